Background: an optimization exercise with open tools, aiming at small area, a short achievable clock period and few clock cycles per item. Do not read the settings as production practice. Only simulation tests tie the RTL to the original design; equivalence was not proved. Order is by start time. A run may have started before the one above it ended, and the first run may already hold edits. Not every run is shown, and edits may drop behaviour that the tests do not exercise. No activity file was given, so power comes from the tool's default toggle rates.

**flow/design.v**
```verilog
module cvt_gen (
    input  wire        clk,
    input  wire        rst,
    input  wire        i_valid,
    output wire        o_ready,
    input  wire [11:0] i_h_active,
    input  wire [11:0] i_v_active,
    input  wire [7:0]  i_refresh,
    input  wire [7:0]  i_rb,
    input  wire        i_interlaced,
    input  wire        i_margins,
    output wire        o_valid,
    input  wire        i_ready,
    output wire [3:0]  o_status,
    output wire [15:0] o_h_active,
    output wire [15:0] o_h_border,
    output wire [15:0] o_h_front_porch,
    output wire [15:0] o_h_sync,
    output wire [15:0] o_h_back_porch,
    output wire [15:0] o_h_blank,
    output wire [15:0] o_h_total,
    output wire [15:0] o_v_active,
    output wire [15:0] o_v_border,
    output wire [15:0] o_v_front_porch,
    output wire [15:0] o_v_sync,
    output wire [15:0] o_v_back_porch,
    output wire [15:0] o_v_blank,
    output wire [15:0] o_v_total,
    output wire [31:0] o_pixel_clock_khz,
    output wire        o_interlaced,
    output wire        o_h_sync_positive,
    output wire        o_v_sync_positive
);
    localparam [3:0] ST_OK = 4'd0, ST_USAGE = 4'd6, ST_DOMAIN = 4'd7;
    localparam DW = 42;    
    localparam VW = 35;    
    localparam [3:0] S_IDLE  = 4'd0,
                     S_LEFT  = 4'd1,   
                     S_TOP   = 4'd2,   
                     S_SETUP = 4'd3,   
                     S_VBI   = 4'd4,   
                     S_BLANK = 4'd5,   
                     S_HTOT  = 4'd6,   
                     S_PCLK  = 4'd7,   
                     S_HSYNC = 4'd8,   
                     S_FIN   = 4'd9,   
                     S_DIV   = 4'd10,  
                     S_DONE  = 4'd11;
    reg [3:0]  state, ret_state;
    reg [11:0] v_in;
    reg [8:0]  f;           
    reg [1:0]  rb;
    reg        il, mg;
    reg [11:0] hr, vr;
    reg [6:0]  left;
    reg [6:0]  top;
    reg [12:0] tap;
    reg [3:0]  vsync;
    reg [22:0] q;           
    reg [19:0] n;           
    reg [12:0] den;         
    reg [11:0] vsbp;        
    reg [11:0] hb;
    reg [12:0] ht;
    reg [31:0] pclk;
    reg [12:0] hs;
    reg [3:0]  status;
    reg [DW-1:0] dq;        
    reg [VW-1:0] rem;
    reg [VW-1:0] dvs;
    reg [5:0]    cnt;
    wire [VW:0]  rem_sh = {rem, dq[DW-1]};
    wire [VW:0]  trial  = rem_sh - {1'b0, dvs};
    wire         fits   = ~trial[VW];
    wire is_std = (rb == 2'd0);
    wire [13:0] tap_c = {2'b00, hr} + {6'd0, left, 1'b0};
    wire [15:0] v4  = v_in * 4'd4;
    wire [15:0] v16 = v_in * 5'd16;
    wire [15:0] v5  = v_in * 4'd5;
    wire [15:0] v15 = v_in * 5'd15;
    wire [15:0] h3  = hr * 4'd3;
    wire [15:0] h9  = hr * 4'd9;
    wire [15:0] h10 = hr * 4'd10;
    wire [15:0] h4  = hr * 4'd4;
    reg  [3:0]  vsync_c;
    always @(*) begin
        if      (v4  == h3)  vsync_c = 4'd4;
        else if (v16 == h9)  vsync_c = 4'd5;
        else if (v16 == h10) vsync_c = 4'd6;
        else if (v5  == h4)  vsync_c = 4'd7;
        else if (v15 == h9)  vsync_c = 4'd7;
        else                 vsync_c = 4'd10;
        if (rb[1]) vsync_c = 4'd8;
    end
    wire [12:0] den_c = {1'b0, vr} + {5'd0, top, 1'b0};
    wire [13:0] d2_c  = {den_c + 13'd3, il};             
    wire [22:0] q_c   = f * d2_c;
    wire [20:0] n_std = 21'd1000000 - f * 10'd550;
    wire [20:0] n_red = 21'd1000000 - f * 9'd460;
    wire [35:0] q150   = q * 8'd150;
    wire [35:0] q350   = q * 9'd350;
    wire [35:0] n3     = n * 2'd3;
    wire        floor20 = (n3 > q * 6'd50);
    wire [DW-1:0] hb_num = tap * (q150 - n3);
    wire [VW-1:0] hb_den = {q350 + n3, 4'b0000};
    wire [13:0]   vt2     = {{1'b0, vsbp} + den, il};    
    wire [DW-1:0] pc_std  = ht * q * 2'd2;
    wire [DW-1:0] pc_red  = f * vt2 * ht;
    wire [VW-1:0] pc_div  = (rb == 2'd1) ? 35'd500000 :
                            (rb == 2'd2) ? 35'd2000 : 35'd2002;
    assign o_ready = (state == S_IDLE);
    assign o_valid = (state == S_DONE);
    always @(posedge clk) begin
        if (rst) begin
            state <= S_IDLE;
        end else begin
            case (state)
            S_IDLE: if (i_valid) begin
                v_in <= i_v_active;
                f    <= i_interlaced ? {i_refresh, 1'b0} : {1'b0, i_refresh};
                rb   <= i_rb[1:0];
                il   <= i_interlaced;
                mg   <= i_margins;
                hr   <= {i_h_active[11:3], 3'b000};
                vr   <= i_interlaced ? {1'b0, i_v_active[11:1]} : i_v_active;
                if (i_rb > 8'd3) begin
                    status <= ST_USAGE;
                    state  <= S_DONE;
                end else if (i_refresh == 8'd0) begin
                    status <= ST_DOMAIN;
                    state  <= S_DONE;
                end else begin
                    status <= ST_OK;
                    state  <= S_LEFT;
                end
            end
            S_LEFT: begin
                dq        <= hr * 4'd9;
                dvs       <= 35'd4000;
                ret_state <= S_TOP;
                state     <= S_DIV;
            end
            S_TOP: begin
                left      <= mg ? {dq[3:0], 3'b000} : 7'd0;
                dq        <= vr * 4'd9;
                dvs       <= 35'd500;
                ret_state <= S_SETUP;
                state     <= S_DIV;
            end
            S_SETUP: begin
                top   <= mg ? dq[6:0] : 7'd0;
                state <= S_VBI;
            end
            S_VBI: begin
                tap   <= tap_c[12:0];
                vsync <= vsync_c;
                den   <= den_c;
                q     <= q_c;
                if (is_std) begin
                    if (n_std[20] || n_std == 21'd0) begin
                        status <= ST_DOMAIN;
                        state  <= S_DONE;
                    end else begin
                        n         <= n_std[19:0];
                        dq        <= q_c * 9'd275;
                        dvs       <= {15'd0, n_std[19:0]};
                        ret_state <= S_BLANK;
                        state     <= S_DIV;
                    end
                end else begin
                    if (den_c == 13'd0 || n_red[20] || n_red == 21'd0) begin
                        status <= ST_DOMAIN;
                        state  <= S_DONE;
                    end else begin
                        n         <= n_red[19:0];
                        dq        <= f * den_c * 9'd460;
                        dvs       <= {15'd0, n_red[19:0]};
                        ret_state <= S_BLANK;
                        state     <= S_DIV;
                    end
                end
            end
            S_BLANK: begin
                if (is_std) begin
                    vsbp <= (dq[11:0] + 12'd1 < vsync + 12'd6) ? vsync + 12'd6 : dq[11:0] + 12'd1;
                    if (floor20) begin
                        dq    <= {35'd0, tap[12:6]};
                        state <= S_HTOT;
                    end else begin
                        dq        <= hb_num;
                        dvs       <= hb_den;
                        ret_state <= S_HTOT;
                        state     <= S_DIV;
                    end
                end else begin
                    if (rb == 2'd1)
                        vsbp <= (dq[11:0] + 12'd1 < vsync + 12'd9) ? vsync + 12'd9 : dq[11:0] + 12'd1;
                    else
                        vsbp <= (dq[11:0] + 12'd1 < 12'd15) ? 12'd15 : dq[11:0] + 12'd1;
                    dq    <= 42'd0;
                    state <= S_HTOT;
                end
            end
            S_HTOT: begin
                if (is_std) begin
                    hb <= {dq[7:0], 4'b0000};
                    ht <= tap + {dq[8:0], 4'b0000};
                    if (tap == 13'd0 && dq[8:0] == 9'd0) begin
                        status <= ST_DOMAIN;
                        state  <= S_DONE;
                    end else begin
                        state <= S_PCLK;
                    end
                end else begin
                    hb    <= (rb == 2'd1) ? 12'd160 : 12'd80;
                    ht    <= tap + ((rb == 2'd1) ? 13'd160 : 13'd80);
                    state <= S_PCLK;
                end
            end
            S_PCLK: begin
                if (is_std) begin
                    dq  <= pc_std;
                    dvs <= {15'd0, n};
                end else begin
                    dq  <= pc_red;
                    dvs <= pc_div;
                end
                ret_state <= S_HSYNC;
                state     <= S_DIV;
            end
            S_HSYNC: begin
                if (rb == 2'd2 || rb == 2'd3)
                    pclk <= dq[31:0];
                else
                    pclk <= dq[31:0] * 8'd250;
                if (is_std) begin
                    dq        <= {29'd0, ht};
                    dvs       <= 35'd100;
                    ret_state <= S_FIN;
                    state     <= S_DIV;
                end else begin
                    hs    <= 13'd32;
                    state <= S_DONE;
                end
            end
            S_FIN: begin
                hs    <= {dq[9:0], 3'b000};
                state <= S_DONE;
            end
            S_DIV: begin
                dq <= {dq[DW-2:0], fits};
                if (cnt == DW - 1)
                    state <= ret_state;
            end
            S_DONE: if (i_ready) begin
                state <= S_IDLE;
            end
            default: state <= S_IDLE;
            endcase
        end
    end
    always @(posedge clk) begin
        if (state == S_DIV) begin
            cnt <= cnt + 6'd1;
            rem <= fits ? trial[VW-1:0] : rem_sh[VW-1:0];
        end else begin
            cnt <= 6'd0;
            rem <= {VW{1'b0}};
        end
    end
    wire [15:0] hbp = {5'd0, hb[11:1]};
    wire [15:0] vfp = is_std ? 16'd3 : (rb == 2'd1) ? 16'd3 : {4'd0, vsbp} - 16'd14;
    wire [15:0] vbp = is_std ? {4'd0, vsbp} - {12'd0, vsync} :
                      (rb == 2'd1) ? {4'd0, vsbp} - 16'd3 - {12'd0, vsync} : 16'd6;
    assign o_status          = status;
    assign o_h_active        = {4'd0, hr};
    assign o_h_border        = {9'd0, left};
    assign o_h_front_porch   = {4'd0, hb} - {3'd0, hs} - hbp;
    assign o_h_sync          = {3'd0, hs};
    assign o_h_back_porch    = hbp;
    assign o_h_blank         = {4'd0, hb};
    assign o_h_total         = {3'd0, ht};
    assign o_v_active        = {4'd0, vr};
    assign o_v_border        = {9'd0, top};
    assign o_v_front_porch   = vfp;
    assign o_v_sync          = {12'd0, vsync};
    assign o_v_back_porch    = vbp;
    assign o_v_blank         = vfp + {12'd0, vsync} + vbp;
    assign o_v_total         = is_std ? {3'd0, den} + {4'd0, vsbp} + 16'd3 : {3'd0, den} + {4'd0, vsbp};
    assign o_pixel_clock_khz = pclk;
    assign o_interlaced      = il;
    assign o_h_sync_positive = ~is_std;
    assign o_v_sync_positive = is_std;
endmodule
```
**flow/config.mk**
```make
export PLATFORM = sky130hd
export DESIGN_NAME = cvt_gen
export DESIGN_NICKNAME = cvt_gen
export VERILOG_FILES = /design/flow/design.v
export SDC_FILE = /design/flow/constraint.sdc
export NUM_CORES = 4
export LEC_CHECK = 0
export CAP_MARGIN = 20
export CORE_MARGIN = 2
export CORE_UTILIZATION = 40
export SLEW_MARGIN = 20
```
**flow/run.sh**
```bash
#!/bin/bash
# synth_recipe.tcl (not shown) runs the flow's synth.tcl, then flattens the netlist and writes it again
# the make line also repeats each setting of config.mk as NAME=value (left out here)
make -C /OpenROAD-flow-scripts/flow DESIGN_CONFIG=/design/flow/config.mk WORK_HOME=/design/flow/orfs CLKGATE_MAP_FILE= SYNTH_SCRIPT=/design/flow/synth_recipe.tcl finish
```
**flow/constraint.sdc**
```tcl
create_clock -name core_clock -period 12.5 [get_ports {clk}]
set_input_delay 2.5000 -clock core_clock [delete_from_list [all_inputs] [get_ports {clk}]]
set_output_delay 2.5000 -clock core_clock [all_outputs]
set_load 0.01 [all_outputs]
```
==> results_dict.tcl, run 1 <==
set metrics [dict create \
    detail_route.wl_per_cell_um 21.31 \
    syn_to_final_growth_pct 9.881 \
    crit-reg2reg-capture "dq[41]$_SDFFCE_PP0P_" \
    num-nets-final 12033 \
    grt_first_pass_wirelength_mm 408.8 \
    synth.yosys.seq_area_share_pct 11.04 \
    totalNegativeSetupSlack_ns 0 \
    drt-total-wl_mm 264.1 \
    worstSetupEndpointType "flip-flop" \
    half_perimeter_wire_length_after_detailed_placement_mm 217.4 \
    postLayoutCoreUtil_pct 44.20 \
    die_height_um 463.1 \
    synth-main-ff-cell "sky130_fd_sc_hd__edfxtp_1" \
    ant_nets 0 \
    floorplan.die_area_sq_mm 0.2144 \
    grt_max_degree 60 \
    finalHoldViolations 0 \
    ys_types 98 \
    grt_overflow 0 \
    drt_iter0_drc 5134 \
    port_buffers 229 \
    combined_global_route_utilization_of_all_metal_layers_pct 24.46 \
    outcome "no timing/DRC/antenna violations" \
    fin_skew_ns 0.04308 \
    period_utilisation_layout_pct 96.62 \
    synth_top_area_share_pct 28.88 \
    cts_root_buf "sky130_fd_sc_hd__clkbuf_16" \
    worst-endpoint-arrival_ns 12.48 \
    max_clock_freq_mhz 82.80 \
    yosys_warnings 1 \
    syn_area_per_cell_sq_um 9.080 \
    syn_inst 9285 \
    cp-startpoint "q[5]$_DFFE_PP_" \
    worst-path-max-fanout 5 \
    worst-r2r-cell-count 43 \
    cp_data_required_time_ns 12.91 \
    synth_commonest_cells "sky130_fd_sc_hd__inv_1 (1572), sky130_fd_sc_hd__ha_1 (1224), sky130_fd_sc_hd__fa_1 (1216), sky130_fd_sc_hd__nand2_1 (816), sky130_fd_sc_hd__and2_1 (506)" \
    tritoncts_buffers 43 \
    initial_utilization_pct 40.23 \
    worstSetupStartpointType "flip-flop" \
    synth_edf_count 280 \
    fin_cells 12390 \
    critPathSlowestCell "sky130_fd_sc_hd__or4b_2" \
    cts-root-to-sink-buffers 3 \
    vias_in_the_first_global_route 69176 \
    holdCritPathClass "flip-flop to flip-flop" \
    worstReg2RegStart "q[5]$_DFFE_PP_" \
    r2r_slack_ns 0.42 \
    setup_violations 0 \
    final-max-slew-violation-count 0 \
    worstMarginPinSlew_ns 1.215 \
    core_area_sq_mm 0.2096 \
    firstDrtPassIters 6 \
    cp_common_cell "sky130_fd_sc_hd__fa_1" \
    clock_latency_ns 0.67 \
    grt_antenna_before_repair 14 \
    std_cell_rows 168 \
    routed_via_density 5.406 \
    timing.critical_path.slowest_cell_delay_ns 0.66 \
    postSynth.asyncResetShare_pct 0 \
    replace_congestion 0.9692 \
    whs_endpoint "cnt[0]$_SDFF_PN0_" \
    cap_viol_max_count 0 \
    count_of_placed_standard_cells_including_taps 12292 \
    ys_ff_latch 325 \
    share_of_layout_cells_above_drive_strength_1_pct 4.895 \
    synth.top_cells.by_area "sky130_fd_sc_hd__fa_1 (29%), sky130_fd_sc_hd__ha_1 (18%), sky130_fd_sc_hd__edfxtp_1 (10%)" \
    post-route-min-period_ns 12.08 \
    placement.setup.worst_slack_ns -0.03167 \
    post-synth-top-area-cell "sky130_fd_sc_hd__fa_1" \
    holdPathStages 1 \
    io-pin-count 311 \
    maxSlewHeadroom_pct 18.12 \
    route.vias.total 66979 \
    timing.final.ws_setup_ns 0.4229 \
    h-tree-depth 2 \
    clkSinkCount 325 \
    cts.clk_slew.worst_paths_ns 0.06 \
    die_x_um 463.1 \
    synthesis.area_sq_mm 0.08430 \
    min_from "cnt[0]$_SDFF_PN0_" \
    critPathKind "flip-flop to flip-flop" \
    post-synth-top-count-cell "sky130_fd_sc_hd__inv_1" \
    cts_tree "done" \
    drc 0 \
]
critical path, delay by kind of cell, from the launching register on:
kind | cells | cell delay (ns)
flip-flops | 1 | 0.50
AO/OA/AOI/OAI | 14 | 3.01
AND/OR/NAND/NOR | 8 | 2.37
XOR/XNOR | 3 | 0.60
adder cells (fa/ha/maj) | 12 | 4.93
buffers and inverters | 6 | 0.42
per-stage QoR:
step | cell area, sq um | hold WS (ns)
final | 92640 | 0.4639
after global routing | 92630 | 0.4947
after global placement | 90630 | 0.4445
after CTS | 92190 | 0.4734
after detailed placement | 90650 | 0.4599
after floorplan | 84590 | 0.4295
registers in the layout (all words and copies together), names as in the netlist, 4 cells and up:
signal and count:
dvs 34, vr 12, dq 42, hb 8, left 4, pclk 32, state 4, tap 10
v_in 12, top 7, n 19, hs 10, rem 35, den 13, hr 9, vsync 4
ht 10, ret_state 4, f 9, cnt 6, q 23, vsbp 12
logic make-up after synthesis:
family / share of synthesized area (%)
xor+xnor: 6.769
buf+inv: 9.059
other cells: 0.008908
simple gates: 13.77
mux: 0.8296
fa+ha+maj: 47.04
compound gates: 11.48
flops: 11.04
layout by cell type, fill, tap and decap left out, drive strengths merged, types with 37 or more instances in the layout:
cell              n
a211oi           46
a21o            200
a21oi           442
a31oi            37
and2            507
and3             43
buf             266
clkbuf           52
clkdlybuf4s50   229
conb             79
dfxtp            45
edfxtp          280
fa             1216
ha             1224
inv            1578
mux2i            44
nand2           816
nand2b           85
nand3            89
nand4            39
nor2            419
nor2b           105
nor3            124
o21a             61
o21ai           306
o21bai           95
xnor2           420
xor2            229
cell type report:
cell class / instances / area, sq um
repair buffers: 495 / 4309
clock buffers: 52 / 1162
diodes: 4 / 10.01
flip-flops and latches: 325 / 9309
inverters: 1574 / 5908
well taps: 2805 / 3510
clock inverters: 27 / 352.8
fillers: 20435 / 116900
multi-input cells: 7108 / 68070
worst max-delay path by stage:
stage	end	slack, ns
global route	dq[28]$_SDFFCE_PP0P_	-0.07
floorplan	dq[41]$_SDFFCE_PP0P_	0.70
detailed placement	dq[29]$_SDFFCE_PP0P_	-0.03
finish	dq[41]$_SDFFCE_PP0P_	0.42
global placement	dq[35]$_SDFFCE_PP0P_	0.1
CTS	dq[28]$_SDFFCE_PP0P_	-0.02
routing by layer:
| metal | vias to the layer above | GRT usage, % | routed length [um] |
|---|---|---|---|
| met3 | 460 | 3.666 | 18190 |
| met2 | 2176 | 39.33 | 118600 |
| met5 | - | 0 | 49 |
| li1 | 30706 | - | - |
| met1 | 33629 | 33.07 | 114800 |
| met4 | 8 | 9.517 | 12350 |
timing repair:
| item | 4_1_cts | 5_1_grt |
|---|---|---|
| hold buffers | 0 | 0 |
| hold endpoints to repair | 0 | 0 |
| setup buffers | 0 | 14 |
| pin swaps | 0 | 12 |
| endpoints found under the setup margin | 3 | 19 |
| resized for setup | 4 | 55 |
Testbench counts, summed over its fixed seeds: cycles 633,734, items 3,200.
Power of run 1 is left out: the tool's default activity adds up to more than one toggle a clock period on the data nets, which glitch-free logic cannot reach.
==> inputs of run 2 (changes only) <==
==> flow/design.v (replaced) <==
module cvt_gen (
    input  wire        clk,
    input  wire        rst,
    input  wire        i_valid,
    output wire        o_ready,
    input  wire [11:0] i_h_active,
    input  wire [11:0] i_v_active,
    input  wire [7:0]  i_refresh,
    input  wire [7:0]  i_rb,
    input  wire        i_interlaced,
    input  wire        i_margins,
    output wire        o_valid,
    input  wire        i_ready,
    output wire [3:0]  o_status,
    output wire [15:0] o_h_active,
    output wire [15:0] o_h_border,
    output wire [15:0] o_h_front_porch,
    output wire [15:0] o_h_sync,
    output wire [15:0] o_h_back_porch,
    output wire [15:0] o_h_blank,
    output wire [15:0] o_h_total,
    output wire [15:0] o_v_active,
    output wire [15:0] o_v_border,
    output wire [15:0] o_v_front_porch,
    output wire [15:0] o_v_sync,
    output wire [15:0] o_v_back_porch,
    output wire [15:0] o_v_blank,
    output wire [15:0] o_v_total,
    output wire [31:0] o_pixel_clock_khz,
    output wire        o_interlaced,
    output wire        o_h_sync_positive,
    output wire        o_v_sync_positive
);
    localparam AW = 34;
    localparam [4:0] S_IDLE = 5'd0,  S_DONE = 5'd1,  S_RUN  = 5'd2,
                     S_TOP  = 5'd3,  S_DEN  = 5'd4,  S_W    = 5'd5,
                     S_VS   = 5'd6,  S_HB   = 5'd7,  S_HS   = 5'd8,
                     S_PC   = 5'd9,  S_X250 = 5'd10, S_AV   = 5'd11,
                     S_AVX  = 5'd12, S_X    = 5'd13, S_PCR  = 5'd14;
    localparam [3:0] O_LEFT = 4'd0, O_TOP = 4'd1, O_W = 4'd2, O_VS = 4'd3,
                     O_HB = 4'd4, O_HS = 4'd5, O_PC = 4'd6, O_X250 = 4'd7,
                     O_AV = 4'd8, O_X = 4'd9, O_PCR = 4'd10;
    reg [4:0]  state;
    reg [3:0]  op;
    reg [4:0]  mcnt, dcnt;    
    reg [1:0]  st;            
    reg [1:0]  rbq;
    reg        il, mg, v0;
    reg [8:0]  h8;
    reg [11:0] vr;
    reg [7:0]  r;
    reg [3:0]  left8;
    reg [6:0]  top;
    reg [12:0] den;
    reg [3:0]  vs;
    reg [11:0] vb;            
    reg [6:0]  hb16;
    reg [5:0]  hs6;
    reg [9:0]  ht8;
    reg [20:0] wr;            
    reg [AW-1:0] A, D;
    reg [23:0]   Q;
    wire is_std = (rbq == 2'd0);
    wire rb1    = (rbq == 2'd1);
    wire [8:0]  F    = il ? {r, 1'b0} : {1'b0, r};
    wire [9:0]  tap8 = {1'b0, h8} + {5'd0, left8, 1'b0};
    wire [13:0] E    = il ? {den, 1'b0} + 14'd7 : {1'b0, den} + 14'd3;
    wire [14:0] M    = 15'd20000 - F * 4'd11;
    wire [15:0] Mr   = 16'd50000 - F * 5'd23;
    wire        fl20 = ({M, 1'b0} + M) > {wr, 1'b0};
    wire [23:0] G3   = {wr, 2'b0} + {wr, 1'b0} - {M, 1'b0} - M;      
    wire [25:0] H    = {wr, 5'b0} - {wr, 2'b0} + {M, 2'b0} + {M, 1'b0};  
    wire [20:0] M25  = {M, 4'b0} + {M, 3'b0} + M;
    wire [11:0] vraw = il ? {vr[10:0], v0} : vr;
    wire [13:0] h8x  = {5'd0, h8};
    wire [14:0] v5   = {3'd0, vraw} + {1'b0, vraw, 2'b0};
    reg  [3:0]  vs_c;
    always @(*) begin
        if      ({2'd0, vraw} == h8x * 3'd6)          vs_c = 4'd4;
        else if ({1'b0, vraw, 1'b0} == h8x * 4'd9)    vs_c = 4'd5;
        else if ({2'd0, vraw} == h8x * 3'd5)          vs_c = 4'd6;
        else if (v5 == {1'b0, h8x, 5'b0})             vs_c = 4'd7;
        else if (v5 == {1'b0, h8x * 5'd24})           vs_c = 4'd7;
        else                                          vs_c = 4'd10;
        if (rbq[1]) vs_c = 4'd8;
    end
    wire mul_ph = (mcnt != 5'd0);
    reg [AW-1:0] a1, a2, d1;
    reg          q1, q2;
    reg [AW:0]   t1, t2;
    always @(*) begin
        if (mul_ph) begin
            a1 = {A[AW-2:0], 1'b0} + (Q[23] ? D : {AW{1'b0}});
            a2 = {a1[AW-2:0], 1'b0} + (Q[22] ? D : {AW{1'b0}});
            q1 = 1'b0; q2 = 1'b0; d1 = D;
            t1 = {(AW+1){1'b0}}; t2 = {(AW+1){1'b0}};
        end else begin
            t1 = {1'b0, A} - {1'b0, D};
            q1 = ~t1[AW];
            a1 = q1 ? t1[AW-1:0] : A;
            d1 = {1'b0, D[AW-1:1]};
            t2 = {1'b0, a1} - {1'b0, d1};
            q2 = ~t2[AW];
            a2 = q2 ? t2[AW-1:0] : a1;
        end
    end
    reg [AW-1:0] dv;
    always @(*) begin
        case (op)
        O_VS:    dv = {10'd0, M, 9'd0};
        O_HB:    dv = {1'b0, H, 7'd0};
        O_PC:    dv = {M25, 13'd0} << 2;
        O_AV:    dv = {9'd0, Mr, 9'd0};
        default: dv = rb1 ? (34'd31250 << 15) : (rbq == 2'd2) ? (34'd125 << 23) : (34'd1001 << 23);
        endcase
    end
    wire [11:0] qv1   = Q[11:0] + 12'd1;
    wire [11:0] vsbp  = (qv1 < {8'd0, vs} + 12'd6) ? {8'd0, vs} + 12'd6 : qv1;
    wire [11:0] avmin = rb1 ? {8'd0, vs} + 12'd9 : 12'd15;
    wire [11:0] av    = (qv1 < avmin) ? avmin : qv1;
    wire [6:0]  hb_c  = fl20 ? tap8[9:3] : Q[6:0];
    wire [9:0]  ht8_s = tap8 + {2'd0, hb_c, 1'b0};
    wire [13:0] vt    = {1'b0, den} + {2'd0, vb};
    wire [14:0] vtp   = il ? {vt, 1'b1} : {1'b0, vt};
    wire [11:0] vr_in = i_interlaced ? {1'b0, i_v_active[11:1]} : i_v_active;
    assign o_ready = (state == S_IDLE);
    assign o_valid = (state == S_DONE);
    always @(posedge clk) begin
        if (rst) begin
            state <= S_IDLE;
        end else begin
            case (state)
            S_IDLE: if (i_valid) begin
                rbq   <= i_rb[1:0];
                il    <= i_interlaced;
                mg    <= i_margins;
                v0    <= i_v_active[0];
                h8    <= i_h_active[11:3];
                vr    <= vr_in;
                r     <= i_refresh;
                left8 <= 4'd0;
                top   <= 7'd0;
                den   <= {1'b0, vr_in};
                if (i_rb > 8'd3) begin
                    st <= 2'd1; state <= S_DONE;
                end else if (i_refresh == 8'd0 ||
                             (i_rb == 8'd0 && i_h_active[11:3] == 9'd0) ||
                             (i_rb != 8'd0 && vr_in == 12'd0)) begin
                    st <= 2'd2; state <= S_DONE;
                end else begin
                    st <= 2'd0;
                    if (i_margins) begin
                        A <= {21'd0, i_h_active[11:3], 3'd0} + {25'd0, i_h_active[11:3]};
                        D <= 34'd500 << 3;
                        mcnt <= 5'd0; dcnt <= 5'd4; op <= O_LEFT;
                        state <= S_RUN;
                    end else begin
                        state <= (i_rb == 8'd0) ? S_W : S_AV;
                    end
                end
            end
            S_TOP: begin
                left8 <= Q[3:0];
                A <= {19'd0, vr, 3'd0} + {22'd0, vr};
                D <= 34'd500 << 7;
                mcnt <= 5'd0; dcnt <= 5'd8; op <= O_TOP;
                state <= S_RUN;
            end
            S_DEN: begin
                top   <= Q[6:0];
                den   <= {1'b0, vr} + {5'd0, Q[6:0], 1'b0};
                state <= is_std ? S_W : S_AV;
            end
            S_W: begin
                vs <= vs_c;
                A <= {AW{1'b0}}; Q <= {r, 16'd0}; D <= {20'd0, E};
                mcnt <= 5'd8; dcnt <= 5'd0; op <= O_W;
                state <= S_RUN;
            end
            S_VS: begin
                wr <= A[20:0];
                D  <= A; A <= {AW{1'b0}}; Q <= {4'd11, 20'd0};
                mcnt <= 5'd4; dcnt <= 5'd10; op <= O_VS;
                state <= S_RUN;
            end
            S_HB: begin
                vb <= vsbp + 12'd3;
                if (fl20) begin
                    state <= S_HS;
                end else begin
                    A <= {AW{1'b0}}; Q <= {tap8, 14'd0}; D <= {10'd0, G3};
                    mcnt <= 5'd10; dcnt <= 5'd8; op <= O_HB;
                    state <= S_RUN;
                end
            end
            S_HS: begin
                hb16 <= hb_c;
                ht8  <= ht8_s;
                A <= {23'd0, ht8_s, 1'b0}; D <= 34'd25 << 5;
                mcnt <= 5'd0; dcnt <= 5'd6; op <= O_HS;
                state <= S_RUN;
            end
            S_PC: begin
                hs6 <= Q[5:0];
                A <= {AW{1'b0}}; Q <= {ht8, 14'd0}; D <= {9'd0, wr, 4'd0};
                mcnt <= 5'd10; dcnt <= 5'd16; op <= O_PC;
                state <= S_RUN;
            end
            S_X250: begin
                A <= {AW{1'b0}}; Q <= {8'd250, 16'd0}; D <= {18'd0, Q[15:0]};
                mcnt <= 5'd8; dcnt <= 5'd0; op <= O_X250;
                state <= S_RUN;
            end
            S_AV: begin
                vs <= vs_c;
                ht8 <= tap8 + (rb1 ? 10'd20 : 10'd10);
                A <= {AW{1'b0}}; Q <= {1'b0, F, 14'd0};
                D <= {16'd0, {den, 4'd0} + {den, 2'd0} + {den, 1'b0} + den};
                mcnt <= 5'd10; dcnt <= 5'd10; op <= O_AV;
                state <= S_RUN;
            end
            S_AVX: begin
                vb <= av;
                state <= S_X;
            end
            S_X: begin
                A <= {AW{1'b0}}; Q <= {r, 16'd0}; D <= {19'd0, vtp};
                mcnt <= 5'd8; dcnt <= 5'd0; op <= O_X;
                state <= S_RUN;
            end
            S_PCR: begin
                A <= {AW{1'b0}}; Q <= {ht8, 14'd0};
                D <= (rbq == 2'd3) ? {A[AW-4:0], 3'd0} : A;
                mcnt <= 5'd10; dcnt <= rb1 ? 5'd16 : 5'd24; op <= O_PCR;
                state <= S_RUN;
            end
            S_RUN: begin
                A <= a2;
                Q <= {Q[21:0], q1, q2};
                if (mul_ph) begin
                    mcnt <= mcnt - 5'd2;
                    if (mcnt == 5'd2) D <= dv;
                end else begin
                    dcnt <= dcnt - 5'd2;
                    D <= {2'b0, D[AW-1:2]};
                end
                if ((mul_ph && mcnt == 5'd2 && dcnt == 5'd0) ||
                    (!mul_ph && dcnt == 5'd2)) begin
                    case (op)
                    O_LEFT:  state <= S_TOP;
                    O_TOP:   state <= S_DEN;
                    O_W:     state <= S_VS;
                    O_VS:    state <= S_HB;
                    O_HB:    state <= S_HS;
                    O_HS:    state <= S_PC;
                    O_PC:    state <= S_X250;
                    O_AV:    state <= S_AVX;
                    O_X:     state <= S_PCR;
                    O_PCR:   state <= rb1 ? S_X250 : S_DONE;
                    default: state <= S_DONE;
                    endcase
                end
            end
            S_DONE: if (i_ready) state <= S_IDLE;
            default: state <= S_IDLE;
            endcase
        end
    end
    wire [15:0] hfp_std = {{6{1'b0}}, hb16, 3'd0} - {7'd0, hs6, 3'd0};
    wire [15:0] vb16    = {4'd0, vb};
    assign o_status          = (st == 2'd0) ? 4'd0 : (st == 2'd1) ? 4'd6 : 4'd7;
    assign o_h_active        = {4'd0, h8, 3'd0};
    assign o_h_border        = {9'd0, left8, 3'd0};
    assign o_h_front_porch   = is_std ? hfp_std : rb1 ? 16'd48 : 16'd8;
    assign o_h_sync          = is_std ? {7'd0, hs6, 3'd0} : 16'd32;
    assign o_h_back_porch    = is_std ? {6'd0, hb16, 3'd0} : rb1 ? 16'd80 : 16'd40;
    assign o_h_blank         = is_std ? {5'd0, hb16, 4'd0} : rb1 ? 16'd160 : 16'd80;
    assign o_h_total         = {3'd0, ht8, 3'd0};
    assign o_v_active        = {4'd0, vr};
    assign o_v_border        = {9'd0, top};
    assign o_v_front_porch   = (is_std || rb1) ? 16'd3 : vb16 - 16'd14;
    assign o_v_sync          = {12'd0, vs};
    assign o_v_back_porch    = (is_std || rb1) ? vb16 - 16'd3 - {12'd0, vs} : 16'd6;
    assign o_v_blank         = vb16;
    assign o_v_total         = {3'd0, den} + vb16;
    assign o_pixel_clock_khz = {8'd0, (is_std || rb1) ? A[23:0] : Q[23:0]};
    assign o_interlaced      = il;
    assign o_h_sync_positive = ~is_std;
    assign o_v_sync_positive = is_std;
endmodule
==> run 2 against run 1 <==
  * First-iteration DRC count shrank 39%
  * Largest cell class unchanged
  * Maximum frequency grew 14%
  * Wire length shrank 53%
  * Cell count shrank 56%
  * Sequential share of layout area grew 7.4 points
  * Critical endpoint is now A[10]$_DFFE_PP_
==> results_dict.tcl, run 2 <==
set metrics [dict create \
    maxSlewHeadroom_pct 19.90 \
    timing.final.ws_setup_ns 1.911 \
    final_cell_mix "sky130_fd_sc_hd__ha_1 (450), sky130_fd_sc_hd__a21oi_1 (373), sky130_fd_sc_hd__nand2_1 (332)" \
    worst-endpoint-arrival_ns 10.97 \
    setup_violations 0 \
    finalHoldViolations 0 \
    synthesis.area_sq_mm 0.03492 \
    worstSetupEndpointType "flip-flop" \
    num-nets-final 4914 \
    layout.cells.most_common "sky130_fd_sc_hd__ha_1" \
    cts_root_buf "sky130_fd_sc_hd__clkbuf_16" \
    postSynth.asyncResetShare_pct 0 \
    n_fill_cell 8616 \
    grt_antenna_before_repair 6 \
    critPathBufInv 5 \
    post-synth-top-count-cell "sky130_fd_sc_hd__ha_1" \
    drt_iter0_drc 3136 \
    timing.critical_path.slowest_cell_delay_ns 0.79 \
    cts_post_setup_buffers_inserted 0 \
    port_buffers 211 \
    floorplan.die_area_sq_mm 0.08968 \
    firstDrtPassIters 6 \
    cp_data_required_time_ns 12.88 \
    vias_in_the_first_global_route 30262 \
    core_area_sq_mm 0.08662 \
    half_perimeter_wire_length_after_detailed_placement_mm 98.78 \
    syn_inst 4157 \
    synth_commonest_cells "sky130_fd_sc_hd__ha_1 (450), sky130_fd_sc_hd__a21oi_1 (374), sky130_fd_sc_hd__nand2_1 (333), sky130_fd_sc_hd__inv_1 (325)" \
    outcome "no timing/DRC/antenna violations" \
    grt_max_degree 56 \
    min_from "D[33]$_SDFFCE_PN0P_" \
    totalNegativeSetupSlack_ns 0 \
    synth-main-ff-cell "sky130_fd_sc_hd__edfxtp_1" \
    combined_global_route_utilization_of_all_metal_layers_pct 26.58 \
    yosys_warnings 1 \
    worst-r2r-cell-count 40 \
    holdCritPathClass "flip-flop to flip-flop" \
    synth_top_area_share_pct 19.18 \
    std_cell_rows 108 \
    biggestRegsByFlops "A: 34 flops, D: 34 flops, Q: 24 flops" \
    ys_ff_latch 227 \
    ys_types 88 \
    critical_path.top_delay_family "compound AO/OA/AOI/OAI gates" \
    h-tree-depth 1 \
    initial_utilization_pct 40.31 \
    cts_hold_repair.buffers 0 \
    worstReg2RegStart "il$_DFFE_PP_" \
    clock_latency_ns 0.63 \
    cp-startpoint "il$_DFFE_PP_" \
    grt_first_pass_wirelength_mm 185.0 \
    clkSinkCount 227 \
    cts-root-to-sink-buffers 3 \
    holdPathStages 2 \
    syn_area_per_cell_sq_um 8.400 \
    vdd.ir_drop.worst_v 0.0002427 \
    drt-total-wl_mm 122.9 \
    post-synth-top-area-cell "sky130_fd_sc_hd__edfxtp_1" \
    critPathKind "flip-flop to flip-flop" \
    cts.clk_slew.worst_paths_ns 0.07 \
    grt_overflow 0 \
    routed_via_density 5.782 \
    setup_repair_after_global_routing_missed_its_margin "false" \
    drc 0 \
    static-leakage-power_nw 16.56 \
    die_x_um 299.5 \
    die_height_um 299.5 \
    worst-path-max-fanout 38 \
    final-max-slew-violation-count 0 \
    critPathSlowestCell "sky130_fd_sc_hd__xnor2_1" \
    synth.top_cells.by_area "sky130_fd_sc_hd__edfxtp_1 (19%), sky130_fd_sc_hd__ha_1 (16%), sky130_fd_sc_hd__fa_1 (6.9%)" \
    worstSetupPathDepth 40 \
    synth_edf_count 223 \
    tritoncts_buffers 28 \
    number_of_antenna_repair_diodes 0 \
    synth.yosys.seq_area_share_pct 19.41 \
    worstMarginPinSlew_ns 1.186 \
    placement.setup.worst_slack_ns 1.911 \
    cap_viol_max_count 0 \
    worstSetupStartpointType "flip-flop" \
    detail_route.wl_per_cell_um 22.46 \
    replace_congestion 0.9569 \
    fin_skew_ns 0.07550 \
    power_density_mw_per_mm2 188.7 \
    share_of_layout_cells_above_drive_strength_1_pct 4.377 \
    period_utilisation_layout_pct 84.72 \
    syn_to_final_growth_pct 11.29 \
    max_clock_freq_mhz 94.43 \
    post_cts_resized 0 \
    ant_nets 0 \
    cts_tree "done" \
    post-route-min-period_ns 10.59 \
    route.vias.total 31644 \
    io-pin-count 311 \
]
run 2: cell count changes after synthesis, sizes merged, moves of 145 or more:
cell   before  now
and2      507   91
inv      1572  325
ha       1224  450
xnor2     420  275
nand2     816  333
nor2      419  273
fa       1216  120
run 2: final cells by class:
| cell class | instances | area (sq um) | area share [%] |
|---|---|---|---|
| Timing Repair Buffer | 265 | 2517 | 6.478 |
| Sequential cell | 227 | 6777 | 17.44 |
| Clock buffer | 32 | 725.7 | 1.867 |
| Inverter | 328 | 1231 | 3.168 |
| Multi-Input combinational cell | 3448 | 25950 | 66.78 |
| Clock inverter | 18 | 214.0 | 0.5506 |
| Tap cell | 1155 | 1445 | 3.719 |
run 2: tightest hold or removal path: cells and delay by family (launching register included):
kind / cells / cell delay, ns
DFF: 1 / 0.38
AOI/OAI and AO/OA: 2 / 0.13
run 2: cell families after synthesis:
| logic type | Yosys count | synth area share, % |
|---|---|---|
| compound gates | 1166 | 21.42 |
| simple gates | 1102 | 15.15 |
| buf+inv | 577 | 7.553 |
| fa+ha+maj | 570 | 23.00 |
| xor+xnor | 417 | 10.50 |
| flops | 227 | 19.41 |
| mux | 97 | 2.952 |
| other cells | 1 | 0.01074 |
run 2: final timing paths:
kind                                            end  slack [ns]
worst max register to register      A[10]$_DFFE_PP_        1.91
worst min register to register  D[31]$_SDFFCE_PN0P_        0.63
worst max-delay path                A[10]$_DFFE_PP_        1.91
worst min-delay path            D[31]$_SDFFCE_PN0P_        0.63
run 2: through the flow:
stage / area [sq um] / total power, mW / std cells / utilization [%] / hold WS, ns
after floorplan: 35280 / 4.982 / 4252 / - / 0.4512
after global routing: 38860 / 7.929 / 5473 / 44.86 / 0.6464
after global placement: 37920 / 6.318 / 5423 / 43.77 / 0.6054
after detailed placement: 37920 / 6.355 / 5423 / 43.77 / 0.6041
after CTS: 38860 / 7.257 / 5473 / 44.86 / 0.6176
final: 38860 / 7.333 / 5473 / 44.86 / 0.6279
run 2: power breakdown:
| part | internal [mW] | leakage (nW) | switching (mW) |
|---|---|---|---|
| Clock | 0.482 | 0.449 | 0.375 |
| Sequential | 0.864 | 2.07 | 0.0546 |
| Combinational | 2.32 | 14.0 | 3.24 |
| Total | 3.66 | 16.6 | 3.67 |
run 2: layer usage:
metal  vias to the layer above  wire (um)  part of all wire (%)  global-route usage (%)
met1                     15043      53250                    43                   36.25
li1                      14992          -                     -                       -
met4                         4       4750                   3.9                   9.202
met2                      1389      54580                    44                   42.41
met3                       216      10290                   8.4                   4.552
met5                         -         27                 0.022                       0
Testbench counts for the RTL of run 2, summed over its fixed seeds: cycles 133,942, items 3,200.
==> inputs of run 3 (changes only) <==
==> flow/design.v (replaced) <==
module cvt_gen (
    input  wire        clk,
    input  wire        rst,
    input  wire        i_valid,
    output wire        o_ready,
    input  wire [11:0] i_h_active,
    input  wire [11:0] i_v_active,
    input  wire [7:0]  i_refresh,
    input  wire [7:0]  i_rb,
    input  wire        i_interlaced,
    input  wire        i_margins,
    output wire        o_valid,
    input  wire        i_ready,
    output wire [3:0]  o_status,
    output wire [15:0] o_h_active,
    output wire [15:0] o_h_border,
    output wire [15:0] o_h_front_porch,
    output wire [15:0] o_h_sync,
    output wire [15:0] o_h_back_porch,
    output wire [15:0] o_h_blank,
    output wire [15:0] o_h_total,
    output wire [15:0] o_v_active,
    output wire [15:0] o_v_border,
    output wire [15:0] o_v_front_porch,
    output wire [15:0] o_v_sync,
    output wire [15:0] o_v_back_porch,
    output wire [15:0] o_v_blank,
    output wire [15:0] o_v_total,
    output wire [31:0] o_pixel_clock_khz,
    output wire        o_interlaced,
    output wire        o_h_sync_positive,
    output wire        o_v_sync_positive
);
    localparam AW = 35;
    function [23:0] radd;
        input [23:0] a, b;
        input        ci;
        integer i;
        reg c;
        begin
            c = ci;
            for (i = 0; i < 24; i = i + 1) begin
                radd[i] = a[i] ^ b[i] ^ c;
                c = (a[i] & b[i]) | (a[i] & c) | (b[i] & c);
            end
        end
    endfunction
    localparam [4:0] S_IDLE = 5'd0,  S_DONE = 5'd1,  S_RUN  = 5'd2,
                     S_TOP  = 5'd3,  S_DEN  = 5'd4,  S_M    = 5'd5,
                     S_W    = 5'd6,  S_VS   = 5'd7,  S_H    = 5'd8,
                     S_G    = 5'd9,  S_HB   = 5'd10, S_HS   = 5'd11,
                     S_M25  = 5'd12, S_PC   = 5'd13, S_X250 = 5'd14,
                     S_AV   = 5'd15, S_AVX  = 5'd16, S_X    = 5'd17,
                     S_PCR  = 5'd18;
    localparam [3:0] O_LEFT = 4'd0, O_TOP = 4'd1,  O_M   = 4'd2,  O_W    = 4'd3,
                     O_VS   = 4'd4, O_H   = 4'd5,  O_G   = 4'd6,  O_HB   = 4'd7,
                     O_HS   = 4'd8, O_M25 = 4'd9,  O_PC  = 4'd10, O_X250 = 4'd11,
                     O_AV   = 4'd12, O_X  = 4'd13, O_PCR = 4'd14;
    reg [4:0]  state;
    reg [3:0]  op;
    reg [3:0]  n1, n2;        
    reg [4:0]  kc;            
    reg [1:0]  st;            
    reg [1:0]  rbq;
    reg        il, mg, v0;
    reg        f20;           
    reg [8:0]  h8;
    reg [11:0] vr;
    reg [7:0]  r;
    reg [3:0]  left8;
    reg [6:0]  top;
    reg [12:0] den;           
    reg [3:0]  vs;
    reg [11:0] vb;            
    reg [11:0] vx;            
    reg [6:0]  hb16;
    reg [5:0]  hs6;
    reg [9:0]  ht8;
    reg [14:0] mreg;          
    reg [20:0] wr;            
    reg [24:0] hreg;          
    reg [AW-1:0] A, D;
    reg [23:0]   Q;
    wire is_std = (rbq == 2'd0);
    wire rb1    = (rbq == 2'd1);
    wire [8:0]  F     = il ? {r, 1'b0} : {1'b0, r};
    wire [9:0]  tap8  = radd({15'd0, h8}, {19'd0, left8, 1'b0}, 1'b0);
    wire [13:0] E     = il ? radd({10'd0, den, 1'b1}, 24'd6, 1'b0)              
                         : radd({11'd0, den}, 24'd3, 1'b0);                  
    wire [13:0] T23   = radd(radd({11'd0, F, 4'd0}, {12'd0, F, 3'd0}, 1'b0),
                             {15'd0, ~F} | 24'hFFFE00, 1'b1);                 
    wire [11:0] tap3  = radd({14'd0, tap8, 1'b0}, {14'd0, tap8}, 1'b0);      
    wire [11:0] vraw = il ? {vr[10:0], v0} : vr;
    wire [10:0] h3   = radd({14'd0, h8, 1'b0}, {15'd0, h8}, 1'b0);
    wire [11:0] h5   = radd({13'd0, h8, 2'b0}, {15'd0, h8}, 1'b0);
    wire [12:0] h9   = radd({12'd0, h8, 3'b0}, {15'd0, h8}, 1'b0);
    wire [14:0] v5   = radd({10'd0, vraw, 2'b0}, {12'd0, vraw}, 1'b0);
    reg  [3:0]  vs_c;
    always @(*) begin
        if      ({1'b0, vraw} == {h3, 1'b0})        vs_c = 4'd4;    
        else if ({vraw, 1'b0} == h9)                vs_c = 4'd5;    
        else if (vraw == h5)                        vs_c = 4'd6;    
        else if (v5 == {1'b0, h8, 5'b0})            vs_c = 4'd7;    
        else if (v5 == {1'b0, h3, 3'b0})            vs_c = 4'd7;    
        else                                        vs_c = 4'd10;
        if (rbq[1]) vs_c = 4'd8;
    end
    wire mul_ph = (n1 != 4'd0) || (n2 != 4'd0);
    reg  sgn;
    always @(*) begin
        case (op)
        O_M, O_G: sgn = 1'b1;
        default:  sgn = 1'b0;
        endcase
    end
    wire          b1 = Q[23], b2 = Q[22];
    wire [AW-1:0] x1 = mul_ph ? {A[AW-2:0], 1'b0} : A;
    wire          c1 = mul_ph ? (sgn & b1) : 1'b1;
    wire [AW-1:0] y1 = ((mul_ph & ~b1) ? {AW{1'b0}} : D) ^ {AW{c1}};
    wire [AW:0]   s1w = {x1, 1'b1} + {y1, c1};
    wire [AW-1:0] s1 = s1w[AW:1];
    wire          q1 = ~mul_ph & ~s1[AW-1];
    wire [AW-1:0] a1 = (mul_ph | q1) ? s1 : A;
    wire [AW-1:0] d1 = mul_ph ? D : {1'b0, D[AW-1:1]};
    wire [AW-1:0] x2 = mul_ph ? {a1[AW-2:0], 1'b0} : a1;
    wire          c2 = mul_ph ? (sgn & b2) : 1'b1;
    wire [AW-1:0] y2 = ((mul_ph & ~b2) ? {AW{1'b0}} : d1) ^ {AW{c2}};
    wire [AW:0]   s2w = {x2, 1'b1} + {y2, c2};
    wire [AW-1:0] s2 = s2w[AW:1];
    wire          q2 = ~mul_ph & ~s2[AW-1];
    wire [AW-1:0] a2 = (mul_ph | q2) ? s2 : a1;
    wire [15:0] mr = radd(24'd50000, {10'h3FF, ~D[13:0]}, 1'b1);    
    reg [AW-1:0] dnext;
    always @(*) begin
        if (n1 == 4'd2 && n2 != 4'd0)
            dnext = {19'd0, mreg, 1'b0};                  
        else case (op)
        O_LEFT:  dnext = 35'd500 << 3;
        O_TOP:   dnext = 35'd500 << 7;
        O_VS:    dnext = {9'd0, mreg, 11'd0};
        O_HB:    dnext = {2'd0, hreg, 8'd0};
        O_HS:    dnext = 35'd25 << 5;
        O_PC:    dnext = {hreg[19:0], 15'd0};
        O_AV:    dnext = {10'd0, mr, 9'd0};
        default: dnext = rb1 ? (35'd31250 << 15) : (rbq == 2'd2) ? (35'd125 << 23) : (35'd1001 << 23);
        endcase
    end
    wire [11:0] qv1   = radd({12'd0, Q[11:0]}, 24'd1, 1'b0);
    wire [11:0] vs6   = {8'd0, vs} + 12'd6;
    wire [11:0] vsbp  = ({1'b0, Q[11:1]} + 12'd1 < vs6) ? vs6 : {1'b0, Q[11:1]} + 12'd1;
    wire        fl20  = (Q[11:0] < 12'd33);
    wire [11:0] avmin = rb1 ? {8'd0, vs} + 12'd9 : 12'd15;
    wire [11:0] av    = (qv1 < avmin) ? avmin : qv1;
    wire [6:0]  hb_c  = f20 ? tap8[9:3] : Q[6:0];
    wire [9:0]  ht8_s = radd({14'd0, tap8}, {16'd0, hb_c, 1'b0}, 1'b0);
    wire [11:0] vbp_c = radd({12'd0, vb}, {12'hFFF, ~({8'd0, vs} + 12'd3)}, 1'b1);   
    wire [11:0] vfp_c = radd({12'd0, vb}, {12'hFFF, ~12'd14}, 1'b1);                 
    wire [12:0] vtot  = radd({11'd0, den}, {12'd0, vb}, 1'b0);
    wire [11:0] vr_in = i_interlaced ? {1'b0, i_v_active[11:1]} : i_v_active;
    assign o_ready = (state == S_IDLE);
    assign o_valid = (state == S_DONE);
    task start;
        input [3:0] o;
        input [3:0] m1;
        input [3:0] m2;
        input [4:0] k;
        begin
            op <= o; n1 <= m1; n2 <= m2; kc <= k; state <= S_RUN;
        end
    endtask
    always @(posedge clk) begin
        if (rst) begin
            state <= S_IDLE;
        end else begin
            case (state)
            S_IDLE: if (i_valid) begin
                rbq   <= i_rb[1:0];
                il    <= i_interlaced;
                mg    <= i_margins;
                v0    <= i_v_active[0];
                h8    <= i_h_active[11:3];
                vr    <= vr_in;
                r     <= i_refresh;
                left8 <= 4'd0;
                top   <= 7'd0;
                den   <= {1'b0, vr_in};
                if (i_rb > 8'd3) begin
                    st <= 2'd1; state <= S_DONE;
                end else if (i_refresh == 8'd0 ||
                             (i_rb == 8'd0 && i_h_active[11:3] == 9'd0) ||
                             (i_rb != 8'd0 && vr_in == 12'd0)) begin
                    st <= 2'd2; state <= S_DONE;
                end else begin
                    st <= 2'd0;
                    if (i_margins) begin
                        A <= {AW{1'b0}}; D <= {26'd0, i_h_active[11:3]}; Q <= {4'b1001, 20'd0};
                        start(O_LEFT, 4'd4, 4'd0, 5'd4);
                    end else begin
                        state <= (i_rb == 8'd0) ? S_M : S_AV;
                    end
                end
            end
            S_TOP: begin
                left8 <= Q[3:0];
                A <= {AW{1'b0}}; D <= {23'd0, vr}; Q <= {4'b1001, 20'd0};
                start(O_TOP, 4'd4, 4'd0, 5'd8);
            end
            S_DEN: begin
                top   <= Q[6:0];
                den   <= radd({12'd0, vr}, {16'd0, Q[6:0], 1'b0}, 1'b0);
                state <= is_std ? S_M : S_AV;
            end
            S_M: begin
                A <= 35'd1250; D <= {26'd0, F}; Q <= {4'b1011, 20'd0};
                start(O_M, 4'd4, 4'd0, 5'd0);
            end
            S_W: begin
                mreg <= A[14:0];
                vs   <= vs_c;
                A <= {AW{1'b0}}; D <= {21'd0, E}; Q <= {r, 16'd0};
                start(O_W, 4'd8, 4'd0, 5'd0);
            end
            S_VS: begin
                wr <= A[20:0];
                A <= {AW{1'b0}}; D <= A; Q <= {6'b010110, 18'd0};
                start(O_VS, 4'd6, 4'd0, 5'd12);
            end
            S_H: begin
                vb  <= radd({12'd0, vsbp}, 24'd3, 1'b0);
                f20 <= fl20;
                if (fl20) begin
                    state <= S_HS;
                end else begin
                    A <= {AW{1'b0}}; D <= {14'd0, wr}; Q <= {6'b011111, 18'd0};
                    start(O_H, 4'd4, 4'd2, 5'd0);
                end
            end
            S_G: begin
                hreg <= A[24:0];
                A <= {14'd0, wr}; D <= {19'd0, mreg, 1'b0}; Q <= {2'b01, 22'd0};
                start(O_G, 4'd2, 4'd0, 5'd0);
            end
            S_HB: begin
                A <= {AW{1'b0}}; D <= A; Q <= {tap3, 12'd0};
                start(O_HB, 4'd12, 4'd0, 5'd8);
            end
            S_HS: begin
                hb16 <= hb_c;
                ht8  <= ht8_s;
                vx   <= vbp_c;
                A <= {24'd0, ht8_s, 1'b0}; D <= 35'd25 << 5;
                start(O_HS, 4'd0, 4'd0, 5'd6);
            end
            S_M25: begin
                hs6 <= Q[5:0];
                den <= vtot;
                A <= {AW{1'b0}}; D <= {20'd0, mreg}; Q <= {6'b011001, 18'd0};
                start(O_M25, 4'd6, 4'd0, 5'd0);
            end
            S_PC: begin
                hreg <= A[24:0];
                A <= {AW{1'b0}}; D <= {10'd0, wr, 4'd0}; Q <= {ht8, 14'd0};
                start(O_PC, 4'd10, 4'd0, 5'd16);
            end
            S_X250: begin
                A <= {AW{1'b0}}; D <= {19'd0, Q[15:0]}; Q <= {8'd250, 16'd0};
                start(O_X250, 4'd8, 4'd0, 5'd0);
            end
            S_AV: begin
                vs  <= vs_c;
                ht8 <= radd({14'd0, tap8}, rb1 ? 24'd20 : 24'd10, 1'b0);
                A <= {AW{1'b0}}; D <= {21'd0, T23}; Q <= {1'b0, den, 10'd0};
                start(O_AV, 4'd14, 4'd0, 5'd10);
            end
            S_AVX: begin
                vb    <= av;
                state <= S_X;
            end
            S_X: begin
                den <= vtot;
                vx  <= rb1 ? vbp_c : vfp_c;
                A <= {AW{1'b0}}; D <= il ? {21'd0, vtot, 1'b1} : {22'd0, vtot};
                Q <= {r, 16'd0};
                start(O_X, 4'd8, 4'd0, 5'd0);
            end
            S_PCR: begin
                A <= {AW{1'b0}}; D <= (rbq == 2'd3) ? {A[AW-4:0], 3'd0} : A;
                Q <= {ht8, 14'd0};
                start(O_PCR, 4'd10, 4'd0, rb1 ? 5'd16 : 5'd24);
            end
            S_RUN: begin
                A <= a2;
                Q <= {Q[21:0], q1, q2};
                if (n1 != 4'd0) begin
                    n1 <= n1 - 4'd2;
                    if (n1 == 4'd2) D <= dnext;
                end else if (n2 != 4'd0) begin
                    n2 <= n2 - 4'd2;
                    if (n2 == 4'd2) D <= dnext;
                end else begin
                    kc <= kc - 5'd2;
                    D  <= {2'b0, D[AW-1:2]};
                end
                if ((n1 == 4'd2 && n2 == 4'd0 && kc == 5'd0) ||
                    (n1 == 4'd0 && n2 == 4'd2 && kc == 5'd0) ||
                    (!mul_ph && kc == 5'd2)) begin
                    case (op)
                    O_LEFT:  state <= S_TOP;
                    O_TOP:   state <= S_DEN;
                    O_M:     state <= S_W;
                    O_W:     state <= S_VS;
                    O_VS:    state <= S_H;
                    O_H:     state <= S_G;
                    O_G:     state <= S_HB;
                    O_HB:    state <= S_HS;
                    O_HS:    state <= S_M25;
                    O_M25:   state <= S_PC;
                    O_PC:    state <= S_X250;
                    O_AV:    state <= S_AVX;
                    O_X:     state <= S_PCR;
                    O_PCR:   state <= rb1 ? S_X250 : S_DONE;
                    default: state <= S_DONE;
                    endcase
                end
            end
            S_DONE: if (i_ready) state <= S_IDLE;
            default: state <= S_IDLE;
            endcase
        end
    end
    wire [7:0]  hfp8 = radd({17'd0, hb16}, {18'hFFFFF, ~hs6}, 1'b1);    
    wire        red23 = rbq[1];
    assign o_status          = (st == 2'd0) ? 4'd0 : (st == 2'd1) ? 4'd6 : 4'd7;
    assign o_h_active        = {4'd0, h8, 3'd0};
    assign o_h_border        = {9'd0, left8, 3'd0};
    assign o_h_front_porch   = is_std ? {{5{hfp8[7]}}, hfp8, 3'd0} : rb1 ? 16'd48 : 16'd8;
    assign o_h_sync          = is_std ? {7'd0, hs6, 3'd0} : 16'd32;
    assign o_h_back_porch    = is_std ? {6'd0, hb16, 3'd0} : rb1 ? 16'd80 : 16'd40;
    assign o_h_blank         = is_std ? {5'd0, hb16, 4'd0} : rb1 ? 16'd160 : 16'd80;
    assign o_h_total         = {3'd0, ht8, 3'd0};
    assign o_v_active        = {4'd0, vr};
    assign o_v_border        = {9'd0, top};
    assign o_v_front_porch   = red23 ? {{4{vx[11]}}, vx} : 16'd3;
    assign o_v_sync          = {12'd0, vs};
    assign o_v_back_porch    = red23 ? 16'd6 : {{4{vx[11]}}, vx};
    assign o_v_blank         = {4'd0, vb};
    assign o_v_total         = {3'd0, den};
    assign o_pixel_clock_khz = {8'd0, (is_std || rb1) ? A[23:0] : Q[23:0]};
    assign o_interlaced      = il;
    assign o_h_sync_positive = ~is_std;
    assign o_v_sync_positive = is_std;
endmodule
==> run 3 against run 2 <==
  * Synthesized area decreased by 22%
  * Maximum frequency increased by 14%
  * Die area decreased by 22%
  * First-iteration DRC count decreased by 4.7%
  * Flip-flop and latch count increased by 58
  * Critical endpoint is now A[8]$_SDFFCE_PN0P_
  * Largest cell class unchanged
  * Highest routed layer unchanged
==> results_dict.tcl, run 3 <==
set metrics [dict create \
    post_cts_resized 0 \
    die_height_um 264.8 \
    critical_path.top_delay_family "compound AO/OA/AOI/OAI gates" \
    worst-endpoint-arrival_ns 9.53 \
    critPathKind "flip-flop to flip-flop" \
    period_utilisation_layout_pct 74.04 \
    combined_global_route_utilization_of_all_metal_layers_pct 29.68 \
    layout.cells.most_common "sky130_fd_sc_hd__nand2_1" \
    outcome "no timing/DRC/antenna violations" \
    grt_overflow 0 \
    core_area_sq_mm 0.06728 \
    share_of_total_power_consumed_by_net_switching_pct 47.96 \
    io-pin-count 311 \
    cts_hold_repair.buffers 0 \
    drc 0 \
    final_cell_mix "sky130_fd_sc_hd__nand2_1 (355), sky130_fd_sc_hd__edfxtp_1 (280), sky130_fd_sc_hd__nor2_1 (219)" \
    power_density_mw_per_mm2 215.0 \
    port_buffers 210 \
    p_sw_mw 3.196 \
    replace_congestion 1.002 \
    seq_area_sq_mm 0.008508 \
    synth.yosys.seq_area_share_pct 31.27 \
    synth_commonest_cells "sky130_fd_sc_hd__nand2_1 (356), sky130_fd_sc_hd__edfxtp_1 (280), sky130_fd_sc_hd__nor2_1 (226), sky130_fd_sc_hd__ha_1 (196), sky130_fd_sc_hd__a21oi_1 (182)" \
    drt_iter0_drc 2989 \
    syn_area_per_cell_sq_um 9.045 \
    cap_viol_max_count 0 \
    die_x_um 264.8 \
    post-route-min-period_ns 9.255 \
    n_fill_cell 6412 \
    post-synth-top-count-cell "sky130_fd_sc_hd__nand2_1" \
    initial_utilization_pct 40.44 \
    cp_data_required_time_ns 12.77 \
    grt_first_pass_wirelength_mm 155.2 \
    clock_latency_ns 0.56 \
    syn_inst 3008 \
    postSynth.asyncResetShare_pct 0 \
    synth_edf_count 280 \
    setup_violations 0 \
    route.vias.total 24405 \
    clock_network_fraction_of_design_power_pct 15.9 \
    ys_ff_latch 285 \
    static-leakage-power_nw 12.53 \
    grt_antenna_before_repair 3 \
    ys_types 97 \
    drt-total-wl_mm 106.9 \
    cts_tree "done" \
    final-max-slew-violation-count 0 \
    worstMarginPinSlew_ns 1.240 \
    ant_nets 0 \
    timing.critical_path.slowest_cell_delay_ns 0.59 \
    cts_root_buf "sky130_fd_sc_hd__clkbuf_16" \
    critPathSlowestCell "sky130_fd_sc_hd__or3_1" \
    synth-main-ff-cell "sky130_fd_sc_hd__edfxtp_1" \
    maxSlewHeadroom_pct 16.75 \
    post-synth-top-area-cell "sky130_fd_sc_hd__edfxtp_1" \
    vias_in_the_first_global_route 23527 \
    biggestRegsByFlops "A: 35 flops, D: 35 flops, hreg: 25 flops" \
    multiInputGateArea_sq_mm 0.01695 \
    firstDrtPassIters 8 \
    synth_top_area_share_pct 30.90 \
    syn_to_final_growth_pct 13.97 \
    vdd.ir_drop.worst_v 0.0001156 \
    fin_skew_ns 0.02659 \
    placement.setup.worst_slack_ns 3.418 \
    detail_route.wl_per_cell_um 26.49 \
    max_clock_freq_mhz 108.1 \
    yosys_warnings 2 \
    total_power_mw 6.665 \
    timing.final.ws_setup_ns 3.245 \
    routed_via_density 6.044 \
    fin_cells 4038 \
    worstSetupEndpointType "flip-flop" \
    synthesis.area_sq_mm 0.02721 \
    cts-root-to-sink-buffers 3 \
    holdCritPathClass "flip-flop to flip-flop" \
    critPathBufInv 4 \
    synth.top_cells.by_area "sky130_fd_sc_hd__edfxtp_1 (31%), sky130_fd_sc_hd__ha_1 (9.0%), sky130_fd_sc_hd__fa_1 (6.1%)" \
    floorplan.die_area_sq_mm 0.07012 \
    cellInternalPower_mw 3.469 \
    std_cell_rows 95 \
    share_of_layout_cells_above_drive_strength_1_pct 7.206 \
    totalNegativeSetupSlack_ns 0 \
    cts.clk_slew.worst_paths_ns 0.06 \
    worst-path-max-fanout 58 \
    power.share.sequential_pct 22.7 \
    h-tree-depth 2 \
    half_perimeter_wire_length_after_detailed_placement_mm 83.56 \
    clkSinkCount 285 \
    count_of_placed_standard_cells_including_taps 3972 \
    setup_repair_after_global_routing_missed_its_margin "false" \
    finalHoldViolations 0 \
    cts_post_setup_buffers_inserted 0 \
    power.share.combinational_pct 61.4 \
    num-nets-final 3463 \
    grt_max_degree 64 \
    worstSetupStartpointType "flip-flop" \
    tritoncts_buffers 37 \
]
run 3: changes by cell type after synthesis, sizes merged, moves of 37 or more:
cell and delta:
a21o -65, a21oi -191, and2 -61, edfxtp +57, fa -37, ha -254, inv -153, nor2 -47
nor3 -45, o21ai -43, o21bai -39, xnor2 -156, xor2 -41
run 3: worst register-to-register path: cells and delay by family (launching register included):
| family | cells | cell delay (ns) |
|---|---|---|
| AOI/OAI and AO/OA | 12 | 2.80 |
| xor gates and xnor gates | 1 | 0.17 |
| adders and majority gates | 2 | 0.70 |
| buffers and inverters | 4 | 1.51 |
| DFF | 1 | 0.42 |
| muxes | 1 | 0.53 |
| and+or+nand+nor | 13 | 2.82 |
run 3: path summary, 6_finish.rpt:
path | startpoint | endpoint | slack (ns) | cells past startpoint
hold reg to reg | hreg[18]$_DFFE_PP_ | D[33]$_SDFFCE_PP0P_ | 0.58 | 2
setup reg to reg | n2[3]$_SDFFCE_PN0P_ | A[8]$_SDFFCE_PN0P_ | 3.25 | 33
setup / recovery | n2[3]$_SDFFCE_PN0P_ | A[8]$_SDFFCE_PN0P_ | 3.25 | 33
hold / removal | hreg[18]$_DFFE_PP_ | D[33]$_SDFFCE_PP0P_ | 0.58 | 2
run 3: metal layers:
layer | GRT usage, % | vias up | share of wire [%]
li1 | - | 10980 | -
met1 | 39.13 | 11951 | 41
met2 | 47.37 | 1267 | 46
met3 | 7.506 | 205 | 10
met4 | 10.18 | 2 | 3.5
met5 | 0 | - | 0.012
run 3: cells by family after synthesis:
kind of cell	synth area share [%]
buffers and inverters	8.154
xor gates and xnor gates	7.151
AOI/OAI and AO/OA	19.56
and+or+nand+nor	14.23
adders and majority gates	15.19
other	0.01378
muxes	4.419
DFF	31.27
run 3: power groups by stage:
stage	Clock, mW	Combinational (mW)	Sequential [mW]
floorplan	0	2.80	1.41
global route	1.10	4.44	1.52
detailed placement	0	3.99	1.53
finish	1.06	4.09	1.51
global placement	0	3.95	1.53
CTS	1.06	4.02	1.51
run 3: through the flow:
step	instance area (sq um)	hold slack, ns	util [%]
after floorplan	27570	0.5117	-
after global placement	29820	0.5729	44.33
after detailed placement	29830	0.5776	44.34
after CTS	31000	0.5850	46.07
after global routing	31000	0.6431	46.09
final	31010	0.5823	46.09
run 3: final cells by class:
type / count / share of cell area (%)
multi-input combinational: 2359 / 54.66
sequential: 285 / 27.44
timing repair buffer: 281 / 8.498
clock inverter: 24 / 0.7263
antenna: 1 / 0.008070
tap: 873 / 3.523
inverter: 174 / 2.106
clock buffer: 41 / 3.034
Testbench counts for the RTL of run 3, summed over its fixed seeds: cycles 154,258, items 3,200.
==> inputs of run 4 (changes only) <==
==> flow/design.v (replaced) <==
module cvt_gen (
    input  wire        clk,
    input  wire        rst,
    input  wire        i_valid,
    output wire        o_ready,
    input  wire [11:0] i_h_active,
    input  wire [11:0] i_v_active,
    input  wire [7:0]  i_refresh,
    input  wire [7:0]  i_rb,
    input  wire        i_interlaced,
    input  wire        i_margins,
    output wire        o_valid,
    input  wire        i_ready,
    output wire [3:0]  o_status,
    output wire [15:0] o_h_active,
    output wire [15:0] o_h_border,
    output wire [15:0] o_h_front_porch,
    output wire [15:0] o_h_sync,
    output wire [15:0] o_h_back_porch,
    output wire [15:0] o_h_blank,
    output wire [15:0] o_h_total,
    output wire [15:0] o_v_active,
    output wire [15:0] o_v_border,
    output wire [15:0] o_v_front_porch,
    output wire [15:0] o_v_sync,
    output wire [15:0] o_v_back_porch,
    output wire [15:0] o_v_blank,
    output wire [15:0] o_v_total,
    output wire [31:0] o_pixel_clock_khz,
    output wire        o_interlaced,
    output wire        o_h_sync_positive,
    output wire        o_v_sync_positive
);
    localparam AW = 36;       
    localparam DW = 35;       
    function [23:0] radd;
        input [23:0] a, b;
        input        ci;
        integer i;
        reg c;
        begin
            c = ci;
            for (i = 0; i < 24; i = i + 1) begin
                radd[i] = a[i] ^ b[i] ^ c;
                c = (a[i] & b[i]) | (a[i] & c) | (b[i] & c);
            end
        end
    endfunction
    localparam [3:0] S_IDLE = 4'd0,  S_DONE = 4'd1,  S_RUN = 4'd2,  S_DEN  = 4'd3,
                     S_W    = 4'd4,  S_VS   = 4'd5,  S_H   = 4'd6,  S_G    = 4'd7,
                     S_HB   = 4'd8,  S_HS   = 4'd9,  S_M25 = 4'd10, S_PC   = 4'd11,
                     S_X250 = 4'd12, S_AV   = 4'd13, S_X   = 4'd14, S_PCR  = 4'd15;
    localparam [3:0] O_TOP = 4'd0, O_M2 = 4'd1,  O_W  = 4'd2,  O_VS   = 4'd3,
                     O_H   = 4'd4, O_G  = 4'd5,  O_HB = 4'd6,  O_HS   = 4'd7,
                     O_M25 = 4'd8, O_PC = 4'd9,  O_X250 = 4'd10, O_AV = 4'd11,
                     O_X   = 4'd12, O_PCR = 4'd13;
    reg [3:0]  state;
    reg [3:0]  op;
    reg [1:0]  ph;            
    reg [4:0]  cnt;           
    reg [2:0]  c2;            
    reg [4:0]  kd;            
    reg        sgn;           
    reg        mreg_pend;     
    reg [1:0]  st;            
    reg [1:0]  rbq;
    reg        il, mg, v0, f20;
    reg [8:0]  h8;
    reg [11:0] vr;
    reg [7:0]  r;
    reg [3:0]  left8;
    reg [6:0]  top;
    reg [12:0] den;           
    reg [3:0]  vs;
    reg [11:0] vb;            
    reg [11:0] vx;            
    reg [6:0]  hb16;
    reg [5:0]  hs6;
    reg [9:0]  ht8;
    reg [15:0] mreg;          
    reg [20:0] wr;            
    reg [26:0] hreg;          
    reg [AW-1:0] A;
    reg [DW-1:0] D;
    reg [23:0]   Q;
    wire is_std = (rbq == 2'd0);
    wire rb1    = (rbq == 2'd1);
    wire [8:0]  F     = il ? {r, 1'b0} : {1'b0, r};
    wire [9:0]  tap8  = radd({15'd0, h8}, {19'd0, left8, 1'b0}, 1'b0);
    wire [13:0] E     = il ? radd({10'd0, den, 1'b1}, 24'd6, 1'b0)              
                           : radd({11'd0, den}, 24'd3, 1'b0);                  
    wire [13:0] T23   = radd(radd({11'd0, F, 4'd0}, {12'd0, F, 3'd0}, 1'b0),
                             {15'h7FFF, ~F}, 1'b1);                           
    wire [11:0] tap3  = radd({14'd0, tap8, 1'b0}, {14'd0, tap8}, 1'b0);      
    wire [11:0] vraw = il ? {vr[10:0], v0} : vr;
    wire [10:0] h3   = radd({14'd0, h8, 1'b0}, {15'd0, h8}, 1'b0);
    wire [11:0] h5   = radd({13'd0, h8, 2'b0}, {15'd0, h8}, 1'b0);
    wire [12:0] h9   = radd({12'd0, h8, 3'b0}, {15'd0, h8}, 1'b0);
    wire [14:0] v5   = radd({10'd0, vraw, 2'b0}, {12'd0, vraw}, 1'b0);
    reg  [3:0]  vs_c;
    always @(*) begin
        if      ({1'b0, vraw} == {h3, 1'b0})        vs_c = 4'd4;    
        else if ({vraw, 1'b0} == h9)                vs_c = 4'd5;    
        else if (vraw == h5)                        vs_c = 4'd6;    
        else if (v5 == {1'b0, h8, 5'b0})            vs_c = 4'd7;    
        else if (v5 == {1'b0, h3, 3'b0})            vs_c = 4'd7;    
        else                                        vs_c = 4'd10;
        if (rbq[1]) vs_c = 4'd8;
    end
    wire mul = ~ph[1] | ~ph[0];           
    wire two_steps = (cnt != 5'd1);
    function [2:0] booth;                 
        input [2:0] b;
        input       s;
        begin
            booth[2] = (b == 3'b000) | (b == 3'b111);
            booth[1] = (b == 3'b011) | (b == 3'b100);
            booth[0] = (b[2] ^ s) & ~booth[2];
        end
    endfunction
    wire [2:0] bd1 = booth(Q[23:21], sgn);
    wire [2:0] bd2 = booth(Q[21:19], sgn);
    wire [AW-1:0] D0 = {{(AW-DW){1'b0}}, D};
    wire [AW-1:0] x1 = mul ? {A[AW-3:0], 2'b00} : A;
    wire          c1 = mul ? bd1[0] : 1'b1;
    wire [AW-1:0] m1 = bd1[1] ? {D0[AW-2:0], 1'b0} : D0;
    wire [AW-1:0] y1 = mul ? ((bd1[2] ? {AW{1'b0}} : m1) ^ {AW{bd1[0]}}) : ~D0;
    wire [AW:0]   s1w = {x1, 1'b1} + {y1, c1};
    wire [AW-1:0] s1 = s1w[AW:1];
    wire          q1 = ~s1[AW-1];
    wire [AW-1:0] a1 = (mul | q1) ? s1 : A;
    wire [AW-1:0] e1 = mul ? D0 : {1'b0, D0[AW-1:1]};
    wire [AW-1:0] x2 = mul ? {a1[AW-3:0], 2'b00} : a1;
    wire          c2b = mul ? bd2[0] : 1'b1;
    wire [AW-1:0] m2 = bd2[1] ? {e1[AW-2:0], 1'b0} : e1;
    wire [AW-1:0] y2 = mul ? ((bd2[2] ? {AW{1'b0}} : m2) ^ {AW{bd2[0]}}) : ~e1;
    wire [AW:0]   s2w = {x2, 1'b1} + {y2, c2b};
    wire [AW-1:0] s2 = s2w[AW:1];
    wire          q2 = ~s2[AW-1];
    wire [AW-1:0] a2 = !two_steps ? a1 : (mul | q2) ? s2 : a1;
    wire [15:0] mr = radd(24'd50000, {10'h3FF, ~D[13:0]}, 1'b1);    
    reg [DW-1:0] dnext;
    always @(*) begin
        if (ph == 2'd1 && c2 != 3'd0)
            dnext = {17'd0, mreg, 2'd0};                   
        else case (op)
        O_TOP:   dnext = 35'd500 << 6;
        O_VS:    dnext = {9'd0, mreg, 10'd0};
        O_HB:    dnext = {3'd0, hreg, 5'd0};
        O_PC:    dnext = {hreg[19:0], 15'd0};
        O_AV:    dnext = {10'd0, mr, 9'd0};
        default: dnext = rb1 ? (35'd31250 << 14) : (rbq == 2'd2) ? (35'd125 << 22) : (35'd1001 << 22);
        endcase
    end
    wire [11:0] vs6   = {8'd0, vs} + 12'd6;
    wire [11:0] vq1   = radd({13'd0, Q[10:1]}, 24'd1, 1'b0);
    wire [11:0] vsbp  = (vq1 < vs6) ? vs6 : vq1;
    wire        fl20  = (Q[10:0] < 11'd33);
    wire [11:0] avmin = rb1 ? {8'd0, vs} + 12'd9 : 12'd15;
    wire [11:0] qv1   = radd({14'd0, Q[9:0]}, 24'd1, 1'b0);
    wire        avlo  = (qv1 < avmin);
    wire [11:0] av    = avlo ? avmin : qv1;
    wire [12:0] vt_q  = radd({11'd0, den}, {12'd0, qv1}, 1'b0);
    wire [12:0] vt_m  = radd({11'd0, den}, {12'd0, avmin}, 1'b0);
    wire [12:0] vt_av = avlo ? vt_m : vt_q;
    wire [6:0]  hb_c  = f20 ? tap8[9:3] : Q[6:0];
    wire [9:0]  ht8_s = radd({14'd0, tap8}, {16'd0, hb_c, 1'b0}, 1'b0);
    wire [11:0] vbp_c = radd({12'd0, vb}, {12'hFFF, ~({8'd0, vs} + 12'd3)}, 1'b1);   
    wire [11:0] vfp_c = radd({12'd0, vb}, {12'hFFF, ~12'd14}, 1'b1);                 
    wire [12:0] vtot  = radd({11'd0, den}, {12'd0, vb}, 1'b0);
    wire [11:0] vr_in = i_interlaced ? {1'b0, i_v_active[11:1]} : i_v_active;
    wire [8:0]  h8_in = i_h_active[11:3];
    wire [3:0]  left_in = (h8_in >= 9'd56)  + (h8_in >= 9'd112) + (h8_in >= 9'd167) +
                          (h8_in >= 9'd223) + (h8_in >= 9'd278) + (h8_in >= 9'd334) +
                          (h8_in >= 9'd389) + (h8_in >= 9'd445) + (h8_in >= 9'd500);
    assign o_ready = (state == S_IDLE);
    assign o_valid = (state == S_DONE);
    task start;
        input [3:0] o;
        input [2:0] n1;
        input [2:0] n2;
        input [4:0] k;
        input       s;
        begin
            op <= o; c2 <= n2; kd <= k; sgn <= s; state <= S_RUN;
            if (n1 != 3'd0) begin ph <= 2'd1; cnt <= {2'd0, n1}; end
            else            begin ph <= 2'd3; cnt <= k; end
        end
    endtask
    always @(posedge clk) begin
        if (rst) begin
            state <= S_IDLE;
        end else begin
            case (state)
            S_IDLE: if (i_valid) begin
                rbq   <= i_rb[1:0];
                il    <= i_interlaced;
                mg    <= i_margins;
                v0    <= i_v_active[0];
                h8    <= h8_in;
                vr    <= vr_in;
                r     <= i_refresh;
                left8 <= i_margins ? left_in : 4'd0;
                top   <= 7'd0;
                den   <= {1'b0, vr_in};
                mreg_pend <= 1'b0;
                if (i_rb > 8'd3) begin
                    st <= 2'd1; state <= S_DONE;
                end else if (i_refresh == 8'd0 ||
                             (i_rb == 8'd0 && h8_in == 9'd0) ||
                             (i_rb != 8'd0 && vr_in == 12'd0)) begin
                    st <= 2'd2; state <= S_DONE;
                end else begin
                    st <= 2'd0;
                    if (i_rb == 8'd0) begin
                        A <= 36'd625;
                        D <= {26'd0, i_interlaced ? {i_refresh, 1'b0} : {1'b0, i_refresh}};
                        Q <= {6'b010110, 18'd0};
                        mreg_pend <= 1'b1;
                        start(O_M2, 3'd3, 3'd0, 5'd0, 1'b1);
                    end else if (i_margins) begin
                        A <= {AW{1'b0}}; D <= {23'd0, vr_in}; Q <= {6'b001001, 18'd0};
                        start(O_TOP, 3'd3, 3'd0, 5'd7, 1'b0);
                    end else begin
                        state <= S_AV;
                    end
                end
            end
            S_DEN: begin
                top   <= Q[6:0];
                den   <= radd({12'd0, vr}, {16'd0, Q[6:0], 1'b0}, 1'b0);
                state <= is_std ? S_W : S_AV;
            end
            S_W: begin
                if (mreg_pend) mreg <= A[15:0];
                mreg_pend <= 1'b0;
                if (mg && mreg_pend) begin
                    A <= {AW{1'b0}}; D <= {23'd0, vr}; Q <= {6'b001001, 18'd0};
                    start(O_TOP, 3'd3, 3'd0, 5'd7, 1'b0);
                end else begin
                    vs <= vs_c;
                    A <= {AW{1'b0}}; D <= {21'd0, E}; Q <= {2'b00, r, 14'd0};
                    start(O_W, 3'd5, 3'd0, 5'd0, 1'b0);
                end
            end
            S_VS: begin
                wr <= A[20:0];
                D <= A[DW-1:0]; A <= {AW{1'b0}}; Q <= {8'b00101100, 16'd0};
                start(O_VS, 3'd4, 3'd0, 5'd11, 1'b0);
            end
            S_H: begin
                vb  <= radd({12'd0, vsbp}, 24'd3, 1'b0);
                f20 <= fl20;
                if (fl20) begin
                    state <= S_HS;
                end else begin
                    A <= {AW{1'b0}}; D <= {14'd0, wr}; Q <= {8'b01110011, 16'd0};
                    start(O_H, 3'd2, 3'd2, 5'd0, 1'b0);
                end
            end
            S_G: begin
                hreg <= A[26:0];
                A <= {15'd0, wr}; D <= {19'd0, mreg}; Q <= {2'b11, 22'd0};
                start(O_G, 3'd1, 3'd0, 5'd0, 1'b0);
            end
            S_HB: begin
                D <= A[DW-1:0]; A <= {AW{1'b0}}; Q <= {2'b00, tap3, 10'd0};
                start(O_HB, 3'd7, 3'd0, 5'd7, 1'b0);
            end
            S_HS: begin
                hb16 <= hb_c;
                ht8  <= ht8_s;
                vx   <= vbp_c;
                A <= {25'd0, ht8_s, 1'b0}; D <= 35'd25 << 5;
                start(O_HS, 3'd0, 3'd0, 5'd6, 1'b0);
            end
            S_M25: begin
                hs6 <= Q[5:0];
                den <= vtot;
                A <= {AW{1'b0}}; D <= {20'd0, mreg[15:1]}; Q <= {6'b011001, 18'd0};
                start(O_M25, 3'd3, 3'd0, 5'd0, 1'b0);
            end
            S_PC: begin
                hreg <= A[26:0];
                A <= {AW{1'b0}}; D <= {10'd0, wr, 4'd0}; Q <= {2'b00, ht8, 12'd0};
                start(O_PC, 3'd6, 3'd0, 5'd16, 1'b0);
            end
            S_X250: begin
                A <= {AW{1'b0}}; D <= {19'd0, Q[15:0]}; Q <= {10'b0011111010, 14'd0};
                start(O_X250, 3'd5, 3'd0, 5'd0, 1'b0);
            end
            S_AV: begin
                vs  <= vs_c;
                ht8 <= radd({14'd0, tap8}, rb1 ? 24'd20 : 24'd10, 1'b0);
                A <= {AW{1'b0}}; D <= {21'd0, T23}; Q <= {1'b0, den, 10'd0};
                start(O_AV, 3'd7, 3'd0, 5'd10, 1'b0);
            end
            S_X: begin
                vb  <= av;
                den <= vt_av;
                A <= {AW{1'b0}}; D <= il ? {21'd0, vt_av, 1'b1} : {22'd0, vt_av};
                Q <= {2'b00, r, 14'd0};
                start(O_X, 3'd5, 3'd0, 5'd0, 1'b0);
            end
            S_PCR: begin
                vx <= rb1 ? vbp_c : vfp_c;
                A <= {AW{1'b0}}; D <= (rbq == 2'd3) ? {A[DW-4:0], 3'd0} : A[DW-1:0];
                Q <= {2'b00, ht8, 12'd0};
                start(O_PCR, 3'd6, 3'd0, rb1 ? 5'd15 : 5'd23, 1'b0);
            end
            S_RUN: begin
                A <= a2;
                if (mul) Q <= two_steps ? {Q[19:0], 4'd0} : {Q[21:0], 2'd0};
                else     Q <= two_steps ? {Q[21:0], q1, q2} : {Q[22:0], q1};
                if (!mul) D <= two_steps ? {2'b0, D[DW-1:2]} : {1'b0, D[DW-1:1]};
                if (cnt > 5'd2) begin
                    cnt <= cnt - 5'd2;
                end else if (ph == 2'd1 && c2 != 3'd0) begin
                    ph <= 2'd2; cnt <= {2'd0, c2}; D <= dnext;
                end else if (mul && kd != 5'd0) begin
                    ph <= 2'd3; cnt <= kd; D <= dnext;
                end else begin
                    case (op)
                    O_TOP:   state <= S_DEN;
                    O_M2:    state <= S_W;
                    O_W:     state <= S_VS;
                    O_VS:    state <= S_H;
                    O_H:     state <= S_G;
                    O_G:     state <= S_HB;
                    O_HB:    state <= S_HS;
                    O_HS:    state <= S_M25;
                    O_M25:   state <= S_PC;
                    O_PC:    state <= S_X250;
                    O_AV:    state <= S_X;
                    O_X:     state <= S_PCR;
                    O_PCR:   state <= rb1 ? S_X250 : S_DONE;
                    default: state <= S_DONE;
                    endcase
                end
            end
            S_DONE: if (i_ready) state <= S_IDLE;
            default: state <= S_IDLE;
            endcase
        end
    end
    wire [7:0]  hfp8 = radd({17'd0, hb16}, {18'h3FFFF, ~hs6}, 1'b1);    
    wire        red23 = rbq[1];
    assign o_status          = (st == 2'd0) ? 4'd0 : (st == 2'd1) ? 4'd6 : 4'd7;
    assign o_h_active        = {4'd0, h8, 3'd0};
    assign o_h_border        = {9'd0, left8, 3'd0};
    assign o_h_front_porch   = is_std ? {{5{hfp8[7]}}, hfp8, 3'd0} : rb1 ? 16'd48 : 16'd8;
    assign o_h_sync          = is_std ? {7'd0, hs6, 3'd0} : 16'd32;
    assign o_h_back_porch    = is_std ? {6'd0, hb16, 3'd0} : rb1 ? 16'd80 : 16'd40;
    assign o_h_blank         = is_std ? {5'd0, hb16, 4'd0} : rb1 ? 16'd160 : 16'd80;
    assign o_h_total         = {3'd0, ht8, 3'd0};
    assign o_v_active        = {4'd0, vr};
    assign o_v_border        = {9'd0, top};
    assign o_v_front_porch   = red23 ? {{4{vx[11]}}, vx} : 16'd3;
    assign o_v_sync          = {12'd0, vs};
    assign o_v_back_porch    = red23 ? 16'd6 : {{4{vx[11]}}, vx};
    assign o_v_blank         = {4'd0, vb};
    assign o_v_total         = {3'd0, den};
    assign o_pixel_clock_khz = {8'd0, (is_std || rb1) ? A[23:0] : {1'b0, Q[22:0]}};
    assign o_interlaced      = il;
    assign o_h_sync_positive = ~is_std;
    assign o_v_sync_positive = is_std;
endmodule
==> run 4 against run 3 <==
  * Wire length increased by 18%
  * Worst hold slack gained 0.035 ns
  * Core utilization is 0.90 points lower
  * Critical path type unchanged
  * Critical endpoint is now A[0]$_DFFE_PP_
==> results_dict.tcl, run 4 <==
set metrics [dict create \
    outcome "no timing/DRC/antenna violations" \
    crit-reg2reg-capture "A[0]$_DFFE_PP_" \
    multiInputGateArea_sq_mm 0.02018 \
    grt_first_pass_wirelength_mm 183.8 \
    cts.clk_slew.worst_paths_ns 0.06 \
    worstReg2RegStart "sgn$_SDFFCE_PP0P_" \
    placed_cell_area_sq_mm 0.03373 \
    cap_viol_max_count 0 \
    vias_in_the_first_global_route 27246 \
    synth.yosys.seq_area_share_pct 28.14 \
    setup_repair_after_global_routing_missed_its_margin "false" \
    post-synth-top-count-cell "sky130_fd_sc_hd__nand2_1" \
    worst-endpoint-arrival_ns 10.71 \
    num-nets-final 4062 \
    ys_types 96 \
    post-route-min-period_ns 10.33 \
    fin_skew_ns 0.03953 \
    synth_top_area_share_pct 27.89 \
    initial_utilization_pct 40.38 \
    endpoint "A[0]$_DFFE_PP_" \
    half_perimeter_wire_length_after_detailed_placement_mm 94.25 \
    synth_commonest_cells "sky130_fd_sc_hd__nand2_1 (432), sky130_fd_sc_hd__nor2_1 (306), sky130_fd_sc_hd__edfxtp_1 (290), sky130_fd_sc_hd__a21oi_1 (283), sky130_fd_sc_hd__clkbuf_1 (222)" \
    floorplan.die_area_sq_mm 0.08032 \
    final_cell_mix "sky130_fd_sc_hd__nand2_1 (430), sky130_fd_sc_hd__nor2_1 (301), sky130_fd_sc_hd__edfxtp_1 (290)" \
    worst-path-max-fanout 52 \
    synth_edf_count 290 \
    cp-startpoint "sgn$_SDFFCE_PP0P_" \
    share_of_layout_cells_above_drive_strength_1_pct 6.368 \
    critPathKind "flip-flop to flip-flop" \
    die_x_um 283.4 \
    drt_iter0_drc 4617 \
    worstSetupEndpointType "flip-flop" \
    cp_common_cell "sky130_fd_sc_hd__a21oi_1" \
    grt_overflow 0 \
    io-pin-count 311 \
    cts-root-to-sink-buffers 3 \
    n_fill_cell 7699 \
    finalHoldViolations 0 \
    final-max-slew-violation-count 0 \
    r2r_slack_ns 2.17 \
    setup_violations 0 \
    critPathSlowestCell "sky130_fd_sc_hd__nor2_1" \
    clock_latency_ns 0.60 \
    cts_tree "done" \
    max_clock_freq_mhz 96.76 \
    grt_antenna_before_repair 6 \
    synth.top_cells.by_area "sky130_fd_sc_hd__edfxtp_1 (28%), sky130_fd_sc_hd__ha_1 (8.6%), sky130_fd_sc_hd__fa_1 (6.7%)" \
    tritoncts_buffers 39 \
    syn_area_per_cell_sq_um 8.534 \
    worstMarginPinSlew_ns 1.171 \
    worst-r2r-cell-count 28 \
    stdcell_area_sq_mm 0.03495 \
    totalNegativeSetupSlack_ns 0 \
    post_cts_resized 0 \
    route.vias.total 29771 \
    grt_max_degree 87 \
    ys_ff_latch 294 \
    die_height_um 283.4 \
    maxSlewHeadroom_pct 21.94 \
    firstDrtPassIters 10 \
    layout.cells.most_common "sky130_fd_sc_hd__nand2_1" \
    ant_nets 0 \
    biggestRegsByFlops "A: 36 flops, D: 35 flops, hreg: 27 flops" \
    cts_hold_repair.buffers 0 \
    cp_data_required_time_ns 12.88 \
    routed_via_density 6.249 \
    port_buffers 210 \
    synth-main-ff-cell "sky130_fd_sc_hd__edfxtp_1" \
    largest_register "A" \
    syn_inst 3659 \
    cts_root_buf "sky130_fd_sc_hd__clkbuf_16" \
    period_utilisation_layout_pct 82.68 \
    drt-total-wl_mm 126.1 \
    worstSetupStartpointType "flip-flop" \
    yosys_warnings 1 \
    holdCritPathClass "flip-flop to flip-flop" \
    std_cell_rows 102 \
    drc 0 \
    largest_register_ff_count 36 \
    synthesis.area_sq_mm 0.03123 \
    post-synth-top-area-cell "sky130_fd_sc_hd__edfxtp_1" \
    h-tree-depth 2 \
    cts_post_setup_buffers_inserted 0 \
    syn_to_final_growth_pct 11.92 \
    replace_congestion 0.9866 \
    seq_area_sq_mm 0.008788 \
    core_area_sq_mm 0.07734 \
    postSynth.asyncResetShare_pct 0 \
    timing.critical_path.slowest_cell_delay_ns 0.80 \
    detail_route.wl_per_cell_um 26.46 \
    clkSinkCount 294 \
    combined_global_route_utilization_of_all_metal_layers_pct 30.21 \
]
## run 4: changes by cell type after synthesis, sizes merged, moves of 21 or more
| cell | before | now |
|---|---|---|
| nor2 | 226 | 307 |
| a2111oi | 6 | 30 |
| fa | 83 | 104 |
| inv | 172 | 197 |
| mux2i | 60 | 105 |
| o211ai | 27 | 49 |
| nand2 | 356 | 433 |
| clkbuf | 130 | 222 |
| xor2 | 101 | 69 |
| a21oi | 184 | 287 |
| o22ai | 47 | 133 |
| a222oi | 27 | 70 |
## run 4: area by class of cell
type / count / area share, %
repair buffers: 289 / 7.747
clock inverters: 18 / 0.5263
multi-input cells: 2874 / 57.75
diodes: 2 / 0.01432
flip-flops and latches: 294 / 25.15
well taps: 1040 / 3.723
clock buffers: 48 / 2.950
inverters: 199 / 2.137
## run 4: how the worst min path moves through the flow
stage                         startpoint                 to  slack (ns)  cells after the start
final                     r[2]$_DFFE_PP_    Q[16]$_DFFE_PP_        0.62                      2
after global routing      r[2]$_DFFE_PP_    Q[16]$_DFFE_PP_        0.65                      2
after CTS                 r[2]$_DFFE_PP_    Q[16]$_DFFE_PP_        0.61                      2
after detailed placement  r[2]$_DFFE_PP_    Q[16]$_DFFE_PP_        0.60                      2
after global placement    r[2]$_DFFE_PP_    Q[16]$_DFFE_PP_        0.60                      2
after floorplan           A[9]$_DFFE_PP_  hreg[9]$_DFFE_PP_        0.46                      0
## run 4: routing by layer
metal / vias to the layer above / share of wire [%] / GRT usage, %
met5: - / 0 / 0
met4: 0 / 4.5 / 11.72
met3: 313 / 12 / 7.773
met2: 1869 / 43 / 44.75
met1: 14298 / 41 / 42.02
li1: 13291 / - / -
## run 4: cell families after synthesis
logic type	synth area share, %
AOI/OAI and AO/OA	22.83
xor gates and xnor gates	5.101
adders and majority gates	15.28
buffers and inverters	8.719
DFF	28.14
muxes	5.012
other	0.01201
and+or+nand+nor	14.91
## run 4: per-stage QoR
| step | instances | worst slack (ns) | hold slack, ns | utilization, % |
|---|---|---|---|---|
| 2_1_floorplan | 3755 | 5.176 | 0.4616 | - |
| 3_3_place_gp | 4696 | 2.611 | 0.5999 | 43.60 |
| 3_5_place_dp | 4696 | 2.545 | 0.6001 | 43.61 |
| 4_1_cts | 4762 | 2.521 | 0.6139 | 45.18 |
| 5_1_grt | 4763 | 1.662 | 0.6543 | 45.19 |
| 6_report | 4764 | 2.165 | 0.6177 | 45.19 |
## run 4: critical path: cells and delay by family, from the launching register on
kind,cells,cell delay [ns]
compound gates,15,4.53
xor+xnor,1,0.10
fa+ha+maj,2,0.81
buf+inv,1,0.28
flops,1,0.59
mux,1,0.35
simple gates,8,3.33
Testbench counts for the RTL of run 4, summed over its fixed seeds: cycles 124,944, items 3,200.
Power of run 4 is not shown: the default activity estimate is doubtful for this run.
==> inputs of run 5 (changes only) <==
--- a/flow/config.mk
+++ b/flow/config.mk
@@ -8,4 +8,5 @@
 export CAP_MARGIN = 20
 export CORE_MARGIN = 2
 export CORE_UTILIZATION = 40
+export SETUP_SLACK_MARGIN = 5
 export SLEW_MARGIN = 20
==> run 5 against run 4 <==
  * Worst hold slack improved by 0.0020 ns
  * Core utilization increased by 2.3 points
  * Critical path depth up 9
  * Design area grew 5.1%
  * Via count up 2.0%
  * Cell count up 1.8%
  * Synthesized area unchanged
  * Synthesized cell count did not move
==> results_dict.tcl, run 5 <==
set metrics [dict create \
    drc 0 \
    postLayoutCoreUtil_pct 47.48 \
    postSynth.asyncResetShare_pct 0 \
    half_perimeter_wire_length_after_detailed_placement_mm 94.25 \
    post-synth-top-count-cell "sky130_fd_sc_hd__nand2_1" \
    clkSinkCount 294 \
    h-tree-depth 2 \
    synth_top_area_share_pct 27.89 \
    port_buffers 210 \
    routed_via_density 6.258 \
    clock_latency_ns 0.60 \
    worst-path-max-fanout 7 \
    maxSlewHeadroom_pct 19.66 \
    finalHoldViolations 0 \
    setup_repair_after_global_routing_missed_its_margin "true" \
    yosys_warnings 1 \
    worst-endpoint-arrival_ns 7.88 \
    post-route-min-period_ns 7.577 \
    holdCritPathClass "flip-flop to flip-flop" \
    drt_iter0_drc 4713 \
    route.vias.total 30363 \
    die_x_um 283.4 \
    synth.yosys.seq_area_share_pct 28.14 \
    period_utilisation_layout_pct 60.62 \
    share_of_layout_cells_above_drive_strength_1_pct 11.76 \
    syn_to_final_growth_pct 17.59 \
    cap_viol_max_count 0 \
    layout.cells.most_common "sky130_fd_sc_hd__nand2_1" \
    totalNegativeSetupSlack_ns 0 \
    std_cell_rows 102 \
    grt_max_degree 87 \
    hold_ws_ns 0.6196 \
    worstSetupStartpointType "flip-flop" \
    ys_types 96 \
    cts.clk_slew.worst_paths_ns 0.06 \
    setup_violations 0 \
    detail_route.wl_per_cell_um 26.85 \
    grt_overflow 0 \
    ys_ff_latch 294 \
    synth-main-ff-cell "sky130_fd_sc_hd__edfxtp_1" \
    syn_inst 3659 \
    multiInputGateArea_sq_mm 0.02108 \
    max_clock_freq_mhz 132.0 \
    cts-root-to-sink-buffers 3 \
    grt_first_pass_wirelength_mm 187.5 \
    grt_antenna_before_repair 6 \
    synthesis.area_sq_mm 0.03123 \
    initial_utilization_pct 40.38 \
    n_fill_cell 7521 \
    io-pin-count 311 \
    vias_in_the_first_global_route 27727 \
    cp_data_required_time_ns 12.80 \
    seq_area_sq_mm 0.008788 \
    combined_global_route_utilization_of_all_metal_layers_pct 30.89 \
    critPathKind "flip-flop to flip-flop" \
    synth_commonest_cells "sky130_fd_sc_hd__nand2_1 (432), sky130_fd_sc_hd__nor2_1 (306), sky130_fd_sc_hd__edfxtp_1 (290), sky130_fd_sc_hd__a21oi_1 (283), sky130_fd_sc_hd__clkbuf_1 (222)" \
    final_cell_mix "sky130_fd_sc_hd__nand2_1 (420), sky130_fd_sc_hd__nor2_1 (297), sky130_fd_sc_hd__edfxtp_1 (290)" \
    biggestRegsByFlops "A: 36 flops, D: 35 flops, hreg: 27 flops" \
    worstSetupEndpointType "flip-flop" \
    die_height_um 283.4 \
    synth.top_cells.by_area "sky130_fd_sc_hd__edfxtp_1 (28%), sky130_fd_sc_hd__ha_1 (8.6%), sky130_fd_sc_hd__fa_1 (6.7%)" \
    replace_congestion 0.9866 \
    largest_register_ff_count 36 \
    floorplan.die_area_sq_mm 0.08032 \
    synth_edf_count 290 \
    outcome "no timing/DRC/antenna violations" \
    critPathSlowestCell "sky130_fd_sc_hd__edfxtp_1" \
    cts_tree "done" \
    syn_area_per_cell_sq_um 8.534 \
    firstDrtPassIters 9 \
    largest_register "A" \
    drt-total-wl_mm 130.3 \
    timing.critical_path.slowest_cell_delay_ns 0.52 \
    worstMarginPinSlew_ns 1.205 \
    core_area_sq_mm 0.07734 \
    cts_root_buf "sky130_fd_sc_hd__clkbuf_16" \
    final-max-slew-violation-count 0 \
    fin_skew_ns 0.03971 \
    ant_nets 0 \
    post-synth-top-area-cell "sky130_fd_sc_hd__edfxtp_1" \
    num-nets-final 4150 \
    tritoncts_buffers 39 \
]
-- run 5: cell counts after synthesis --
No cell type changed its count.
-- run 5: per-layer routing --
metal / track usage, % / vias to the layer above / part of all wire (%)
li1: - / 13469 / -
met1: 43.31 / 14577 / 41
met2: 45.15 / 1977 / 43
met3: 7.540 / 340 / 11
met4: 13.13 / 0 / 4.8
met5: 0 / - / 0
-- run 5: critical path: cells and delay by family (launching register included) --
family	cells	cell delay [ns]
compound gates	16	3.25
mux	2	0.44
fa+ha+maj	2	0.68
xor+xnor	1	0.21
buf+inv	9	1.28
simple gates	7	0.89
flops	1	0.52
-- run 5: per-stage QoR --
stage	instances	area [sq um]	setup slack, ns
finish	4852	36720	4.923
global route	4851	36720	4.763
CTS	4809	35840	5.005
detailed placement	4696	33730	2.545
global placement	4696	33720	2.611
floorplan	3755	31590	5.176
-- run 5: cell type report --
cell class | instances | share of cell area (%)
multi-input combinational | 2880 | 57.40
inverter | 199 | 2.034
clock inverter | 18 | 0.5009
clock buffer | 48 | 2.808
sequential | 294 | 23.93
timing repair buffer | 371 | 9.762
antenna | 2 | 0.01363
tap | 1040 | 3.544
-- run 5: path summary, 6_finish.rpt --
| path | startpoint | to | slack, ns | depth (start not counted) |
|---|---|---|---|---|
| hold / removal | r[0]$_DFFE_PP_ | Q[14]$_DFFE_PP_ | 0.62 | 1 |
| setup reg to reg | Q[23]$_DFFE_PP_ | A[20]$_DFFE_PP_ | 4.92 | 37 |
| setup / recovery | Q[23]$_DFFE_PP_ | A[20]$_DFFE_PP_ | 4.92 | 37 |
| hold reg to reg | r[0]$_DFFE_PP_ | Q[14]$_DFFE_PP_ | 0.62 | 1 |
-- run 5: logic make-up (layout without fill, tap and decap cells) --
family                   after synthesis  count (layout)  synth area share (%)
adder cells (fa/ha/maj)              319             319                 15.28
other                                  1              99               0.01201
XOR/XNOR                             181             181                 5.101
buffers and inverters                587             636                 8.719
multiplexers                         150             150                 5.012
AND/OR/NAND/NOR                     1052            1058                 14.91
flip-flops                           294             294                 28.14
AO/OA/AOI/OAI                       1075            1075                 22.83
-- run 5: repair_timing --
item | in CTS | in global routing
pin swaps | 26 | 75
setup endpoints to repair | 37 | 35
resized for setup | 94 | 147
hold buffers | 0 | 0
setup buffers | 37 | 39
gates cloned | 10 | 2
Power of run 5 is not shown: the default activity estimate is doubtful for this run.
==> inputs of run 6 (changes only) <==
--- a/flow/design.v
+++ b/flow/design.v
@@ -107,8 +107,9 @@
         else                                        vs_c = 4'd10;
         if (rbq[1]) vs_c = 4'd8;
     end
-    wire mul = ~ph[1] | ~ph[0];           
-    wire two_steps = (cnt != 5'd1);
+    reg  mul;                             
+    reg  one;                             
+    wire two_steps = ~one;
     function [2:0] booth;                 
         input [2:0] b;
         input       s;
@@ -121,23 +122,24 @@
     wire [2:0] bd1 = booth(Q[23:21], sgn);
     wire [2:0] bd2 = booth(Q[21:19], sgn);
     wire [AW-1:0] D0 = {{(AW-DW){1'b0}}, D};
+    wire          n1 = A[AW-1];
     wire [AW-1:0] x1 = mul ? {A[AW-3:0], 2'b00} : A;
-    wire          c1 = mul ? bd1[0] : 1'b1;
-    wire [AW-1:0] m1 = bd1[1] ? {D0[AW-2:0], 1'b0} : D0;
-    wire [AW-1:0] y1 = mul ? ((bd1[2] ? {AW{1'b0}} : m1) ^ {AW{bd1[0]}}) : ~D0;
+    wire          c1 = mul ? bd1[0] : ~n1;
+    wire [AW-1:0] m1 = (mul & bd1[1]) ? {D0[AW-2:0], 1'b0} : D0;
+    wire [AW-1:0] y1 = ((mul & bd1[2]) ? {AW{1'b0}} : m1) ^ {AW{c1}};
     wire [AW:0]   s1w = {x1, 1'b1} + {y1, c1};
-    wire [AW-1:0] s1 = s1w[AW:1];
-    wire          q1 = ~s1[AW-1];
-    wire [AW-1:0] a1 = (mul | q1) ? s1 : A;
+    wire [AW-1:0] a1 = s1w[AW:1];
+    wire          q1 = ~a1[AW-1];
     wire [AW-1:0] e1 = mul ? D0 : {1'b0, D0[AW-1:1]};
+    wire          n2 = a1[AW-1];
     wire [AW-1:0] x2 = mul ? {a1[AW-3:0], 2'b00} : a1;
-    wire          c2b = mul ? bd2[0] : 1'b1;
-    wire [AW-1:0] m2 = bd2[1] ? {e1[AW-2:0], 1'b0} : e1;
-    wire [AW-1:0] y2 = mul ? ((bd2[2] ? {AW{1'b0}} : m2) ^ {AW{bd2[0]}}) : ~e1;
+    wire          c2b = mul ? bd2[0] : ~n2;
+    wire [AW-1:0] m2 = (mul & bd2[1]) ? {e1[AW-2:0], 1'b0} : e1;
+    wire [AW-1:0] y2 = ((mul & bd2[2]) ? {AW{1'b0}} : m2) ^ {AW{c2b}};
     wire [AW:0]   s2w = {x2, 1'b1} + {y2, c2b};
     wire [AW-1:0] s2 = s2w[AW:1];
     wire          q2 = ~s2[AW-1];
-    wire [AW-1:0] a2 = !two_steps ? a1 : (mul | q2) ? s2 : a1;
+    wire [AW-1:0] a2 = two_steps ? s2 : a1;
     wire [15:0] mr = radd(24'd50000, {10'h3FF, ~D[13:0]}, 1'b1);    
     reg [DW-1:0] dnext;
     always @(*) begin
@@ -154,11 +156,13 @@
     end
     wire [11:0] vs6   = {8'd0, vs} + 12'd6;
     wire [11:0] vq1   = radd({13'd0, Q[10:1]}, 24'd1, 1'b0);
-    wire [11:0] vsbp  = (vq1 < vs6) ? vs6 : vq1;
-    wire        fl20  = (Q[10:0] < 11'd33);
+    wire [11:0] vsd   = radd({12'd0, vq1}, {12'hFFF, ~vs6}, 1'b1);
+    wire [11:0] vsbp  = vsd[11] ? vs6 : vq1;                       
+    wire        fl20  = (Q[10:6] == 5'd0) & (~Q[5] | (Q[4:0] == 5'd0));    
     wire [11:0] avmin = rb1 ? {8'd0, vs} + 12'd9 : 12'd15;
     wire [11:0] qv1   = radd({14'd0, Q[9:0]}, 24'd1, 1'b0);
-    wire        avlo  = (qv1 < avmin);
+    wire [11:0] avd   = radd({12'd0, qv1}, {12'hFFF, ~avmin}, 1'b1);
+    wire        avlo  = avd[11];
     wire [11:0] av    = avlo ? avmin : qv1;
     wire [12:0] vt_q  = radd({11'd0, den}, {12'd0, qv1}, 1'b0);
     wire [12:0] vt_m  = radd({11'd0, den}, {12'd0, avmin}, 1'b0);
@@ -183,8 +187,22 @@
         input       s;
         begin
             op <= o; c2 <= n2; kd <= k; sgn <= s; state <= S_RUN;
-            if (n1 != 3'd0) begin ph <= 2'd1; cnt <= {2'd0, n1}; end
-            else            begin ph <= 2'd3; cnt <= k; end
+            if (n1 != 3'd0) begin ph <= 2'd1; cnt <= {2'd0, n1}; mul <= 1'b1; one <= (n1 == 3'd1); end
+            else            begin ph <= 2'd3; cnt <= k; mul <= 1'b0; one <= (k == 5'd1); end
+        end
+    endtask
+    task lmul;
+        input [3:0]    o;
+        input [DW-1:0] md;
+        input [23:0]   fld;
+        input [2:0]    n1;
+        input [4:0]    k;
+        begin
+            D <= md;
+            A <= (fld[22] & fld[21]) ? {md, 1'b0} :
+                 (fld[22] | fld[21]) ? {1'b0, md} : {AW{1'b0}};
+            Q <= {fld[21:0], 2'b00};
+            start(o, n1 - 3'd1, 3'd0, k, 1'b0);
         end
     endtask
     always @(posedge clk) begin
@@ -219,8 +237,7 @@
                         mreg_pend <= 1'b1;
                         start(O_M2, 3'd3, 3'd0, 5'd0, 1'b1);
                     end else if (i_margins) begin
-                        A <= {AW{1'b0}}; D <= {23'd0, vr_in}; Q <= {6'b001001, 18'd0};
-                        start(O_TOP, 3'd3, 3'd0, 5'd7, 1'b0);
+                        lmul(O_TOP, {23'd0, vr_in}, {6'b001001, 18'd0}, 3'd3, 5'd7);
                     end else begin
                         state <= S_AV;
                     end
@@ -235,18 +252,15 @@
                 if (mreg_pend) mreg <= A[15:0];
                 mreg_pend <= 1'b0;
                 if (mg && mreg_pend) begin
-                    A <= {AW{1'b0}}; D <= {23'd0, vr}; Q <= {6'b001001, 18'd0};
-                    start(O_TOP, 3'd3, 3'd0, 5'd7, 1'b0);
+                    lmul(O_TOP, {23'd0, vr}, {6'b001001, 18'd0}, 3'd3, 5'd7);
                 end else begin
                     vs <= vs_c;
-                    A <= {AW{1'b0}}; D <= {21'd0, E}; Q <= {2'b00, r, 14'd0};
-                    start(O_W, 3'd5, 3'd0, 5'd0, 1'b0);
+                    lmul(O_W, {21'd0, E}, {2'b00, r, 14'd0}, 3'd5, 5'd0);
                 end
             end
             S_VS: begin
                 wr <= A[20:0];
-                D <= A[DW-1:0]; A <= {AW{1'b0}}; Q <= {8'b00101100, 16'd0};
-                start(O_VS, 3'd4, 3'd0, 5'd11, 1'b0);
+                lmul(O_VS, {A[DW-3:0], 2'b00}, {6'b001011, 18'd0}, 3'd3, 5'd11);
             end
             S_H: begin
                 vb  <= radd({12'd0, vsbp}, 24'd3, 1'b0);
@@ -264,8 +278,7 @@
                 start(O_G, 3'd1, 3'd0, 5'd0, 1'b0);
             end
             S_HB: begin
-                D <= A[DW-1:0]; A <= {AW{1'b0}}; Q <= {2'b00, tap3, 10'd0};
-                start(O_HB, 3'd7, 3'd0, 5'd7, 1'b0);
+                lmul(O_HB, A[DW-1:0], {2'b00, tap3, 10'd0}, 3'd7, 5'd7);
             end
             S_HS: begin
                 hb16 <= hb_c;
@@ -277,36 +290,29 @@
             S_M25: begin
                 hs6 <= Q[5:0];
                 den <= vtot;
-                A <= {AW{1'b0}}; D <= {20'd0, mreg[15:1]}; Q <= {6'b011001, 18'd0};
-                start(O_M25, 3'd3, 3'd0, 5'd0, 1'b0);
+                lmul(O_M25, {20'd0, mreg[15:1]}, {6'b011001, 18'd0}, 3'd3, 5'd0);
             end
             S_PC: begin
                 hreg <= A[26:0];
-                A <= {AW{1'b0}}; D <= {10'd0, wr, 4'd0}; Q <= {2'b00, ht8, 12'd0};
-                start(O_PC, 3'd6, 3'd0, 5'd16, 1'b0);
+                lmul(O_PC, {10'd0, wr, 4'd0}, {2'b00, ht8, 12'd0}, 3'd6, 5'd16);
             end
             S_X250: begin
-                A <= {AW{1'b0}}; D <= {19'd0, Q[15:0]}; Q <= {10'b0011111010, 14'd0};
-                start(O_X250, 3'd5, 3'd0, 5'd0, 1'b0);
+                lmul(O_X250, {19'd0, Q[15:0]}, {10'b0011111010, 14'd0}, 3'd5, 5'd0);
             end
             S_AV: begin
                 vs  <= vs_c;
                 ht8 <= radd({14'd0, tap8}, rb1 ? 24'd20 : 24'd10, 1'b0);
-                A <= {AW{1'b0}}; D <= {21'd0, T23}; Q <= {1'b0, den, 10'd0};
-                start(O_AV, 3'd7, 3'd0, 5'd10, 1'b0);
+                lmul(O_AV, {21'd0, T23}, {1'b0, den, 10'd0}, 3'd7, 5'd10);
             end
             S_X: begin
                 vb  <= av;
                 den <= vt_av;
-                A <= {AW{1'b0}}; D <= il ? {21'd0, vt_av, 1'b1} : {22'd0, vt_av};
-                Q <= {2'b00, r, 14'd0};
-                start(O_X, 3'd5, 3'd0, 5'd0, 1'b0);
+                lmul(O_X, il ? {21'd0, vt_av, 1'b1} : {22'd0, vt_av}, {2'b00, r, 14'd0}, 3'd5, 5'd0);
             end
             S_PCR: begin
                 vx <= rb1 ? vbp_c : vfp_c;
-                A <= {AW{1'b0}}; D <= (rbq == 2'd3) ? {A[DW-4:0], 3'd0} : A[DW-1:0];
-                Q <= {2'b00, ht8, 12'd0};
-                start(O_PCR, 3'd6, 3'd0, rb1 ? 5'd15 : 5'd23, 1'b0);
+                lmul(O_PCR, (rbq == 2'd3) ? {A[DW-4:0], 3'd0} : A[DW-1:0], {2'b00, ht8, 12'd0},
+                     3'd6, rb1 ? 5'd15 : 5'd23);
             end
             S_RUN: begin
                 A <= a2;
@@ -315,10 +321,11 @@
                 if (!mul) D <= two_steps ? {2'b0, D[DW-1:2]} : {1'b0, D[DW-1:1]};
                 if (cnt > 5'd2) begin
                     cnt <= cnt - 5'd2;
+                    one <= (cnt == 5'd3);
                 end else if (ph == 2'd1 && c2 != 3'd0) begin
-                    ph <= 2'd2; cnt <= {2'd0, c2}; D <= dnext;
+                    ph <= 2'd2; cnt <= {2'd0, c2}; D <= dnext; one <= (c2 == 3'd1);
                 end else if (mul && kd != 5'd0) begin
-                    ph <= 2'd3; cnt <= kd; D <= dnext;
+                    ph <= 2'd3; cnt <= kd; D <= dnext; mul <= 1'b0; one <= (kd == 5'd1);
                 end else begin
                     case (op)
                     O_TOP:   state <= S_DEN;
==> run 6 against run 5 <==
  * Wire length rose by 0.53%
  * Critical path depth fell by 10
  * Highest routed layer is now met5
  * Non-clock buffer count fell by 73
  * First-iteration DRC count fell by 7.4%
==> results_dict.tcl, run 6 <==
set metrics [dict create \
    outcome "no timing/DRC/antenna violations" \
    synth.top_cells.by_area "sky130_fd_sc_hd__edfxtp_1 (27%), sky130_fd_sc_hd__ha_1 (8.0%), sky130_fd_sc_hd__fa_1 (6.3%)" \
    routed_via_density 6.219 \
    drc 0 \
    cts_root_buf "sky130_fd_sc_hd__clkbuf_16" \
    h-tree-depth 2 \
    cts.clk_slew.worst_paths_ns 0.06 \
    period_utilisation_layout_pct 58.35 \
    cts-root-to-sink-buffers 3 \
    combined_global_route_utilization_of_all_metal_layers_pct 30.93 \
    ys_ff_latch 296 \
    finalHoldViolations 0 \
    final_cell_mix "sky130_fd_sc_hd__nor2_1 (330), sky130_fd_sc_hd__nand2_1 (315), sky130_fd_sc_hd__a21oi_1 (296)" \
    synth_edf_count 292 \
    floorplan.die_area_sq_mm 0.08209 \
    clkSinkCount 296 \
    replace_congestion 1.010 \
    post-synth-top-area-cell "sky130_fd_sc_hd__edfxtp_1" \
    syn_to_final_growth_pct 13.09 \
    worstSetupStartpointType "flip-flop" \
    n_fill_cell 7695 \
    tritoncts_buffers 38 \
    post-synth-top-count-cell "sky130_fd_sc_hd__nor2_1" \
    firstDrtPassIters 9 \
    hold_ws_ns 0.6572 \
    die_x_um 286.5 \
    grt_overflow 0 \
    initial_utilization_pct 40.41 \
    detail_route.wl_per_cell_um 27.26 \
    biggestRegsByFlops "A: 36 flops, D: 35 flops, hreg: 27 flops" \
    yosys_warnings 1 \
    setup_repair_after_global_routing_missed_its_margin "true" \
    drt-total-wl_mm 130.9 \
    maxSlewHeadroom_pct 24.81 \
    synth-main-ff-cell "sky130_fd_sc_hd__edfxtp_1" \
    ant_nets 0 \
    syn_inst 3649 \
    multiInputGateArea_sq_mm 0.02104 \
    synth.yosys.seq_area_share_pct 27.72 \
    vias_in_the_first_global_route 27474 \
    io-pin-count 311 \
    worstSetupEndpointType "flip-flop" \
    setup_violations 0 \
    largest_register_ff_count 36 \
    ys_types 97 \
    port_buffers 210 \
    critPathKind "flip-flop to flip-flop" \
    cp_data_required_time_ns 12.82 \
    max_clock_freq_mhz 137.1 \
    std_cell_rows 103 \
    synth_top_area_share_pct 27.47 \
    post-route-min-period_ns 7.293 \
    worstMarginPinSlew_ns 1.119 \
    postSynth.asyncResetShare_pct 0 \
    synth_commonest_cells "sky130_fd_sc_hd__nor2_1 (342), sky130_fd_sc_hd__nand2_1 (317), sky130_fd_sc_hd__a21oi_1 (300), sky130_fd_sc_hd__edfxtp_1 (292), sky130_fd_sc_hd__ha_1 (205)" \
    cp_common_cell "sky130_fd_sc_hd__a21o_1" \
    grt_antenna_before_repair 2 \
    cap_viol_max_count 0 \
    worst-path-max-fanout 60 \
    share_of_layout_cells_above_drive_strength_1_pct 8.422 \
    die_height_um 286.5 \
    clock_latency_ns 0.59 \
    syn_area_per_cell_sq_um 8.749 \
    fin_skew_ns 0.02568 \
    grt_max_degree 124 \
    totalNegativeSetupSlack_ns 0 \
    num-nets-final 4076 \
    cts_tree "done" \
    half_perimeter_wire_length_after_detailed_placement_mm 99.29 \
    timing.critical_path.slowest_cell_delay_ns 0.64 \
    core_area_sq_mm 0.07900 \
    worst-endpoint-arrival_ns 7.61 \
    critPathSlowestCell "sky130_fd_sc_hd__or4_4" \
    seq_area_sq_mm 0.008848 \
    largest_register "A" \
    grt_first_pass_wirelength_mm 188.3 \
    holdCritPathClass "flip-flop to flip-flop" \
    final-max-slew-violation-count 0 \
    synthesis.area_sq_mm 0.03192 \
    drt_iter0_drc 4362 \
    route.vias.total 29877 \
    layout.cells.most_common "sky130_fd_sc_hd__nor2_1" \
]
[run 6: cell count changes in the layout (fill, tap and decap cells not counted), sizes merged, moves of 31 or more]
cell,before,now
mux2i,105,175
nor2,308,342
nand2,434,317
o22ai,133,34
buf,157,86
a222oi,70,39
xor2,69,121
mux2,45,80
[run 6: through the flow]
step / cells / setup slack, ns / utilization, % / cell area (sq um)
after floorplan: 3745 / 5.368 / - / 32280
after global placement: 4721 / 3.807 / 43.68 / 34510
after detailed placement: 4721 / 3.767 / 43.68 / 34510
after CTS: 4794 / 5.003 / 45.43 / 35890
after global routing: 4803 / 4.945 / 45.70 / 36100
final: 4804 / 5.207 / 45.70 / 36100
[run 6: path summary, 6_finish.rpt]
path,from,endpoint,slack (ns),cells past startpoint
min reg2reg,wr[17]$_DFFE_PP_,A[17]$_DFFE_PP_,0.66,2
max reg2reg,mul$_DFFE_PP_,A[30]$_DFFE_PP_,5.21,27
min,wr[17]$_DFFE_PP_,A[17]$_DFFE_PP_,0.66,2
max,mul$_DFFE_PP_,A[30]$_DFFE_PP_,5.21,27
[run 6: cell type report]
cell class	count	share of cell area, %
Antenna cell	2	0.01386
Clock buffer	47	2.811
Clock inverter	21	0.5788
Inverter	197	2.048
Multi-Input combinational cell	2893	58.28
Sequential cell	296	24.51
Tap cell	1050	3.639
Timing Repair Buffer	298	8.117
[run 6: cell families after synthesis]
group,share of synthesized area (%)
multiplexers,8.309
XOR/XNOR,5.789
AO/OA/AOI/OAI,20.84
flip-flops,27.72
adder cells (fa/ha/maj),14.52
other,0.01175
AND/OR/NAND/NOR,14.52
buffers and inverters,8.281
[run 6: critical path, delay by kind of cell (launching register included)]
family / cells / cell delay, ns
AOI/OAI and AO/OA: 13 / 2.74
and+or+nand+nor: 5 / 1.12
xor gates and xnor gates: 3 / 0.70
DFF: 1 / 0.51
buffers and inverters: 4 / 1.03
adders and majority gates: 2 / 0.85
[run 6: what timing repair did]
action                                  4_1_cts  5_1_grt
setup buffers                                 3        4
endpoints found under the setup margin       35       27
hold buffers                                  0        0
pin swaps                                     2        6
cloned                                        2        1
gates resized for setup                      15       25
[run 6: layer usage]
layer / track usage, % / up-vias / part of all wire [%]
met3: 7.909 / 301 / 12
met1: 44.02 / 14397 / 42
li1: - / 13275 / -
met5: 0 / - / 0.0069
met2: 44.54 / 1902 / 41
met4: 12.24 / 2 / 4.8
Testbench counts for the RTL of run 6, summed over its fixed seeds: cycles 114,634, items 3,200.
Power of run 6 is not shown: default switching activity piles up to over one toggle a cycle in this logic, so the estimate is an artifact.
==> inputs of run 7 (changes only) <==
==> flow/flow/run.sh (new file) <==
#!/bin/bash
# The standard layout, with the repair aiming for 7 ns of setup slack
# (the 12.5 ns clock and all constraints unchanged).
set -euo pipefail
sed 's/SETUP_SLACK_MARGIN=[0-9.]*/SETUP_SLACK_MARGIN=7/' standard.sh > standard_m7.sh
bash standard_m7.sh > flow.log 2>&1
==> flow/standard.sh (new file) <==
#!/bin/bash
# synth_recipe.tcl (not shown) runs the flow's synth.tcl, then flattens the netlist and writes it again
# the make line also repeats each setting of config.mk as NAME=value (left out here)
make -C /OpenROAD-flow-scripts/flow DESIGN_CONFIG=/design/flow/config.mk WORK_HOME=/design/flow/orfs CLKGATE_MAP_FILE= SYNTH_SCRIPT=/design/flow/synth_recipe.tcl "${@:-finish}"
removed: flow/run.sh
==> run 7 against run 6 <==
  * Still clean
  * Via count is 5.8% higher
  * Synthesized area did not move
  * Wire length increased by 7.2%
  * Critical path depth up 3
  * Register-to-register slack better by 0.47 ns
  * Cell count increased by 4.5%
  * Synthesized cell count stayed put
  * Sequential share of layout area down 2.5 points
  * Critical endpoint is now Q[0]$_DFFE_PP_
==> results_dict.tcl, run 7 <==
set metrics [dict create \
    outcome "no timing/DRC/antenna violations" \
    ys_ff_latch 296 \
    clock_latency_ns 0.58 \
    io-pin-count 311 \
    floorplan.die_area_sq_mm 0.08209 \
    worstSetupEndpointType "flip-flop" \
    cap_viol_max_count 0 \
    final_cell_mix "sky130_fd_sc_hd__nor2_1 (321), sky130_fd_sc_hd__nand2_1 (304), sky130_fd_sc_hd__edfxtp_1 (292)" \
    cp-startpoint "Q[21]$_DFFE_PP_" \
    synth_commonest_cells "sky130_fd_sc_hd__nor2_1 (342), sky130_fd_sc_hd__nand2_1 (317), sky130_fd_sc_hd__a21oi_1 (300), sky130_fd_sc_hd__edfxtp_1 (292), sky130_fd_sc_hd__ha_1 (205)" \
    worstMarginPinSlew_ns 1.238 \
    clkSinkCount 296 \
    finalHoldViolations 0 \
    drc 0 \
    worst-path-max-fanout 12 \
    synth.yosys.seq_area_share_pct 27.72 \
    syn_area_per_cell_sq_um 8.749 \
    layout.cells.most_common "sky130_fd_sc_hd__nor2_1" \
    critPathSlowestCell "sky130_fd_sc_hd__or4_4" \
    critPathKind "flip-flop to flip-flop" \
    vias_in_the_first_global_route 29109 \
    cts_hold_repair.buffers 0 \
    syn_inst 3649 \
    replace_congestion 1.017 \
    half_perimeter_wire_length_after_detailed_placement_mm 98.77 \
    cp_data_required_time_ns 12.83 \
    routed_via_density 6.293 \
    die_x_um 286.5 \
    synthesis.area_sq_mm 0.03192 \
    max_clock_freq_mhz 146.6 \
    initial_utilization_pct 40.41 \
    maxSlewHeadroom_pct 17.40 \
    setup_repair_after_global_routing_missed_its_margin "true" \
    fin_skew_ns 0.02252 \
    totalNegativeSetupSlack_ns 0 \
    core_area_sq_mm 0.07900 \
    die_height_um 286.5 \
    timing.critical_path.slowest_cell_delay_ns 0.62 \
    holdCritPathClass "flip-flop to flip-flop" \
    firstDrtPassIters 10 \
    biggestRegsByFlops "A: 36 flops, D: 35 flops, hreg: 27 flops" \
    tritoncts_buffers 38 \
    postSynth.asyncResetShare_pct 0 \
    min_from "hreg[19]$_DFFE_PP_" \
    post-synth-top-count-cell "sky130_fd_sc_hd__nor2_1" \
    synth_top_area_share_pct 27.47 \
    synth-main-ff-cell "sky130_fd_sc_hd__edfxtp_1" \
    setup_violations 0 \
    grt_max_degree 64 \
    drt-total-wl_mm 140.3 \
    h-tree-depth 2 \
    std_cell_rows 103 \
    cts_tree "done" \
    route.vias.total 31603 \
    ys_types 97 \
    worstSetupStartpointType "flip-flop" \
    yosys_warnings 1 \
    post-route-min-period_ns 6.821 \
    grt_first_pass_wirelength_mm 198.0 \
    worstReg2RegStart "Q[21]$_DFFE_PP_" \
    num-nets-final 4293 \
    grt_overflow 0 \
    holdPathStages 2 \
    largest_register_ff_count 36 \
    grt_antenna_before_repair 2 \
    syn_to_final_growth_pct 25.89 \
    largest_register "A" \
    worst-endpoint-arrival_ns 7.15 \
    detail_route.wl_per_cell_um 27.94 \
    cts.clk_slew.worst_paths_ns 0.06 \
    port_buffers 210 \
    drt_iter0_drc 4587 \
    cts_root_buf "sky130_fd_sc_hd__clkbuf_16" \
    final-max-slew-violation-count 0 \
    combined_global_route_utilization_of_all_metal_layers_pct 32.55 \
    share_of_layout_cells_above_drive_strength_1_pct 21.39 \
    synth_edf_count 292 \
    post-synth-top-area-cell "sky130_fd_sc_hd__edfxtp_1" \
    synth.top_cells.by_area "sky130_fd_sc_hd__edfxtp_1 (27%), sky130_fd_sc_hd__ha_1 (8.0%), sky130_fd_sc_hd__fa_1 (6.3%)" \
    cts-root-to-sink-buffers 3 \
    cp_common_cell "sky130_fd_sc_hd__a21o_1" \
    ant_nets 0 \
    period_utilisation_layout_pct 54.57 \
    worst-r2r-cell-count 30 \
]
==> run 7: layer usage <==
layer  vias up  wire [um]  GRT usage [%]
met5         -          0              0
met4         0       7926          14.38
met3       365      17760          9.134
met2      2061      59780          48.36
met1     15482      54870          43.99
li1      13695          -              -
==> run 7: layout make-up <==
type / count / area, sq um
Fill cell: 7336 / 38810
Multi-Input combinational cell: 2893 / 22870
Sequential cell: 296 / 8848
Timing Repair Buffer: 514 / 5109
Tap cell: 1050 / 1314
Clock buffer: 39 / 975.9
Inverter: 197 / 764.5
Clock inverter: 30 / 300.3
Timing Repair inverter: 1 / 7.507
Antenna cell: 2 / 5.005
==> run 7: final timing paths <==
| check | end | slack (ns) |
|---|---|---|
| worst max-delay path | Q[0]$_DFFE_PP_ | 5.68 |
| worst min register to register | D[34]$_DFFE_PP_ | 0.63 |
| worst min-delay path | D[34]$_DFFE_PP_ | 0.63 |
| worst max register to register | Q[0]$_DFFE_PP_ | 5.68 |
==> run 7: cells by family (layout without fill, tap and decap cells) <==
group / count (synthesis) / count (layout) / synth area share (%)
adder cells (fa/ha/maj): 311 / 311 / 14.52
AO/OA/AOI/OAI: 1010 / 1010 / 20.84
XOR/XNOR: 211 / 211 / 5.789
AND/OR/NAND/NOR: 1009 / 1009 / 14.52
other: 1 / 99 / 0.01175
flip-flops: 296 / 296 / 27.72
multiplexers: 255 / 255 / 8.309
buffers and inverters: 556 / 781 / 8.281
==> run 7: worst max-delay path: cells and delay by family, from the launching register on <==
family          cells  cell delay [ns]
compound gates     12             2.64
xor+xnor            2             0.32
fa+ha+maj           2             0.52
buf+inv             6             0.92
flops               1             0.37
simple gates        8             1.78
==> run 7: timing repair <==
item | 4_1_cts | 5_1_grt
endpoints found under the setup margin | 193 | 167
gates cloned | 16 | 5
gates resized for setup | 377 | 145
setup buffers | 142 | 59
pin swaps | 132 | 66
==> run 7: through the flow <==
stage	cells	hold slack, ns	cell area, sq um	setup WS (ns)	util [%]
6_report	5022	0.6302	40190	5.679	50.88
5_1_grt	5020	0.6603	40190	5.533	50.87
4_1_cts	4956	0.6228	39050	5.890	49.43
3_5_place_dp	4729	0.5983	34770	4.120	44.01
3_3_place_gp	4729	0.5981	34770	4.170	44.01
2_1_floorplan	3745	0.4244	32700	6.246	-
Power of run 7 is left out for the same reason.
==> inputs of run 8 (changes only) <==
--- a/flow/design.v
+++ b/flow/design.v
@@ -58,8 +58,6 @@
     reg [3:0]  op;
     reg [1:0]  ph;            
     reg [4:0]  cnt;           
-    reg [2:0]  c2;            
-    reg [4:0]  kd;            
     reg        sgn;           
     reg        mreg_pend;     
     reg [1:0]  st;            
@@ -107,6 +105,20 @@
         else                                        vs_c = 4'd10;
         if (rbq[1]) vs_c = 4'd8;
     end
+    wire [2:0] c2 = (op == O_H) ? 3'd2 : 3'd0;
+    reg  [4:0] kd;
+    always @(*) begin
+        case (op)
+        O_TOP, O_HB: kd = 5'd7;
+        O_VS:        kd = 5'd11;
+        O_PC:        kd = 5'd16;
+        O_AV:        kd = 5'd10;
+        O_PCR:       kd = rb1 ? 5'd15 : 5'd23;
+        default:     kd = 5'd0;
+        endcase
+    end
+    wire [23:0] ht8_fld = ht8[9] ? {2'b00, ht8, 12'd0} : {1'b0, ht8[8:0], 14'd0};
+    wire [2:0]  ht8_dig = ht8[9] ? 3'd6 : 3'd5;
     reg  mul;                             
     reg  one;                             
     wire two_steps = ~one;
@@ -154,6 +166,20 @@
         default: dnext = rb1 ? (35'd31250 << 14) : (rbq == 2'd2) ? (35'd125 << 22) : (35'd1001 << 22);
         endcase
     end
+    reg [4:0] hsr;            
+    reg [2:0] hsc;            
+    wire [5:0] hst = {hsr, (hsc == 3'd1) ? 1'b0 : ht8[hsc - 3'd2]};
+    wire       hsq = (hst >= 6'd25);
+    always @(posedge clk) begin
+        if (state == S_M25) begin
+            hsr <= ht8_s[9:5];
+            hsc <= 3'd6;
+        end else if (hsc != 3'd0) begin
+            hsr <= hsq ? hst - 6'd25 : hst[4:0];
+            hs6 <= {hs6[4:0], hsq};
+            hsc <= hsc - 3'd1;
+        end
+    end
     wire [11:0] vs6   = {8'd0, vs} + 12'd6;
     wire [11:0] vq1   = radd({13'd0, Q[10:1]}, 24'd1, 1'b0);
     wire [11:0] vsd   = radd({12'd0, vq1}, {12'hFFF, ~vs6}, 1'b1);
@@ -177,7 +203,7 @@
     wire [3:0]  left_in = (h8_in >= 9'd56)  + (h8_in >= 9'd112) + (h8_in >= 9'd167) +
                           (h8_in >= 9'd223) + (h8_in >= 9'd278) + (h8_in >= 9'd334) +
                           (h8_in >= 9'd389) + (h8_in >= 9'd445) + (h8_in >= 9'd500);
-    assign o_ready = (state == S_IDLE);
+    assign o_ready = (state == S_IDLE) | ((state == S_DONE) & i_ready);
     assign o_valid = (state == S_DONE);
     task start;
         input [3:0] o;
@@ -186,7 +212,7 @@
         input [4:0] k;
         input       s;
         begin
-            op <= o; c2 <= n2; kd <= k; sgn <= s; state <= S_RUN;
+            op <= o; sgn <= s; state <= S_RUN;
             if (n1 != 3'd0) begin ph <= 2'd1; cnt <= {2'd0, n1}; mul <= 1'b1; one <= (n1 == 3'd1); end
             else            begin ph <= 2'd3; cnt <= k; mul <= 1'b0; one <= (k == 5'd1); end
         end
@@ -208,41 +234,40 @@
     always @(posedge clk) begin
         if (rst) begin
             state <= S_IDLE;
-        end else begin
-            case (state)
-            S_IDLE: if (i_valid) begin
-                rbq   <= i_rb[1:0];
-                il    <= i_interlaced;
-                mg    <= i_margins;
-                v0    <= i_v_active[0];
-                h8    <= h8_in;
-                vr    <= vr_in;
-                r     <= i_refresh;
-                left8 <= i_margins ? left_in : 4'd0;
-                top   <= 7'd0;
-                den   <= {1'b0, vr_in};
-                mreg_pend <= 1'b0;
-                if (i_rb > 8'd3) begin
-                    st <= 2'd1; state <= S_DONE;
-                end else if (i_refresh == 8'd0 ||
-                             (i_rb == 8'd0 && h8_in == 9'd0) ||
-                             (i_rb != 8'd0 && vr_in == 12'd0)) begin
-                    st <= 2'd2; state <= S_DONE;
+        end else if (o_ready && i_valid) begin
+            rbq   <= i_rb[1:0];
+            il    <= i_interlaced;
+            mg    <= i_margins;
+            v0    <= i_v_active[0];
+            h8    <= h8_in;
+            vr    <= vr_in;
+            r     <= i_refresh;
+            left8 <= i_margins ? left_in : 4'd0;
+            top   <= 7'd0;
+            den   <= {1'b0, vr_in};
+            mreg_pend <= 1'b0;
+            if (i_rb > 8'd3) begin
+                st <= 2'd1; state <= S_DONE;
+            end else if (i_refresh == 8'd0 ||
+                         (i_rb == 8'd0 && h8_in == 9'd0) ||
+                         (i_rb != 8'd0 && vr_in == 12'd0)) begin
+                st <= 2'd2; state <= S_DONE;
+            end else begin
+                st <= 2'd0;
+                if (i_rb == 8'd0) begin
+                    A <= 36'd625;
+                    D <= {26'd0, i_interlaced ? {i_refresh, 1'b0} : {1'b0, i_refresh}};
+                    Q <= {6'b010110, 18'd0};
+                    mreg_pend <= 1'b1;
+                    start(O_M2, 3'd3, 3'd0, 5'd0, 1'b1);
+                end else if (i_margins) begin
+                    lmul(O_TOP, {23'd0, vr_in}, {6'b001001, 18'd0}, 3'd3, 5'd7);
                 end else begin
-                    st <= 2'd0;
-                    if (i_rb == 8'd0) begin
-                        A <= 36'd625;
-                        D <= {26'd0, i_interlaced ? {i_refresh, 1'b0} : {1'b0, i_refresh}};
-                        Q <= {6'b010110, 18'd0};
-                        mreg_pend <= 1'b1;
-                        start(O_M2, 3'd3, 3'd0, 5'd0, 1'b1);
-                    end else if (i_margins) begin
-                        lmul(O_TOP, {23'd0, vr_in}, {6'b001001, 18'd0}, 3'd3, 5'd7);
-                    end else begin
-                        state <= S_AV;
-                    end
+                    state <= S_AV;
                 end
             end
+        end else begin
+            case (state)
             S_DEN: begin
                 top   <= Q[6:0];
                 den   <= radd({12'd0, vr}, {16'd0, Q[6:0], 1'b0}, 1'b0);
@@ -266,7 +291,7 @@
                 vb  <= radd({12'd0, vsbp}, 24'd3, 1'b0);
                 f20 <= fl20;
                 if (fl20) begin
-                    state <= S_HS;
+                    state <= S_M25;
                 end else begin
                     A <= {AW{1'b0}}; D <= {14'd0, wr}; Q <= {8'b01110011, 16'd0};
                     start(O_H, 3'd2, 3'd2, 5'd0, 1'b0);
@@ -280,24 +305,20 @@
             S_HB: begin
                 lmul(O_HB, A[DW-1:0], {2'b00, tap3, 10'd0}, 3'd7, 5'd7);
             end
-            S_HS: begin
+            S_M25: begin
                 hb16 <= hb_c;
                 ht8  <= ht8_s;
                 vx   <= vbp_c;
-                A <= {25'd0, ht8_s, 1'b0}; D <= 35'd25 << 5;
-                start(O_HS, 3'd0, 3'd0, 5'd6, 1'b0);
-            end
-            S_M25: begin
-                hs6 <= Q[5:0];
-                den <= vtot;
+                den  <= vtot;
                 lmul(O_M25, {20'd0, mreg[15:1]}, {6'b011001, 18'd0}, 3'd3, 5'd0);
             end
             S_PC: begin
                 hreg <= A[26:0];
-                lmul(O_PC, {10'd0, wr, 4'd0}, {2'b00, ht8, 12'd0}, 3'd6, 5'd16);
+                lmul(O_PC, {10'd0, wr, 4'd0}, ht8_fld, ht8_dig, 5'd16);
             end
             S_X250: begin
-                lmul(O_X250, {19'd0, Q[15:0]}, {10'b0011111010, 14'd0}, 3'd5, 5'd0);
+                A <= {12'd0, Q[15:0], 8'd0}; D <= {17'd0, Q[15:0], 2'd0};
+                start(O_X250, 3'd0, 3'd0, 5'd2, 1'b0);
             end
             S_AV: begin
                 vs  <= vs_c;
@@ -311,8 +332,8 @@
             end
             S_PCR: begin
                 vx <= rb1 ? vbp_c : vfp_c;
-                lmul(O_PCR, (rbq == 2'd3) ? {A[DW-4:0], 3'd0} : A[DW-1:0], {2'b00, ht8, 12'd0},
-                     3'd6, rb1 ? 5'd15 : 5'd23);
+                lmul(O_PCR, (rbq == 2'd3) ? {A[DW-4:0], 3'd0} : A[DW-1:0], ht8_fld,
+                     ht8_dig, rb1 ? 5'd15 : 5'd23);
             end
             S_RUN: begin
                 A <= a2;
@@ -334,8 +355,7 @@
                     O_VS:    state <= S_H;
                     O_H:     state <= S_G;
                     O_G:     state <= S_HB;
-                    O_HB:    state <= S_HS;
-                    O_HS:    state <= S_M25;
+                    O_HB:    state <= S_M25;
                     O_M25:   state <= S_PC;
                     O_PC:    state <= S_X250;
                     O_AV:    state <= S_X;
==> flow/run.sh (new file) <==
#!/bin/bash
# synth_recipe.tcl (not shown) runs the flow's synth.tcl, then flattens the netlist and writes it again
# the make line also repeats each setting of config.mk as NAME=value (left out here)
make -C /OpenROAD-flow-scripts/flow DESIGN_CONFIG=/design/flow/config.mk WORK_HOME=/design/flow/orfs CLKGATE_MAP_FILE= SYNTH_SCRIPT=/design/flow/synth_recipe.tcl finish
removed: flow/flow/run.sh
removed: flow/standard.sh
==> run 8 against run 7 <==
  * Cell count fell by 1.3%
  * Core utilization is 4.5 points lower
  * Wire length fell by 3.3%
==> results_dict.tcl, run 8 <==
set metrics [dict create \
    critPathKind "flip-flop to flip-flop" \
    largest_register_ff_count 36 \
    initial_utilization_pct 40.47 \
    finalHoldViolations 0 \
    num-nets-final 4220 \
    std_cell_rows 104 \
    worstSetupStartpointType "flip-flop" \
    n_fill_cell 7918 \
    synth.top_cells.by_area "sky130_fd_sc_hd__edfxtp_1 (27%), sky130_fd_sc_hd__ha_1 (8.0%), sky130_fd_sc_hd__fa_1 (6.2%)" \
    post-synth-top-area-cell "sky130_fd_sc_hd__edfxtp_1" \
    maxSlewHeadroom_pct 23.06 \
    cts.clk_slew.worst_paths_ns 0.06 \
    clkSinkCount 298 \
    wl_met2_mm 57.19 \
    post-synth-top-count-cell "sky130_fd_sc_hd__nand2_1" \
    share_of_layout_cells_above_drive_strength_1_pct 9.807 \
    setup_violations 0 \
    clock_latency_ns 0.59 \
    drc 0 \
    h-tree-depth 2 \
    route.vias.total 31098 \
    floorplan.die_area_sq_mm 0.08380 \
    cts_tree "done" \
    drt_iter0_drc 4381 \
    max_clock_freq_mhz 136.2 \
    holdCritPathClass "flip-flop to flip-flop" \
    detailroute.wirelength.met3_mm 15.86 \
    postLayoutCoreUtil_pct 46.38 \
    highest_layer "met5" \
    r2r_slack_ns 5.16 \
    final-max-slew-violation-count 0 \
    replace_congestion 0.9998 \
    routed_via_density 6.275 \
    syn_inst 3769 \
    core_area_sq_mm 0.08055 \
    cts-root-to-sink-buffers 3 \
    grt_first_pass_wirelength_mm 196.0 \
    worst-endpoint-arrival_ns 7.61 \
    synthesis.area_sq_mm 0.03260 \
    tritoncts_buffers 38 \
    met1Wirelength_mm 56.11 \
    cp_data_required_time_ns 12.77 \
    placed_cell_area_sq_mm 0.03528 \
    firstDrtPassIters 15 \
    syn_area_per_cell_sq_um 8.650 \
    totalNegativeSetupSlack_ns 0 \
    setup_repair_after_global_routing_missed_its_margin "true" \
    drt-total-wl_mm 135.7 \
    stdcell_area_sq_mm 0.03736 \
    vias_in_the_first_global_route 28615 \
    combined_global_route_utilization_of_all_metal_layers_pct 31.54 \
    synth.yosys.seq_area_share_pct 27.23 \
    ant_nets 0 \
    synth_top_area_share_pct 26.80 \
    grt_overflow 0 \
    critPathSlowestCell "sky130_fd_sc_hd__or4bb_1" \
    post-route-min-period_ns 7.342 \
    biggestRegsByFlops "A: 36 flops, D: 35 flops, hreg: 27 flops" \
    worst-path-max-fanout 60 \
    cts_root_buf "sky130_fd_sc_hd__clkbuf_16" \
    io-pin-count 311 \
    postSynth.asyncResetShare_pct 0 \
    grt_antenna_before_repair 2 \
    largest_register "A" \
    syn_to_final_growth_pct 14.60 \
    die_height_um 289.5 \
    detail_route.wl_per_cell_um 27.38 \
    fin_skew_ns 0.02800 \
    ys_ff_latch 298 \
    port_buffers 210 \
    synth_commonest_cells "sky130_fd_sc_hd__nand2_1 (378), sky130_fd_sc_hd__a21oi_1 (309), sky130_fd_sc_hd__edfxtp_1 (291), sky130_fd_sc_hd__nor2_1 (287), sky130_fd_sc_hd__ha_1 (208)" \
    cap_viol_max_count 0 \
    synth_edf_count 291 \
    layout.cells.most_common "sky130_fd_sc_hd__nand2_1" \
    yosys_warnings 1 \
    period_utilisation_layout_pct 58.73 \
    worstMarginPinSlew_ns 1.145 \
    die_x_um 289.5 \
    worstSetupEndpointType "flip-flop" \
    grt_max_degree 90 \
    ys_types 97 \
    half_perimeter_wire_length_after_detailed_placement_mm 101.0 \
    timing.critical_path.slowest_cell_delay_ns 0.55 \
    final_cell_mix "sky130_fd_sc_hd__nand2_1 (375), sky130_fd_sc_hd__a21oi_1 (295), sky130_fd_sc_hd__edfxtp_1 (291)" \
    outcome "no timing/DRC/antenna violations" \
    synth-main-ff-cell "sky130_fd_sc_hd__edfxtp_1" \
]
## run 8: cell types whose count changed in the layout (fill, tap and decap cells not counted), moves of 28 or more
cell and delta:
sky130_fd_sc_hd__ha_1 +66, sky130_fd_sc_hd__buf_6 -28, sky130_fd_sc_hd__nor2_1 -54, sky130_fd_sc_hd__a21oi_1 +40, sky130_fd_sc_hd__buf_4 -137, sky130_fd_sc_hd__nand2_1 +71
sky130_fd_sc_hd__ha_4 -36, sky130_fd_sc_hd__fa_1 +41, sky130_fd_sc_hd__fa_2 -41
## run 8: cell families after synthesis
kind of cell / synth area share [%]
fa+ha+maj: 14.40
buf+inv: 7.826
simple gates: 15.33
xor+xnor: 5.799
flops: 27.23
other cells: 0.01150
mux: 8.098
compound gates: 21.30
## run 8: repair_timing
item | 4_1_cts | 5_1_grt
setup buffers | 13 | 16
endpoints found under the hold margin | 0 | 0
pin swaps | 6 | 21
cloned | 5 | 0
hold buffers | 0 | 0
gates resized for setup | 20 | 54
endpoints found under the setup margin | 34 | 29
## run 8: area by class of cell
class | instances | area (sq um) | share of cell area [%]
well taps | 1060 | 1326 | 3.550
diodes | 1 | 2.502 | 0.006698
clock inverters | 28 | 374.1 | 1.001
repair buffers | 324 | 3127 | 8.369
inverters | 191 | 720.7 | 1.929
clock buffers | 42 | 987.2 | 2.642
flip-flops and latches | 298 | 8879 | 23.76
multi-input cells | 3012 | 21940 | 58.74
## run 8: critical path, delay by kind of cell (launching register included)
family / cells / cell delay (ns)
XOR/XNOR: 3 / 0.59
AO/OA/AOI/OAI: 16 / 3.76
adder cells (fa/ha/maj): 2 / 0.64
flip-flops: 1 / 0.49
buffers and inverters: 2 / 0.38
AND/OR/NAND/NOR: 5 / 1.13
## run 8: layer usage
metal	track usage, %	vias up
met5	0	-
met4	12.85	4
met3	7.622	343
met2	46.38	1993
met1	44.20	14960
li1	-	13798
## run 8: worst paths after layout
kind,from,end,cells past startpoint
setup reg to reg,Q[22]$_DFFE_PP_,Q[0]$_SDFFCE_PP0P_,28
hold / removal,hs6[3]$_DFFE_PP_,hs6[4]$_DFFE_PP_,0
hold reg to reg,hs6[3]$_DFFE_PP_,hs6[4]$_DFFE_PP_,0
setup / recovery,Q[22]$_DFFE_PP_,Q[0]$_SDFFCE_PP0P_,28
## run 8: through the flow
step | std cells | hold slack (ns) | worst slack, ns
finish | 4956 | 0.4574 | 5.158
detailed placement | 4850 | 0.4450 | 3.394
global route | 4955 | 0.4761 | 4.922
global placement | 4850 | 0.4309 | 3.444
floorplan | 3865 | 0.4264 | 5.210
CTS | 4938 | 0.4592 | 4.990
Testbench counts for the RTL of run 8, summed over its fixed seeds: cycles 103,737, items 3,200.
Power of run 8 is left out for the same reason.
==> inputs of run 9 (changes only) <==
--- a/flow/config.mk
+++ b/flow/config.mk
@@ -7,6 +7,6 @@
 export LEC_CHECK = 0
 export CAP_MARGIN = 20
 export CORE_MARGIN = 2
-export CORE_UTILIZATION = 40
+export CORE_UTILIZATION = 60
 export SETUP_SLACK_MARGIN = 5
 export SLEW_MARGIN = 20
==> run 9 against run 8 <==
  * Flip-flop and latch count unchanged
  * Largest cell class unchanged
  * Synthesized cell count unchanged
  * Register-to-register slack lost 0.07 ns
  * Core utilization is 22 points higher
  * Non-clock buffer count is 5 higher
==> results_dict.tcl, run 9 <==
set metrics [dict create \
    ys_types 97 \
    largest_register "A" \
    maxSlewHeadroom_pct 19.26 \
    synth_top_area_share_pct 26.80 \
    worst-path-max-fanout 27 \
    largest_register_ff_count 36 \
    yosys_warnings 1 \
    worstMarginPinSlew_ns 1.207 \
    worstSetupEndpointType "flip-flop" \
    drt-total-wl_mm 136.2 \
    worstSetupStartpointType "flip-flop" \
    biggestRegsByFlops "A: 36 flops, D: 35 flops, hreg: 27 flops" \
    fin_skew_ns 0.03626 \
    post-synth-top-count-cell "sky130_fd_sc_hd__nand2_1" \
    clkSinkCount 298 \
    cp_common_cell "sky130_fd_sc_hd__a21oi_2" \
    vias_in_the_first_global_route 30304 \
    grt_overflow 0 \
    cts.clk_slew.worst_paths_ns 0.06 \
    synth.yosys.seq_area_share_pct 27.23 \
    synth_edf_count 291 \
    cts_root_buf "sky130_fd_sc_hd__clkbuf_16" \
    grt_max_degree 158 \
    floorplan.die_area_sq_mm 0.05621 \
    replace_congestion 1.056 \
    r2r_slack_ns 5.09 \
    timing.critical_path.slowest_cell_delay_ns 0.56 \
    num-nets-final 4223 \
    cts-root-to-sink-buffers 3 \
    worst-endpoint-arrival_ns 7.70 \
    firstDrtPassIters 15 \
    route.vias.total 33106 \
    drt_iter0_drc 6733 \
    synthesis.area_sq_mm 0.03260 \
    half_perimeter_wire_length_after_detailed_placement_mm 99.71 \
    fin_cells 4602 \
    std_cell_rows 85 \
    cap_viol_max_count 0 \
    tritoncts_buffers 37 \
    ys_ff_latch 298 \
    synth.top_cells.by_area "sky130_fd_sc_hd__edfxtp_1 (27%), sky130_fd_sc_hd__ha_1 (8.0%), sky130_fd_sc_hd__fa_1 (6.2%)" \
    totalNegativeSetupSlack_ns 0 \
    clock_latency_ns 0.59 \
    die_x_um 237.1 \
    synth_commonest_cells "sky130_fd_sc_hd__nand2_1 (378), sky130_fd_sc_hd__a21oi_1 (309), sky130_fd_sc_hd__edfxtp_1 (291), sky130_fd_sc_hd__nor2_1 (287), sky130_fd_sc_hd__ha_1 (208)" \
    critPathKind "flip-flop to flip-flop" \
    core_area_sq_mm 0.05381 \
    n_fill_cell 4155 \
    cts_tree "done" \
    final_cell_mix "sky130_fd_sc_hd__nand2_1 (374), sky130_fd_sc_hd__edfxtp_1 (291), sky130_fd_sc_hd__a21oi_1 (291)" \
    cp_data_required_time_ns 12.79 \
    layout.cells.most_common "sky130_fd_sc_hd__nand2_1" \
    routed_via_density 7.194 \
    ant_nets 0 \
    critPathSlowestCell "sky130_fd_sc_hd__or4bb_1" \
    count_of_placed_standard_cells_including_taps 4482 \
    grt_antenna_before_repair 5 \
    combined_global_route_utilization_of_all_metal_layers_pct 46.52 \
    postLayoutCoreUtil_pct 68.75 \
    io-pin-count 311 \
    syn_inst 3769 \
    outcome "no timing/DRC/antenna violations" \
    initial_utilization_pct 60.58 \
    detail_route.wl_per_cell_um 29.61 \
    holdCritPathClass "flip-flop to flip-flop" \
    syn_area_per_cell_sq_um 8.650 \
    port_buffers 210 \
    setup_repair_after_global_routing_missed_its_margin "false" \
    share_of_layout_cells_above_drive_strength_1_pct 10.14 \
    setup_violations 0 \
    timing.final.ws_setup_ns 5.089 \
    post-synth-top-area-cell "sky130_fd_sc_hd__edfxtp_1" \
    postSynth.asyncResetShare_pct 0 \
    drc 0 \
    grt_first_pass_wirelength_mm 196.1 \
    die_height_um 237.1 \
    final-max-slew-violation-count 0 \
    placement.setup.worst_slack_ns 3.490 \
    synth-main-ff-cell "sky130_fd_sc_hd__edfxtp_1" \
    post-route-min-period_ns 7.411 \
    finalHoldViolations 0 \
    h-tree-depth 2 \
    period_utilisation_layout_pct 59.29 \
    max_clock_freq_mhz 134.9 \
    syn_to_final_growth_pct 13.49 \
]
==> run 9: through the flow <==
stage	hold slack [ns]	instance area [sq um]
finish	0.4902	37000
global route	0.4983	36970
CTS	0.4906	36290
detailed placement	0.4556	34790
global placement	0.4556	34790
floorplan	0.4264	32960
==> run 9: repair_timing <==
action                                  CTS  global route
hold buffers                              0             0
resized for setup                        27            81
endpoints found under the setup margin   33            25
setup buffers                            10            25
cloned                                    1             3
pin swaps                                 3            37
endpoints found under the hold margin     0             0
==> run 9: cells by family after synthesis <==
logic type | synth area share [%]
compound gates | 21.30
fa+ha+maj | 14.40
other cells | 0.01150
simple gates | 15.33
mux | 8.098
flops | 27.23
buf+inv | 7.826
xor+xnor | 5.799
==> run 9: final timing paths <==
| path | start | end | cells after the start |
|---|---|---|---|
| setup / recovery | Q[21]$_SDFFCE_PP0P_ | Q[0]$_SDFFCE_PP0P_ | 29 |
| hold / removal | hs6[4]$_DFFE_PP_ | hs6[5]$_DFFE_PP_ | 0 |
| setup reg to reg | Q[21]$_SDFFCE_PP0P_ | Q[0]$_SDFFCE_PP0P_ | 29 |
| hold reg to reg | hs6[4]$_DFFE_PP_ | hs6[5]$_DFFE_PP_ | 0 |
==> run 9: worst max-delay path: cells and delay by family (launching register included) <==
family | cells | cell delay [ns]
flip-flops | 1 | 0.52
adder cells (fa/ha/maj) | 2 | 0.62
XOR/XNOR | 3 | 0.58
buffers and inverters | 2 | 0.37
AND/OR/NAND/NOR | 6 | 1.36
AO/OA/AOI/OAI | 16 | 3.61
==> run 9: per-layer routing <==
metal | wire length (um) | share of wire, % | up-vias | track usage [%]
li1 | - | - | 13801 | -
met1 | 49790 | 37 | 15540 | 62.99
met5 | 7 | 0.0051 | - | 0
met2 | 55000 | 40 | 3151 | 65.90
met4 | 9170 | 6.7 | 2 | 24.09
met3 | 22280 | 16 | 612 | 15.66
==> run 9: cell type report <==
| type | count | area [sq um] | area share, % |
|---|---|---|---|
| inverter | 191 | 723.2 | 1.955 |
| timing repair buffer | 329 | 3183 | 8.603 |
| antenna | 10 | 25.02 | 0.06763 |
| clock buffer | 44 | 973.4 | 2.631 |
| sequential | 298 | 8879 | 24.00 |
| tap | 696 | 870.8 | 2.354 |
| multi-input combinational | 3011 | 22040 | 59.57 |
| clock inverter | 23 | 306.5 | 0.8285 |
Power of run 9 is left out for the same reason.
==> inputs of run 10 (changes only) <==
--- a/flow/design.v
+++ b/flow/design.v
@@ -31,8 +31,8 @@
     output wire        o_h_sync_positive,
     output wire        o_v_sync_positive
 );
-    localparam AW = 36;       
-    localparam DW = 35;       
+    localparam AW = 35;       
+    localparam DW = 34;       
     function [23:0] radd;
         input [23:0] a, b;
         input        ci;
@@ -120,6 +120,7 @@
     wire [23:0] ht8_fld = ht8[9] ? {2'b00, ht8, 12'd0} : {1'b0, ht8[8:0], 14'd0};
     wire [2:0]  ht8_dig = ht8[9] ? 3'd6 : 3'd5;
     reg  mul;                             
+    reg  divy;                            
     reg  one;                             
     wire two_steps = ~one;
     function [2:0] booth;                 
@@ -136,18 +137,18 @@
     wire [AW-1:0] D0 = {{(AW-DW){1'b0}}, D};
     wire          n1 = A[AW-1];
     wire [AW-1:0] x1 = mul ? {A[AW-3:0], 2'b00} : A;
-    wire          c1 = mul ? bd1[0] : ~n1;
-    wire [AW-1:0] m1 = (mul & bd1[1]) ? {D0[AW-2:0], 1'b0} : D0;
-    wire [AW-1:0] y1 = ((mul & bd1[2]) ? {AW{1'b0}} : m1) ^ {AW{c1}};
+    wire          c1 = divy ? ~n1 : bd1[0];
+    wire [AW-1:0] m1 = (~divy & bd1[1]) ? {D0[AW-2:0], 1'b0} : D0;
+    wire [AW-1:0] y1 = ((~divy & bd1[2]) ? {AW{1'b0}} : m1) ^ {AW{c1}};
     wire [AW:0]   s1w = {x1, 1'b1} + {y1, c1};
     wire [AW-1:0] a1 = s1w[AW:1];
     wire          q1 = ~a1[AW-1];
-    wire [AW-1:0] e1 = mul ? D0 : {1'b0, D0[AW-1:1]};
+    wire [AW-1:0] e1 = divy ? {1'b0, D0[AW-1:1]} : D0;
     wire          n2 = a1[AW-1];
     wire [AW-1:0] x2 = mul ? {a1[AW-3:0], 2'b00} : a1;
-    wire          c2b = mul ? bd2[0] : ~n2;
-    wire [AW-1:0] m2 = (mul & bd2[1]) ? {e1[AW-2:0], 1'b0} : e1;
-    wire [AW-1:0] y2 = ((mul & bd2[2]) ? {AW{1'b0}} : m2) ^ {AW{c2b}};
+    wire          c2b = divy ? ~n2 : bd2[0];
+    wire [AW-1:0] m2 = (~divy & bd2[1]) ? {e1[AW-2:0], 1'b0} : e1;
+    wire [AW-1:0] y2 = ((~divy & bd2[2]) ? {AW{1'b0}} : m2) ^ {AW{c2b}};
     wire [AW:0]   s2w = {x2, 1'b1} + {y2, c2b};
     wire [AW-1:0] s2 = s2w[AW:1];
     wire          q2 = ~s2[AW-1];
@@ -213,8 +214,8 @@
         input       s;
         begin
             op <= o; sgn <= s; state <= S_RUN;
-            if (n1 != 3'd0) begin ph <= 2'd1; cnt <= {2'd0, n1}; mul <= 1'b1; one <= (n1 == 3'd1); end
-            else            begin ph <= 2'd3; cnt <= k; mul <= 1'b0; one <= (k == 5'd1); end
+            if (n1 != 3'd0) begin ph <= 2'd1; cnt <= {2'd0, n1}; mul <= 1'b1; divy <= 1'b0; one <= (n1 == 3'd1); end
+            else            begin ph <= 2'd3; cnt <= k; mul <= 1'b0; divy <= 1'b1; one <= (k == 5'd1); end
         end
     endtask
     task lmul;
@@ -346,7 +347,7 @@
                 end else if (ph == 2'd1 && c2 != 3'd0) begin
                     ph <= 2'd2; cnt <= {2'd0, c2}; D <= dnext; one <= (c2 == 3'd1);
                 end else if (mul && kd != 5'd0) begin
-                    ph <= 2'd3; cnt <= kd; D <= dnext; mul <= 1'b0; one <= (kd == 5'd1);
+                    ph <= 2'd3; cnt <= kd; D <= dnext; mul <= 1'b0; divy <= 1'b1; one <= (kd == 5'd1);
                 end else begin
                     case (op)
                     O_TOP:   state <= S_DEN;
--- a/flow/config.mk
+++ b/flow/config.mk
@@ -7,6 +7,6 @@
 export LEC_CHECK = 0
 export CAP_MARGIN = 20
 export CORE_MARGIN = 2
-export CORE_UTILIZATION = 60
+export CORE_UTILIZATION = 40
 export SETUP_SLACK_MARGIN = 5
 export SLEW_MARGIN = 20
==> run 10 against run 9 <==
  * Flip-flop and latch count down 1
  * Die area increased by 46%
  * Synthesized cell count fell by 4.8%
  * Highest routed layer is now met4
==> results_dict.tcl, run 10 <==
set metrics [dict create \
    outcome "no timing/DRC/antenna violations" \
    synth.top_cells.by_area "sky130_fd_sc_hd__edfxtp_1 (27%), sky130_fd_sc_hd__ha_1 (8.1%), sky130_fd_sc_hd__fa_1 (6.3%)" \
    maxSlewHeadroom_pct 21.11 \
    die_x_um 286.5 \
    syn_area_per_cell_sq_um 8.896 \
    cts.clk_slew.worst_paths_ns 0.06 \
    post-synth-top-count-cell "sky130_fd_sc_hd__nand2_1" \
    fin_cells 4790 \
    grt_first_pass_wirelength_mm 186.4 \
    holdCritPathClass "flip-flop to flip-flop" \
    std_cell_rows 103 \
    grt_max_degree 129 \
    clock_latency_ns 0.59 \
    hold_ws_ns 0.4642 \
    drt-total-wl_mm 128.0 \
    setup_repair_after_global_routing_missed_its_margin "true" \
    setup_violations 0 \
    routed_via_density 6.197 \
    postLayoutCoreUtil_pct 46.54 \
    cap_viol_max_count 0 \
    synthesis.area_sq_mm 0.03192 \
    num-nets-final 4063 \
    combined_global_route_utilization_of_all_metal_layers_pct 30.21 \
    worstSetupEndpointType "flip-flop" \
    period_utilisation_layout_pct 59.48 \
    post-synth-top-area-cell "sky130_fd_sc_hd__edfxtp_1" \
    finalHoldViolations 0 \
    synth_top_area_share_pct 27.28 \
    worst-endpoint-arrival_ns 7.76 \
    port_buffers 210 \
    final-max-slew-violation-count 0 \
    cts_tree "done" \
    synth_edf_count 290 \
    synth_commonest_cells "sky130_fd_sc_hd__nand2_1 (360), sky130_fd_sc_hd__edfxtp_1 (290), sky130_fd_sc_hd__nor2_1 (259), sky130_fd_sc_hd__a21oi_1 (249), sky130_fd_sc_hd__ha_1 (206)" \
    tritoncts_buffers 37 \
    worst-path-max-fanout 19 \
    max_clock_freq_mhz 134.5 \
    detail_route.wl_per_cell_um 26.71 \
    critical_path.top_delay_family "compound AO/OA/AOI/OAI gates" \
    floorplan.die_area_sq_mm 0.08208 \
    syn_to_final_growth_pct 15.19 \
    count_of_placed_standard_cells_including_taps 4682 \
    final_cell_mix "sky130_fd_sc_hd__nand2_1 (358), sky130_fd_sc_hd__edfxtp_1 (290), sky130_fd_sc_hd__nor2_1 (244)" \
    postSynth.asyncResetShare_pct 0 \
    ys_ff_latch 297 \
    drt_iter0_drc 4422 \
    initial_utilization_pct 40.41 \
    ys_types 90 \
    worstSetupStartpointType "flip-flop" \
    io-pin-count 311 \
    ant_nets 0 \
    totalNegativeSetupSlack_ns 0 \
    largest_register_ff_count 35 \
    biggestRegsByFlops "A: 35 flops, D: 34 flops, hreg: 27 flops" \
    critPathSlowestCell "sky130_fd_sc_hd__edfxtp_1" \
    synth-main-ff-cell "sky130_fd_sc_hd__edfxtp_1" \
    core_area_sq_mm 0.07900 \
    synth.yosys.seq_area_share_pct 27.72 \
    replace_congestion 0.9885 \
    route.vias.total 29686 \
    firstDrtPassIters 10 \
    clkSinkCount 297 \
    cts_hold_repair.buffers 0 \
    h-tree-depth 2 \
    cp_data_required_time_ns 12.83 \
    largest_register "A" \
    yosys_warnings 1 \
    share_of_layout_cells_above_drive_strength_1_pct 10.46 \
    grt_antenna_before_repair 2 \
    cts-root-to-sink-buffers 3 \
    post-route-min-period_ns 7.434 \
    half_perimeter_wire_length_after_detailed_placement_mm 95.30 \
    vias_in_the_first_global_route 27650 \
    critPathKind "flip-flop to flip-flop" \
    drc 0 \
    critPathBufInv 4 \
    fin_skew_ns 0.03424 \
    timing.critical_path.slowest_cell_delay_ns 0.52 \
    layout.cells.most_common "sky130_fd_sc_hd__nand2_1" \
    worstMarginPinSlew_ns 1.183 \
    die_height_um 286.5 \
    cts_root_buf "sky130_fd_sc_hd__clkbuf_16" \
    syn_inst 3588 \
    grt_overflow 0 \
]
run 10: kinds of logic after synthesis:
family	after synthesis	synth area share, %
other cells	1	0.01175
xor+xnor	216	5.927
flops	297	27.72
simple gates	982	14.19
buf+inv	522	7.577
mux	285	9.435
fa+ha+maj	313	14.60
compound gates	972	20.54
run 10: area by class of cell:
type / count / area, sq um
inverters: 176 / 660.6
clock buffers: 45 / 975.9
diodes: 1 / 2.502
multi-input cells: 2865 / 21520
fillers: 7644 / 42230
repair buffers: 333 / 3194
well taps: 1050 / 1314
clock inverters: 23 / 252.7
flip-flops and latches: 297 / 8848
run 10: path summary, 6_finish.rpt:
path	from	end	slack [ns]	cells after the start
max	Q[22]$_DFFE_PP_	A[27]$_SDFFCE_PP0P_	5.07	30
min	hs6[3]$_DFFE_PP_	hs6[4]$_DFFE_PP_	0.46	0
max reg2reg	Q[22]$_DFFE_PP_	A[27]$_SDFFCE_PP0P_	5.07	30
min reg2reg	hs6[3]$_DFFE_PP_	hs6[4]$_DFFE_PP_	0.46	0
run 10: metal layers:
layer | GRT usage, % | vias up | share of wire [%]
met5 | 0 | - | 0
met4 | 11.30 | 0 | 4.3
met3 | 6.701 | 314 | 12
met2 | 44.92 | 1837 | 43
met1 | 42.71 | 14231 | 41
li1 | - | 13304 | -
run 10: timing repair:
| action | 4_1_cts | 5_1_grt |
|---|---|---|
| cloned | 3 | 0 |
| endpoints found under the setup margin | 30 | 25 |
| endpoints found under the hold margin | 0 | 0 |
| pin swaps | 11 | 26 |
| gates resized for setup | 35 | 60 |
| setup buffers | 17 | 19 |
run 10: metrics by stage:
step	setup WS, ns	area (sq um)
floorplan	5.145	32280
global placement	3.687	34710
detailed placement	3.576	34720
CTS	5.005	36340
global route	4.877	36770
finish	5.066	36770
Testbench counts for the RTL of run 10, summed over its fixed seeds: cycles 103,737, items 3,200.
Power of run 10 is left out for the same reason.
==> inputs of run 11 (changes only) <==
--- a/flow/design.v
+++ b/flow/design.v
@@ -58,7 +58,6 @@
     reg [3:0]  op;
     reg [1:0]  ph;            
     reg [4:0]  cnt;           
-    reg        sgn;           
     reg        mreg_pend;     
     reg [1:0]  st;            
     reg [1:0]  rbq;
@@ -125,15 +124,14 @@
     wire two_steps = ~one;
     function [2:0] booth;                 
         input [2:0] b;
-        input       s;
         begin
             booth[2] = (b == 3'b000) | (b == 3'b111);
             booth[1] = (b == 3'b011) | (b == 3'b100);
-            booth[0] = (b[2] ^ s) & ~booth[2];
+            booth[0] = b[2] & ~booth[2];
         end
     endfunction
-    wire [2:0] bd1 = booth(Q[23:21], sgn);
-    wire [2:0] bd2 = booth(Q[21:19], sgn);
+    wire [2:0] bd1 = booth(Q[23:21]);
+    wire [2:0] bd2 = booth(Q[21:19]);
     wire [AW-1:0] D0 = {{(AW-DW){1'b0}}, D};
     wire          n1 = A[AW-1];
     wire [AW-1:0] x1 = mul ? {A[AW-3:0], 2'b00} : A;
@@ -211,9 +209,8 @@
         input [2:0] n1;
         input [2:0] n2;
         input [4:0] k;
-        input       s;
         begin
-            op <= o; sgn <= s; state <= S_RUN;
+            op <= o; state <= S_RUN;
             if (n1 != 3'd0) begin ph <= 2'd1; cnt <= {2'd0, n1}; mul <= 1'b1; divy <= 1'b0; one <= (n1 == 3'd1); end
             else            begin ph <= 2'd3; cnt <= k; mul <= 1'b0; divy <= 1'b1; one <= (k == 5'd1); end
         end
@@ -229,7 +226,7 @@
             A <= (fld[22] & fld[21]) ? {md, 1'b0} :
                  (fld[22] | fld[21]) ? {1'b0, md} : {AW{1'b0}};
             Q <= {fld[21:0], 2'b00};
-            start(o, n1 - 3'd1, 3'd0, k, 1'b0);
+            start(o, n1 - 3'd1, 3'd0, k);
         end
     endtask
     always @(posedge clk) begin
@@ -258,9 +255,9 @@
                 if (i_rb == 8'd0) begin
                     A <= 36'd625;
                     D <= {26'd0, i_interlaced ? {i_refresh, 1'b0} : {1'b0, i_refresh}};
-                    Q <= {6'b010110, 18'd0};
+                    Q <= {6'b101010, 18'd0};             
                     mreg_pend <= 1'b1;
-                    start(O_M2, 3'd3, 3'd0, 5'd0, 1'b1);
+                    start(O_M2, 3'd3, 3'd0, 5'd0);
                 end else if (i_margins) begin
                     lmul(O_TOP, {23'd0, vr_in}, {6'b001001, 18'd0}, 3'd3, 5'd7);
                 end else begin
@@ -295,13 +292,13 @@
                     state <= S_M25;
                 end else begin
                     A <= {AW{1'b0}}; D <= {14'd0, wr}; Q <= {8'b01110011, 16'd0};
-                    start(O_H, 3'd2, 3'd2, 5'd0, 1'b0);
+                    start(O_H, 3'd2, 3'd2, 5'd0);
                 end
             end
             S_G: begin
                 hreg <= A[26:0];
                 A <= {15'd0, wr}; D <= {19'd0, mreg}; Q <= {2'b11, 22'd0};
-                start(O_G, 3'd1, 3'd0, 5'd0, 1'b0);
+                start(O_G, 3'd1, 3'd0, 5'd0);
             end
             S_HB: begin
                 lmul(O_HB, A[DW-1:0], {2'b00, tap3, 10'd0}, 3'd7, 5'd7);
@@ -319,7 +316,7 @@
             end
             S_X250: begin
                 A <= {12'd0, Q[15:0], 8'd0}; D <= {17'd0, Q[15:0], 2'd0};
-                start(O_X250, 3'd0, 3'd0, 5'd2, 1'b0);
+                start(O_X250, 3'd0, 3'd0, 5'd2);
             end
             S_AV: begin
                 vs  <= vs_c;
==> run 11 against run 10 <==
  * Cell count increased by 1.6%
  * Critical path depth unchanged
  * Wire length increased by 3.4%
  * Clock skew increased by 0.0037 ns
  * Setup slack got worse by 0.0017 ns
  * Count of clock-buffer cells in the layout increased by 5
  * Die area increased by 1.2%
  * Critical endpoint is now A[30]$_SDFFCE_PP0P_
  * Maximum frequency about the same
  * Non-clock buffer count decreased by 6
  * Worst hold slack improved by 0.0030 ns
==> results_dict.tcl, run 11 <==
set metrics [dict create \
    h-tree-depth 2 \
    cp-startpoint "Q[21]$_DFFE_PP_" \
    port_buffers 210 \
    half_perimeter_wire_length_after_detailed_placement_mm 97.56 \
    setup_violations 0 \
    routed_via_density 6.236 \
    post_synth_fa_ha_maj_area_fraction_pct 14.49 \
    cts_root_buf "sky130_fd_sc_hd__clkbuf_16" \
    period_utilisation_layout_pct 59.49 \
    core_area_sq_mm 0.08029 \
    io-pin-count 311 \
    stdcell_area_sq_mm 0.03662 \
    endpoint "A[30]$_SDFFCE_PP0P_" \
    syn_area_per_cell_sq_um 8.732 \
    worstSetupStartpointType "flip-flop" \
    grt_max_degree 77 \
    synth-main-ff-cell "sky130_fd_sc_hd__edfxtp_1" \
    ys_ff_latch 296 \
    die_height_um 288.2 \
    biggestRegsByFlops "A: 35 flops, D: 34 flops, hreg: 27 flops" \
    synth_compound_area_share_pct 20.89 \
    clock_latency_ns 0.60 \
    detail_route.wl_per_cell_um 27.19 \
    drt-total-wl_mm 132.3 \
    cp_common_cell "sky130_fd_sc_hd__a21oi_1" \
    worstReg2RegStart "Q[21]$_DFFE_PP_" \
    initial_utilization_pct 40.25 \
    syn_to_final_growth_pct 13.31 \
    ys_types 100 \
    synth_comb_area_leader "compound AO/OA/AOI/OAI gates" \
    synth_top_area_share_pct 26.85 \
    maxSlewHeadroom_pct 22.12 \
    finalHoldViolations 0 \
    vias_in_the_first_global_route 27992 \
    worst-path-max-fanout 17 \
    placed_cell_area_sq_mm 0.03499 \
    final-max-slew-violation-count 0 \
    syn_inst 3701 \
    fin_cells 4865 \
    worst-r2r-cell-count 30 \
    outcome "no timing/DRC/antenna violations" \
    ant_nets 0 \
    fin_skew_ns 0.03796 \
    totalNegativeSetupSlack_ns 0 \
    drc 0 \
    worstSetupPathDepth 30 \
    layout.cells.most_common "sky130_fd_sc_hd__nand2_1" \
    firstDrtPassIters 8 \
    final_cell_mix "sky130_fd_sc_hd__nand2_1 (412), sky130_fd_sc_hd__a21oi_1 (327), sky130_fd_sc_hd__edfxtp_1 (289)" \
    std_cell_rows 104 \
    post-synth-top-count-cell "sky130_fd_sc_hd__nand2_1" \
    worstSetupEndpointType "flip-flop" \
    timing.critical_path.slowest_cell_delay_ns 0.51 \
    worstMarginPinSlew_ns 1.158 \
    post_synth_xor_area_fraction_pct 5.850 \
    post-route-min-period_ns 7.436 \
    route.vias.total 30336 \
    critPathBufInv 2 \
    die_x_um 288.2 \
    postSynth.asyncResetShare_pct 0 \
    max_clock_freq_mhz 134.5 \
    grt_antenna_before_repair 2 \
    synthesis.area_sq_mm 0.03232 \
    cts_tree "done" \
    post-synth-top-area-cell "sky130_fd_sc_hd__edfxtp_1" \
    grt_overflow 0 \
    largest_register "A" \
    clkSinkCount 296 \
    crit-reg2reg-capture "A[30]$_SDFFCE_PP0P_" \
    combined_global_route_utilization_of_all_metal_layers_pct 30.90 \
    count_of_placed_standard_cells_including_taps 4771 \
    cts.clk_slew.worst_paths_ns 0.07 \
    critical_path.top_delay_family "compound AO/OA/AOI/OAI gates" \
    critPathSlowestCell "sky130_fd_sc_hd__edfxtp_1" \
    cap_viol_max_count 0 \
    drt_iter0_drc 4155 \
    cts-root-to-sink-buffers 3 \
    holdCritPathClass "flip-flop to flip-flop" \
    replace_congestion 1.003 \
    share_of_synthesized_cell_area_in_and_or_nand_and_nor_gates_pct 14.55 \
    yosys_warnings 1 \
    r2r_slack_ns 5.06 \
    synth.top_cells.by_area "sky130_fd_sc_hd__edfxtp_1 (27%), sky130_fd_sc_hd__ha_1 (8.0%), sky130_fd_sc_hd__fa_1 (6.3%)" \
    setup_repair_after_global_routing_missed_its_margin "true" \
    largest_register_ff_count 35 \
    synth_commonest_cells "sky130_fd_sc_hd__nand2_1 (413), sky130_fd_sc_hd__a21oi_1 (333), sky130_fd_sc_hd__edfxtp_1 (289), sky130_fd_sc_hd__nor2_1 (260), sky130_fd_sc_hd__clkbuf_1 (216)" \
    critPathKind "flip-flop to flip-flop" \
    synth.yosys.seq_area_share_pct 27.29 \
    share_of_layout_cells_above_drive_strength_1_pct 9.311 \
    grt_first_pass_wirelength_mm 191.5 \
    tritoncts_buffers 39 \
    synth_edf_count 289 \
    mux_contribution_to_synthesized_area_pct 9.025 \
    cp_data_required_time_ns 12.82 \
    num-nets-final 4127 \
    floorplan.die_area_sq_mm 0.08308 \
    worst-endpoint-arrival_ns 7.76 \
    cts_hold_repair.buffers 0 \
]
==> run 11: cell count changes after synthesis, moves of 13 or more <==
cell                       before  now
sky130_fd_sc_hd__a22oi_1       62   49
sky130_fd_sc_hd__a222oi_1      45   20
sky130_fd_sc_hd__xor2_1       100   63
sky130_fd_sc_hd__xnor2_1      116  146
sky130_fd_sc_hd__a21o_1        47   61
sky130_fd_sc_hd__inv_1        175  159
sky130_fd_sc_hd__a21oi_1      249  333
sky130_fd_sc_hd__mux2_2       107   91
sky130_fd_sc_hd__nand2_1      360  413
sky130_fd_sc_hd__clkbuf_1     173  216
==> run 11: per-stage QoR <==
step,util (%),setup slack [ns],hold WS (ns)
final,45.61,5.064,0.4672
after CTS,45.18,5.004,0.4665
after floorplan,-,5.444,0.4264
after global routing,45.60,4.952,0.4852
after detailed placement,43.58,3.831,0.4441
after global placement,43.58,3.858,0.4327
==> run 11: area by class of cell <==
type,instances,area [sq um]
sequential,296,8818
clock inverter,19,110.1
inverter,163,611.8
antenna,3,7.507
fill,7919,43670
tap,1060,1326
timing repair buffer,327,3119
clock buffer,50,1039
multi-input combinational,2947,21590
==> run 11: worst min-delay path by stage <==
stage / startpoint / endpoint / slack, ns / depth (start not counted)
CTS: hs6[3]$_DFFE_PP_ / hs6[4]$_DFFE_PP_ / 0.47 / 0
detailed placement: hs6[3]$_DFFE_PP_ / hs6[4]$_DFFE_PP_ / 0.44 / 0
floorplan: hs6[3]$_DFFE_PP_ / hs6[4]$_DFFE_PP_ / 0.43 / 0
global placement: hs6[3]$_DFFE_PP_ / hs6[4]$_DFFE_PP_ / 0.43 / 0
finish: hs6[3]$_DFFE_PP_ / hs6[4]$_DFFE_PP_ / 0.47 / 0
global route: hs6[4]$_DFFE_PP_ / hs6[5]$_DFFE_PP_ / 0.49 / 0
==> run 11: worst register-to-register path: cells and delay by family (launching register included) <==
| kind | cells | cell delay, ns |
|---|---|---|
| and+or+nand+nor | 5 | 1.10 |
| xor gates and xnor gates | 4 | 0.82 |
| DFF | 1 | 0.51 |
| buffers and inverters | 2 | 0.36 |
| adders and majority gates | 2 | 0.73 |
| AOI/OAI and AO/OA | 17 | 3.67 |
==> run 11: metal layers <==
| layer | track usage [%] | routed length (um) | part of all wire [%] | vias up |
|---|---|---|---|---|
| li1 | - | - | - | 13471 |
| met1 | 42.65 | 54370 | 41 | 14543 |
| met2 | 45.37 | 55880 | 42 | 1960 |
| met3 | 8.333 | 15470 | 12 | 362 |
| met4 | 13.17 | 6554 | 5.0 | 0 |
| met5 | 0 | 0 | 0 | - |
==> run 11: cell families (layout without fill, tap and decap cells) <==
group / after synthesis / in the layout
multiplexers: 277 / 277
other: 1 / 100
XOR/XNOR: 212 / 212
AND/OR/NAND/NOR: 1020 / 1020
flip-flops: 296 / 296
adder cells (fa/ha/maj): 315 / 315
AO/OA/AOI/OAI: 1026 / 1026
buffers and inverters: 554 / 559
==> run 11: what timing repair did <==
item | in CTS | in global routing
resized for setup | 18 | 43
endpoints found under the hold margin | 0 | 0
cloned | 0 | 2
pin swaps | 1 | 14
endpoints found under the setup margin | 34 | 20
setup buffers | 8 | 11
Testbench counts for the RTL of run 11, summed over its fixed seeds: cycles 103,737, items 3,200.
Power of run 11 is left out for the same reason.
==> inputs of run 12 (changes only) <==
--- a/flow/config.mk
+++ b/flow/config.mk
@@ -8,5 +8,5 @@
 export CAP_MARGIN = 20
 export CORE_MARGIN = 2
 export CORE_UTILIZATION = 40
-export SETUP_SLACK_MARGIN = 5
+export SETUP_SLACK_MARGIN = 4
 export SLEW_MARGIN = 20
==> run 12 against run 11 <==
  * Still clean
  * Core utilization fell by 0.46 points
  * Worst hold slack barely moved
  * Global-route usage fell by 0.056 points
  * Register-to-register slack got worse by 0.57 ns
  * Cell count fell by 0.33%
  * Via count fell by 0.30%
  * Clock skew rose by 0.0032 ns
  * Count of clock-buffer cells in the layout did not move
  * Non-clock buffer count fell by 15
  * Design area fell by 1.0%
  * First-iteration DRC count rose by 2.6%
  * Critical path type unchanged
  * Critical endpoint is now A[32]$_SDFFCE_PP0P_
==> results_dict.tcl, run 12 <==
set metrics [dict create \
    cts-root-to-sink-buffers 3 \
    post-synth-top-count-cell "sky130_fd_sc_hd__nand2_1" \
    timing.critical_path.slowest_cell_delay_ns 0.62 \
    std_cell_rows 104 \
    drt-total-wl_mm 131.0 \
    cts_tree "done" \
    initial_utilization_pct 40.25 \
    h-tree-depth 2 \
    synth_edf_count 289 \
    firstDrtPassIters 9 \
    post_synth_xor_area_fraction_pct 5.850 \
    synthesis.area_sq_mm 0.03232 \
    largest_register "A" \
    totalNegativeSetupSlack_ns 0 \
    port_buffers 210 \
    tritoncts_buffers 39 \
    outcome "no timing/DRC/antenna violations" \
    ys_ff_latch 296 \
    ys_types 100 \
    syn_to_final_growth_pct 12.18 \
    syn_inst 3701 \
    share_of_layout_cells_above_drive_strength_1_pct 8.318 \
    vias_in_the_first_global_route 27949 \
    finalHoldViolations 0 \
    num-nets-final 4112 \
    yosys_warnings 1 \
    max_clock_freq_mhz 124.9 \
    syn_area_per_cell_sq_um 8.732 \
    critical_path.top_delay_family "compound AO/OA/AOI/OAI gates" \
    drt_iter0_drc 4265 \
    critPathBufInv 2 \
    cap_viol_max_count 0 \
    worstSetupStartpointType "flip-flop" \
    post-route-min-period_ns 8.009 \
    layout.cells.most_common "sky130_fd_sc_hd__nand2_1" \
    die_x_um 288.2 \
    worst-path-max-fanout 34 \
    mux_contribution_to_synthesized_area_pct 9.025 \
    cp_data_required_time_ns 12.83 \
    worstSetupEndpointType "flip-flop" \
    biggestRegsByFlops "A: 35 flops, D: 34 flops, hreg: 27 flops" \
    n_fill_cell 7972 \
    holdCritPathClass "flip-flop to flip-flop" \
    synth.top_cells.by_area "sky130_fd_sc_hd__edfxtp_1 (27%), sky130_fd_sc_hd__ha_1 (8.0%), sky130_fd_sc_hd__fa_1 (6.3%)" \
    combined_global_route_utilization_of_all_metal_layers_pct 30.84 \
    worst-endpoint-arrival_ns 8.34 \
    critPathSlowestCell "sky130_fd_sc_hd__a21oi_1" \
    postSynth.asyncResetShare_pct 0 \
    post_synth_fa_ha_maj_area_fraction_pct 14.49 \
    grt_first_pass_wirelength_mm 191.0 \
    worstMarginPinSlew_ns 1.127 \
    seq_area_sq_mm 0.008818 \
    grt_max_degree 77 \
    grt_overflow 0 \
    grt_antenna_before_repair 2 \
    die_height_um 288.2 \
    final_cell_mix "sky130_fd_sc_hd__nand2_1 (412), sky130_fd_sc_hd__a21oi_1 (331), sky130_fd_sc_hd__edfxtp_1 (289)" \
    multiInputGateArea_sq_mm 0.02144 \
    cts_root_buf "sky130_fd_sc_hd__clkbuf_16" \
    core_area_sq_mm 0.08029 \
    replace_congestion 1.003 \
    critPathKind "flip-flop to flip-flop" \
    setup_repair_after_global_routing_missed_its_margin "false" \
    cts_hold_repair.buffers 0 \
    setup_violations 0 \
    synth_top_area_share_pct 26.85 \
    period_utilisation_layout_pct 64.07 \
    largest_register_ff_count 35 \
    synth-main-ff-cell "sky130_fd_sc_hd__edfxtp_1" \
    half_perimeter_wire_length_after_detailed_placement_mm 97.56 \
    maxSlewHeadroom_pct 24.19 \
    ant_nets 0 \
    floorplan.die_area_sq_mm 0.08308 \
    cts.clk_slew.worst_paths_ns 0.07 \
    io-pin-count 311 \
    final-max-slew-violation-count 0 \
    fin_skew_ns 0.04112 \
    clkSinkCount 296 \
    synth_compound_area_share_pct 20.89 \
    drc 0 \
    route.vias.total 30244 \
    synth_comb_area_leader "compound AO/OA/AOI/OAI gates" \
    synth.yosys.seq_area_share_pct 27.29 \
    post-synth-top-area-cell "sky130_fd_sc_hd__edfxtp_1" \
    routed_via_density 6.237 \
    synth_commonest_cells "sky130_fd_sc_hd__nand2_1 (413), sky130_fd_sc_hd__a21oi_1 (333), sky130_fd_sc_hd__edfxtp_1 (289), sky130_fd_sc_hd__nor2_1 (260), sky130_fd_sc_hd__clkbuf_1 (216)" \
    clock_latency_ns 0.60 \
    detail_route.wl_per_cell_um 27.02 \
    share_of_synthesized_cell_area_in_and_or_nand_and_nor_gates_pct 14.55 \
]
[run 12: cell counts after synthesis]
Identical to the previous run, type by type.
[run 12: final cells by class]
cell class	count	share of cell area, %
Tap cell	1060	3.659
Clock inverter	19	0.3037
Multi-Input combinational cell	2947	59.15
Inverter	163	1.688
Sequential cell	296	24.33
Timing Repair Buffer	312	7.997
Clock buffer	50	2.865
Antenna cell	2	0.01381
[run 12: cell families after synthesis]
family	count (synthesis)
xor gates and xnor gates	212
and+or+nand+nor	1020
other	1
AOI/OAI and AO/OA	1026
buffers and inverters	554
DFF	296
muxes	277
adders and majority gates	315
[run 12: stage by stage]
stage	util [%]	setup slack [ns]	cell area, sq um	std cells	hold WS [ns]
final	45.15	4.491	36250	4849	0.4674
after global routing	45.15	4.011	36250	4847	0.4852
after CTS	45.05	4.073	36170	4843	0.4665
after detailed placement	43.58	3.831	34990	4771	0.4441
after global placement	43.58	3.858	34990	4771	0.4327
after floorplan	-	5.444	32680	3797	0.4264
[run 12: timing repair]
item                                    in CTS  in global routing
endpoints found under the hold margin        0                  0
endpoints found under the setup margin       3                 13
resized for setup                            2                  5
pin swaps                                    0                  1
setup buffers                                3                  3
[run 12: layer usage]
metal / vias to the layer above / share of wire (%) / GRT usage (%)
met3: 357 / 12 / 8.223
met5: - / 0 / 0
li1: 13447 / - / -
met2: 1914 / 42 / 45.08
met1: 14526 / 41 / 42.68
met4: 0 / 5.1 / 13.46
[run 12: final timing paths]
kind / depth (start not counted) / from / slack [ns] / end
setup / recovery: 27 / Q[22]$_SDFFCE_PP0P_ / 4.49 / A[32]$_SDFFCE_PP0P_
hold / removal: 0 / hs6[4]$_DFFE_PP_ / 0.47 / hs6[5]$_DFFE_PP_
setup reg to reg: 27 / Q[22]$_SDFFCE_PP0P_ / 4.49 / A[32]$_SDFFCE_PP0P_
hold reg to reg: 0 / hs6[4]$_DFFE_PP_ / 0.47 / hs6[5]$_DFFE_PP_
Power of run 12 is left out for the same reason.
==> inputs of run 13 (changes only) <==
==> flow/config.mk (replaced) <==
export PLATFORM = sky130hd
export DESIGN_NAME = cvt_gen
export DESIGN_NICKNAME = cvt_gen
export VERILOG_FILES = /design/flow/design.v
export SDC_FILE = /design/flow/constraint.sdc
export NUM_CORES = 4
export LEC_CHECK = 0
export CAP_MARGIN = 5
export CORE_MARGIN = 2
export CORE_UTILIZATION = 40
export SETUP_SLACK_MARGIN = 5
export SLEW_MARGIN = 5
==> run 13 against run 12 <==
  * Worst hold slack is essentially flat
  * Global-route usage up 0.056 points
  * Clock skew shrank 0.0068 ns
  * Register-to-register slack improved by 0.53 ns
  * Count of clock-buffer cells in the layout stayed put
  * Still clean
  * Die area unchanged
  * Flip-flop and latch count did not move
  * Critical path depth is 3 higher
  * Setup slack improved by 0.53 ns
  * Design area up 0.93%
==> results_dict.tcl, run 13 <==
set metrics [dict create \
    worstSetupPathDepth 30 \
    layout.cells.most_common "sky130_fd_sc_hd__nand2_1" \
    share_of_layout_cells_above_drive_strength_1_pct 9.287 \
    worstSetupStartpointType "flip-flop" \
    h-tree-depth 2 \
    synth_edf_count 289 \
    cp_data_required_time_ns 12.83 \
    half_perimeter_wire_length_after_detailed_placement_mm 97.56 \
    critPathSlowestCell "sky130_fd_sc_hd__edfxtp_1" \
    fin_skew_ns 0.03430 \
    totalNegativeSetupSlack_ns 0 \
    worstSetupEndpointType "flip-flop" \
    std_cell_rows 104 \
    postSynth.asyncResetShare_pct 0 \
    period_utilisation_layout_pct 59.81 \
    initial_utilization_pct 40.25 \
    clock_latency_ns 0.60 \
    cts-root-to-sink-buffers 3 \
    seq_area_sq_mm 0.008818 \
    worst-r2r-cell-count 30 \
    routed_via_density 6.241 \
    route.vias.total 30352 \
    syn_to_final_growth_pct 13.22 \
    worstMarginPinSlew_ns 1.156 \
    setup_repair_after_global_routing_missed_its_margin "true" \
    crit-reg2reg-capture "A[30]$_SDFFCE_PP0P_" \
    outcome "no timing/DRC/antenna violations" \
    worst-endpoint-arrival_ns 7.80 \
    worstReg2RegStart "Q[21]$_DFFE_PP_" \
    final-max-slew-violation-count 0 \
    critPathKind "flip-flop to flip-flop" \
    largest_register "A" \
    holdCritPathClass "flip-flop to flip-flop" \
    synthesis.area_sq_mm 0.03232 \
    syn_inst 3701 \
    min_from "hs6[4]$_DFFE_PP_" \
    port_buffers 210 \
    synth.top_cells.by_area "sky130_fd_sc_hd__edfxtp_1 (27%), sky130_fd_sc_hd__ha_1 (8.0%), sky130_fd_sc_hd__fa_1 (6.3%)" \
    cts_tree "done" \
    hold_ws_ns 0.4674 \
    combined_global_route_utilization_of_all_metal_layers_pct 30.90 \
    cap_viol_max_count 0 \
    yosys_warnings 1 \
    ys_types 100 \
    critPathBufInv 2 \
    holdPathStages 0 \
    die_x_um 288.2 \
    synth.yosys.seq_area_share_pct 27.29 \
    n_fill_cell 7923 \
    detail_route.wl_per_cell_um 27.21 \
    core_area_sq_mm 0.08029 \
    fin_cells 4863 \
    grt_first_pass_wirelength_mm 191.5 \
    maxSlewHeadroom_pct 22.76 \
    drt_iter0_drc 4401 \
    io-pin-count 311 \
    post-synth-top-area-cell "sky130_fd_sc_hd__edfxtp_1" \
    whs_endpoint "hs6[5]$_DFFE_PP_" \
    timing.final.ws_setup_ns 5.024 \
    finalHoldViolations 0 \
    max_clock_freq_mhz 133.8 \
    setup_violations 0 \
    post-synth-top-count-cell "sky130_fd_sc_hd__nand2_1" \
    post-route-min-period_ns 7.476 \
    replace_congestion 1.003 \
    drc 0 \
    ant_nets 0 \
    critical_path.top_delay_family "compound AO/OA/AOI/OAI gates" \
    syn_area_per_cell_sq_um 8.732 \
    synth_commonest_cells "sky130_fd_sc_hd__nand2_1 (413), sky130_fd_sc_hd__a21oi_1 (333), sky130_fd_sc_hd__edfxtp_1 (289), sky130_fd_sc_hd__nor2_1 (260), sky130_fd_sc_hd__clkbuf_1 (216)" \
    ys_ff_latch 296 \
    cts_root_buf "sky130_fd_sc_hd__clkbuf_16" \
    largest_register_ff_count 35 \
    clkSinkCount 296 \
    grt_antenna_before_repair 2 \
    vias_in_the_first_global_route 27992 \
    cts.clk_slew.worst_paths_ns 0.07 \
    firstDrtPassIters 13 \
    count_of_placed_standard_cells_including_taps 4771 \
    worst-path-max-fanout 17 \
    grt_max_degree 77 \
    synth-main-ff-cell "sky130_fd_sc_hd__edfxtp_1" \
    num-nets-final 4126 \
    multiInputGateArea_sq_mm 0.02159 \
    final_cell_mix "sky130_fd_sc_hd__nand2_1 (412), sky130_fd_sc_hd__a21oi_1 (327), sky130_fd_sc_hd__edfxtp_1 (289)" \
    drt-total-wl_mm 132.3 \
    grt_overflow 0 \
    cts_hold_repair.buffers 0 \
    tritoncts_buffers 39 \
    placement.setup.worst_slack_ns 3.831 \
    synth_top_area_share_pct 26.85 \
    floorplan.die_area_sq_mm 0.08308 \
    biggestRegsByFlops "A: 35 flops, D: 34 flops, hreg: 27 flops" \
    r2r_slack_ns 5.02 \
    timing.critical_path.slowest_cell_delay_ns 0.51 \
    cp_common_cell "sky130_fd_sc_hd__a21oi_1" \
    die_height_um 288.2 \
]
[run 13: per-stage QoR]
stage,util [%],instance area (sq um)
floorplan,-,32680
global placement,43.58,34990
detailed placement,43.58,34990
CTS,45.18,36270
global route,45.56,36580
finish,45.57,36590
[run 13: how the worst max path moves through the flow]
stage,from,endpoint,slack [ns]
2_1_floorplan,mul$_SDFFCE_PP1P_,A[32]$_SDFFCE_PP0P_,5.44
3_3_place_gp,Q[21]$_DFFE_PP_,A[32]$_SDFFCE_PP0P_,3.86
3_5_place_dp,Q[21]$_DFFE_PP_,A[32]$_SDFFCE_PP0P_,3.83
4_1_cts,Q[22]$_SDFFCE_PP0P_,A[26]$_SDFFCE_PP0P_,5.00
5_1_grt,Q[21]$_DFFE_PP_,A[33]$_SDFFCE_PP0P_,4.95
6_report,Q[21]$_DFFE_PP_,A[30]$_SDFFCE_PP0P_,5.02
[run 13: cell families after synthesis]
family | after synthesis | synth area share, %
xor gates and xnor gates | 212 | 5.850
buffers and inverters | 554 | 7.898
other | 1 | 0.01160
AOI/OAI and AO/OA | 1026 | 20.89
DFF | 296 | 27.29
and+or+nand+nor | 1020 | 14.55
muxes | 277 | 9.025
adders and majority gates | 315 | 14.49
[run 13: worst reg2reg max path: cells and delay by family (launching register included)]
family                   cells  cell delay (ns)
AO/OA/AOI/OAI               17             3.71
XOR/XNOR                     4             0.81
adder cells (fa/ha/maj)      2             0.73
buffers and inverters        2             0.37
flip-flops                   1             0.51
AND/OR/NAND/NOR              5             1.10
[run 13: metal layers]
metal / share of wire (%) / global-route usage (%) / wire, um / vias up
met4: 5.2 / 13.17 / 6841 / 0
met2: 42 / 45.37 / 55580 / 1956
li1: - / - / - / 13466
met5: 0 / 0 / 0 / -
met3: 12 / 8.333 / 16050 / 400
met1: 41 / 42.65 / 53870 / 14530
[run 13: timing repair]
item	4_1_cts	5_1_grt
pin swaps	1	14
endpoints found under the setup margin	34	20
gates resized for setup	18	43
cloned	0	2
setup buffers	8	11
[run 13: cell type report]
class                      count  share of cell area, %
clock inverter                19                 0.3009
sequential                   296                  24.10
clock buffer                  50                  2.838
tap                         1060                  3.625
antenna                        2                0.01368
multi-input combinational   2947                  59.00
timing repair buffer         326                  8.450
inverter                     163                  1.672
Power of run 13 is left out for the same reason.
==> inputs of run 14 (changes only) <==
--- a/flow/design.v
+++ b/flow/design.v
@@ -197,6 +197,7 @@
     wire [11:0] vbp_c = radd({12'd0, vb}, {12'hFFF, ~({8'd0, vs} + 12'd3)}, 1'b1);   
     wire [11:0] vfp_c = radd({12'd0, vb}, {12'hFFF, ~12'd14}, 1'b1);                 
     wire [12:0] vtot  = radd({11'd0, den}, {12'd0, vb}, 1'b0);
+    wire [12:0] den_t = radd({12'd0, vr}, {16'd0, Q[6:0], 1'b0}, 1'b0);
     wire [11:0] vr_in = i_interlaced ? {1'b0, i_v_active[11:1]} : i_v_active;
     wire [8:0]  h8_in = i_h_active[11:3];
     wire [3:0]  left_in = (h8_in >= 9'd56)  + (h8_in >= 9'd112) + (h8_in >= 9'd167) +
@@ -268,8 +269,14 @@
             case (state)
             S_DEN: begin
                 top   <= Q[6:0];
-                den   <= radd({12'd0, vr}, {16'd0, Q[6:0], 1'b0}, 1'b0);
-                state <= is_std ? S_W : S_AV;
+                den   <= den_t;
+                if (is_std) begin
+                    state <= S_W;
+                end else begin
+                    vs  <= vs_c;
+                    ht8 <= radd({14'd0, tap8}, rb1 ? 24'd20 : 24'd10, 1'b0);
+                    lmul(O_AV, {21'd0, T23}, {1'b0, den_t, 10'd0}, 3'd7, 5'd10);
+                end
             end
             S_W: begin
                 if (mreg_pend) mreg <= A[15:0];
--- a/flow/config.mk
+++ b/flow/config.mk
@@ -5,8 +5,8 @@
 export SDC_FILE = /design/flow/constraint.sdc
 export NUM_CORES = 4
 export LEC_CHECK = 0
-export CAP_MARGIN = 5
+export CAP_MARGIN = 20
 export CORE_MARGIN = 2
 export CORE_UTILIZATION = 40
 export SETUP_SLACK_MARGIN = 5
-export SLEW_MARGIN = 5
+export SLEW_MARGIN = 20
==> run 14 against run 13 <==
  * Still clean on timing, DRC and antenna
  * Register-to-register slack gained 0.04 ns
  * Count of clock-buffer cells in the layout down 4
  * Wire length rose by 1.3%
  * Core utilization rose by 1.0 points
==> results_dict.tcl, run 14 <==
set metrics [dict create \
    outcome "no timing/DRC/antenna violations" \
    io-pin-count 311 \
    post-synth-top-count-cell "sky130_fd_sc_hd__nand2_1" \
    ant_nets 0 \
    r2r_slack_ns 5.07 \
    syn_inst 3846 \
    maxSlewHeadroom_pct 21.90 \
    grt_first_pass_wirelength_mm 194.5 \
    biggestRegsByFlops "A: 35 flops, D: 34 flops, hreg: 27 flops" \
    postSynth.asyncResetShare_pct 0 \
    share_of_layout_cells_above_drive_strength_1_pct 9.919 \
    fin_skew_ns 0.04170 \
    synth-main-ff-cell "sky130_fd_sc_hd__edfxtp_1" \
    replace_congestion 1.005 \
    power_density_mw_per_mm2 120.2 \
    postLayoutCoreUtil_pct 46.57 \
    detail_route.wl_per_cell_um 26.75 \
    critical_path.top_delay_family "compound AO/OA/AOI/OAI gates" \
    worstSetupStartpointType "flip-flop" \
    initial_utilization_pct 40.55 \
    clkSinkCount 296 \
    totalNegativeSetupSlack_ns 0 \
    placement.setup.worst_slack_ns 3.458 \
    h-tree-depth 2 \
    max_clock_freq_mhz 134.6 \
    yosys_warnings 1 \
    drt_iter0_drc 4710 \
    worstSetupEndpointType "flip-flop" \
    grt_antenna_before_repair 2 \
    core_area_sq_mm 0.08081 \
    port_buffers 210 \
    holdCritPathClass "flip-flop to flip-flop" \
    grt_overflow 0 \
    setup_violations 0 \
    tritoncts_buffers 40 \
    synth.top_cells.by_area "sky130_fd_sc_hd__edfxtp_1 (26%), sky130_fd_sc_hd__ha_1 (7.9%), sky130_fd_sc_hd__fa_1 (6.2%)" \
    synth_edf_count 289 \
    die_height_um 290.2 \
    whs_endpoint "hs6[4]$_DFFE_PP_" \
    ys_ff_latch 296 \
    synth_top_area_share_pct 26.49 \
    worstReg2RegStart "Q[21]$_DFFE_PP_" \
    synth.yosys.seq_area_share_pct 26.92 \
    post-route-min-period_ns 7.431 \
    ys_types 91 \
    std_cell_rows 104 \
    num-nets-final 4279 \
    crit-reg2reg-capture "Q[0]$_SDFFCE_PP0P_" \
    cts-root-to-sink-buffers 3 \
    worst-path-max-fanout 7 \
    period_utilisation_layout_pct 59.45 \
    floorplan.die_area_sq_mm 0.08422 \
    vias_in_the_first_global_route 28887 \
    cts_tree "done" \
    synth_commonest_cells "sky130_fd_sc_hd__nand2_1 (489), sky130_fd_sc_hd__a21oi_1 (370), sky130_fd_sc_hd__edfxtp_1 (289), sky130_fd_sc_hd__clkbuf_1 (240), sky130_fd_sc_hd__nor2_1 (219)" \
    routed_via_density 6.242 \
    critPathBufInv 5 \
    die_x_um 290.2 \
    largest_register_ff_count 35 \
    grt_max_degree 130 \
    min_from "hs6[3]$_DFFE_PP_" \
    worst-r2r-cell-count 29 \
    post-synth-top-area-cell "sky130_fd_sc_hd__edfxtp_1" \
    timing.critical_path.slowest_cell_delay_ns 0.62 \
    clock_latency_ns 0.60 \
    stdcell_area_sq_mm 0.03763 \
    setup_repair_after_global_routing_missed_its_margin "false" \
    timing.final.ws_setup_ns 5.069 \
    placed_cell_area_sq_mm 0.03545 \
    synthesis.area_sq_mm 0.03276 \
    finalHoldViolations 0 \
    cp_data_required_time_ns 12.81 \
    cap_viol_max_count 0 \
    drc 0 \
    final-max-slew-violation-count 0 \
    critPathSlowestCell "sky130_fd_sc_hd__or4_1" \
    cp-startpoint "Q[21]$_DFFE_PP_" \
    syn_to_final_growth_pct 14.86 \
    critPathKind "flip-flop to flip-flop" \
    cts_hold_repair.buffers 0 \
    static-leakage-power_nw 14.80 \
    syn_area_per_cell_sq_um 8.519 \
    vdd.ir_drop.worst_v 0.00008312 \
    combined_global_route_utilization_of_all_metal_layers_pct 30.37 \
    route.vias.total 31292 \
    drt-total-wl_mm 134.1 \
    layout.cells.most_common "sky130_fd_sc_hd__nand2_1" \
    worst-endpoint-arrival_ns 7.74 \
    worstMarginPinSlew_ns 1.171 \
    firstDrtPassIters 8 \
    cts.clk_slew.worst_paths_ns 0.06 \
    half_perimeter_wire_length_after_detailed_placement_mm 99.18 \
    cts_root_buf "sky130_fd_sc_hd__clkbuf_16" \
    cp_common_cell "sky130_fd_sc_hd__buf_12" \
    largest_register "A" \
    final_cell_mix "sky130_fd_sc_hd__nand2_1 (486), sky130_fd_sc_hd__a21oi_1 (359), sky130_fd_sc_hd__edfxtp_1 (289)" \
    holdPathStages 0 \
]
-- run 14: per-stage QoR --
| step | instances | hold slack [ns] | power, mW |
|---|---|---|---|
| finish | 5013 | 0.4525 | 4.525 |
| CTS | 4983 | 0.4510 | 4.388 |
| detailed placement | 4902 | 0.4353 | 3.150 |
| global route | 5012 | 0.4697 | 4.747 |
| global placement | 4902 | 0.4302 | 3.142 |
| floorplan | 3942 | 0.4264 | 2.590 |
-- run 14: layout make-up --
cell class | count | area, sq um
clock inverters | 23 | 297.8
well taps | 1060 | 1326
multi-input cells | 3059 | 22110
inverters | 176 | 660.6
clock buffers | 46 | 1023
diodes | 1 | 2.502
flip-flops and latches | 296 | 8818
repair buffers | 352 | 3398
fillers | 7783 | 43170
-- run 14: where the power goes --
| group | switching, mW | internal (mW) | total, mW |
|---|---|---|---|
| Sequential | 0.0831 | 1.17 | 1.25 |
| Combinational | 1.22 | 0.839 | 2.06 |
| Clock | 0.495 | 0.713 | 1.21 |
| Total | 1.80 | 2.72 | 4.52 |
-- run 14: worst max path at each step --
stage,cells after the start,endpoint,slack (ns)
after floorplan,37,A[27]$_SDFFCE_PP0P_,5.43
after global placement,27,Q[0]$_SDFFCE_PP0P_,3.50
after detailed placement,27,Q[0]$_SDFFCE_PP0P_,3.46
after CTS,31,Q[0]$_SDFFCE_PP0P_,4.98
after global routing,29,A[34]$_SDFFCE_PP0P_,4.87
final,29,Q[0]$_SDFFCE_PP0P_,5.07
-- run 14: kinds of logic after synthesis --
group / Yosys count / share of synthesized area (%)
simple gates: 1103 / 15.55
xor+xnor: 217 / 5.866
other cells: 1 / 0.01145
flops: 296 / 26.92
compound gates: 1080 / 21.20
mux: 248 / 8.088
fa+ha+maj: 314 / 14.26
buf+inv: 587 / 8.115
-- run 14: routing by layer --
layer  wire length (um)  vias to the layer above  track usage (%)  share of wire, %
met2              56790                     2011            45.22                42
met4               7227                        0            13.26               5.4
met1              54890                    15017            42.38                41
met3              15190                      367            6.340                11
li1                   -                    13897                -                 -
met5                  0                        -                0                 0
-- run 14: what timing repair did --
item / CTS / global route
pin swaps: 5 / 24
cloned: 0 / 4
resized for setup: 25 / 68
setup buffers: 12 / 25
setup endpoints to repair: 30 / 29
-- run 14: worst register-to-register path, delay by kind of cell (launching register included) --
kind	cells	cell delay [ns]
buffers and inverters	5	0.84
XOR/XNOR	3	0.40
flip-flops	1	0.44
AND/OR/NAND/NOR	8	2.28
adder cells (fa/ha/maj)	2	0.75
AO/OA/AOI/OAI	11	2.45
Testbench counts for the RTL of run 14, summed over its fixed seeds: cycles 103,109, items 3,200.

separate check: timing with driven ports:
No port has a modelled driver above. Below, the same layouts with a new extraction and two added sets of constraints. Step 1: set_driving_cell puts a clkbuf_16 on clk and a buf_2 on each other input, an assumption about the parent block. Step 2 moves the port delays by t, midway between the first and last clock arrival at a register: inputs arrive t later, outputs are due t later. That takes back most of the time a late clock gives input paths. a / b / c = no drivers / after step 1 / after step 2; a / b = the first two.
run | t (ns) | setup WS [ns] | pins driven straight from the clock port
run 1 | 0.715 | 0.423 / 0.423 / 0.423 | 1
run 2 | 0.669 | 1.911 / 1.911 / 1.911 | 1
run 3 | 0.613 | 3.245 / 3.245 / 3.245 | 1
run 4 | 0.650 | 2.165 / 2.165 / 2.165 | 1
run 5 | 0.645 | 4.923 / 4.923 / 4.923 | 1
run 6 | 0.635 | 5.207 / 5.207 / 5.207 | 1
run 7 | 0.635 | 5.679 / 5.679 / 5.679 | 1
run 8 | 0.632 | 5.158 / 5.158 / 5.158 | 1
run 9 | 0.639 | 5.089 / 5.089 / 5.089 | 1
run 10 | 0.629 | 5.066 / 5.066 / 5.066 | 1
run 11 | 0.646 | 5.064 / 5.064 / 5.064 | 1
run 12 | 0.645 | 4.491 / 4.491 / 4.491 | 1
run 13 | 0.649 | 5.024 / 5.024 / 5.024 | 1
run 14 | 0.637 | 5.069 / 5.069 / 4.612 | 1
After both steps setup and hold are still met in every run listed. The setup slack of run 14, which loses most, moves by 0.000 ns with the drivers and by -0.457 ns with both steps.
